Background: an optimization exercise with open tools, aiming at small area. Do not read the settings as production practice.
The RTL was checked by simulation tests, not by an equivalence proof against the original design.
Runs are listed by start time; runs that overlapped did not see each other's results, and the first one shown may already differ from the original design.
Not every run is shown, and edits may drop behaviour that the tests do not exercise.
Power is estimated from default activity; no workload was simulated.

==> flow/design.v <==
module dscpi_core (
    input  wire         clk,
    input  wire         rst_n,
    input  wire         tick,
    input  wire         latch,
    input  wire [3:0]   q,
    input  wire         offhook,
    input  wire         hw_fault,
    output wire [1:0]   tone_class,
    output wire         tone_en,
    output wire [15:0]  tone_on,
    output wire [15:0]  tone_range,
    input  wire         cmd_valid,
    input  wire [1:0]   cmd_op,
    input  wire [7:0]   cmd_arg,
    input  wire [127:0] cmd_frame,
    output reg          rsp_valid,
    output reg  [1:0]   rsp_code,
    output wire [158:0] status
);
    localparam [2:0] LS_IDLE  = 3'd0,
                     LS_AWAIT = 3'd1,
                     LS_HS    = 3'd2,
                     LS_RX    = 3'd3,
                     LS_ACK   = 3'd4;
    localparam [1:0] TONE_NONE = 2'd0,
                     TONE_DIAL = 2'd1,
                     TONE_KISS = 2'd2;
    localparam [1:0] CMD_GET_STATUS = 2'd0,
                     CMD_SET_DEBUG  = 2'd1,
                     CMD_RESET      = 2'd2,
                     CMD_INJECT     = 2'd3;
    localparam [1:0] RSP_OK     = 2'd0,
                     RSP_BUSY   = 2'd1,
                     RSP_HALTED = 2'd2;
    localparam [7:0] SYM_ERROR = 8'h3F;
    localparam [9:0] T_OFFHOOK   = 10'd1000;
    localparam [9:0] T_HANDSHAKE = 10'd550;
    localparam [9:0] T_SAMPLE    = 10'd50;
    localparam [9:0] T_KISSOFF   = 10'd800;
    localparam [15:0] DIAL_ON    = 16'd1136;
    localparam [15:0] DIAL_RANGE = 16'd2273;
    localparam [15:0] KISS_ON    = 16'd357;
    localparam [15:0] KISS_RANGE = 16'd714;
    function [7:0] decode;
        input [3:0] r;
        begin
            case (r)
                4'd0:    decode = 8'h44;           
                4'd10:   decode = 8'h30;           
                4'd11:   decode = 8'h2A;           
                4'd12:   decode = 8'h23;           
                4'd13:   decode = 8'h41;           
                4'd14:   decode = 8'h42;           
                4'd15:   decode = 8'h43;           
                default: decode = 8'h30 + {4'd0, r};  
            endcase
        end
    endfunction
    function [7:0] sym_of_byte;
        input [7:0] b;
        begin
            if ((b >= 8'h30 && b <= 8'h39) || b == 8'h2A || b == 8'h23 ||
                (b >= 8'h41 && b <= 8'h44) || b == 8'h3F)
                sym_of_byte = b;
            else
                sym_of_byte = SYM_ERROR;
        end
    endfunction
    function [3:0] weight;
        input [7:0] s;
        begin
            case (s)
                8'h31, 8'h32, 8'h33, 8'h34, 8'h35,
                8'h36, 8'h37, 8'h38, 8'h39: weight = s[3:0];
                8'h30:   weight = 4'd10;
                8'h2A:   weight = 4'd11;
                8'h23:   weight = 4'd12;
                8'h41:   weight = 4'd13;
                8'h42:   weight = 4'd14;
                8'h43:   weight = 4'd15;
                default: weight = 4'd0;
            endcase
        end
    endfunction
    function checksum_ok;
        input [127:0] f;
        integer i;
        reg [7:0] sum;
        reg       all_weighted;
        begin
            sum = 8'd0;
            all_weighted = 1'b1;
            for (i = 0; i < 16; i = i + 1) begin
                sum = sum + {4'd0, weight(f[8*i +: 8])};
                if (weight(f[8*i +: 8]) == 4'd0)
                    all_weighted = 1'b0;
            end
            checksum_ok = all_weighted && (sum % 8'd15 == 8'd0);
        end
    endfunction
    function [2:0] clamp_debug;
        input [7:0] v;
        begin
            if (v[7])
                clamp_debug = 3'd0;
            else if (v > 8'd5)
                clamp_debug = 3'd5;
            else
                clamp_debug = v[2:0];
        end
    endfunction
    reg [7:0]   cur_sym;
    reg [1:0]   tone_q;
    reg [2:0]   line_state;
    reg [9:0]   timer;
    reg         fa_active;
    reg [4:0]   fa_count;
    reg [127:0] fa_buf;
    reg         last_valid;
    reg [127:0] last_frame;
    reg         checksum_valid;
    reg [4:0]   err_cause;
    reg [2:0]   debug_level;
    reg [15:0]  status_version;
    reg         halted;
    reg         latch_q;         
    reg [1:0]   t_tone;
    reg [2:0]   t_line_state;
    reg [9:0]   t_timer;
    reg         t_fa_active;
    reg [4:0]   t_fa_count;
    reg [127:0] t_fa_buf;
    reg         t_last_valid;
    reg [127:0] t_last_frame;
    reg         t_checksum_valid;
    reg [4:0]   t_err_cause;
    reg         t_finalize;
    reg         t_sample;
    reg         t_cv;
    reg [1:0]   c_tone;
    reg [2:0]   c_line_state;
    reg [9:0]   c_timer;
    reg         c_fa_active;
    reg [4:0]   c_fa_count;
    reg [127:0] c_fa_buf;
    reg         c_last_valid;
    reg [127:0] c_last_frame;
    reg         c_checksum_valid;
    reg [4:0]   c_err_cause;
    reg [2:0]   c_debug_level;
    reg         c_finalize;
    reg [1:0]   c_rsp_code;
    reg [127:0] inj_frame;
    reg         inj_cv;
    reg         tick_changed;
    reg         cmd_changed;
    reg [15:0]  n_status_version;
    reg [7:0]   n_cur_sym;
    integer i;
    always @* begin
        t_tone           = tone_q;
        t_line_state     = line_state;
        t_timer          = timer;
        t_fa_active      = fa_active;
        t_fa_count       = fa_count;
        t_fa_buf         = fa_buf;
        t_last_valid     = last_valid;
        t_last_frame     = last_frame;
        t_checksum_valid = checksum_valid;
        t_err_cause      = err_cause;
        t_finalize       = 1'b0;
        t_sample         = 1'b0;
        t_cv             = 1'b0;
        if (!halted && tick) begin
            if (hw_fault)
                t_err_cause[3] = 1'b1;
            case (line_state)
                LS_IDLE: begin
                    if (!hw_fault) begin
                        if (offhook) begin
                            t_tone       = TONE_NONE;
                            t_line_state = LS_AWAIT;
                            t_timer      = T_OFFHOOK;
                        end else begin
                            t_tone       = TONE_DIAL;
                        end
                    end
                end
                LS_AWAIT: begin
                    if (timer > 10'd1) begin
                        t_timer = timer - 10'd1;
                    end else begin
                        t_line_state = LS_HS;
                        t_timer      = T_HANDSHAKE;
                    end
                end
                LS_HS: begin
                    if (timer > 10'd1) begin
                        t_timer = timer - 10'd1;
                    end else begin
                        t_line_state = LS_RX;
                        t_fa_active  = 1'b1;       
                        t_fa_count   = 5'd0;
                        t_sample     = 1'b1;
                        t_timer      = T_SAMPLE;
                    end
                end
                LS_RX: begin
                    if (timer > 10'd1) begin
                        t_timer = timer - 10'd1;
                    end else if (fa_count < 5'd16) begin
                        t_sample = 1'b1;
                        t_timer  = T_SAMPLE;
                    end else begin
                        t_tone       = TONE_KISS;
                        t_line_state = LS_ACK;
                        t_timer      = T_KISSOFF;
                    end
                end
                LS_ACK: begin
                    if (timer > 10'd1) begin
                        t_timer = timer - 10'd1;
                    end else begin
                        t_tone = TONE_NONE;
                        if (offhook) begin
                            t_line_state = LS_AWAIT;
                            t_timer      = T_OFFHOOK;
                        end else begin
                            t_line_state = LS_IDLE;
                            t_timer      = 10'd0;
                        end
                    end
                end
                default: ;
            endcase
            if (t_sample) begin
                t_fa_buf[8*t_fa_count[3:0] +: 8] = cur_sym;
                t_fa_count = t_fa_count + 5'd1;
                if (cur_sym == SYM_ERROR)
                    t_err_cause[0] = 1'b1;
                if (t_fa_count == 5'd16) begin
                    t_cv             = checksum_ok(t_fa_buf);
                    t_last_frame     = t_fa_buf;
                    t_last_valid     = 1'b1;
                    t_checksum_valid = t_cv;
                    if (!t_cv)
                        t_err_cause[1] = 1'b1;
                    t_fa_active      = 1'b0;
                    t_finalize       = 1'b1;
                end
            end
        end
        tick_changed = t_finalize ||
                       t_line_state != line_state ||
                       t_last_valid != last_valid ||
                       t_last_frame != last_frame ||
                       t_checksum_valid != checksum_valid ||
                       t_err_cause != err_cause;
        n_cur_sym = cur_sym;
        if (!halted && latch && !latch_q)
            n_cur_sym = decode(q);
        c_tone           = t_tone;
        c_line_state     = t_line_state;
        c_timer          = t_timer;
        c_fa_active      = t_fa_active;
        c_fa_count       = t_fa_count;
        c_fa_buf         = t_fa_buf;
        c_last_valid     = t_last_valid;
        c_last_frame     = t_last_frame;
        c_checksum_valid = t_checksum_valid;
        c_err_cause      = t_err_cause;
        c_debug_level    = debug_level;
        c_finalize       = 1'b0;
        c_rsp_code       = RSP_OK;
        for (i = 0; i < 16; i = i + 1)
            inj_frame[8*i +: 8] = sym_of_byte(cmd_frame[8*i +: 8]);
        inj_cv = checksum_ok(inj_frame);
        if (cmd_valid) begin
            if (halted) begin
                if (cmd_op != CMD_GET_STATUS)
                    c_rsp_code = RSP_HALTED;
            end else begin
                case (cmd_op)
                    CMD_GET_STATUS: ;
                    CMD_SET_DEBUG: begin
                        c_debug_level = clamp_debug(cmd_arg);
                    end
                    CMD_RESET: begin
                        c_tone       = TONE_NONE;
                        c_line_state = LS_IDLE;
                        c_timer      = 10'd0;
                        c_fa_active  = 1'b0;
                        c_fa_count   = 5'd0;
                        c_err_cause  = 5'd0;
                    end
                    CMD_INJECT: begin
                        if (t_fa_active) begin
                            c_rsp_code = RSP_BUSY;
                        end else begin
                            c_fa_buf   = inj_frame;
                            c_fa_count = 5'd16;
                            for (i = 0; i < 16; i = i + 1)
                                if (inj_frame[8*i +: 8] == SYM_ERROR)
                                    c_err_cause[0] = 1'b1;
                            c_last_frame     = inj_frame;
                            c_last_valid     = 1'b1;
                            c_checksum_valid = inj_cv;
                            if (!inj_cv)
                                c_err_cause[1] = 1'b1;
                            c_fa_active      = 1'b0;
                            c_finalize       = 1'b1;
                        end
                    end
                endcase
            end
        end
        cmd_changed = c_finalize ||
                      c_line_state != t_line_state ||
                      c_last_valid != t_last_valid ||
                      c_last_frame != t_last_frame ||
                      c_checksum_valid != t_checksum_valid ||
                      c_err_cause != t_err_cause ||
                      c_debug_level != debug_level;
        n_status_version = status_version + {15'd0, tick_changed}
                                          + {15'd0, cmd_changed};
    end
    always @(posedge clk) begin
        latch_q <= latch;
    end
    always @(posedge clk) begin
        if (!rst_n) begin
            cur_sym        <= SYM_ERROR;
            tone_q         <= TONE_NONE;
            line_state     <= LS_IDLE;
            timer          <= 10'd0;
            fa_active      <= 1'b0;
            fa_count       <= 5'd0;
            fa_buf         <= {16{SYM_ERROR}};
            last_valid     <= 1'b0;
            last_frame     <= {16{SYM_ERROR}};
            checksum_valid <= 1'b0;
            err_cause      <= hw_fault ? 5'b01000 : 5'b00000;
            debug_level    <= 3'd0;
            status_version <= 16'd0;
            halted         <= hw_fault;
            rsp_valid      <= 1'b0;
            rsp_code       <= RSP_OK;
        end else begin
            cur_sym        <= n_cur_sym;
            tone_q         <= c_tone;
            line_state     <= c_line_state;
            timer          <= c_timer;
            fa_active      <= c_fa_active;
            fa_count       <= c_fa_count;
            fa_buf         <= c_fa_buf;
            last_valid     <= c_last_valid;
            last_frame     <= c_last_frame;
            checksum_valid <= c_checksum_valid;
            err_cause      <= c_err_cause;
            debug_level    <= c_debug_level;
            status_version <= n_status_version;
            rsp_valid      <= cmd_valid;
            rsp_code       <= c_rsp_code;
        end
    end
    assign tone_class = tone_q;
    assign tone_en    = (tone_q != TONE_NONE);
    assign tone_on    = (tone_q == TONE_DIAL) ? DIAL_ON :
                        (tone_q == TONE_KISS) ? KISS_ON : 16'd0;
    assign tone_range = (tone_q == TONE_DIAL) ? DIAL_RANGE :
                        (tone_q == TONE_KISS) ? KISS_RANGE : 16'd0;
    assign status = {halted,                
                     debug_level,           
                     err_cause,             
                     (err_cause != 5'd0),   
                     checksum_valid,        
                     last_valid,            
                     line_state,            
                     status_version,        
                     last_frame};           
endmodule
==> flow/constraint.sdc <==
create_clock -name core_clock -period 20.0 [get_ports {clk}]
set_input_delay 4.0000 -clock core_clock [delete_from_list [all_inputs] [get_ports {clk}]]
set_output_delay 4.0000 -clock core_clock [all_outputs]
set_load 0.01 [all_outputs]
==> flow/config.mk <==
export PLATFORM = sky130hd
export DESIGN_NAME = dscpi_core
export DESIGN_NICKNAME = dscpi_core
export VERILOG_FILES = /design/flow/design.v
export SDC_FILE = /design/flow/constraint.sdc
export NUM_CORES = 4
export LEC_CHECK = 0
export CAP_MARGIN = 20
export CORE_MARGIN = 2
export CORE_UTILIZATION = 40
export SLEW_MARGIN = 20
==> flow/run.sh <==
#!/bin/bash
# synth_recipe.tcl (not shown) runs the flow's synth.tcl, then flattens the netlist and writes it again
# the make line also repeats each setting of config.mk as NAME=value (left out here)
make -C /OpenROAD-flow-scripts/flow DESIGN_CONFIG=/design/flow/config.mk WORK_HOME=/design/flow/orfs CLKGATE_MAP_FILE= SYNTH_SCRIPT=/design/flow/synth_recipe.tcl finish
==> summary.txt, run 1 <==
* Worst r2r dst: status_version[12]$_SDFF_PN0_
* FF-to-FF Start: line_state[1]$_SDFF_PN0_
* Cell Int Power at between 1 and 1.5 mW
* Kind of critical path: in -> reg
* GP Congestion at 1.03
* Post-synth top cells: nor2_1, nand2_1, o21ai_0
* Sw frac at 0.326
* Worst-case reg-to-reg path depth at 50
* Synth warn at 1
* Starting Density at 0.406
* Adder-Cell Fraction of Synth Area at 0.0959
* First-pass GRT wire length at 179 mm
* # port buffers at between 300 and 400
* CP Data Required Time at ~20 ns
* CP endpoint kind: register
* Arrival time worst endpoint at between 15 and 20 ns
* Reg power frac at 0.346
* Hold Crit Start: last_frame[111]$_SDFF_PN0_
* Finished Layout Cells at about 5000
* Reg-to-reg slack, setup at around 4.5 ns
* Synth area leader: dfxtp_1
* Die X-Extent at between 200 and 300 um
* Cell family with most CP delay: adder cells
* Async SR Flop Fraction at 0
* Buffers and inverters on the worst path at 5
* Initial antenna violation count at 4
* Drt initial violations at roughly 3600
* Hold Path Sink: last_frame[111]$_SDFF_PN0_
* Core box area at ~70000 um^2
* Hold buffers post-CTS at 0
* Max-cap viol count at 0
* IO Pins at around 350
* Top cells by area, synth: dfxtp_1, fa_1, o21ai_0
* Largest family of logic cells by synthesized area: compound AO/OA/AOI/OAI gates
* Max VDD drop at 0.0519 mV
* Hold path cells at 2
* Via count at approximately 31000
* GR Util All Layers at 0.316
* Ys flop type: dfxtp_1
* CP max FO at 12
* Fin crit share at 0.776
* Worst skew pair latency at a little under 0.6 ns
* Syn Inst Count at slightly below 4000
* Hold Crit Class: reg -> reg
* Mapped Avg Cell Area at approximately 7.2 um^2
* Clock buffer count from CTS at 38
* P&R area growth vs syn at 17.1%
* Clk sinks at around 320
* Htree depth at 2
* Slew Limit Fails at 0
* GR Overflow Total at 0
* Power share of the clock group at 0.409
* Skew final at approximately 0.015 ns
* Leakage at ~13 nW
* Max Freq at about 64 MHz
* Synth Register Bits at 315
* DR DRC count at 0
* Pin count of the biggest net entering global routing at just under 80
* Worst Tran Pin Value at around 1.1 ns
* Simple-gate share of the synthesized area at 0.260
* Synthesized area at about 29000 um^2
* Die outline height at between 200 and 300 um
* Row count at slightly below 100
* Combinational Power Share at 0.245
* # fillers at approximately 7100
* Post-CTS setup buffers at 0
* Rel. slew slack at 0.246
* Vias per Instance at 6.17
* Post-cts sizing count at 0
* Crit-path slowest cell: a31oi_1
* Status: timing/DRC/antenna clean
* Unrepaired setup endpoints after global routing: no
* Largest stage delay on the critical path at around 0.73 ns
* Area of the die at roughly 73000 um^2
* Total Routed Length at 121 mm
* Top-count cell post-synth: nor2_1
* Sequential area share after synthesis at 0.221
* Share of the synthesized area in the top cell type at 0.220
* Yosys cell types at around 120
* Tmin final at between 15 and 20 ns
* Total power at around 1.9 mW
* PD cells at about 57 nW/um^2
* Vias in the first global route at around 28000
* Clock Tree Root: clkbuf_16
* Setup crit start kind: input pin
* Most used cell, CP: fa_1
* Setup TNS at 0 ns
* Clock transition at path regs at 0.07 ns
* NetSw at between 600 and 700 uW
* DP Wirelength at roughly 90 mm
* Inst Count DP at 4961
* Mux cell area share after synthesis at 0.0485
* Fin nets at around 4400
* Post-synth EDFFs at 1
* Compound-Gate Fraction of Synth Area at 0.287
* DRT Pass-1 Iters at 7
* Xor/xnor share of the synthesized area at 0.0156
* Maximum clock path buffer count at 3
* Placed cell areas at between 30000 and 40000 um^2
* Final setup vio count at 0
* Post-route ant nets at 0
* Final Hold Slack at between 0.4 and 0.5 ns
* DR WL/cell at around 24 um
* Final Hold Viols at 0
* CTS tree: built
* Finished Cell Area at 33400 um^2
* Layout cell share with drive strength beyond 1 at 0.0604
## cell type report
cell class,instances,area [um^2],area share
well taps,940,1180,0.0352
repair buffers,373,3620,0.108
diodes,1,2.50,0.0000749
inverters,167,627,0.0188
multi-input cells,3166,20300,0.608
clock inverters,21,308,0.00921
clock buffers,49,1050,0.0315
flip-flops and latches,315,6320,0.189
## cells by family after synthesis
kind of cell    after synthesis
simple gates               1531
compound gates             1281
buf+inv                     475
flops                       315
fa+ha+maj                   156
mux                         132
xor+xnor                     49
other cells                   1
## cells in the final DEF (no fill, tap or decap), types with 15 or more instances in the layout
| cell | count |
|---|---|
| nor2_1 | 452 |
| nand2_1 | 424 |
| o21ai_0 | 388 |
| clkdlybuf4s50_1 | 327 |
| dfxtp_1 | 312 |
| a21oi_1 | 310 |
| inv_1 | 163 |
| a211oi_1 | 126 |
| fa_1 | 105 |
| nor3_1 | 101 |
| nor2b_1 | 92 |
| mux2i_1 | 92 |
| nand3_1 | 89 |
| o211ai_1 | 56 |
| a21o_1 | 56 |
| nand2b_1 | 55 |
| nor3b_1 | 50 |
| ha_1 | 49 |
| nor4_1 | 47 |
| buf_4 | 46 |
| a31oi_1 | 38 |
| clkbuf_16 | 38 |
| mux2_2 | 35 |
| and3_1 | 33 |
| nand4_1 | 30 |
| xor2_1 | 28 |
| o21a_1 | 26 |
| or2_2 | 24 |
| or3_1 | 20 |
| xnor2_1 | 20 |
| o31ai_1 | 19 |
| o21ai_1 | 17 |
| a22oi_1 | 17 |
| conb_1 | 17 |
| o22ai_1 | 16 |
| and2_1 | 15 |
## tightest hold or removal path, stage by stage, from the launching register on
cell	delay (ns)
dfxtp_1	0.31
nand2_1	0.05
a21oi_1	0.05
## through the flow
step / worst slack (ns) / utilization
2_1_floorplan: 6.14 / -
3_3_place_gp: 3.96 / 0.455
3_5_place_dp: 4.06 / 0.456
4_1_cts: 4.64 / 0.475
5_1_grt: 3.52 / 0.475
6_report: 4.47 / 0.475
## sequential cells by signal (all words and copies together), names as in the netlist
signal          flops
line_state          3
fa_buf            128
tone_q              2
timer              10
fa_active           1
rsp_code            2
last_frame        128
last_valid          1
err_cause           5
status_version     16
latch_q             1
checksum_valid      1
rsp_valid           1
halted              1
fa_count            5
debug_level         3
cur_sym             7
## how the worst max path moves through the flow
| stage | startpoint | to | cells after the start |
|---|---|---|---|
| detailed placement | cmd_frame[64] | err_cause[1]$_SDFF_PN0_ | 42 |
| global route | line_state[1]$_SDFF_PN0_ | status_version[15]$_SDFF_PN0_ | 50 |
| CTS | cmd_frame[64] | err_cause[1]$_SDFF_PN0_ | 42 |
| floorplan | cmd_frame[71] | err_cause[1]$_SDFF_PN0_ | 39 |
| global placement | cmd_frame[105] | err_cause[1]$_SDFF_PN0_ | 37 |
| finish | cmd_frame[64] | err_cause[1]$_SDFF_PN0_ | 40 |
## power by group through the flow
stage	combinational, mW	clock (mW)	sequential [mW]
global placement	0.455	0	0.670
finish	0.465	0.775	0.657
detailed placement	0.455	0	0.670
global route	0.503	0.804	0.658
CTS	0.458	0.779	0.656
floorplan	0.311	0	0.663
## routing by layer
metal	up-vias	global-route usage	routed length [um]
met2	1490	0.475	52500
li1	14400	-	-
met5	-	0	20
met3	228	0.0533	11500
met1	14900	0.452	52600
met4	2	0.116	4600
==> inputs of run 2 (changes only) <==
==> flow/design.v (replaced) <==
module dscpi_core (
    input  wire         clk,
    input  wire         rst_n,
    input  wire         tick,
    input  wire         latch,
    input  wire [3:0]   q,
    input  wire         offhook,
    input  wire         hw_fault,
    output wire [1:0]   tone_class,
    output wire         tone_en,
    output wire [15:0]  tone_on,
    output wire [15:0]  tone_range,
    input  wire         cmd_valid,
    input  wire [1:0]   cmd_op,
    input  wire [7:0]   cmd_arg,
    input  wire [127:0] cmd_frame,
    output reg          rsp_valid,
    output wire [1:0]   rsp_code,
    output wire [158:0] status
);
    localparam [2:0] LS_IDLE  = 3'd0,
                     LS_AWAIT = 3'd1,
                     LS_HS    = 3'd2,
                     LS_RX    = 3'd3,
                     LS_ACK   = 3'd4;
    localparam [4:0] C_ERROR = 5'h0F;
    function [4:0] code_of_q;
        input [3:0] r;
        begin
            case (r)
                4'd0:    code_of_q = 5'h14;             
                4'd10:   code_of_q = 5'h00;             
                4'd11:   code_of_q = 5'h0A;             
                4'd12:   code_of_q = 5'h0B;             
                4'd13:   code_of_q = 5'h11;             
                4'd14:   code_of_q = 5'h12;             
                4'd15:   code_of_q = 5'h13;             
                default: code_of_q = {1'b0, r};         
            endcase
        end
    endfunction
    function [7:0] byte_of_code;
        input [4:0] c;
        reg x;
        reg [3:0] n;
        begin
            x = c[4];
            n = c[3:0];
            byte_of_code = {1'b0, x, ~x,
                            ~x & ~(n[3] & ~n[2] & n[1]),
                            n[3] & ~(~n[2] & n[1] & n[0]),
                            n[2:0]};
        end
    endfunction
    function byte_ok;
        input [7:0] b;
        begin
            byte_ok = (b[7:4] == 4'h3 && (b[3:0] <= 4'h9 || b[3:0] == 4'hF)) ||
                      b == 8'h2A || b == 8'h23 ||
                      (b[7:4] == 4'h4 && b[3:0] >= 4'h1 && b[3:0] <= 4'h4);
        end
    endfunction
    function [4:0] code_of_byte;
        input [7:0] b;
        begin
            if (!byte_ok(b))
                code_of_byte = C_ERROR;
            else if (b == 8'h23)
                code_of_byte = 5'h0B;
            else
                code_of_byte = {b[6], b[3:0]};
        end
    endfunction
    function [3:0] weight_of_byte;
        input [7:0] b;
        begin
            case (b)
                8'h30:   weight_of_byte = 4'd10;
                8'h2A:   weight_of_byte = 4'd11;
                8'h23:   weight_of_byte = 4'd12;
                8'h41:   weight_of_byte = 4'd13;
                8'h42:   weight_of_byte = 4'd14;
                8'h43:   weight_of_byte = 4'd15;
                default: weight_of_byte = b[3:0];
            endcase
        end
    endfunction
    function [2:0] clamp_debug;
        input [7:0] v;
        begin
            if (v[7])
                clamp_debug = 3'd0;
            else if (v > 8'd5)
                clamp_debug = 3'd5;
            else
                clamp_debug = v[2:0];
        end
    endfunction
    function [3:0] add15;
        input [3:0] a;
        input [3:0] b;
        reg [3:0] s;
        reg [3:0] r;
        reg       c;
        integer k;
        begin
            c = 1'b0;
            for (k = 0; k < 4; k = k + 1) begin
                s[k] = a[k] ^ b[k] ^ c;
                c    = (a[k] & b[k]) | (a[k] & c) | (b[k] & c);
            end
            for (k = 0; k < 4; k = k + 1) begin
                r[k] = s[k] ^ c;
                c    = s[k] & c;
            end
            add15 = r;
        end
    endfunction
    function [7:0] csa15;
        input [3:0] a;
        input [3:0] b;
        input [3:0] c;
        reg [3:0] m;
        begin
            m = (a & b) | (a & c) | (b & c);
            csa15 = {m[2:0], m[3], a ^ b ^ c};
        end
    endfunction
    reg         cs_e;            
    reg [3:0]   cs_q;            
    reg [2:0]   line_state;
    reg         dial;            
    reg [3:0]   t_hi;            
    reg [5:0]   t_lo;            
    reg [74:0]  fa_buf;          
    reg [3:0]   ck_sum;          
    reg         ck_all;          
    reg         last_valid;
    reg [79:0]  last_frame;      
    reg         checksum_valid;
    reg         err0, err1, err3;
    reg [2:0]   debug_level;
    reg [15:0]  status_version;
    reg         halted;
    reg         latch_q;
    reg         rsp_nok;         
    wire [4:0] cs_code  = cs_e ? C_ERROR : code_of_q(cs_q);
    wire       cs_wok   = !cs_e && cs_q != 4'd0;
    wire tk      = tick && !halted;
    wire in_idle = line_state == LS_IDLE;
    wire in_hs   = line_state == LS_HS;
    wire in_rx   = line_state == LS_RX;
    wire gt1     = (t_lo > 6'd1) || (t_hi != 4'd0 && !in_rx);
    wire expire  = tk && !in_idle && !gt1;
    wire rx_more = t_hi != 4'd0;                      
    wire sample  = expire && (in_hs || (in_rx && rx_more));
    wire t_fin   = sample && in_rx && t_hi == 4'd15;
    wire [3:0] smp_sum = add15(in_hs ? 4'd0 : ck_sum, cs_q);
    wire       smp_all = (in_hs || ck_all) && cs_wok;
    wire       t_cv    = smp_all && smp_sum == 4'd15;
    reg  [2:0] t_ls;
    reg        t_dial;
    always @* begin
        t_ls   = line_state;
        t_dial = dial;
        if (tk) begin
            case (line_state)
                LS_IDLE:
                    if (!hw_fault) begin
                        if (offhook) begin
                            t_ls   = LS_AWAIT;
                            t_dial = 1'b0;
                        end else begin
                            t_dial = 1'b1;
                        end
                    end
                LS_AWAIT: if (!gt1) t_ls = LS_HS;
                LS_HS:    if (!gt1) t_ls = LS_RX;
                LS_RX:    if (!gt1 && !rx_more) t_ls = LS_ACK;
                LS_ACK:   if (!gt1) t_ls = offhook ? LS_AWAIT : LS_IDLE;
                default: ;
            endcase
        end
    end
    reg [9:0] n_timer;
    always @* begin
        n_timer = {t_hi, t_lo};
        if (tk) begin
            if (in_idle) begin
                n_timer = 10'd1000;
            end else if (gt1) begin
                n_timer = {t_hi, t_lo} - 10'd1;
            end else begin
                case (line_state)
                    LS_AWAIT: n_timer = 10'd550;
                    LS_HS:    n_timer = {4'd1, 6'd50};
                    LS_RX:    n_timer = rx_more ? {t_hi + 4'd1, 6'd50} : 10'd800;
                    default:  n_timer = 10'd1000;
                endcase
            end
        end
    end
    wire t_err0 = err0 || (sample && cs_e);
    wire t_err3 = err3 || (tk && hw_fault);
    wire err1_t = err1 || (t_fin && !t_cv);
    wire tick_changed = t_fin || (t_ls != line_state) ||
                        (t_err0 && !err0) || (t_err3 && !err3);
    wire t_active = (t_ls == LS_RX) && (sample ? t_hi != 4'd15 : rx_more);
    wire cmd     = cmd_valid && !halted;
    wire c_dbg   = cmd && cmd_op == 2'd1;
    wire c_rst   = cmd && cmd_op == 2'd2;
    wire c_inj   = cmd && cmd_op == 2'd3 && !t_active;
    reg [79:0] inj_code;
    reg        inj_err;
    reg        inj_all;
    reg [3:0]  inj_sum;
    integer i;
    always @* begin
        inj_err = 1'b0;
        inj_all = 1'b1;
        for (i = 0; i < 16; i = i + 1) begin
            inj_code[5*i +: 5] = code_of_byte(cmd_frame[8*i +: 8]);
            if (!byte_ok(cmd_frame[8*i +: 8]) || cmd_frame[8*i +: 8] == 8'h3F) begin
                inj_err = 1'b1;
                inj_all = 1'b0;
            end
            if (cmd_frame[8*i +: 8] == 8'h44)
                inj_all = 1'b0;
        end
    end
    reg [3:0] w [0:15];
    always @* begin
        for (i = 0; i < 16; i = i + 1)
            w[i] = weight_of_byte(cmd_frame[8*i +: 8]);
    end
    wire [7:0] l1_0 = csa15(w[0],  w[1],  w[2]);
    wire [7:0] l1_1 = csa15(w[3],  w[4],  w[5]);
    wire [7:0] l1_2 = csa15(w[6],  w[7],  w[8]);
    wire [7:0] l1_3 = csa15(w[9],  w[10], w[11]);
    wire [7:0] l1_4 = csa15(w[12], w[13], w[14]);
    wire [7:0] l2_0 = csa15(l1_0[3:0], l1_0[7:4], l1_1[3:0]);
    wire [7:0] l2_1 = csa15(l1_1[7:4], l1_2[3:0], l1_2[7:4]);
    wire [7:0] l2_2 = csa15(l1_3[3:0], l1_3[7:4], l1_4[3:0]);
    wire [7:0] l3_0 = csa15(l2_0[3:0], l2_0[7:4], l2_1[3:0]);
    wire [7:0] l3_1 = csa15(l2_1[7:4], l2_2[3:0], l2_2[7:4]);
    wire [7:0] l4_0 = csa15(l3_0[3:0], l3_0[7:4], l3_1[3:0]);
    wire [7:0] l4_1 = csa15(l3_1[7:4], l1_4[7:4], w[15]);
    wire [7:0] l5_0 = csa15(l4_0[3:0], l4_0[7:4], l4_1[3:0]);
    wire [7:0] l6_0 = csa15(l5_0[3:0], l5_0[7:4], l4_1[7:4]);
    wire [3:0] fa  = l6_0[3:0];
    wire [3:0] fb  = l6_0[7:4];
    wire       inj_cv = inj_all && ((fb == ~fa) ||
                                    (fa == 4'd0  && fb == 4'd0) ||
                                    (fa == 4'd15 && fb == 4'd15));
    wire [2:0] dbg_new = clamp_debug(cmd_arg);
    wire cmd_changed = c_inj ||
                       (c_rst && (t_ls != LS_IDLE || t_err0 || err1_t || t_err3)) ||
                       (c_dbg && dbg_new != debug_level);
    wire [15:0] inc = {14'd0, tick_changed && cmd_changed,
                       tick_changed ^ cmd_changed};
    always @(posedge clk) begin
        latch_q <= latch;
    end
    always @(posedge clk) begin
        {t_hi, t_lo} <= n_timer;
        if (sample) begin
            fa_buf <= {cs_code, fa_buf[74:5]};
            ck_sum <= smp_sum;
            ck_all <= smp_all;
        end
        rsp_nok <= halted ? cmd_op != 2'd0 : (cmd_op == 2'd3 && t_active);
    end
    always @(posedge clk) begin
        if (!rst_n) begin
            cs_e           <= 1'b1;
            line_state     <= LS_IDLE;
            dial           <= 1'b0;
            last_valid     <= 1'b0;
            last_frame     <= {16{C_ERROR}};
            checksum_valid <= 1'b0;
            err0           <= 1'b0;
            err1           <= 1'b0;
            err3           <= hw_fault;
            debug_level    <= 3'd0;
            status_version <= 16'd0;
            halted         <= hw_fault;
            rsp_valid      <= 1'b0;
        end else begin
            if (latch && !latch_q) begin
                cs_e <= 1'b0;
                cs_q <= q;
            end
            if (c_rst) begin
                line_state <= LS_IDLE;
                dial       <= 1'b0;
                err0       <= 1'b0;
                err1       <= 1'b0;
                err3       <= 1'b0;
            end else begin
                line_state <= t_ls;
                dial       <= t_dial;
                err0       <= t_err0 || (c_inj && inj_err);
                err1       <= err1_t || (c_inj && !inj_cv);
                err3       <= t_err3;
            end
            if (c_inj) begin
                last_valid     <= 1'b1;
                last_frame     <= inj_code;
                checksum_valid <= inj_cv;
            end else if (t_fin) begin
                last_valid     <= 1'b1;
                last_frame     <= {cs_code, fa_buf};
                checksum_valid <= t_cv;
            end
            if (c_dbg)
                debug_level <= dbg_new;
            status_version <= status_version + inc;
            rsp_valid      <= cmd_valid;
        end
    end
    wire in_ack = line_state == LS_ACK;
    assign tone_class = {in_ack, dial};
    assign tone_en    = in_ack | dial;
    assign tone_on    = dial   ? 16'd1136 :
                        in_ack ? 16'd357  : 16'd0;
    assign tone_range = dial   ? 16'd2273 :
                        in_ack ? 16'd714  : 16'd0;
    assign rsp_code = {rsp_nok & halted, rsp_nok & ~halted};
    reg [127:0] lf_bytes;
    always @* begin
        for (i = 0; i < 16; i = i + 1)
            lf_bytes[8*i +: 8] = byte_of_code(last_frame[5*i +: 5]);
    end
    wire [4:0] err_cause = {1'b0, err3, 1'b0, err1, err0};
    assign status = {halted,                
                     debug_level,           
                     err_cause,             
                     (err_cause != 5'd0),   
                     checksum_valid,        
                     last_valid,            
                     line_state,            
                     status_version,        
                     lf_bytes};             
endmodule
--- a/flow/config.mk
+++ b/flow/config.mk
@@ -5,6 +5,7 @@
 export SDC_FILE = /design/flow/constraint.sdc
 export NUM_CORES = 4
 export LEC_CHECK = 0
+export ABC_AREA = 1
 export CAP_MARGIN = 20
 export CORE_MARGIN = 2
 export CORE_UTILIZATION = 40
==> run 2 against run 1 <==
Power fell by 24%. Clock-buffer cell count fell by 17. Non-clock buffer count fell by 54. Via count fell by 51%. Critical path type unchanged. Synthesized area fell by 45%. Register-to-register slack improved by 9.4 ns. Sequential share of layout area rose by 7.5 points.
==> summary.txt, run 2 <==
* Total Routed Length at 51.8 mm
* Post-CTS setup buffers at 0
* IO Pins at 346
* CP endpoint kind: register
* PD cells at between 70 and 80 nW/um^2
* Share of the synthesized area in the top cell type at 0.181
* Most common cell after layout, fill and taps aside: nand2_1
* Final Hold Viols at 0
* Finished Layout Cells at approximately 3100
* Clock buffer count from CTS at 24
* Biggest regs: last_frame: 80 flops, fa_buf: 75 flops, status_version: 16 flops
* Biggest register: last_frame
* Commonest non-fill, non-tap cells in the layout: nand2_1, inv_1, clkdlybuf4s50_1, nor2_1, nand3_1
* Core box area at 38700 um^2
* Worst Tran Pin Value at a little over 0.9 ns
* Clock Tree Root: clkbuf_16
* Clock transition at path regs at 0.07 ns
* Worst skew pair latency at 0.53 ns
* # port buffers at 310
* Max-cap viol count at 0
* Unrepaired setup endpoints after global routing: no
* Top-count cell post-synth: nand2_1
* Post-cts sizing count at 0
* GR Overflow Total at 0
* Pin count of the biggest net entering global routing at 64
* Sequential area share after synthesis at 0.324
* CP Data Required Time at 20.45 ns
* Vias in the first global route at ~14000
* Hold buffers post-CTS at 0
* Max VDD drop at roughly 0.1 mV
* Skew final at between 0.01 and 0.015 ns
* Yosys cell types at 49
* Post-synth top cells: nand2_1, inv_1, nor2_1
* CP max FO at 6
* Synth Register Bits at about 210
* DRT Pass-1 Iters at 8
* Setup crit start kind: input pin
* Vias per Instance at 4.96
* Row count at 72
* Finished Cell Area at between 15000 and 20000 um^2
* Starting Density at 0.406
* Kind of critical path: in -> reg
* Arrival time worst endpoint at approximately 10 ns
* CTS tree: built
* GR Util All Layers at 0.248
* Tmin final at slightly below 10 ns
* Htree depth at 1
* Hold Crit Class: reg -> reg
* DR WL/cell at around 17 um
* Top cells by area, synth: edfxtp_1, nand2_1, dfxtp_1
* First-pass GRT wire length at roughly 80 mm
* Initial antenna violation count at 7
* Die X-Extent at between 200 and 250 um
* Final setup vio count at 0
* Syn Inst Count at around 2300
* Synth area leader: edfxtp_1
* P&R area growth vs syn at 22.7%
* Ys flop type: dfxtp_1
* Leakage at about 9 nW
* Core Util, Final at 0.498
* Setup TNS at 0 ns
* Post-route ant nets at 0
* Maximum clock path buffer count at 3
* DR DRC count at 0
* Layout cell share with drive strength beyond 1 at 0.0339
* Inst Count DP at ~3000
* Placed cell areas at approximately 19000 um^2
* Total power at between 1 and 1.5 mW
* Async SR Flop Fraction at 0
* Max Freq at 101 MHz
* Fin crit share at 0.494
* Area of the die at roughly 41000 um^2
* Synthesized area at approximately 16000 um^2
* DP Wirelength at 41.3 mm
* Fin nets at 2769
* Die outline height at between 200 and 250 um
* Max reg flops at 80
* Slew Limit Fails at 0
* Synth warn at 2
* Clk sinks at between 200 and 250
* GP Congestion at 0.940
* Rel. slew slack at 0.392
* Status: timing/DRC/antenna clean
* Drt initial violations at around 1100
* Mapped Avg Cell Area at about 6.7 um^2
* Post-synth EDFFs at 95
* Via count at roughly 15000
-- run 2: cell types whose count changed in the layout (fill, tap and decap cells not counted), sizes merged, moves of 94 or more --
cell    previous run  this run
a211oi           131         2
edfxtp             1        95
nand2            430       612
inv              168       400
o21ai            409       111
mux2i             95         0
nor2             457       316
dfxtp            314       112
a21oi            313        55
nand3             90       222
-- run 2: cells by family after synthesis --
| group | count (synthesis) | share of synthesized area |
|---|---|---|
| DFF | 207 | 0.324 |
| xor gates and xnor gates | 10 | 0.00557 |
| adders and majority gates | 72 | 0.0859 |
| other | 1 | 0.000238 |
| buffers and inverters | 566 | 0.169 |
| and+or+nand+nor | 1270 | 0.342 |
| AOI/OAI and AO/OA | 210 | 0.0733 |
-- run 2: per-stage QoR --
step / hold slack, ns / setup slack, ns
final: 0.444 / 10.12
after detailed placement: 0.434 / 9.71
after global routing: 0.449 / 9.76
after floorplan: 0.426 / 10.90
after global placement: 0.429 / 9.84
after CTS: 0.444 / 10.25
-- run 2: worst paths after layout --
path,start,endpoint,slack [ns],depth (start not counted)
min,fa_buf[68]$_DFFE_PP_,fa_buf[63]$_DFFE_PP_,0.44,0
min reg2reg,fa_buf[68]$_DFFE_PP_,fa_buf[63]$_DFFE_PP_,0.44,0
max reg2reg,line_state[2]$_SDFF_PP0_,status_version[14]$_SDFF_PN0_,13.86,35
max,cmd_frame[51],checksum_valid$_SDFFE_PN0P_,10.12,24
-- run 2: worst max-delay path, stage by stage --
cell	delay (ns)
clkdlybuf4s50_1	0.51
nor2_1	0.31
inv_1	0.07
nor4_1	0.43
nor2_1	0.09
nand2_1	0.10
a21oi_1	0.06
nor3_1	0.47
fa_1	0.54
fa_1	0.44
fa_1	0.56
fa_1	0.45
fa_1	0.53
fa_1	0.46
or2_2	0.32
nor3_1	0.20
nor2_1	0.07
o21ai_0	0.07
nand3_1	0.10
nor2_1	0.09
nand3_1	0.15
nand2_1	0.13
nand2_1	0.06
a21oi_1	0.10
-- run 2: power by group --
part	internal [mW]	switching, mW
registers	0.448	0.00783
logic	0.243	0.308
clock network	0.253	0.181
total	0.944	0.497
-- run 2: layer usage --
metal	GRT usage	part of all wire
met5	0	0.00073
met3	0.0384	0.062
met2	0.422	0.48
met1	0.319	0.42
met4	0.0918	0.036
-- run 2: area by class of cell --
cell class	instances	area (um^2)
Antenna cell	4	10.0
Clock inverter	11	92.6
Tap cell	518	648
Fill cell	3906	19400
Clock buffer	32	682
Inverter	399	1500
Sequential cell	207	5090
Multi-Input combinational cell	1597	8110
Timing Repair Buffer	319	3170
==> inputs of run 3 (changes only) <==
--- a/flow/design.v
+++ b/flow/design.v
@@ -116,6 +116,47 @@
             add15 = r;
         end
     endfunction
+    function [9:0] dec10;
+        input [9:0] v;
+        reg b;
+        integer k;
+        begin
+            b = 1'b1;
+            for (k = 0; k < 10; k = k + 1) begin
+                dec10[k] = v[k] ^ b;
+                b        = b & ~v[k];
+            end
+        end
+    endfunction
+    function [3:0] inc4;
+        input [3:0] v;
+        reg c;
+        integer k;
+        begin
+            c = 1'b1;
+            for (k = 0; k < 4; k = k + 1) begin
+                inc4[k] = v[k] ^ c;
+                c       = c & v[k];
+            end
+        end
+    endfunction
+    function [15:0] add16_2;
+        input [15:0] v;
+        input        a1;
+        input        a0;
+        reg c;
+        integer k;
+        begin
+            add16_2[0] = v[0] ^ a0;
+            c          = v[0] & a0;
+            add16_2[1] = v[1] ^ a1 ^ c;
+            c          = (v[1] & a1) | (v[1] & c) | (a1 & c);
+            for (k = 2; k < 16; k = k + 1) begin
+                add16_2[k] = v[k] ^ c;
+                c          = c & v[k];
+            end
+        end
+    endfunction
     function [7:0] csa15;
         input [3:0] a;
         input [3:0] b;
@@ -150,7 +191,7 @@
     wire in_idle = line_state == LS_IDLE;
     wire in_hs   = line_state == LS_HS;
     wire in_rx   = line_state == LS_RX;
-    wire gt1     = (t_lo > 6'd1) || (t_hi != 4'd0 && !in_rx);
+    wire gt1     = (|t_lo[5:1]) || (t_hi != 4'd0 && !in_rx);
     wire expire  = tk && !in_idle && !gt1;
     wire rx_more = t_hi != 4'd0;                      
     wire sample  = expire && (in_hs || (in_rx && rx_more));
@@ -189,12 +230,12 @@
             if (in_idle) begin
                 n_timer = 10'd1000;
             end else if (gt1) begin
-                n_timer = {t_hi, t_lo} - 10'd1;
+                n_timer = dec10({t_hi, t_lo});
             end else begin
                 case (line_state)
                     LS_AWAIT: n_timer = 10'd550;
                     LS_HS:    n_timer = {4'd1, 6'd50};
-                    LS_RX:    n_timer = rx_more ? {t_hi + 4'd1, 6'd50} : 10'd800;
+                    LS_RX:    n_timer = rx_more ? {inc4(t_hi), 6'd50} : 10'd800;
                     default:  n_timer = 10'd1000;
                 endcase
             end
@@ -211,28 +252,42 @@
     wire c_rst   = cmd && cmd_op == 2'd2;
     wire c_inj   = cmd && cmd_op == 2'd3 && !t_active;
     reg [79:0] inj_code;
-    reg        inj_err;
-    reg        inj_all;
-    reg [3:0]  inj_sum;
+    reg        inj_err;          
+    reg        inj_all;          
+    reg [3:0]  w [0:15];
+    reg [7:0]  b;
+    reg        cls_d, cls_s, cls_x, okb, ok, dd, z;
     integer i;
     always @* begin
         inj_err = 1'b0;
         inj_all = 1'b1;
         for (i = 0; i < 16; i = i + 1) begin
-            inj_code[5*i +: 5] = code_of_byte(cmd_frame[8*i +: 8]);
-            if (!byte_ok(cmd_frame[8*i +: 8]) || cmd_frame[8*i +: 8] == 8'h3F) begin
+            b     = cmd_frame[8*i +: 8];
+            cls_d = b[7:4] == 4'h3;              
+            cls_s = b[7:4] == 4'h2;              
+            cls_x = b[7:4] == 4'h4;              
+            okb   = (cls_d && !(b[3] && (b[2] || b[1]))) ||
+                    (cls_s && b[3:0] == 4'hA) ||
+                    (cls_s && b[3:0] == 4'h3) ||
+                    (cls_x && !b[3] && (b[2] ? b[1:0] == 2'b00 : b[1:0] != 2'b00));
+            ok    = okb && rst_n;
+            dd    = cls_x && b[2];                
+            inj_code[5*i +: 5] = {cls_x && ok,
+                                  b[3] | ~ok | (cls_s & ~b[3]),
+                                  b[2] | ~ok,
+                                  b[1] | ~ok,
+                                  b[0] | ~ok};
+            if (!okb)
                 inj_err = 1'b1;
+            if (!okb || dd)
                 inj_all = 1'b0;
-            end
-            if (cmd_frame[8*i +: 8] == 8'h44)
-                inj_all = 1'b0;
+            z = b[3:0] == 4'h0;
+            w[i] = {~b[4] | b[3] | z,
+                    b[6] | (b[4] ? b[2] : b[0]),
+                    b[4] ? (b[1] | z) : (b[1] & (b[6] | ~b[0])),
+                    b[0] ^ (~b[6] & ~b[4])};
         end
     end
-    reg [3:0] w [0:15];
-    always @* begin
-        for (i = 0; i < 16; i = i + 1)
-            w[i] = weight_of_byte(cmd_frame[8*i +: 8]);
-    end
     wire [7:0] l1_0 = csa15(w[0],  w[1],  w[2]);
     wire [7:0] l1_1 = csa15(w[3],  w[4],  w[5]);
     wire [7:0] l1_2 = csa15(w[6],  w[7],  w[8]);
@@ -256,12 +311,16 @@
     wire cmd_changed = c_inj ||
                        (c_rst && (t_ls != LS_IDLE || t_err0 || err1_t || t_err3)) ||
                        (c_dbg && dbg_new != debug_level);
-    wire [15:0] inc = {14'd0, tick_changed && cmd_changed,
-                       tick_changed ^ cmd_changed};
     always @(posedge clk) begin
         latch_q <= latch;
     end
     always @(posedge clk) begin
+        if (!rst_n || c_inj)
+            last_frame <= inj_code;
+        else if (t_fin)
+            last_frame <= {cs_code, fa_buf};
+    end
+    always @(posedge clk) begin
         {t_hi, t_lo} <= n_timer;
         if (sample) begin
             fa_buf <= {cs_code, fa_buf[74:5]};
@@ -276,7 +335,6 @@
             line_state     <= LS_IDLE;
             dial           <= 1'b0;
             last_valid     <= 1'b0;
-            last_frame     <= {16{C_ERROR}};
             checksum_valid <= 1'b0;
             err0           <= 1'b0;
             err1           <= 1'b0;
@@ -305,16 +363,15 @@
             end
             if (c_inj) begin
                 last_valid     <= 1'b1;
-                last_frame     <= inj_code;
                 checksum_valid <= inj_cv;
             end else if (t_fin) begin
                 last_valid     <= 1'b1;
-                last_frame     <= {cs_code, fa_buf};
                 checksum_valid <= t_cv;
             end
             if (c_dbg)
                 debug_level <= dbg_new;
-            status_version <= status_version + inc;
+            status_version <= add16_2(status_version, tick_changed & cmd_changed,
+                                              tick_changed ^ cmd_changed);
             rsp_valid      <= cmd_valid;
         end
     end
--- a/flow/config.mk
+++ b/flow/config.mk
@@ -5,7 +5,6 @@
 export SDC_FILE = /design/flow/constraint.sdc
 export NUM_CORES = 4
 export LEC_CHECK = 0
-export ABC_AREA = 1
 export CAP_MARGIN = 20
 export CORE_MARGIN = 2
 export CORE_UTILIZATION = 40
==> run 3 against run 2 <==
Still clean on timing, DRC and antenna. Setup slack improved by 0.38 ns. Sequential cell count did not move. Non-clock buffer count fell by 3. Utilization rose by 0.83 points. Register-to-register slack barely moved. Critical path type unchanged. Largest cell class unchanged.
==> summary.txt, run 3 <==
* Share of the synthesized area in the top cell type at 0.381
* Arrival time worst endpoint at about 9.9 ns
* Post-cts sizing count at 0
* Worst Tran Pin Value at about 1.1 ns
* Status: timing/DRC/antenna clean
* Clock Tree Root: clkbuf_16
* CP Data Required Time at between 20 and 25 ns
* Core box area at 34300 um^2
* Rel. slew slack at 0.295
* NetSw at around 530 uW
* Drt initial violations at 778
* Most common cell after layout, fill and taps aside: clkdlybuf4s50_1
* CP endpoint kind: register
* Final setup vio count at 0
* Power share of the clock group at 0.283
* Fin nets at 1752
* Skew final at ~0.017 ns
* # fillers at 3098
* Ys flop type: edfxtp_1
* Commonest non-fill, non-tap cells in the layout: clkdlybuf4s50_1, edfxtp_1, inv_1, nor2_1, fa_1
* Top cells by area, synth: edfxtp_1, fa_1, buf_4
* GR Overflow Total at 0
* Synth area leader: edfxtp_1
* Sw frac at 0.330
* Die X-Extent at about 190 um
* CP max FO at 11
* Htree depth at 1
* Max reg flops at 80
* P&R area growth vs syn at 25.8%
* Async SR Flop Fraction at 0
* Crit-path slowest cell: clkdlybuf4s50_1
* PD cells at between 90 and 100 nW/um^2
* Cell family with most CP delay: adder cells
* Post-route ant nets at 0
* Starting Density at 0.403
* Worst skew pair latency at approximately 0.52 ns
* Leakage at roughly 6.3 nW
* Post-synth EDFFs at between 150 and 200
* CTS tree: built
* Post-CTS setup buffers at 0
* DR WL/cell at a little under 20 um
* Most used cell, CP: fa_1
* Biggest register: last_frame
* Buffers and inverters on the worst path at 1
* Vias per Instance at around 5.3
* Tmin final at ~9.5 ns
* # port buffers at 310
* Max-cap viol count at 0
* DR DRC count at 0
* Total Routed Length at between 30 and 40 mm
* Via count at roughly 11000
* Synth Register Bits at 207
* Sequential area share after synthesis at 0.427
* Final Hold Viols at 0
* Biggest regs: last_frame: 80 flops, fa_buf: 75 flops, status_version: 16 flops
* Cell Int Power at approximately 1.1 mW
* Hold buffers post-CTS at 0
* Clk sinks at just over 200
* Layout cell share with drive strength beyond 1 at 0.0470
* Setup crit start kind: input pin
* Max Freq at between 100 and 150 MHz
* Largest stage delay on the critical path at about 0.57 ns
* Max VDD drop at approximately 0.15 mV
* Unrepaired setup endpoints after global routing: no
* Hold Crit Class: reg -> reg
* DP Wirelength at slightly above 30 mm
* Crit-path cells: clkdlybuf4s50_1, nor2b_1, nor2b_1, o21ai_0, fa_1, fa_1, fa_1, fa_1, fa_1, fa_1, nor4_1, nand2_1, o21ai_0, o21ai_2, or4_4, o31ai_4, a31oi_1
* IO Pins at between 300 and 400
* Total power at ~1.6 mW
* Yosys cell types at 86
* Row count at roughly 70
* Finished Cell Area at approximately 17000 um^2
* Slew Limit Fails at 0
* Initial antenna violation count at 6
* Area of the die at about 36000 um^2
* First-pass GRT wire length at between 50 and 60 mm
* Post-synth top cells: edfxtp_1, buf_4, inv_1
* Clock transition at path regs at 0.06 ns
* Setup TNS at 0 ns
* Fin crit share at 0.475
* Vias in the first global route at 10300
* Placed cell areas at approximately 17000 um^2
* Synthesized area at between 10000 and 15000 um^2
* Kind of critical path: in -> reg
* DRT Pass-1 Iters at 5
* Pin count of the biggest net entering global routing at 81
* Maximum clock path buffer count at 3
* Synth warn at 2
* Syn Inst Count at ~1300
* Combinational Power Share at 0.416
* Mapped Avg Cell Area at between 10 and 15 um^2
* Top-count cell post-synth: edfxtp_1
* GR Util All Layers at 0.213
* Die outline height at between 150 and 200 um
* Clock buffer count from CTS at 24
* Reg power frac at 0.301
* GP Congestion at about 0.9
run 3: logic make-up after synthesis:
logic type	count (synthesis)	synth area share
mux	4	0.00299
xor+xnor	32	0.0203
fa+ha+maj	90	0.114
simple gates	391	0.163
flops	207	0.427
buf+inv	284	0.115
compound gates	301	0.157
other cells	1	0.000272
run 3: area by class of cell:
class	instances	area (um^2)	share of cell area
multi-input cells	853	6480	0.373
flip-flops and latches	207	5900	0.339
repair buffers	316	3160	0.182
clock buffers	30	674	0.0388
well taps	455	569	0.0328
inverters	111	417	0.0240
clock inverters	14	148	0.00850
diodes	6	15.0	0.000865
run 3: path summary, 6_finish.rpt:
check | startpoint | end | slack [ns] | cells past startpoint
setup / recovery | cmd_frame[28] | err1$_SDFF_PP0_ | 10.50 | 17
hold / removal | fa_buf[66]$_DFFE_PP_ | fa_buf[61]$_DFFE_PP_ | 0.45 | 0
setup reg to reg | t_hi[0]$_SDFFCE_PP1P_ | status_version[15]$_SDFF_PN0_ | 13.87 | 26
hold reg to reg | fa_buf[66]$_DFFE_PP_ | fa_buf[61]$_DFFE_PP_ | 0.45 | 0
run 3: metrics by stage:
stage	cells	worst slack [ns]	utilization	hold slack [ns]
2_1_floorplan	1344	6.34	-	0.426
3_3_place_gp	1941	10.05	0.481	0.430
3_5_place_dp	1941	10.0	0.481	0.435
4_1_cts	1985	10.50	0.505	0.450
5_1_grt	1988	10.22	0.506	0.462
6_report	1992	10.50	0.506	0.449
run 3: power groups by stage:
stage	Clock (mW)	Sequential, mW	Combinational, mW
final	0.454	0.482	0.666
after global routing	0.481	0.483	0.747
after floorplan	0	0.489	0.495
after global placement	0	0.491	0.668
after detailed placement	0	0.491	0.666
after CTS	0.464	0.482	0.670
run 3: per-layer routing:
metal,global-route usage,up-vias,wire length (um)
met1,0.268,5078,16400
met4,0.0665,4,1100
met3,0.0483,70,2660
li1,-,5005,-
met2,0.366,357,19200
met5,0,-,25
==> inputs of run 4 (changes only) <==
==> flow/flow/run.sh (new file) <==
#!/bin/bash
# The standard layout (standard.sh, standard synthesis included),
# with smaller port buffers and power/area recovery on non-critical gates.
set -euo pipefail
bash standard.sh "BUFFER_PORTS_ARGS=-buffer_cell sky130_fd_sc_hd__buf_1" \
    RECOVER_POWER=100 finish > make_finish.log 2>&1
==> flow/standard.sh (new file) <==
#!/bin/bash
# synth_recipe.tcl (not shown) runs the flow's synth.tcl, then flattens the netlist and writes it again
# the make line also repeats each setting of config.mk as NAME=value (left out here)
make -C /OpenROAD-flow-scripts/flow DESIGN_CONFIG=/design/flow/config.mk WORK_HOME=/design/flow/orfs CLKGATE_MAP_FILE= SYNTH_SCRIPT=/design/flow/synth_recipe.tcl "${@:-finish}"
removed: flow/run.sh
==> run 4 against run 3 <==
The layout now fails its checks (capacitance limit, slew limit). Global-route usage down 1.2 points. First-iteration DRC count decreased by 16%. Critical path depth fell by 6. Combinational power down 7.2%. Clock power increased by 3%. Final cell count up 0.35%. Non-clock buffer count grew 1. Sequential power hardly changed. Maximum frequency is 10% lower. Utilization decreased by 5.8 points. Critical endpoint is now last_frame[39]$_DFFE_PP_.
==> summary.txt, run 4 <==
* IO Pins at between 300 and 400
* Max-cap viol count at 7
* Post-route ant nets at 0
* Kind of critical path: in -> reg
* Hold Crit Start: fa_buf[44]$_DFFE_PP_
* DP Wirelength at 28.8 mm
* Setup crit start kind: input pin
* Status: failed layout checks
* Async SR Flop Fraction at 0
* Cell family with most CP delay: buffers and inverters
* Biggest register: last_frame
* Syn Inst Count at ~1300
* Die outline height at 190 um
* PD cells at approximately 100 nW/um^2
* DR DRC count at 0
* DR WL/cell at between 15 and 20 um
* Hold path cells at 0
* GR Util All Layers at 0.201
* Total power at about 1.6 mW
* Vias per Instance at 5.29
* GP Congestion at 0.851
* Max VDD drop at 0.148 mV
* # fillers at between 3000 and 4000
* Htree depth at 1
* Max reg flops at 80
* Worst Tran Pin Value at 4.70 ns
* Biggest regs: last_frame: 80 flops, fa_buf: 75 flops, status_version: 16 flops
* Ys flop type: edfxtp_1
* Most used cell, CP: clkbuf_1
* Top cells by area, synth: edfxtp_1, fa_1, buf_4
* Crit-path slowest cell: clkbuf_1
* Initial antenna violation count at 16
* Clock buffer count from CTS at 25
* Synthesized area at roughly 14000 um^2
* Hold Path Sink: fa_buf[39]$_DFFE_PP_
* Worst skew pair latency at between 0.5 and 0.6 ns
* Unrepaired setup endpoints after global routing: no
* Drt initial violations at roughly 660
* Hold buffers post-CTS at 0
* Via count at approximately 11000
* GR Overflow Total at 0
* Row count at 68
* Yosys cell types at 86
* Worst r2r dst: last_frame[39]$_DFFE_PP_
* Clock Tree Root: clkbuf_16
* Rel. slew slack at -2.13
* Final setup vio count at 0
* Reg-to-reg slack, setup at ~12 ns
* CP Data Required Time at ~20 ns
* Area of the die at between 30000 and 40000 um^2
* Arrival time worst endpoint at around 11 ns
* Hold Crit Class: reg -> reg
* Post-cts sizing count at 0
* FF-to-FF Start: t_hi[0]$_SDFFCE_PP1P_
* CTS tree: built
* Clk sinks at ~210
* Clock transition at path regs at roughly 0.06 ns
* Setup TNS at 0 ns
* Inst Count DP at just under 2000
* Largest stage delay on the critical path at between 1.5 and 2 ns
* Fin nets at between 1500 and 2000
* First-pass GRT wire length at between 50 and 60 mm
* Most common cell after layout, fill and taps aside: buf_1
* Maximum clock path buffer count at 3
* Buffers and inverters on the worst path at 5
* Synth warn at 2
* Critical path depth in cells at 11
* Slew Limit Fails at between 300 and 400
* Starting Density at 0.403
* CP endpoint kind: register
* # port buffers at 310
* Finished Layout Cells at 1999
* Tmin final at 10.56 ns
* Final Hold Viols at 0
* Fin crit share at 0.528
* P&R area growth vs syn at 11.5%
* SO Viols: capacitance limit, slew limit
* Post-CTS setup buffers at 0
* Leakage at 5.41 nW
* CP max FO at 47
* Top-count cell post-synth: edfxtp_1
* Worst-case reg-to-reg path depth at 11
* Core box area at between 30000 and 40000 um^2
* Pin count of the biggest net entering global routing at 81
* Mapped Avg Cell Area at roughly 11 um^2
* Max Freq at around 95 MHz
* Commonest non-fill, non-tap cells in the layout: buf_1, edfxtp_1, inv_1, nor2_1, fa_1
* Total Routed Length at ~38 mm
* Die X-Extent at 190 um
* Skew final at about 0.021 ns
* DRT Pass-1 Iters at 5
* Layout cell share with drive strength beyond 1 at 0.0398
* Share of the synthesized area in the top cell type at 0.381
* Vias in the first global route at approximately 10000
* Post-synth top cells: edfxtp_1, buf_4, inv_1
* Crit-path cells: buf_1, nand2b_1, inv_1, nand4_1, o31ai_1, a21oi_1, a311oi_4, clkbuf_1, or3_2, clkbuf_1, clkbuf_1
* Synth area leader: edfxtp_1
* Sequential area share after synthesis at 0.427
* Post-synth EDFFs at approximately 180
* Synth Register Bits at slightly above 200
## run 4: changes by cell type in the layout (fill, tap and decap cells not counted), sizes merged
cell,previous run,this run
diode,6,12
buf,7,309
clkinv,8,7
clkbuf,30,37
clkdlybuf4s50,309,0
bufinv,3,4
inv,111,112
## run 4: worst max path at each step
stage             startpoint                       endpoint
3_5_place_dp   cmd_frame[28]                err1$_SDFF_PP0_
6_report                tick       last_frame[39]$_DFFE_PP_
4_1_cts        cmd_frame[28]                err1$_SDFF_PP0_
2_1_floorplan           tick  status_version[14]$_SDFF_PN0_
3_3_place_gp   cmd_frame[28]                err1$_SDFF_PP0_
5_1_grt                 tick       last_frame[32]$_DFFE_PP_
## run 4: cells by family after synthesis
family | count (synthesis) | share of synthesized area
xor+xnor | 32 | 0.0203
simple gates | 391 | 0.163
mux | 4 | 0.00299
fa+ha+maj | 90 | 0.114
other cells | 1 | 0.000272
compound gates | 301 | 0.157
flops | 207 | 0.427
buf+inv | 284 | 0.115
## run 4: cell type report
type                    instances  area, um^2  area share
diodes                         12        30.0     0.00195
clock buffers                  29         641      0.0416
flip-flops and latches        207        5900       0.383
clock inverters                15         188      0.0122
inverters                     111         417      0.0271
multi-input cells             853        6450       0.419
well taps                     455         569      0.0370
repair buffers                317        1190      0.0776
## run 4: through the flow
| step | worst slack [ns] | util | hold slack, ns | area, um^2 |
|---|---|---|---|---|
| 6_report | 9.44 | 0.449 | 0.445 | 15400 |
| 3_3_place_gp | 10.46 | 0.425 | 0.430 | 14600 |
| 2_1_floorplan | 6.34 | - | 0.426 | 13900 |
| 3_5_place_dp | 10.40 | 0.425 | 0.432 | 14600 |
| 5_1_grt | 8.93 | 0.448 | 0.457 | 15400 |
| 4_1_cts | 10.95 | 0.449 | 0.449 | 15400 |
## run 4: metal layers
metal  routed length [um]  global-route usage
met3                 2410              0.0391
met2                18700               0.353
met5                   48                   0
met4                  864              0.0602
met1                15600               0.250
## run 4: worst register-to-register path, cell delays in order (launching register included)
cell      delay [ns]
edfxtp_1        0.40
inv_1           0.12
ha_1            0.20
nor3b_1         0.78
nand3_1         0.39
nor2_1          0.26
xor2_1          0.14
a311oi_4        0.23
clkbuf_1        1.20
or3_2           0.29
clkbuf_1        1.43
clkbuf_1        1.99
## run 4: report_power, final
part / internal (mW) / switching [mW]
Combinational: 0.283 / 0.335
Sequential: 0.476 / 0.00625
Clock: 0.281 / 0.187
==> inputs of run 5 (changes only) <==
==> flow/design.v (replaced) <==
module dscpi_core (
    input  wire         clk,
    input  wire         rst_n,
    input  wire         tick,
    input  wire         latch,
    input  wire [3:0]   q,
    input  wire         offhook,
    input  wire         hw_fault,
    output wire [1:0]   tone_class,
    output wire         tone_en,
    output wire [15:0]  tone_on,
    output wire [15:0]  tone_range,
    input  wire         cmd_valid,
    input  wire [1:0]   cmd_op,
    input  wire [7:0]   cmd_arg,
    input  wire [127:0] cmd_frame,
    output reg          rsp_valid,
    output wire [1:0]   rsp_code,
    output wire [158:0] status
);
    localparam [2:0] LS_IDLE  = 3'd0,
                     LS_AWAIT = 3'd1,
                     LS_HS    = 3'd2,
                     LS_RX    = 3'd3,
                     LS_ACK   = 3'd4;
    localparam [4:0] C_ERROR = 5'h00;    
    function [4:0] code_of_q;
        input [3:0] r;
        begin
            case (r)
                4'd0:    code_of_q = 5'h1B;             
                4'd10:   code_of_q = 5'h0F;             
                4'd11:   code_of_q = 5'h05;             
                4'd12:   code_of_q = 5'h04;             
                4'd13:   code_of_q = 5'h1E;             
                4'd14:   code_of_q = 5'h1D;             
                4'd15:   code_of_q = 5'h1C;             
                default: code_of_q = {1'b0, ~r};        
            endcase
        end
    endfunction
    function [7:0] byte_of_code;
        input [4:0] cs;
        reg [4:0] c;
        begin
            c = {cs[4], ~cs[3:0]};
            byte_of_code = {1'b0, c[4], ~c[4],
                            ~c[4] & ~(c[3] & ~c[2] & c[1]),
                            c[3] & ~(~c[2] & c[1] & c[0]),
                            c[2:0]};
        end
    endfunction
    function byte_sym;
        input [7:0] b;
        begin
            byte_sym = (b[7:4] == 4'h3 && !(b[3] && (b[2] || b[1]))) ||
                       (b[7:4] == 4'h2 && b[3:0] == 4'hA) ||
                       (b[7:4] == 4'h2 && b[3:0] == 4'h3) ||
                       (b[7:4] == 4'h4 && !b[3] &&
                        (b[2] ? b[1:0] == 2'b00 : b[1:0] != 2'b00));
        end
    endfunction
    function [4:0] code_of_byte;
        input [7:0] b;
        input       ok;
        begin
            code_of_byte = {b[7:4] == 4'h4 && ok,
                            ~(b[3] | (b[7:4] == 4'h2 && !b[3])) & ok,
                            ~b[2] & ok,
                            ~b[1] & ok,
                            ~b[0] & ok};
        end
    endfunction
    function [3:0] weight_of_byte;
        input [7:0] b;
        reg z;
        begin
            z = b[3:0] == 4'h0;
            weight_of_byte = {~b[4] | b[3] | z,
                              b[6] | (b[4] ? b[2] : b[0]),
                              b[4] ? (b[1] | z) : (b[1] & (b[6] | ~b[0])),
                              b[0] ^ (~b[6] & ~b[4])};
        end
    endfunction
    function [2:0] clamp_debug;
        input [7:0] v;
        begin
            if (v[7])
                clamp_debug = 3'd0;
            else if (v > 8'd5)
                clamp_debug = 3'd5;
            else
                clamp_debug = v[2:0];
        end
    endfunction
    function [3:0] add15;
        input [3:0] a;
        input [3:0] b;
        reg [3:0] s;
        reg       c;
        integer k;
        begin
            c = 1'b0;
            for (k = 0; k < 4; k = k + 1) begin
                s[k] = a[k] ^ b[k] ^ c;
                c    = (a[k] & b[k]) | (a[k] & c) | (b[k] & c);
            end
            for (k = 0; k < 4; k = k + 1) begin
                add15[k] = s[k] ^ c;
                c        = s[k] & c;
            end
        end
    endfunction
    function [7:0] csa15;
        input [3:0] a;
        input [3:0] b;
        input [3:0] c;
        reg [3:0] m;
        begin
            m = (a & b) | (a & c) | (b & c);
            csa15 = {m[2:0], m[3], a ^ b ^ c};
        end
    endfunction
    function [9:0] dec10;
        input [9:0] v;
        reg b;
        integer k;
        begin
            b = 1'b1;
            for (k = 0; k < 10; k = k + 1) begin
                dec10[k] = v[k] ^ b;
                b        = b & ~v[k];
            end
        end
    endfunction
    function [3:0] inc4;
        input [3:0] v;
        reg c;
        integer k;
        begin
            c = 1'b1;
            for (k = 0; k < 4; k = k + 1) begin
                inc4[k] = v[k] ^ c;
                c       = c & v[k];
            end
        end
    endfunction
    function [15:0] add16_2;
        input [15:0] v;
        input        a1;
        input        a0;
        reg c;
        integer k;
        begin
            add16_2[0] = v[0] ^ a0;
            c          = v[0] & a0;
            add16_2[1] = v[1] ^ a1 ^ c;
            c          = (v[1] & a1) | (v[1] & c) | (a1 & c);
            for (k = 2; k < 16; k = k + 1) begin
                add16_2[k] = v[k] ^ c;
                c          = c & v[k];
            end
        end
    endfunction
    reg         cs_e;            
    reg [3:0]   cs_q;            
    reg [2:0]   line_state;
    reg         dial;            
    reg [3:0]   t_hi;            
    reg [5:0]   t_lo;            
    reg [74:0]  fa_buf;          
    reg [3:0]   ck_sum;          
    reg         ck_all;          
    reg         last_valid;
    reg [79:0]  last_frame;      
    reg         checksum_valid;
    reg         err0, err1, err3;
    reg [2:0]   debug_level;
    reg [15:0]  status_version;
    reg         halted;
    reg         latch_q;
    reg         rsp_nok;         
    wire [4:0] cs_code = cs_e ? C_ERROR : code_of_q(cs_q);
    wire       cs_wok  = !cs_e && cs_q != 4'd0;    
    wire tk       = tick && !halted;
    wire in_idle  = line_state == LS_IDLE;
    wire in_await = line_state == LS_AWAIT;
    wire in_hs    = line_state == LS_HS;
    wire in_rx    = line_state == LS_RX;
    wire in_ack   = line_state == LS_ACK;
    wire gt1      = (|t_lo[5:1]) || (t_hi != 4'd0 && !in_rx);
    wire expire   = tk && !in_idle && !gt1;
    wire rx_more  = t_hi != 4'd0;                      
    wire sample   = expire && (in_hs || (in_rx && rx_more));
    wire t_fin    = sample && in_rx && t_hi == 4'd15;
    wire go_await = tk && in_idle && !hw_fault && offhook;
    wire [3:0] smp_sum = add15(in_hs ? 4'd0 : ck_sum, cs_q);
    wire       smp_all = (in_hs || ck_all) && cs_wok;
    wire       t_cv    = smp_all && smp_sum == 4'd15;
    wire [2:0] t_ls =
        go_await                                 ? LS_AWAIT :
        !expire                                  ? line_state :
        in_await                                 ? LS_HS :
        in_hs                                    ? LS_RX :
        in_rx                                    ? (rx_more ? LS_RX : LS_ACK) :
        in_ack                                   ? (offhook ? LS_AWAIT : LS_IDLE) :
                                                   line_state;
    wire       t_dial = (tk && in_idle && !hw_fault) ? !offhook : dial;
    wire [9:0] n_timer =
        !tk     ? {t_hi, t_lo} :
        in_idle ? 10'd1000 :
        gt1     ? dec10({t_hi, t_lo}) :
        in_await ? 10'd550 :
        in_hs   ? {4'd1, 6'd50} :
        in_rx   ? (rx_more ? {inc4(t_hi), 6'd50} : 10'd800) :
                  10'd1000;
    wire t_err0 = err0 || (sample && cs_e);
    wire t_err3 = err3 || (tk && hw_fault);
    wire err1_t = err1 || (t_fin && !t_cv);
    wire tick_changed = t_fin || (t_ls != line_state) ||
                        (t_err0 && !err0) || (t_err3 && !err3);
    wire t_active = (t_ls == LS_RX) && (sample ? t_hi != 4'd15 : rx_more);
    wire cmd   = cmd_valid && !halted;
    wire c_dbg = cmd && cmd_op == 2'd1;
    wire c_rst = cmd && cmd_op == 2'd2;
    wire c_inj = cmd && cmd_op == 2'd3 && !t_active;
    wire [79:0] inj_code;
    wire [15:0] inj_sym;         
    wire [15:0] inj_d;           
    wire [3:0]  w [0:15];
    genvar gi;
    generate
        for (gi = 0; gi < 16; gi = gi + 1) begin : g_sym
            wire [7:0] b = cmd_frame[8*gi +: 8];
            assign inj_sym[gi] = byte_sym(b);
            assign inj_d[gi]   = b[7:4] == 4'h4 && b[2];
            assign inj_code[5*gi +: 5] = code_of_byte(b, inj_sym[gi] && inj_ld);
            assign w[gi] = weight_of_byte(b);
        end
    endgenerate
    wire inj_err = !(&inj_sym);
    wire inj_ld  = rst_n && c_inj;
    wire inj_all = (&inj_sym) && !(|inj_d);
    wire [7:0] l1_0 = csa15(w[0],  w[1],  w[2]);
    wire [7:0] l1_1 = csa15(w[3],  w[4],  w[5]);
    wire [7:0] l1_2 = csa15(w[6],  w[7],  w[8]);
    wire [7:0] l1_3 = csa15(w[9],  w[10], w[11]);
    wire [7:0] l1_4 = csa15(w[12], w[13], w[14]);
    wire [7:0] l2_0 = csa15(l1_0[3:0], l1_0[7:4], l1_1[3:0]);
    wire [7:0] l2_1 = csa15(l1_1[7:4], l1_2[3:0], l1_2[7:4]);
    wire [7:0] l2_2 = csa15(l1_3[3:0], l1_3[7:4], l1_4[3:0]);
    wire [7:0] l3_0 = csa15(l2_0[3:0], l2_0[7:4], l2_1[3:0]);
    wire [7:0] l3_1 = csa15(l2_1[7:4], l2_2[3:0], l2_2[7:4]);
    wire [7:0] l4_0 = csa15(l3_0[3:0], l3_0[7:4], l3_1[3:0]);
    wire [7:0] l4_1 = csa15(l3_1[7:4], l1_4[7:4], w[15]);
    wire [7:0] l5_0 = csa15(l4_0[3:0], l4_0[7:4], l4_1[3:0]);
    wire [7:0] l6_0 = csa15(l5_0[3:0], l5_0[7:4], l4_1[7:4]);
    wire [3:0] fa  = l6_0[3:0];
    wire [3:0] fb  = l6_0[7:4];
    wire       inj_cv = inj_all && ((fb == ~fa) ||
                                    (fa == 4'd0  && fb == 4'd0) ||
                                    (fa == 4'd15 && fb == 4'd15));
    wire [2:0] dbg_new = clamp_debug(cmd_arg);
    wire cmd_changed = c_inj ||
                       (c_rst && (t_ls != LS_IDLE || t_err0 || err1_t || t_err3)) ||
                       (c_dbg && dbg_new != debug_level);
    always @(posedge clk) begin
        latch_q <= latch;
    end
    wire lf_tick = rst_n && t_fin && !c_inj;
    always @(posedge clk) begin
        if (!rst_n || c_inj || t_fin)
            last_frame <= inj_code | ({80{lf_tick}} & {cs_code, fa_buf});
    end
    always @(posedge clk) begin
        {t_hi, t_lo} <= n_timer;
        if (sample) begin
            fa_buf <= {cs_code, fa_buf[74:5]};
            ck_sum <= smp_sum;
            ck_all <= smp_all;
        end
        if (latch && !latch_q)
            cs_q <= q;
    end
    always @(posedge clk) begin
        if (!rst_n) begin
            cs_e           <= 1'b1;
            line_state     <= LS_IDLE;
            dial           <= 1'b0;
            last_valid     <= 1'b0;
            checksum_valid <= 1'b0;
            err0           <= 1'b0;
            err1           <= 1'b0;
            err3           <= hw_fault;
            debug_level    <= 3'd0;
            status_version <= 16'd0;
            halted         <= hw_fault;
            rsp_valid      <= 1'b0;
            rsp_nok        <= 1'b0;
        end else begin
            if (latch && !latch_q)
                cs_e <= 1'b0;
            if (c_rst) begin
                line_state <= LS_IDLE;
                dial       <= 1'b0;
                err0       <= 1'b0;
                err1       <= 1'b0;
                err3       <= 1'b0;
            end else begin
                line_state <= t_ls;
                dial       <= t_dial;
                err0       <= t_err0 || (c_inj && inj_err);
                err1       <= err1_t || (c_inj && !inj_cv);
                err3       <= t_err3;
            end
            if (c_inj) begin
                last_valid     <= 1'b1;
                checksum_valid <= inj_cv;
            end else if (t_fin) begin
                last_valid     <= 1'b1;
                checksum_valid <= t_cv;
            end
            if (c_dbg)
                debug_level <= dbg_new;
            status_version <= add16_2(status_version,
                                      tick_changed & cmd_changed,
                                      tick_changed ^ cmd_changed);
            rsp_valid      <= cmd_valid;
            rsp_nok        <= cmd_valid && (halted ? cmd_op != 2'd0 :
                                            (cmd_op == 2'd3 && t_active));
        end
    end
    assign tone_class = {in_ack, dial};
    assign tone_en    = in_ack | dial;
    assign tone_on    = dial   ? 16'd1136 :
                        in_ack ? 16'd357  : 16'd0;
    assign tone_range = dial   ? 16'd2273 :
                        in_ack ? 16'd714  : 16'd0;
    assign rsp_code = {rsp_nok & halted, rsp_nok & ~halted};
    wire [127:0] lf_bytes;
    generate
        for (gi = 0; gi < 16; gi = gi + 1) begin : g_out
            assign lf_bytes[8*gi +: 8] = byte_of_code(last_frame[5*gi +: 5]);
        end
    endgenerate
    wire [4:0] err_cause = {1'b0, err3, 1'b0, err1, err0};
    assign status = {halted,                
                     debug_level,           
                     err_cause,             
                     (err_cause != 5'd0),   
                     checksum_valid,        
                     last_valid,            
                     line_state,            
                     status_version,        
                     lf_bytes};             
endmodule
==> flow/flow/run.sh (replaced) <==
#!/bin/bash
# The standard layout (standard.sh, standard synthesis included),
# with the smallest buffer cell as the port buffers.
set -euo pipefail
bash standard.sh "BUFFER_PORTS_ARGS=-buffer_cell sky130_fd_sc_hd__buf_1" \
    finish > make_finish.log 2>&1
--- a/flow/config.mk
+++ b/flow/config.mk
@@ -7,5 +7,8 @@
 export LEC_CHECK = 0
 export CAP_MARGIN = 20
 export CORE_MARGIN = 2
-export CORE_UTILIZATION = 40
+export CORE_UTILIZATION = 65
+export CTS_BUF_LIST = sky130_fd_sc_hd__clkbuf_16
+export CTS_CLUSTER_DIAMETER = 100
+export CTS_CLUSTER_SIZE = 30
 export SLEW_MARGIN = 20
==> run 5 against run 4 <==
Now clean on timing, DRC and antenna. Maximum frequency up 21%. Synthesized area down 3.3%. Via count up 1.1%. Combinational power down 1%. Cell area down 5.0%. Register-to-register slack better by 1.4 ns. Non-clock buffer count down 2. Utilization up 28 points. Largest cell class unchanged.
==> summary.txt, run 5 <==
* Status: timing/DRC/antenna clean
* # port buffers at 310
* Vias per Instance at 5.86
* Maximum clock path buffer count at 3
* Skew final at around 0.013 ns
* Synth Register Bits at roughly 210
* Biggest register: last_frame
* Most used cell, CP: ha_1
* Kind of critical path: in -> reg
* Post-cts sizing count at 0
* Slew Limit Fails at 0
* Worst skew pair latency at 0.48 ns
* Finished Layout Cells at roughly 1800
* Setup ws final at between 10 and 15 ns
* Starting Density at 0.662
* Max-cap viol count at 0
* Clock buffer count from CTS at 10
* Syn Inst Count at approximately 1300
* Sw frac at 0.356
* Power share of the clock group at 0.177
* Async SR Flop Fraction at 0
* Ys flop type: edfxtp_1
* CP Data Required Time at roughly 20 ns
* CP endpoint kind: register
* Arrival time worst endpoint at around 9.1 ns
* Synthesized area at 13400 um^2
* Via count at roughly 11000
* DRT Pass-1 Iters at 5
* Max VDD drop at 0.145 mV
* Core Util, Final at 0.725
* Biggest regs: last_frame: 80 flops, fa_buf: 75 flops, status_version: 16 flops
* Max Freq at between 100 and 150 MHz
* Cell Int Power at between 800 and 900 uW
* Hold Crit Class: reg -> reg
* Hold buffers post-CTS at 0
* Post-synth EDFFs at roughly 180
* Cell family with most CP delay: adder cells
* Die X-Extent at about 150 um
* Row count at between 50 and 60
* Inst Count DP at between 1500 and 2000
* Most common cell after layout, fill and taps aside: buf_1
* Area of the die at about 22000 um^2
* Mapped Avg Cell Area at 10.2 um^2
* Post-CTS setup buffers at 0
* Drt initial violations at 740
* Setup TNS at 0 ns
* DP Wirelength at about 26 mm
* Worst Tran Pin Value at roughly 1.1 ns
* DR DRC count at 0
* Placed cell areas at approximately 14000 um^2
* Crit-path slowest cell: or3_1
* Top cells by area, synth: edfxtp_1, fa_1, dfxtp_1
* Seq. cell area at 5900 um^2
* Synth warn at 1
* Clk sinks at between 200 and 250
* Layout cell share with drive strength beyond 1 at 0.0296
* Multi-input gate area at 6360 um^2
* Final Hold Viols at 0
* Buffers and inverters on the worst path at 1
* Die outline height at between 100 and 150 um
* Commonest non-fill, non-tap cells in the layout: buf_1, edfxtp_1, inv_1, nand2_1, o21ai_0
* Synth area leader: edfxtp_1
* Combinational Power Share at 0.461
* First-pass GRT wire length at approximately 52 mm
* Pre-CTS WS at roughly 11 ns
* Fin nets at around 1800
* Post-route ant nets at 0
* GR Util All Layers at 0.303
* Clock transition at path regs at around 0.12 ns
* Core box area at 20200 um^2
* Htree depth at 1
* CTS tree: built
* Max reg flops at 80
* Clock Tree Root: clkbuf_16
* Top-count cell post-synth: edfxtp_1
* Reg power frac at 0.362
* Final Hold Slack at 0.456 ns
* Tmin final at 8.73 ns
* Setup crit start kind: input pin
* DR WL/cell at 18.2 um
* Rel. slew slack at 0.265
* Crit-path cells: buf_1, nand2b_1, nor3_4, o2111ai_1, nand3_1, a21oi_1, or3_1, ha_1, ha_1, fa_1, ha_1, ha_1, ha_1, ha_1, ha_1, ha_1, ha_1, ha_1, ha_1, ha_1, ha_1, ha_1, ha_1, and2_1
* PD cells at between 90 and 100 nW/um^2
* GR Overflow Total at 0
* P&R area growth vs syn at 9.50%
* Final setup vio count at 0
* # fillers at approximately 1600
* Total Routed Length at approximately 33 mm
* Unrepaired setup endpoints after global routing: no
* CP max FO at 7
* Vias in the first global route at 10000
* Pin count of the biggest net entering global routing at 83
* Total power at roughly 1.3 mW
* Yosys cell types at slightly below 80
* Share of the synthesized area in the top cell type at 0.394
* Fin crit share at 0.436
* NetSw at approximately 470 uW
* Largest stage delay on the critical path at 0.41 ns
* Post-synth top cells: edfxtp_1, inv_1, nand2_1
* Initial antenna violation count at 0
* IO Pins at 346
* GP Congestion at 0.926
* Leakage at around 5.3 nW
* Sequential area share after synthesis at 0.441
* Finished Cell Area at around 15000 um^2
[run 5: worst reg2reg max path: cells and delay by family, from the launching register on]
family	cells	cell delay [ns]
and+or+nand+nor	5	1.17
xor gates and xnor gates	1	0.33
DFF	1	0.42
AOI/OAI and AO/OA	1	0.20
buffers and inverters	2	0.94
adders and majority gates	17	3.41
[run 5: power by group through the flow]
stage	Sequential [mW]	Clock (mW)	Combinational, mW
after floorplan	0.488	0	0.478
after global placement	0.490	0	0.580
after detailed placement	0.490	0	0.604
after CTS	0.480	0.235	0.608
after global routing	0.482	0.247	0.688
final	0.480	0.234	0.612
[run 5: final cells by class]
cell class                      count  area share
Inverter                          140      0.0359
Timing Repair Buffer              315      0.0830
Sequential cell                   207       0.403
Clock inverter                      4     0.00103
Clock buffer                       11      0.0188
Tap cell                          270      0.0231
Antenna cell                        1    0.000171
Multi-Input combinational cell    876       0.435
[run 5: final timing paths]
path / slack [ns] / to / from / cells past startpoint
setup / recovery: 11.27 / status_version[14]$_SDFF_PN0_ / tick / 24
hold / removal: 0.46 / fa_buf[7]$_DFFE_PP_ / fa_buf[12]$_DFFE_PP_ / 0
setup reg to reg: 13.43 / status_version[14]$_SDFF_PN0_ / t_hi[0]$_SDFFCE_PP1P_ / 26
hold reg to reg: 0.46 / fa_buf[7]$_DFFE_PP_ / fa_buf[12]$_DFFE_PP_ / 0
[run 5: layer usage]
layer	wire, um	part of all wire	global-route usage	up-vias
met1	13400	0.40	0.421	5155
li1	-	-	-	5049
met5	0	0	0	-
met4	462	0.014	0.0630	0
met2	16700	0.50	0.515	454
met3	2630	0.079	0.0425	35
[run 5: kinds of logic (layout without fill, tap and decap cells)]
kind of cell / Yosys count / in the layout / share of synthesized area
adder cells (fa/ha/maj): 90 / 90 / 0.118
flip-flops: 207 / 207 / 0.441
multiplexers: 3 / 3 / 0.00234
buffers and inverters: 259 / 470 / 0.0945
other: 1 / 36 / 0.000281
AND/OR/NAND/NOR: 419 / 419 / 0.172
AO/OA/AOI/OAI: 296 / 296 / 0.149
XOR/XNOR: 33 / 33 / 0.0216
==> inputs of run 6 (changes only) <==
--- a/flow/config.mk
+++ b/flow/config.mk
@@ -8,7 +8,7 @@
 export CAP_MARGIN = 20
 export CORE_MARGIN = 2
 export CORE_UTILIZATION = 65
-export CTS_BUF_LIST = sky130_fd_sc_hd__clkbuf_16
-export CTS_CLUSTER_DIAMETER = 100
-export CTS_CLUSTER_SIZE = 30
+export CTS_BUF_LIST = sky130_fd_sc_hd__clkbuf_8
+export CTS_CLUSTER_DIAMETER = 60
+export CTS_CLUSTER_SIZE = 16
 export SLEW_MARGIN = 20
==> run 6 against run 5 <==
Utilization grew 0.11 points. Register-to-register slack gained 0.04 ns. Cell area grew 0.14%. First-iteration DRC count shrank 0.27%. Clock skew grew 0.031 ns. Global-route usage grew 0.084 points. Worst hold slack lost 0.036 ns. Power is essentially flat. Synthesized area is the same. Sequential share of layout area shrank 0.058 points. Combinational power is essentially flat. Largest power group unchanged.
==> summary.txt, run 6 <==
* CP endpoint kind: register
* Die outline height at around 150 um
* Setup ws final at about 11 ns
* Placed cell areas at between 10000 and 15000 um^2
* Synth warn at 1
* Syn Inst Count at about 1300
* Fin crit share at 0.432
* Die X-Extent at 147 um
* Core box area at around 20000 um^2
* IO Pins at 346
* Share of the synthesized area in the top cell type at 0.394
* Post-route ant nets at 0
* Status: timing/DRC/antenna clean
* Cell Int Power at 846 uW
* Pin count of the biggest net entering global routing at just over 80
* Hold Crit Class: reg -> reg
* NetSw at about 480 uW
* GR Overflow Total at 0
* Max reg flops at 80
* DRT Pass-1 Iters at 6
* Final Hold Viols at 0
* Sequential area share after synthesis at 0.441
* Vias in the first global route at about 10000
* Max Freq at 116 MHz
* Ys flop type: edfxtp_1
* Arrival time worst endpoint at ~9.1 ns
* Via count at 10700
* Power share of the clock group at 0.177
* Kind of critical path: in -> reg
* Skew final at around 0.044 ns
* Top cells by area, synth: edfxtp_1, fa_1, dfxtp_1
* Reg power frac at 0.362
* Most common cell after layout, fill and taps aside: buf_1
* Htree depth at 1
* DR DRC count at 0
* Synth Register Bits at about 210
* Synthesized area at between 10000 and 15000 um^2
* Max VDD drop at between 0.1 and 0.15 mV
* Worst Tran Pin Value at ~1.1 ns
* CTS tree: built
* Layout cell share with drive strength beyond 1 at 0.0358
* GRT Max-Usage Layer: met2
* Max-cap viol count at 0
* Unrepaired setup endpoints after global routing: no
* Clock buffer count from CTS at 17
* Post-synth top cells: edfxtp_1, inv_1, nand2_1
* Clock transition at path regs at approximately 0.11 ns
* Commonest non-fill, non-tap cells in the layout: buf_1, edfxtp_1, inv_1, nand2_1, o21ai_0
* Row count at between 50 and 60
* Setup crit start kind: input pin
* Finished Cell Area at 14600 um^2
* Worst skew pair latency at ~0.54 ns
* CP max FO at 8
* Top-count cell post-synth: edfxtp_1
* Fin nets at about 1800
* Initial antenna violation count at 0
* First-pass GRT wire length at 52.4 mm
* Post-cts sizing count at 0
* Vias per Instance at between 5 and 6
* Async SR Flop Fraction at 0
* Total Routed Length at 33.4 mm
* GR Util All Layers at 0.304
* Biggest regs: last_frame: 80 flops, fa_buf: 75 flops, status_version: 16 flops
* Post-synth EDFFs at about 180
* Biggest register: last_frame
* M2 GR Usage at 0.512
* Yosys cell types at between 70 and 80
* Drt initial violations at about 740
* Combinational Power Share at 0.462
* Met1 Usage GRT at 0.421
* Clock Tree Root: clkbuf_8
* Rel. slew slack at 0.252
* Hold buffers post-CTS at 0
* Mapped Avg Cell Area at 10.2 um^2
* Synth area leader: edfxtp_1
* Post-CTS setup buffers at 0
* CP Data Required Time at between 20 and 25 ns
* Maximum clock path buffer count at 3
* Leakage at 5.37 nW
* Sw frac at 0.362
* P&R area growth vs syn at 9.66%
* PD cells at a little over 90 nW/um^2
* Total power at approximately 1.3 mW
* Setup TNS at 0 ns
* Clk sinks at between 200 and 250
* GP Congestion at between 0.9 and 1
* # port buffers at slightly above 300
* Final setup vio count at 0
* DR WL/cell at roughly 18 um
* DP Wirelength at ~26 mm
* Starting Density at 0.662
* Pre-CTS WS at about 11 ns
* Tmin final at just under 9 ns
* Area of the die at around 22000 um^2
* M3 GR Usage at 0.0438
* Slew Limit Fails at 0
## run 6: changes by cell type in the layout (fill, tap and decap cells not counted), sizes merged
cell / delta
inv: +1
clkinv: +3
clkinvlp: +2
clkbuf: +6
bufinv: +1
## run 6: kinds of logic (layout without fill, tap and decap cells)
group / Yosys count / after routing / share of synthesized area
buffers and inverters: 259 / 483 / 0.0945
muxes: 3 / 3 / 0.00234
xor gates and xnor gates: 33 / 33 / 0.0216
and+or+nand+nor: 419 / 419 / 0.172
AOI/OAI and AO/OA: 296 / 296 / 0.149
DFF: 207 / 207 / 0.441
adders and majority gates: 90 / 90 / 0.118
other: 1 / 36 / 0.000281
## run 6: area by class of cell
cell class	instances	area [um^2]
Multi-Input combinational cell	876	6360
Sequential cell	207	5900
Fill cell	1557	5530
Timing Repair Buffer	315	1210
Inverter	140	526
Tap cell	270	338
Clock buffer	17	234
Clock inverter	11	77.6
Antenna cell	1	2.50
## run 6: layer usage
layer / routed length, um / part of all wire
met5: 0 / 0
met4: 696 / 0.021
met3: 2590 / 0.078
met2: 16500 / 0.49
met1: 13600 / 0.41
## run 6: worst paths after layout
check,slack [ns],end,startpoint,cells past startpoint
max,11.35,err1$_SDFF_PP0_,cmd_frame[56],17
min,0.42,fa_buf[35]$_DFFE_PP_,fa_buf[40]$_DFFE_PP_,0
max reg2reg,13.47,status_version[14]$_SDFF_PN0_,t_hi[0]$_SDFFCE_PP1P_,26
min reg2reg,0.42,fa_buf[35]$_DFFE_PP_,fa_buf[40]$_DFFE_PP_,0
## run 6: power by group through the flow
stage	Combinational [mW]	Clock, mW	Sequential, mW
floorplan	0.478	0	0.488
global placement	0.580	0	0.490
detailed placement	0.604	0	0.490
CTS	0.608	0.238	0.480
global route	0.688	0.252	0.482
finish	0.612	0.234	0.480
## run 6: stage by stage
stage	utilization	hold slack, ns	cells
2_1_floorplan	-	0.426	1342
3_3_place_gp	0.709	0.433	1807
3_5_place_dp	0.709	0.434	1807
4_1_cts	0.725	0.399	1835
5_1_grt	0.726	0.421	1836
6_report	0.726	0.420	1837
## run 6: worst max-delay path: stages
cell,delay [ns]
buf_1,0.19
nor2b_1,0.19
a211oi_1,0.45
fa_1,0.50
inv_1,0.09
fa_1,0.41
inv_1,0.10
fa_1,0.49
fa_1,0.53
fa_1,0.52
fa_1,0.64
xnor2_1,0.10
nor4_1,0.25
o21ai_0,0.10
nor3_1,0.17
nand4_1,0.15
o2bb2ai_1,0.20
==> inputs of run 7 (changes only) <==
--- a/flow/config.mk
+++ b/flow/config.mk
@@ -8,7 +8,7 @@
 export CAP_MARGIN = 20
 export CORE_MARGIN = 2
 export CORE_UTILIZATION = 65
-export CTS_BUF_LIST = sky130_fd_sc_hd__clkbuf_8
+export CTS_BUF_LIST = sky130_fd_sc_hd__clkbuf_16
 export CTS_CLUSTER_DIAMETER = 60
-export CTS_CLUSTER_SIZE = 16
+export CTS_CLUSTER_SIZE = 20
 export SLEW_MARGIN = 20
==> run 7 against run 6 <==
Via count grew 0.62%. Sequential cell count is the same. Power grew 7.1%. Critical endpoint is now status_version[14]$_SDFF_PN0_. Global-route usage grew 0.26 points. Maximum frequency shrank 0.58%. Register-to-register slack is essentially flat. Wire length grew 0.48%. Clock skew shrank 0.020 ns. Final cell count is essentially flat. Sequential power is essentially flat. Synthesized cell count is the same. Critical path type unchanged.
==> summary.txt, run 7 <==
* Post-synth top cells: edfxtp_1, inv_1, nand2_1
* Status: timing/DRC/antenna clean
* Clock transition at path regs at ~0.08 ns
* DR DRC count at 0
* Hold Crit Class: reg -> reg
* GR Util All Layers at 0.306
* Multi-input gate area at 6360 um^2
* CP Data Required Time at about 20 ns
* Sequential area share after synthesis at 0.441
* Clk sinks at approximately 210
* Die X-Extent at about 150 um
* DRT Pass-1 Iters at 5
* Seq. cell area at about 6000 um^2
* Worst Tran Pin Value at between 1 and 1.5 ns
* Synth warn at 1
* P&R area growth vs syn at 11.3%
* Total power at 1.42 mW
* Finished Layout Cells at 1836
* Reg-to-reg slack, setup at around 13 ns
* Vias per Instance at ~5.9
* Synthesized area at approximately 13000 um^2
* Htree depth at 1
* Most used cell, CP: ha_1
* Post-route ant nets at 0
* Most common cell after layout, fill and taps aside: buf_1
* Slew Limit Fails at 0
* Final Hold Viols at 0
* Post-CTS setup buffers at 0
* DR WL/cell at approximately 18 um
* Synth area leader: edfxtp_1
* Max-cap viol count at 0
* Ys flop type: edfxtp_1
* Clock Tree Root: clkbuf_16
* Tmin final at 8.70 ns
* Yosys cell types at 78
* CTS tree: built
* Setup crit start kind: input pin
* Final setup vio count at 0
* Syn Inst Count at 1308
* Rel. slew slack at 0.260
* GR Overflow Total at 0
* DP Wirelength at 25.6 mm
* Total Routed Length at around 34 mm
* Die outline height at between 100 and 150 um
* Skew final at 0.0234 ns
* Worst skew pair latency at ~0.50 ns
* Final Hold Slack at approximately 0.45 ns
* Biggest register: last_frame
* Setup TNS at 0 ns
* Mapped Avg Cell Area at a little over 10 um^2
* Maximum clock path buffer count at 3
* Largest stage delay on the critical path at 0.41 ns
* Buffers and inverters on the worst path at 1
* First-pass GRT wire length at 52.8 mm
* Via count at approximately 11000
* Top cells by area, synth: edfxtp_1, fa_1, dfxtp_1
* CP endpoint kind: register
* Initial antenna violation count at 0
* Fin crit share at 0.435
* Unrepaired setup endpoints after global routing: no
* Top-count cell post-synth: edfxtp_1
* Inst Count DP at approximately 1800
* Commonest non-fill, non-tap cells in the layout: buf_1, edfxtp_1, inv_1, nand2_1, o21ai_0
* Max reg flops at 80
* Vias in the first global route at 10100
* # fillers at 1528
* Layout cell share with drive strength beyond 1 at 0.0371
* Area of the die at approximately 22000 um^2
* Starting Density at 0.662
* Biggest regs: last_frame: 80 flops, fa_buf: 75 flops, status_version: 16 flops
* Hold buffers post-CTS at 0
* Clock buffer count from CTS at 16
* Kind of critical path: in -> reg
* Core box area at about 20000 um^2
* IO Pins at 346
* Max VDD drop at roughly 0.15 mV
* Placed cell areas at around 14000 um^2
* Max Freq at 115 MHz
* # port buffers at between 300 and 400
* Cell family with most CP delay: adder cells
* Leakage at 5.46 nW
* Crit-path cells: buf_1, nand2b_1, nor3_4, o2111ai_1, nand3_1, a21oi_1, or3_1, ha_1, ha_1, fa_1, ha_1, ha_1, ha_1, ha_1, ha_1, ha_1, ha_1, ha_1, ha_1, ha_1, ha_1, ha_1, ha_1, and2_1
* Post-cts sizing count at 0
* CP max FO at 7
* Row count at 52
* Drt initial violations at between 700 and 800
* Arrival time worst endpoint at a little over 9 ns
* Finished Cell Area at 14900 um^2
* Post-synth EDFFs at about 180
* GP Congestion at about 0.9
* Crit-path slowest cell: or3_1
* Share of the synthesized area in the top cell type at 0.394
* Synth Register Bits at 207
* Async SR Flop Fraction at 0
* Fin nets at 1795
* Pin count of the biggest net entering global routing at 83
* PD cells at between 90 and 100 nW/um^2
## run 7: cell counts after synthesis
Identical to the previous run, type by type.
## run 7: per-stage QoR
step / util / setup WS [ns]
floorplan: - / 8.62
global placement: 0.709 / 10.87
detailed placement: 0.709 / 10.76
CTS: 0.735 / 11.30
global route: 0.737 / 10.97
finish: 0.737 / 11.30
## run 7: kinds of logic after synthesis
logic type	share of synthesized area
flops	0.441
buf+inv	0.0945
mux	0.00234
compound gates	0.149
xor+xnor	0.0216
other cells	0.000281
fa+ha+maj	0.118
simple gates	0.172
## run 7: layout make-up
cell class / count / share of cell area
repair buffers: 315 / 0.0822
inverters: 140 / 0.0354
clock inverters: 10 / 0.00632
clock buffers: 17 / 0.0286
well taps: 270 / 0.0227
multi-input cells: 876 / 0.428
diodes: 1 / 0.000168
flip-flops and latches: 207 / 0.397
## run 7: report_power, final
part           switching (mW)  total, mW  internal (mW)  leakage [nW]
logic                   0.332      0.611          0.279          3.24
clock network           0.159      0.331          0.172         0.267
registers             0.00675      0.480          0.473          1.96
## run 7: final timing paths
check | cells past startpoint | to | start
max | 24 | status_version[14]$_SDFF_PN0_ | tick
min | 0 | fa_buf[7]$_DFFE_PP_ | fa_buf[12]$_DFFE_PP_
max reg2reg | 26 | status_version[14]$_SDFF_PN0_ | t_hi[0]$_SDFFCE_PP1P_
min reg2reg | 0 | fa_buf[7]$_DFFE_PP_ | fa_buf[12]$_DFFE_PP_
## run 7: routing by layer
metal	global-route usage	wire, um	up-vias
li1	-	-	5078
met1	0.421	13600	5232
met2	0.519	16700	447
met3	0.0484	2600	48
met4	0.0726	616	0
met5	0	0	-
==> inputs of run 8 (changes only) <==
--- a/flow/config.mk
+++ b/flow/config.mk
@@ -8,7 +8,5 @@
 export CAP_MARGIN = 20
 export CORE_MARGIN = 2
 export CORE_UTILIZATION = 65
-export CTS_BUF_LIST = sky130_fd_sc_hd__clkbuf_16
-export CTS_CLUSTER_DIAMETER = 60
-export CTS_CLUSTER_SIZE = 20
+export CTS_BUF_LIST = sky130_fd_sc_hd__clkbuf_8 sky130_fd_sc_hd__clkbuf_16
 export SLEW_MARGIN = 20
==> run 8 against run 7 <==
Sequential share of layout area down 0.59 points. Still clean. Synthesized area unchanged. Combinational power barely moved. Maximum frequency increased by 0.18%. Sequential power hardly changed. Final cell count up 0.76%. Power rose by 6.1%. Largest cell class unchanged. Largest power group unchanged.
==> summary.txt, run 8 <==
* IO Pins at 346
* Clock transition at path regs at about 0.06 ns
* Largest family of logic cells by synthesized area: simple AND/OR/NAND/NOR gates
* Htree depth at 1
* PD cells at about 100 nW/um^2
* CTS tree: built
* DR DRC count at 0
* Rel. slew slack at 0.273
* Die outline height at ~150 um
* Tmin final at 8.68 ns
* Adder-Cell Fraction of Synth Area at 0.118
* Pre-CTS WS at between 10 and 15 ns
* Most used cell, CP: ha_1
* Max Freq at 115 MHz
* Via count at approximately 11000
* Share of the synthesized area in the top cell type at 0.394
* Clock buffer count from CTS at 22
* First-pass GRT wire length at 53.4 mm
* Setup crit start kind: input pin
* Core box area at 20200 um^2
* Post-cts sizing count at 0
* Leakage at between 5 and 6 nW
* Xor/xnor share of the synthesized area at 0.0216
* Post-synth EDFFs at about 180
* Fin nets at roughly 1800
* Simple-gate share of the synthesized area at 0.172
* DR WL/cell at 18.3 um
* Layout cell share with drive strength beyond 1 at 0.0437
* Arrival time worst endpoint at 9.08 ns
* Skew final at 0.0107 ns
* Crit-path cells: buf_1, nand2b_1, nor3_4, o2111ai_1, nand3_1, a21oi_1, or3_1, ha_1, ha_1, fa_1, ha_1, ha_1, ha_1, ha_1, ha_1, ha_1, ha_1, ha_1, ha_1, ha_1, ha_1, ha_1, ha_1, and2_1
* Max reg flops at 80
* GP Congestion at ~0.9
* Final setup vio count at 0
* Vias in the first global route at between 10000 and 15000
* Sequential area share after synthesis at 0.441
* Row count at between 50 and 60
* Syn Inst Count at 1308
* Hold Crit Class: reg -> reg
* GR Overflow Total at 0
* Clk sinks at 207
* # port buffers at 310
* Post-CTS setup buffers at 0
* Synth area leader: edfxtp_1
* Setup ws final at between 10 and 15 ns
* CP max FO at 7
* Async SR Flop Fraction at 0
* Setup TNS at 0 ns
* Max VDD drop at approximately 0.15 mV
* Hold buffers post-CTS at 0
* Most common cell after layout, fill and taps aside: buf_1
* Clock Tree Root: clkbuf_16
* GR Util All Layers at 0.311
* Total Routed Length at about 34 mm
* Worst skew pair latency at 0.51 ns
* Post-route ant nets at 0
* Fin crit share at 0.434
* Slew Limit Fails at 0
* Area of the die at ~22000 um^2
* Top-count cell post-synth: edfxtp_1
* Final Hold Viols at 0
* Yosys cell types at 78
* CP endpoint kind: register
* # fillers at between 1000 and 1500
* Vias per Instance at 5.88
* Mux cell area share after synthesis at 0.00234
* Status: timing/DRC/antenna clean
* Mapped Avg Cell Area at ~10 um^2
* Largest stage delay on the critical path at 0.41 ns
* P&R area growth vs syn at 12.9%
* Top cells by area, synth: edfxtp_1, fa_1, dfxtp_1
* Synth warn at 1
* Ys flop type: edfxtp_1
* Commonest non-fill, non-tap cells in the layout: buf_1, edfxtp_1, inv_1, nand2_1, o21ai_0
* Initial antenna violation count at 0
* Starting Density at 0.662
* Biggest register: last_frame
* Worst Tran Pin Value at about 1.1 ns
* Finished Layout Cells at around 1900
* Synthesized area at 13400 um^2
* Compound-Gate Fraction of Synth Area at 0.149
* DP Wirelength at about 26 mm
* Crit-path slowest cell: or3_1
* CP Data Required Time at approximately 20 ns
* DRT Pass-1 Iters at 5
* Synth Register Bits at 207
* Unrepaired setup endpoints after global routing: no
* Pin count of the biggest net entering global routing at slightly above 80
* Post-synth top cells: edfxtp_1, inv_1, nand2_1
* Die X-Extent at 147 um
* Maximum clock path buffer count at 3
* Max-cap viol count at 0
* Kind of critical path: in -> reg
* Inst Count DP at 1807
* Biggest regs: last_frame: 80 flops, fa_buf: 75 flops, status_version: 16 flops
* Drt initial violations at 770
==> run 8: cell counts after synthesis <==
Identical to the previous run, type by type.
==> run 8: worst max-delay path, delay by kind of cell <==
| kind | cells | cell delay [ns] |
|---|---|---|
| fa+ha+maj | 16 | 3.27 |
| simple gates | 5 | 1.37 |
| compound gates | 2 | 0.39 |
| buf+inv | 1 | 0.07 |
==> run 8: routing by layer <==
metal / global-route usage / share of wire
met2: 0.528 / 0.50
met4: 0.0861 / 0.022
met1: 0.419 / 0.39
met5: 0 / 0
met3: 0.0497 / 0.082
==> run 8: worst paths after layout <==
kind                               from                             to  slack (ns)  cells after the start
setup / recovery                   tick  status_version[14]$_SDFF_PN0_       11.32                     24
setup reg to reg  t_hi[0]$_SDFFCE_PP1P_  status_version[14]$_SDFF_PN0_       13.48                     26
hold reg to reg    fa_buf[40]$_DFFE_PP_           fa_buf[35]$_DFFE_PP_        0.45                      0
hold / removal     fa_buf[40]$_DFFE_PP_           fa_buf[35]$_DFFE_PP_        0.45                      0
==> run 8: cell type report <==
type,instances,area (um^2),area share
Timing Repair Buffer,315,1210,0.0805
Antenna cell,2,5.00,0.000332
Clock inverter,14,120,0.00796
Clock buffer,26,628,0.0416
Tap cell,270,338,0.0224
Multi-Input combinational cell,876,6360,0.421
Inverter,140,526,0.0348
Sequential cell,207,5900,0.391
==> run 8: power by group <==
group | switching [mW] | leakage, nW | internal, mW
clock network | 0.168 | 0.374 | 0.250
registers | 0.00671 | 1.96 | 0.474
logic | 0.330 | 3.23 | 0.279
==> run 8: metrics by stage <==
stage / power [mW] / utilization / cell area (um^2) / hold slack [ns]
2_1_floorplan: 0.966 / - / 13500 / 0.426
3_5_place_dp: 1.09 / 0.709 / 14300 / 0.434
5_1_grt: 1.61 / 0.748 / 15100 / 0.457
4_1_cts: 1.51 / 0.746 / 15100 / 0.444
3_3_place_gp: 1.07 / 0.709 / 14300 / 0.433
6_report: 1.51 / 0.748 / 15100 / 0.450
==> run 8: cells by family after synthesis <==
kind of cell	Yosys count
compound gates	296
other cells	1
mux	3
buf+inv	259
flops	207
simple gates	419
fa+ha+maj	90
xor+xnor	33
==> inputs of run 9 (changes only) <==
--- a/flow/design.v
+++ b/flow/design.v
@@ -23,19 +23,19 @@
                      LS_HS    = 3'd2,
                      LS_RX    = 3'd3,
                      LS_ACK   = 3'd4;
-    localparam [4:0] C_ERROR = 5'h00;    
+    localparam [4:0] C_ERROR = 5'h1F;    
     function [4:0] code_of_q;
         input [3:0] r;
         begin
             case (r)
-                4'd0:    code_of_q = 5'h1B;             
-                4'd10:   code_of_q = 5'h0F;             
-                4'd11:   code_of_q = 5'h05;             
-                4'd12:   code_of_q = 5'h04;             
-                4'd13:   code_of_q = 5'h1E;             
-                4'd14:   code_of_q = 5'h1D;             
-                4'd15:   code_of_q = 5'h1C;             
-                default: code_of_q = {1'b0, ~r};        
+                4'd0:    code_of_q = 5'h04;             
+                4'd10:   code_of_q = 5'h10;             
+                4'd11:   code_of_q = 5'h1A;             
+                4'd12:   code_of_q = 5'h1B;             
+                4'd13:   code_of_q = 5'h01;             
+                4'd14:   code_of_q = 5'h02;             
+                4'd15:   code_of_q = 5'h03;             
+                default: code_of_q = {1'b1, r};         
             endcase
         end
     endfunction
@@ -43,7 +43,7 @@
         input [4:0] cs;
         reg [4:0] c;
         begin
-            c = {cs[4], ~cs[3:0]};
+            c = {~cs[4], cs[3:0]};
             byte_of_code = {1'b0, c[4], ~c[4],
                             ~c[4] & ~(c[3] & ~c[2] & c[1]),
                             c[3] & ~(~c[2] & c[1] & c[0]),
@@ -64,11 +64,11 @@
         input [7:0] b;
         input       ok;
         begin
-            code_of_byte = {b[7:4] == 4'h4 && ok,
-                            ~(b[3] | (b[7:4] == 4'h2 && !b[3])) & ok,
-                            ~b[2] & ok,
-                            ~b[1] & ok,
-                            ~b[0] & ok};
+            code_of_byte = {!(b[7:4] == 4'h4 && ok),
+                            b[3] | ~ok | (b[7:4] == 4'h2 && !b[3]),
+                            b[2] | ~ok,
+                            b[1] | ~ok,
+                            b[0] | ~ok};
         end
     endfunction
     function [3:0] weight_of_byte;
@@ -270,7 +270,7 @@
     wire lf_tick = rst_n && t_fin && !c_inj;
     always @(posedge clk) begin
         if (!rst_n || c_inj || t_fin)
-            last_frame <= inj_code | ({80{lf_tick}} & {cs_code, fa_buf});
+            last_frame <= inj_code & ({80{!lf_tick}} | {cs_code, fa_buf});
     end
     always @(posedge clk) begin
         {t_hi, t_lo} <= n_timer;
--- a/flow/config.mk
+++ b/flow/config.mk
@@ -8,5 +8,7 @@
 export CAP_MARGIN = 20
 export CORE_MARGIN = 2
 export CORE_UTILIZATION = 65
-export CTS_BUF_LIST = sky130_fd_sc_hd__clkbuf_8 sky130_fd_sc_hd__clkbuf_16
+export CTS_BUF_LIST = sky130_fd_sc_hd__clkbuf_16
+export CTS_CLUSTER_DIAMETER = 60
+export CTS_CLUSTER_SIZE = 20
 export SLEW_MARGIN = 20
==> run 9 against run 8 <==
Maximum frequency is 10% lower. Non-clock buffer count decreased by 1. Critical path type unchanged. Via count down 5.3%. Sequential power is 0.8% lower. Still clean. First-iteration DRC count down 0.91%. Setup slack lost 1.0 ns. Register-to-register slack gained 0.06 ns.
==> summary.txt, run 9 <==
* Status: timing/DRC/antenna clean
* CP max FO at 8
* Vias in the first global route at between 9000 and 10000
* Hold Path Sink: fa_buf[34]$_DFFE_PP_
* Setup crit start kind: input pin
* Unrepaired setup endpoints after global routing: no
* Hold Crit Start: fa_buf[39]$_DFFE_PP_
* Seq. cell area at 5900 um^2
* Biggest register: last_frame
* Mapped Avg Cell Area at 10.7 um^2
* Vias per Instance at around 5.9
* Via count at ~10000
* Synth area leader: edfxtp_1
* # fillers at between 1500 and 2000
* Post-CTS setup buffers at 0
* Row count at 52
* Core Util, Final at 0.723
* Max VDD drop at between 0.15 and 0.2 mV
* DP Wirelength at between 20 and 30 mm
* Arrival time worst endpoint at roughly 10 ns
* CTS tree: built
* Post-synth top cells: edfxtp_1, buf_4, nor2_1
* Drt initial violations at roughly 760
* Synth warn at 1
* Clock Tree Root: clkbuf_16
* Fin crit share at 0.484
* Top-count cell post-synth: edfxtp_1
* Total Routed Length at 33.4 mm
* Worst-case reg-to-reg path depth at 24
* Post-cts sizing count at 0
* Worst skew pair latency at between 0.4 and 0.5 ns
* Hold path cells at 0
* Finished Layout Cells at around 1700
* Kind of critical path: in -> reg
* Reg-to-reg slack, setup at about 14 ns
* First-pass GRT wire length at 51.4 mm
* Max reg flops at 80
* Setup TNS at 0 ns
* FF-to-FF Start: t_hi[0]$_SDFFCE_PP1P_
* Clk sinks at between 200 and 250
* # port buffers at 310
* Multi-input gate area at around 6300 um^2
* Top cells by area, synth: edfxtp_1, fa_1, buf_4
* GP Congestion at 0.964
* Commonest non-fill, non-tap cells in the layout: buf_1, edfxtp_1, nor2_1, inv_1, fa_1
* Syn Inst Count at roughly 1300
* Die X-Extent at 148 um
* Rel. slew slack at 0.304
* PD cells at 101 nW/um^2
* Initial antenna violation count at 3
* Maximum clock path buffer count at 3
* Hold buffers post-CTS at 0
* Clock transition at path regs at 0.07 ns
* CP Data Required Time at a little over 20 ns
* Starting Density at 0.664
* Ys flop type: edfxtp_1
* Inst Count DP at 1712
* Most used cell, CP: fa_1
* Pin count of the biggest net entering global routing at around 80
* IO Pins at roughly 350
* Post-route ant nets at 0
* Skew final at roughly 0.016 ns
* Crit-path slowest cell: fa_1
* Post-synth EDFFs at approximately 180
* Synthesized area at approximately 13000 um^2
* Worst Tran Pin Value at just over 1 ns
* Yosys cell types at 74
* Worst r2r dst: status_version[14]$_SDFF_PN0_
* Crit-path cells: buf_1, nor2b_1, a211oi_1, fa_1, fa_1, fa_1, fa_1, fa_1, fa_1, xnor2_1, nor4_1, a211oi_1, a2111o_1, a2111oi_0, nand3_1, o21a_1
* P&R area growth vs syn at 8.93%
* Final Hold Viols at 0
* Htree depth at 1
* Die outline height at between 100 and 150 um
* GR Overflow Total at 0
* Final setup vio count at 0
* GR Util All Layers at 0.301
* Core box area at roughly 20000 um^2
* Leakage at 5.10 nW
* Hold Crit Class: reg -> reg
* Layout cell share with drive strength beyond 1 at 0.0421
* Async SR Flop Fraction at 0
* Tmin final at approximately 9.7 ns
* Largest stage delay on the critical path at about 0.63 ns
* Share of the synthesized area in the top cell type at 0.390
* Clock buffer count from CTS at 17
* Max Freq at 103 MHz
* CP endpoint kind: register
* Biggest regs: last_frame: 80 flops, fa_buf: 75 flops, status_version: 16 flops
* Fin nets at between 1500 and 2000
* Sequential area share after synthesis at 0.438
* Area of the die at between 20000 and 25000 um^2
* DR WL/cell at about 19 um
* Max-cap viol count at 0
* Most common cell after layout, fill and taps aside: buf_1
* Slew Limit Fails at 0
* Synth Register Bits at slightly above 200
* DRT Pass-1 Iters at 6
* DR DRC count at 0
==> run 9: changes by cell type after synthesis, moves of 15 or more <==
cell,delta
o31a_1,-16
buf_4,+49
nand2_1,-70
a21oi_1,+18
nor2_1,+31
o21ai_0,-35
inv_1,-49
o31ai_1,-15
a21boi_0,+17
o22a_1,+58
==> run 9: metrics by stage <==
step | hold slack [ns] | instance area (um^2) | power (mW) | setup WS [ns]
final | 0.450 | 14700 | 1.47 | 10.31
after global routing | 0.463 | 14700 | 1.57 | 10.01
after CTS | 0.453 | 14600 | 1.46 | 10.51
after detailed placement | 0.437 | 14100 | 1.11 | 10.03
after global placement | 0.431 | 14100 | 1.07 | 10.28
after floorplan | 0.426 | 13600 | 0.983 | 8.19
==> run 9: final cells by class <==
| cell class | instances | area share |
|---|---|---|
| Antenna cell | 1 | 0.000171 |
| Clock buffer | 17 | 0.0290 |
| Clock inverter | 13 | 0.0104 |
| Inverter | 91 | 0.0233 |
| Multi-Input combinational cell | 831 | 0.429 |
| Sequential cell | 207 | 0.402 |
| Tap cell | 270 | 0.0230 |
| Timing Repair Buffer | 314 | 0.0830 |
==> run 9: logic make-up after synthesis <==
logic type	share of synthesized area
AO/OA/AOI/OAI	0.156
XOR/XNOR	0.0234
adder cells (fa/ha/maj)	0.117
buffers and inverters	0.106
flip-flops	0.438
multiplexers	0.00223
other	0.000278
AND/OR/NAND/NOR	0.158
==> run 9: worst max-delay path, delay by kind of cell <==
kind                     cells  cell delay, ns
adder cells (fa/ha/maj)      6            3.29
AO/OA/AOI/OAI                5            1.83
AND/OR/NAND/NOR              3            0.57
buffers and inverters        1            0.28
XOR/XNOR                     1            0.10
==> run 9: routing by layer <==
| layer | wire length, um | up-vias | track usage |
|---|---|---|---|
| met1 | 13700 | 4931 | 0.418 |
| met4 | 548 | 4 | 0.0643 |
| li1 | - | 4831 | - |
| met5 | 27 | - | 0 |
| met3 | 3310 | 45 | 0.0735 |
| met2 | 15800 | 495 | 0.487 |
==> run 9: where the power goes <==
group | internal (mW) | leakage (nW) | switching [mW]
combinational | 0.291 | 3.05 | 0.353
sequential | 0.472 | 1.76 | 0.00571
clock | 0.188 | 0.283 | 0.165
==> run 9: worst max-delay path by stage <==
stage	start	end	slack, ns	depth (start not counted)
6_report	cmd_frame[4]	err1$_SDFF_PP0_	10.31	16
5_1_grt	cmd_frame[4]	err1$_SDFF_PP0_	10.01	16
4_1_cts	cmd_frame[4]	err1$_SDFF_PP0_	10.51	16
3_5_place_dp	cmd_frame[0]	err1$_SDFF_PP0_	10.03	16
3_3_place_gp	cmd_frame[42]	err1$_SDFF_PP0_	10.28	17
2_1_floorplan	tick	status_version[14]$_SDFF_PN0_	8.19	23
==> inputs of run 10 (changes only) <==
--- a/flow/config.mk
+++ b/flow/config.mk
@@ -7,8 +7,8 @@
 export LEC_CHECK = 0
 export CAP_MARGIN = 20
 export CORE_MARGIN = 2
-export CORE_UTILIZATION = 65
+export CORE_UTILIZATION = 70
 export CTS_BUF_LIST = sky130_fd_sc_hd__clkbuf_16
-export CTS_CLUSTER_DIAMETER = 60
-export CTS_CLUSTER_SIZE = 20
+export CTS_CLUSTER_DIAMETER = 80
+export CTS_CLUSTER_SIZE = 25
 export SLEW_MARGIN = 20
==> run 10 against run 9 <==
Utilization is 4.8 points higher. Setup slack better by 0.36 ns. Synthesized cell count stayed put. Die area shrank 7.0%. Largest cell class unchanged. Highest routed layer unchanged.
==> summary.txt, run 10 <==
* GR Overflow Total at 0
* Htree depth at 1
* Worst-case reg-to-reg path depth at 24
* Vias per Instance at 6.17
* Syn Inst Count at 1261
* GP Congestion at just over 0.9
* Kind of critical path: in -> reg
* Worst skew pair latency at ~0.47 ns
* Sequential area share after synthesis at 0.438
* Drt initial violations at 960
* Clock buffer count from CTS at 13
* Setup ws final at roughly 11 ns
* Biggest regs: last_frame: 80 flops, fa_buf: 75 flops, status_version: 16 flops
* Post-synth top cells: edfxtp_1, buf_4, nor2_1
* Total Routed Length at approximately 34 mm
* Fin crit share at 0.466
* # port buffers at 310
* Core box area at between 15000 and 20000 um^2
* Ys flop type: edfxtp_1
* Tmin final at between 9 and 10 ns
* Layout cell share with drive strength beyond 1 at 0.0355
* Starting Density at 0.718
* Hold buffers post-CTS at 0
* Slew Limit Fails at 0
* First-pass GRT wire length at 51.5 mm
* Setup TNS at 0 ns
* Post-route ant nets at 0
* IO Pins at between 300 and 400
* DP Wirelength at between 20 and 30 mm
* Hold Path Sink: fa_buf[41]$_DFFE_PP_
* M2 GR Usage at 0.552
* Share of the synthesized area in the top cell type at 0.390
* Skew final at ~0.021 ns
* FF-to-FF Start: t_hi[0]$_SDFFCE_PP1P_
* DR WL/cell at 20.0 um
* Arrival time worst endpoint at approximately 10 ns
* Row count at 50
* Number of diodes at 0
* Die outline height at 143 um
* Reg-to-reg slack, setup at 13.48 ns
* Final setup vio count at 0
* Leakage at 5.04 nW
* Max Freq at approximately 110 MHz
* Synthesized area at 13500 um^2
* Fin nets at between 1500 and 2000
* Async SR Flop Fraction at 0
* Setup crit start kind: input pin
* CP Data Required Time at 20.38 ns
* Core Util, Final at 0.771
* Maximum clock path buffer count at 3
* DRT Pass-1 Iters at 5
* CP max FO at 7
* Via count at about 10000
* Pin count of the biggest net entering global routing at 83
* Clock transition at path regs at 0.10 ns
* Worst Tran Pin Value at about 1.0 ns
* Clock Tree Root: clkbuf_16
* Post-CTS setup buffers at 0
* Rel. slew slack at 0.301
* Mapped Avg Cell Area at 10.7 um^2
* Initial antenna violation count at 1
* Max reg flops at 80
* DR DRC count at 0
* # fillers at approximately 1300
* CTS tree: built
* Die X-Extent at about 140 um
* Yosys cell types at 74
* Hold Crit Class: reg -> reg
* Unrepaired setup endpoints after global routing: no
* M3 GR Usage at 0.0399
* Post-synth EDFFs at approximately 180
* Hold path cells at 0
* Most common cell after layout, fill and taps aside: buf_1
* Synth warn at 1
* Top cells by area, synth: edfxtp_1, fa_1, buf_4
* Biggest register: last_frame
* Vias in the first global route at between 9000 and 10000
* Pre-CTS WS at 10.18 ns
* Max VDD drop at ~0.14 mV
* Status: timing/DRC/antenna clean
* GR Util All Layers at 0.327
* Area of the die at a little over 20000 um^2
* Top-count cell post-synth: edfxtp_1
* CP endpoint kind: register
* Worst r2r dst: status_version[14]$_SDFF_PN0_
* Synth area leader: edfxtp_1
* Max-cap viol count at 0
* Hold Crit Start: fa_buf[46]$_DFFE_PP_
* Clk sinks at 207
* PD cells at 95.6 nW/um^2
* P&R area growth vs syn at 7.38%
* Met1 Usage GRT at 0.462
* GRT Max-Usage Layer: met2
* Post-cts sizing count at 0
* Synth Register Bits at roughly 210
* Commonest non-fill, non-tap cells in the layout: buf_1, edfxtp_1, nor2_1, inv_1, fa_1
* Total power at 1.38 mW
* Final Hold Viols at 0
==> run 10: layout make-up <==
| cell class | count | area, um^2 | area share |
|---|---|---|---|
| inverter | 91 | 342 | 0.0236 |
| clock buffer | 13 | 325 | 0.0225 |
| timing repair buffer | 316 | 1250 | 0.0863 |
| sequential | 207 | 5900 | 0.408 |
| multi-input combinational | 831 | 6300 | 0.436 |
| tap | 234 | 293 | 0.0202 |
| clock inverter | 8 | 60.1 | 0.00415 |
==> run 10: stage by stage <==
| stage | cells | hold WS, ns | instance area, um^2 |
|---|---|---|---|
| 2_1_floorplan | 1295 | 0.426 | 13600 |
| 3_3_place_gp | 1677 | 0.431 | 14000 |
| 3_5_place_dp | 1677 | 0.436 | 14000 |
| 4_1_cts | 1698 | 0.450 | 14400 |
| 5_1_grt | 1700 | 0.461 | 14500 |
| 6_report | 1700 | 0.447 | 14500 |
==> run 10: critical path, cell delays in order <==
cell and delay (ns):
buf_1 0.29, nor2_1 0.13, a211o_1 0.35, fa_1 0.57
inv_1 0.07, fa_1 0.48, fa_1 0.46, fa_1 0.53
fa_1 0.54, fa_1 0.63, xnor2_1 0.10, nor4_1 0.26
a211oi_1 0.11, a2111o_1 0.40, a2111oi_0 0.44, nand3_1 0.13
o21a_1 0.20
==> run 10: logic make-up after synthesis <==
group                    synth area share
multiplexers                      0.00223
AND/OR/NAND/NOR                     0.158
flip-flops                          0.438
AO/OA/AOI/OAI                       0.156
buffers and inverters               0.106
other                            0.000278
XOR/XNOR                           0.0234
adder cells (fa/ha/maj)             0.117
==> run 10: worst max-delay path by stage <==
stage / startpoint / endpoint / slack, ns / depth (start not counted)
6_report: cmd_frame[24] / err1$_SDFF_PP0_ / 10.67 / 17
5_1_grt: cmd_frame[0] / err1$_SDFF_PP0_ / 10.44 / 16
4_1_cts: tick / status_version[14]$_SDFF_PN0_ / 10.65 / 25
3_5_place_dp: cmd_frame[24] / err1$_SDFF_PP0_ / 10.18 / 17
3_3_place_gp: cmd_frame[24] / err1$_SDFF_PP0_ / 10.33 / 17
2_1_floorplan: tick / status_version[14]$_SDFF_PN0_ / 8.19 / 23
==> run 10: power breakdown <==
group	total, mW	switching [mW]	internal [mW]
clock network	0.272	0.147	0.124
logic	0.635	0.344	0.291
registers	0.477	0.00572	0.472
==> run 10: layer usage <==
metal | routed length [um] | share of wire
met2 | 16600 | 0.49
met3 | 3310 | 0.097
met4 | 700 | 0.021
met5 | 13 | 0.00038
met1 | 13300 | 0.39
==> inputs of run 11 (changes only) <==
==> flow/flow/run.sh (replaced) <==
#!/bin/bash
# The standard layout (standard.sh, standard synthesis included),
# with the smallest buffer cell as the port buffers and a clock tree of
# few large clock buffers without dummy balancing loads.
set -euo pipefail
bash standard.sh "BUFFER_PORTS_ARGS=-buffer_cell sky130_fd_sc_hd__buf_1" \
    "CTS_ARGS=-sink_clustering_enable -repair_clock_nets -sink_clustering_size 25 -sink_clustering_max_diameter 80 -buf_list sky130_fd_sc_hd__clkbuf_16 -dont_use_dummy_load" \
    finish > make_finish.log 2>&1
--- a/flow/config.mk
+++ b/flow/config.mk
@@ -8,7 +8,4 @@
 export CAP_MARGIN = 20
 export CORE_MARGIN = 2
 export CORE_UTILIZATION = 70
-export CTS_BUF_LIST = sky130_fd_sc_hd__clkbuf_16
-export CTS_CLUSTER_DIAMETER = 80
-export CTS_CLUSTER_SIZE = 25
 export SLEW_MARGIN = 20
==> run 11 against run 10 <==
Critical path depth is the same. Synthesized area is the same. Global-route usage shrank 0.098 points. Clock skew grew 0.021 ns. Sequential cell count is the same. Sequential power is essentially flat. Final cell count shrank 0.47%. Maximum frequency is essentially flat. Wire length shrank 0.53%.
==> summary.txt, run 11 <==
* Leakage at about 5.0 nW
* DR WL/cell at 20.0 um
* Core box area at about 19000 um^2
* Yosys cell types at 74
* Fin crit share at 0.467
* Unrepaired setup endpoints after global routing: no
* Layout cell share with drive strength beyond 1 at 0.0329
* Rel. slew slack at 0.272
* Fin nets at ~1700
* Setup TNS at 0 ns
* IO Pins at about 350
* Biggest regs: last_frame: 80 flops, fa_buf: 75 flops, status_version: 16 flops
* Pre-CTS WS at roughly 10 ns
* Slew Limit Fails at 0
* Syn Inst Count at 1261
* M2 GR Usage at 0.549
* Maximum clock path buffer count at 3
* Skew final at 0.0423 ns
* Hold Crit Class: reg -> reg
* Arrival time worst endpoint at 9.72 ns
* # fillers at approximately 1300
* Top-count cell post-synth: edfxtp_1
* Tmin final at 9.34 ns
* Kind of critical path: in -> reg
* CP max FO at 7
* Die outline height at between 100 and 150 um
* Synth Register Bits at around 210
* Via count at roughly 10000
* Drt initial violations at 886
* Hold buffers post-CTS at 0
* Share of the synthesized area in the top cell type at 0.390
* PD cells at 94.3 nW/um^2
* DP Wirelength at ~26 mm
* Largest family of logic cells by synthesized area: simple AND/OR/NAND/NOR gates
* Worst skew pair latency at 0.48 ns
* Post-synth EDFFs at around 180
* Worst Tran Pin Value at around 1.1 ns
* Final setup vio count at 0
* P&R area growth vs syn at 6.94%
* M3 GR Usage at 0.0372
* Area of the die at about 20000 um^2
* Met1 Usage GRT at 0.463
* GR Overflow Total at 0
* Async SR Flop Fraction at 0
* Synth area leader: edfxtp_1
* Vias per Instance at 6.19
* Compound-Gate Fraction of Synth Area at 0.156
* Max VDD drop at 0.141 mV
* Clock Tree Root: clkbuf_16
* Clk sinks at roughly 210
* GRT Max-Usage Layer: met2
* Number of diodes at 0
* Total Routed Length at 33.8 mm
* Mux cell area share after synthesis at 0.00223
* DR DRC count at 0
* First-pass GRT wire length at a little over 50 mm
* Synthesized area at 13500 um^2
* Final Hold Viols at 0
* Max reg flops at 80
* Setup crit start kind: input pin
* Vias in the first global route at 9545
* Max-cap viol count at 0
* DRT Pass-1 Iters at 7
* Pin count of the biggest net entering global routing at 83
* Most common cell after layout, fill and taps aside: buf_1
* Mapped Avg Cell Area at 10.7 um^2
* Initial antenna violation count at 0
* GP Congestion at a little over 0.9
* Status: timing/DRC/antenna clean
* Max Freq at 107 MHz
* Core Util, Final at 0.768
* CP endpoint kind: register
* Adder-Cell Fraction of Synth Area at 0.117
* GR Util All Layers at 0.326
* Post-cts sizing count at 0
* Xor/xnor share of the synthesized area at 0.0234
* Post-route ant nets at 0
* Post-CTS setup buffers at 0
* Row count at 50
* Biggest register: last_frame
* Simple-gate share of the synthesized area at 0.158
* Starting Density at 0.718
* Clock buffer count from CTS at 13
* Commonest non-fill, non-tap cells in the layout: buf_1, edfxtp_1, nor2_1, inv_1, fa_1
* Top cells by area, synth: edfxtp_1, fa_1, buf_4
* # port buffers at 310
* Ys flop type: edfxtp_1
* Setup ws final at between 10 and 15 ns
* Clock transition at path regs at roughly 0.10 ns
* Htree depth at 1
* Post-synth top cells: edfxtp_1, buf_4, nor2_1
* CP Data Required Time at 20.38 ns
* Die X-Extent at between 100 and 150 um
* CTS tree: built
* Synth warn at 1
* Sequential area share after synthesis at 0.438
[run 11: per-stage QoR]
stage / instances / total power, mW / instance area, um^2 / hold WS, ns
floorplan: 1295 / 0.983 / 13600 / 0.426
global placement: 1677 / 1.09 / 14000 / 0.431
detailed placement: 1677 / 1.11 / 14000 / 0.436
CTS: 1690 / 1.36 / 14400 / 0.420
global route: 1692 / 1.44 / 14400 / 0.434
finish: 1692 / 1.36 / 14400 / 0.425
[run 11: area by class of cell]
cell class                      count  area [um^2]  share of cell area
Multi-Input combinational cell    831         6300               0.437
Sequential cell                   207         5900               0.409
Timing Repair Buffer              316         1250              0.0867
Inverter                           91          342              0.0237
Clock buffer                       13          325              0.0226
Tap cell                          234          293              0.0203
[run 11: where the power goes]
group          switching (mW)  internal [mW]  total [mW]
Clock                   0.133          0.117       0.250
Combinational           0.340          0.290       0.631
Sequential            0.00568          0.472       0.478
[run 11: layer usage]
metal  share of wire  wire length (um)
met1            0.40             13600
met2            0.49             16400
met3           0.090              3020
met4           0.023               760
met5               0                 0
[run 11: final timing paths]
path / slack (ns) / endpoint / depth (start not counted) / startpoint
hold reg to reg: 0.43 / fa_buf[41]$_DFFE_PP_ / 0 / fa_buf[46]$_DFFE_PP_
setup / recovery: 10.66 / err1$_SDFF_PP0_ / 17 / cmd_frame[24]
hold / removal: 0.43 / fa_buf[41]$_DFFE_PP_ / 0 / fa_buf[46]$_DFFE_PP_
setup reg to reg: 13.48 / status_version[14]$_SDFF_PN0_ / 24 / t_hi[0]$_SDFFCE_PP1P_
[run 11: logic make-up (layout without fill, tap and decap cells)]
| group | Yosys count | count (layout) |
|---|---|---|
| mux | 3 | 3 |
| buf+inv | 257 | 420 |
| other cells | 1 | 35 |
| simple gates | 373 | 373 |
| flops | 207 | 207 |
| compound gates | 294 | 294 |
| fa+ha+maj | 90 | 90 |
| xor+xnor | 36 | 36 |
[run 11: worst max-delay path: stages]
cell and delay [ns]:
buf_1 0.30, nor2_1 0.12, a211o_1 0.34, fa_1 0.56
inv_1 0.06, fa_1 0.48, fa_1 0.46, fa_1 0.54
fa_1 0.54, fa_1 0.63, xnor2_1 0.10, nor4_1 0.27
a211oi_1 0.11, a2111o_1 0.40, a2111oi_0 0.45, nand3_1 0.13
o21a_1 0.20
==> inputs of run 12 (changes only) <==
--- a/flow/design.v
+++ b/flow/design.v
@@ -77,9 +77,9 @@
         begin
             z = b[3:0] == 4'h0;
             weight_of_byte = {~b[4] | b[3] | z,
-                              b[6] | (b[4] ? b[2] : b[0]),
-                              b[4] ? (b[1] | z) : (b[1] & (b[6] | ~b[0])),
-                              b[0] ^ (~b[6] & ~b[4])};
+                              b[2] | ~(b[4] | b[3]),
+                              (b[1] & (b[4] | b[6] | b[3])) | z,
+                              b[0] ^ ~(b[6] | b[4])};
         end
     endfunction
     function [2:0] clamp_debug;
==> run 12 against run 11 <==
Still clean. Clock power grew 2%. Sequential cell count is the same. Power shrank 2.8%. Worst hold slack lost 0.0088 ns. Largest cell class unchanged.
==> summary.txt, run 12 <==
* DP Wirelength at 24.2 mm
* Biggest regs: last_frame: 80 flops, fa_buf: 75 flops, status_version: 16 flops
* PD cells at a little over 90 nW/um^2
* Clock Tree Root: clkbuf_16
* Total Routed Length at between 30 and 40 mm
* Ys flop type: edfxtp_1
* Biggest register: last_frame
* Clock buffer count from CTS at 13
* Via count at between 10000 and 15000
* Rel. slew slack at 0.318
* GR Util All Layers at 0.313
* FF-to-FF Start: t_hi[0]$_SDFFCE_PP1P_
* GR Overflow Total at 0
* CP max FO at 25
* Unrepaired setup endpoints after global routing: no
* Syn Inst Count at roughly 1200
* Hold Path Sink: fa_buf[47]$_DFFE_PP_
* Worst r2r dst: status_version[14]$_SDFF_PN0_
* Htree depth at 1
* Worst-case reg-to-reg path depth at 25
* Mapped Avg Cell Area at between 10 and 15 um^2
* Final Hold Viols at 0
* Synth area leader: edfxtp_1
* IO Pins at 346
* Clock transition at path regs at around 0.10 ns
* Hold Crit Start: fa_buf[52]$_DFFE_PP_
* Top-count cell post-synth: edfxtp_1
* Setup TNS at 0 ns
* Arrival time worst endpoint at about 9.5 ns
* DRT Pass-1 Iters at 5
* Leakage at 4.86 nW
* Clk sinks at ~210
* Hold Crit Class: reg -> reg
* P&R area growth vs syn at 6.12%
* Max-cap viol count at 0
* Maximum clock path buffer count at 3
* Vias per Instance at roughly 6.3
* Die X-Extent at about 140 um
* DR DRC count at 0
* Vias in the first global route at about 9600
* GP Congestion at about 0.92
* Max reg flops at 80
* Post-CTS setup buffers at 0
* CP endpoint kind: register
* Drt initial violations at approximately 830
* # port buffers at just over 300
* Sequential area share after synthesis at 0.440
* CP Data Required Time at ~20 ns
* DR WL/cell at just under 20 um
* Slew Limit Fails at 0
* Core box area at roughly 19000 um^2
* First-pass GRT wire length at between 40 and 50 mm
* Async SR Flop Fraction at 0
* Row count at 50
* Status: timing/DRC/antenna clean
* Post-cts sizing count at 0
* Commonest non-fill, non-tap cells in the layout: buf_1, edfxtp_1, inv_1, nor2_1, o22a_1
* Pin count of the biggest net entering global routing at 83
* Max VDD drop at 0.187 mV
* Top cells by area, synth: edfxtp_1, fa_1, buf_4
* Starting Density at 0.714
* Kind of critical path: in -> reg
* CTS tree: built
* Yosys cell types at 74
* Synth warn at 1
* Initial antenna violation count at 0
* Layout cell share with drive strength beyond 1 at 0.0212
* Hold path cells at 0
* Post-synth EDFFs at about 180
* Setup crit start kind: input pin
* Worst Tran Pin Value at slightly above 1 ns
* Reg-to-reg slack, setup at ~13 ns
* Fin nets at ~1700
* Share of the synthesized area in the top cell type at 0.392
* Synthesized area at 13400 um^2
* Post-synth top cells: edfxtp_1, buf_4, inv_1
* Fin crit share at 0.456
* Die outline height at approximately 140 um
* Max Freq at 110 MHz
* Hold buffers post-CTS at 0
* Final setup vio count at 0
* Worst skew pair latency at 0.49 ns
* Tmin final at roughly 9.1 ns
* Total power at between 1 and 1.5 mW
* Number of diodes at 0
* Skew final at between 0.04 and 0.05 ns
* Area of the die at roughly 20000 um^2
* Synth Register Bits at between 200 and 250
* Most common cell after layout, fill and taps aside: buf_1
* Post-route ant nets at 0
-- run 12: cell types whose count changed in the layout (fill, tap and decap cells not counted), moves of 10 or more --
cell	delta
o31ai_1	+18
nor4b_1	+13
a211o_1	-12
nor2b_1	-10
nand3_1	+16
nand2b_1	-15
nor2_1	-22
nand2_1	-11
-- run 12: worst max-delay path by stage --
stage | endpoint | slack, ns | cells after the start | from
6_report | status_version[14]$_SDFF_PN0_ | 10.88 | 24 | tick
5_1_grt | status_version[15]$_SDFF_PN0_ | 10.59 | 25 | tick
4_1_cts | status_version[14]$_SDFF_PN0_ | 10.88 | 24 | tick
3_5_place_dp | status_version[14]$_SDFF_PN0_ | 10.41 | 24 | tick
3_3_place_gp | status_version[14]$_SDFF_PN0_ | 10.56 | 24 | tick
2_1_floorplan | status_version[14]$_SDFF_PN0_ | 8.62 | 21 | tick
-- run 12: power by group --
part           internal (mW)  switching [mW]
Sequential             0.471         0.00490
Combinational          0.267           0.322
Clock                  0.117           0.138
-- run 12: logic make-up (layout without fill, tap and decap cells) --
| logic type | after synthesis | count (layout) | share of synthesized area |
|---|---|---|---|
| DFF | 207 | 207 | 0.440 |
| and+or+nand+nor | 352 | 352 | 0.158 |
| buffers and inverters | 259 | 417 | 0.111 |
| AOI/OAI and AO/OA | 280 | 280 | 0.151 |
| adders and majority gates | 90 | 90 | 0.118 |
| other | 1 | 35 | 0.000280 |
| muxes | 2 | 2 | 0.00159 |
| xor gates and xnor gates | 33 | 33 | 0.0216 |
-- run 12: final cells by class --
type / instances / area (um^2)
timing repair buffer: 313 / 1200
tap: 234 / 293
inverter: 91 / 342
fill: 1313 / 4540
clock buffer: 13 / 325
multi-input combinational: 792 / 6170
sequential: 207 / 5900
-- run 12: stage by stage --
step,worst slack (ns),std cells,utilization,instance area [um^2],hold slack (ns)
after detailed placement,10.41,1636,0.739,13900,0.435
after floorplan,8.62,1258,-,13500,0.426
after global placement,10.56,1636,0.739,13900,0.431
final,10.88,1650,0.758,14200,0.416
after global routing,10.59,1650,0.758,14200,0.443
after CTS,10.88,1649,0.757,14200,0.424
-- run 12: worst max-delay path, cell delays in order --
cell	delay, ns
buf_1	0.10
or3b_2	0.46
or3_1	0.37
xnor2_1	0.14
o21ai_1	0.10
o2111a_2	0.46
or3_1	0.44
ha_1	0.29
ha_1	0.19
fa_1	0.37
ha_1	0.20
ha_1	0.18
ha_1	0.18
ha_1	0.18
ha_1	0.19
ha_1	0.18
ha_1	0.18
ha_1	0.18
ha_1	0.18
ha_1	0.18
ha_1	0.18
ha_1	0.18
ha_1	0.25
and2_1	0.15
-- run 12: metal layers --
layer	vias up	wire length (um)	track usage
li1	4725	-	-
met4	0	835	0.0792
met2	600	15900	0.534
met1	4985	13000	0.432
met3	59	2870	0.0377
met5	-	0	0
==> inputs of run 13 (changes only) <==
==> flow/flow/run.sh (replaced) <==
#!/bin/bash
# The standard layout (standard.sh, standard synthesis included),
# with the smallest buffer cell as the port buffers and a clock tree of
# few large clock buffers without dummy balancing loads.
set -euo pipefail
bash standard.sh "BUFFER_PORTS_ARGS=-buffer_cell sky130_fd_sc_hd__buf_1" \
    "CTS_ARGS=-sink_clustering_enable -repair_clock_nets -sink_clustering_size 25 -sink_clustering_max_diameter 80 -buf_list sky130_fd_sc_hd__clkbuf_16 -root_buf sky130_fd_sc_hd__clkbuf_4 -tree_buf sky130_fd_sc_hd__clkbuf_8 -dont_use_dummy_load" \
    finish > make_finish.log 2>&1
==> run 13 against run 12 <==
Die area is the same. Clock power shrank 9.1%. Wire length shrank 0.59%. Cell area shrank 0.35%. Utilization shrank 0.27 points. Still clean on timing, DRC and antenna. Final cell count is essentially flat. Combinational power shrank 0.8%.
==> summary.txt, run 13 <==
* Status: timing/DRC/antenna clean
* Inst Count DP at about 1600
* Drt initial violations at between 700 and 800
* CP Data Required Time at approximately 21 ns
* PD cells at just over 90 nW/um^2
* Core Util, Final at 0.755
* Mux cell area share after synthesis at 0.00159
* Synth Register Bits at roughly 210
* First-pass GRT wire length at around 50 mm
* Mapped Avg Cell Area at roughly 11 um^2
* Unrepaired setup endpoints after global routing: no
* Worst Tran Pin Value at approximately 1.0 ns
* Adder-Cell Fraction of Synth Area at 0.118
* Syn Inst Count at approximately 1200
* Tmin final at 8.95 ns
* Arrival time worst endpoint at around 9.5 ns
* GR Overflow Total at 0
* Ys flop type: edfxtp_1
* Worst skew pair latency at between 0.6 and 0.7 ns
* Vias per Instance at roughly 6.3
* Synth area leader: edfxtp_1
* DP Wirelength at roughly 24 mm
* Hold Crit Class: reg -> reg
* Async SR Flop Fraction at 0
* Post-route ant nets at 0
* Total power at 1.29 mW
* Leakage at 4.84 nW
* Biggest register: last_frame
* Clk sinks at roughly 210
* Commonest non-fill, non-tap cells in the layout: buf_1, edfxtp_1, inv_1, nor2_1, o22a_1
* Yosys cell types at 74
* # port buffers at 310
* CP max FO at 25
* P&R area growth vs syn at 5.75%
* M3 GR Usage at 0.0360
* Rel. slew slack at 0.327
* Post-cts sizing count at 0
* Met1 Usage GRT at 0.430
* Vias in the first global route at between 9000 and 10000
* Final Hold Viols at 0
* Finished Layout Cells at 1651
* Post-CTS setup buffers at 0
* DR WL/cell at a little under 20 um
* Max Freq at around 110 MHz
* Clock transition at path regs at around 0.1 ns
* Area of the die at ~20000 um^2
* Slew Limit Fails at 0
* Via count at ~10000
* CP endpoint kind: register
* Share of the synthesized area in the top cell type at 0.392
* Die outline height at about 140 um
* Fin nets at approximately 1700
* Max reg flops at 80
* Fin crit share at 0.448
* Die X-Extent at ~140 um
* Compound-Gate Fraction of Synth Area at 0.151
* Simple-gate share of the synthesized area at 0.158
* Max-cap viol count at 0
* CTS tree: built
* Xor/xnor share of the synthesized area at 0.0216
* Starting Density at 0.714
* Most common cell after layout, fill and taps aside: buf_1
* IO Pins at between 300 and 400
* Row count at 50
* M2 GR Usage at 0.532
* Total Routed Length at 32.3 mm
* Layout cell share with drive strength beyond 1 at 0.0212
* Post-synth EDFFs at around 180
* Hold buffers post-CTS at 0
* Synth warn at 1
* Initial antenna violation count at 1
* DR DRC count at 0
* DRT Pass-1 Iters at 5
* GP Congestion at around 0.9
* GRT Max-Usage Layer: met2
* Biggest regs: last_frame: 80 flops, fa_buf: 75 flops, status_version: 16 flops
* Setup crit start kind: input pin
* Core box area at between 15000 and 20000 um^2
* Clock Tree Root: clkbuf_4
* Htree depth at 1
* Clock buffer count from CTS at 13
* Pin count of the biggest net entering global routing at 83
* GR Util All Layers at 0.312
* Setup TNS at 0 ns
* Sequential area share after synthesis at 0.440
* Post-synth top cells: edfxtp_1, buf_4, inv_1
* Largest family of logic cells by synthesized area: simple AND/OR/NAND/NOR gates
* Skew final at 0.0385 ns
* Max VDD drop at around 0.19 mV
* Kind of critical path: in -> reg
* Maximum clock path buffer count at 3
* Top cells by area, synth: edfxtp_1, fa_1, buf_4
* Top-count cell post-synth: edfxtp_1
* Final setup vio count at 0
* Synthesized area at around 13000 um^2
==> run 13: final timing paths <==
| kind | start | depth (start not counted) | slack (ns) | endpoint |
|---|---|---|---|---|
| min reg2reg | fa_buf[52]$_DFFE_PP_ | 0 | 0.42 | fa_buf[47]$_DFFE_PP_ |
| max | tick | 24 | 11.05 | status_version[14]$_SDFF_PN0_ |
| min | fa_buf[52]$_DFFE_PP_ | 0 | 0.42 | fa_buf[47]$_DFFE_PP_ |
| max reg2reg | t_hi[0]$_SDFFCE_PP1P_ | 25 | 13.28 | status_version[14]$_SDFF_PN0_ |
==> run 13: kinds of logic after synthesis <==
logic type      count (synthesis)
compound gates                280
xor+xnor                       33
fa+ha+maj                      90
buf+inv                       259
flops                         207
mux                             2
other cells                     1
simple gates                  352
==> run 13: power by group <==
group | switching (mW) | internal [mW]
combinational | 0.319 | 0.266
sequential | 0.00486 | 0.471
clock | 0.136 | 0.0951
total | 0.459 | 0.832
==> run 13: critical path, stage by stage <==
cell      delay (ns)
buf_1           0.10
or3b_2          0.46
or3_1           0.37
xnor2_1         0.14
o21ai_1         0.10
o2111a_2        0.46
or3_1           0.44
ha_1            0.29
ha_1            0.19
fa_1            0.37
ha_1            0.20
ha_1            0.18
ha_1            0.18
ha_1            0.18
ha_1            0.18
ha_1            0.18
ha_1            0.18
ha_1            0.18
ha_1            0.18
ha_1            0.18
ha_1            0.18
ha_1            0.18
ha_1            0.25
and2_1          0.15
==> run 13: per-stage QoR <==
step                area (um^2)  hold slack [ns]  setup WS, ns
finish                    14200            0.423         11.05
CTS                       14100            0.407         11.08
detailed placement        13900            0.435         10.41
global route              14200            0.445         10.77
floorplan                 13500            0.426          8.62
global placement          13900            0.431         10.56
==> run 13: routing by layer <==
layer | wire [um] | vias up
met5 | 0 | -
met4 | 853 | 0
met3 | 2840 | 59
met2 | 15800 | 570
met1 | 12800 | 4999
li1 | - | 4728
==> run 13: cell type report <==
class                           count  area, um^2
Fill cell                        1314        4590
Multi-Input combinational cell    792        6170
Clock buffer                       13         273
Tap cell                          234         293
Timing Repair Buffer              313        1200
Sequential cell                   207        5900
Antenna cell                        1        2.50
Inverter                           91         342
==> inputs of run 14 (changes only) <==
==> flow/flow/run.sh (replaced) <==
#!/bin/bash
# The standard layout (standard.sh, standard synthesis included),
# with the smallest buffer cell as the port buffers and a clock tree of
# few large clock buffers without dummy balancing loads.
set -euo pipefail
bash standard.sh "BUFFER_PORTS_ARGS=-buffer_cell sky130_fd_sc_hd__buf_1" \
    "CTS_ARGS=-sink_clustering_enable -repair_clock_nets -sink_clustering_size 25 -sink_clustering_max_diameter 80 -buf_list sky130_fd_sc_hd__clkbuf_16 -root_buf sky130_fd_sc_hd__clkbuf_4 -dont_use_dummy_load" \
    finish > make_finish.log 2>&1
==> run 14 against run 13 <==
Wire length is the same. Non-clock buffer count unchanged. Utilization unchanged. Worst hold slack is the same. Global-route usage stayed put. Critical path depth unchanged. Critical endpoint unchanged. Die area is the same. Final cell count did not move. Still clean. Sequential cell count stayed put. Sequential power hardly changed.
==> summary.txt, run 14 <==
* Vias per Instance at approximately 6.3
* Leakage at 4.84 nW
* Largest stage delay on the critical path at roughly 0.46 ns
* Final Hold Viols at 0
* Hold Crit Class: reg -> reg
* Most common cell after layout, fill and taps aside: buf_1
* Vias in the first global route at 9551
* IO Pins at about 350
* Max Freq at ~110 MHz
* Core Util, Final at 0.755
* Crit-path slowest cell: or3b_2
* Most used cell, CP: ha_1
* Fin crit share at 0.448
* DR DRC count at 0
* Post-cts sizing count at 0
* Rel. slew slack at 0.327
* Mux cell area share after synthesis at 0.00159
* NetSw at about 460 uW
* PD cells at between 90 and 100 nW/um^2
* Reg power frac at 0.368
* CP endpoint kind: register
* Max-cap viol count at 0
* Via count at ~10000
* Sequential area share after synthesis at 0.440
* Clk sinks at between 200 and 250
* Top-count cell post-synth: edfxtp_1
* Commonest non-fill, non-tap cells in the layout: buf_1, edfxtp_1, inv_1, nor2_1, o22a_1
* Total power at about 1.3 mW
* Post-synth top cells: edfxtp_1, buf_4, inv_1
* Setup TNS at 0 ns
* Initial antenna violation count at 1
* Hold buffers post-CTS at 0
* Htree depth at 1
* Share of the synthesized area in the top cell type at 0.392
* Kind of critical path: in -> reg
* Post-route ant nets at 0
* Post-CTS setup buffers at 0
* Sw frac at 0.355
* Xor/xnor share of the synthesized area at 0.0216
* Arrival time worst endpoint at 9.50 ns
* Power share of the clock group at 0.179
* Yosys cell types at 74
* Maximum clock path buffer count at 3
* Status: timing/DRC/antenna clean
* Synth Register Bits at 207
* Pin count of the biggest net entering global routing at 83
* Clock transition at path regs at 0.10 ns
* Total Routed Length at between 30 and 40 mm
* Unrepaired setup endpoints after global routing: no
* DP Wirelength at approximately 24 mm
* GR Overflow Total at 0
* Skew final at 0.0385 ns
* Cell Int Power at ~830 uW
* CTS tree: built
* Cell family with most CP delay: adder cells
* Crit-path cells: buf_1, or3b_2, or3_1, xnor2_1, o21ai_1, o2111a_2, or3_1, ha_1, ha_1, fa_1, ha_1, ha_1, ha_1, ha_1, ha_1, ha_1, ha_1, ha_1, ha_1, ha_1, ha_1, ha_1, ha_1, and2_1
* Syn Inst Count at 1224
* Post-synth EDFFs at approximately 180
* Ys flop type: edfxtp_1
* Die X-Extent at around 140 um
* Starting Density at 0.714
* Compound-Gate Fraction of Synth Area at 0.151
* Top cells by area, synth: edfxtp_1, fa_1, buf_4
* GR Util All Layers at 0.312
* Async SR Flop Fraction at 0
* Clock Tree Root: clkbuf_4
* Biggest regs: last_frame: 80 flops, fa_buf: 75 flops, status_version: 16 flops
* DRT Pass-1 Iters at 5
* First-pass GRT wire length at slightly below 50 mm
* Simple-gate share of the synthesized area at 0.158
* Max reg flops at 80
* Buffers and inverters on the worst path at 1
* Worst skew pair latency at about 0.65 ns
* Synth warn at 1
* Combinational Power Share at 0.453
* DR WL/cell at 19.6 um
* Core box area at between 15000 and 20000 um^2
* Largest family of logic cells by synthesized area: simple AND/OR/NAND/NOR gates
* Adder-Cell Fraction of Synth Area at 0.118
* Worst Tran Pin Value at around 1.0 ns
* Max VDD drop at 0.193 mV
* Synth area leader: edfxtp_1
* CP Data Required Time at 20.55 ns
* Slew Limit Fails at 0
* CP max FO at 25
* Clock buffer count from CTS at 13
* # port buffers at 310
* Tmin final at ~9 ns
* Area of the die at 20300 um^2
* Setup crit start kind: input pin
* Synthesized area at ~13000 um^2
* Fin nets at between 1500 and 2000
* Mapped Avg Cell Area at roughly 11 um^2
* Layout cell share with drive strength beyond 1 at 0.0212
* Biggest register: last_frame
* # fillers at 1314
* Final setup vio count at 0
* GP Congestion at between 0.9 and 1
* P&R area growth vs syn at 5.75%
* Die outline height at roughly 140 um
* Row count at 50
* Drt initial violations at slightly below 800
-- run 14: final cells by class --
cell class	count	area [um^2]	area share
clock buffers	13	273	0.0192
multi-input cells	792	6170	0.435
well taps	234	293	0.0207
repair buffers	313	1200	0.0849
flip-flops and latches	207	5900	0.416
diodes	1	2.50	0.000177
inverters	91	342	0.0241
-- run 14: final timing paths --
path / startpoint / end / slack, ns / cells past startpoint
worst max-delay path: tick / status_version[14]$_SDFF_PN0_ / 11.05 / 24
worst min-delay path: fa_buf[52]$_DFFE_PP_ / fa_buf[47]$_DFFE_PP_ / 0.42 / 0
worst max register to register: t_hi[0]$_SDFFCE_PP1P_ / status_version[14]$_SDFF_PN0_ / 13.28 / 25
worst min register to register: fa_buf[52]$_DFFE_PP_ / fa_buf[47]$_DFFE_PP_ / 0.42 / 0
-- run 14: power by group through the flow --
stage | clock network [mW] | registers (mW) | logic (mW)
finish | 0.231 | 0.476 | 0.585
global route | 0.244 | 0.477 | 0.670
CTS | 0.235 | 0.476 | 0.583
detailed placement | 0 | 0.486 | 0.581
global placement | 0 | 0.486 | 0.545
floorplan | 0 | 0.485 | 0.459
-- run 14: logic make-up after synthesis --
family | Yosys count
other cells | 1
mux | 2
compound gates | 280
buf+inv | 259
simple gates | 352
fa+ha+maj | 90
xor+xnor | 33
flops | 207
-- run 14: metal layers --
layer / routed length, um / up-vias / track usage / share of wire
li1: - / 4728 / - / -
met5: 0 / - / 0 / 0
met4: 853 / 0 / 0.0855 / 0.026
met1: 12800 / 4999 / 0.430 / 0.40
met3: 2840 / 59 / 0.0360 / 0.088
met2: 15800 / 570 / 0.532 / 0.49
-- run 14: metrics by stage --
step           hold slack [ns]  std cells  setup slack [ns]  area (um^2)
2_1_floorplan            0.426       1258              8.62        13500
3_3_place_gp             0.431       1636             10.56        13900
3_5_place_dp             0.435       1636             10.41        13900
4_1_cts                  0.407       1649             11.08        14100
5_1_grt                  0.445       1651             10.77        14200
6_report                 0.423       1651             11.05        14200
==> inputs of run 15 (changes only) <==
--- a/flow/config.mk
+++ b/flow/config.mk
@@ -7,5 +7,5 @@
 export LEC_CHECK = 0
 export CAP_MARGIN = 20
 export CORE_MARGIN = 2
-export CORE_UTILIZATION = 70
+export CORE_UTILIZATION = 80
 export SLEW_MARGIN = 20
==> run 15 against run 14 <==
Utilization is 10 points higher. Maximum frequency decreased by 0.69%. Non-clock buffer count decreased by 1. Setup slack got worse by 0.062 ns. Wire length increased by 4.1%. Register-to-register slack got worse by 0.07 ns. Sequential share of layout area increased by 0.13 points. Critical path type unchanged. Largest cell class unchanged.
==> summary.txt, run 15 <==
* Worst r2r dst: status_version[15]$_SDFF_PN0_
* Sw frac at 0.355
* Leakage at about 4.8 nW
* NetSw at 452 uW
* Post-CTS setup buffers at 0
* Final Hold Slack at 0.459 ns
* Hold Crit Class: reg -> reg
* Clock buffer count from CTS at 12
* Clock Tree Root: clkbuf_4
* Clock transition at path regs at 0.09 ns
* DR DRC count at 0
* Largest stage delay on the critical path at 0.47 ns
* GR Util All Layers at 0.373
* M2 GR Usage at 0.645
* Initial antenna violation count at 0
* Biggest regs: last_frame: 80 flops, fa_buf: 75 flops, status_version: 16 flops
* Most common cell after layout, fill and taps aside: buf_1
* PD cells at approximately 90 nW/um^2
* Clk sinks at between 200 and 250
* Maximum clock path buffer count at 3
* Row count at 47
* Fin nets at between 1500 and 2000
* Vias per Instance at between 6 and 7
* Share of the synthesized area in the top cell type at 0.392
* Status: timing/DRC/antenna clean
* Pre-CTS WS at about 10 ns
* Yosys cell types at 74
* DP Wirelength at 25.0 mm
* Placed cell areas at approximately 14000 um^2
* DRT Pass-1 Iters at 6
* Post-synth top cells: edfxtp_1, buf_4, inv_1
* Rel. slew slack at 0.325
* Core box area at around 16000 um^2
* Arrival time worst endpoint at ~9.5 ns
* Worst skew pair latency at approximately 0.64 ns
* Buffers and inverters on the worst path at 1
* Vias in the first global route at between 10000 and 15000
* FF-to-FF Start: t_hi[0]$_SDFFCE_PP1P_
* Mapped Avg Cell Area at roughly 11 um^2
* Synth area leader: edfxtp_1
* Setup crit start kind: input pin
* Sequential area share after synthesis at 0.440
* Worst-case reg-to-reg path depth at 26
* GP Congestion at 0.913
* Met1 Usage GRT at 0.490
* CP Data Required Time at 20.53 ns
* Synth warn at 1
* Max Freq at between 100 and 150 MHz
* Tmin final at about 9 ns
* Max reg flops at 80
* Setup TNS at 0 ns
* Setup ws final at approximately 11 ns
* Power share of the clock group at 0.171
* GR Overflow Total at 0
* Kind of critical path: in -> reg
* Drt initial violations at around 1400
* DR WL/cell at around 21 um
* Number of diodes at 0
* GRT Max-Usage Layer: met2
* Layout cell share with drive strength beyond 1 at 0.0198
* Post-synth EDFFs at between 150 and 200
* Pin count of the biggest net entering global routing at 83
* # port buffers at 310
* Biggest register: last_frame
* Die X-Extent at 133 um
* Syn Inst Count at about 1200
* Slew Limit Fails at 0
* Cell Int Power at 821 uW
* Synthesized area at roughly 13000 um^2
* Fin crit share at 0.451
* CP max FO at 25
* Top cells by area, synth: edfxtp_1, fa_1, buf_4
* Critical path depth in cells at 25
* P&R area growth vs syn at 5.41%
* Async SR Flop Fraction at 0
* Skew final at roughly 0.045 ns
* Most used cell, CP: ha_1
* Post-cts sizing count at 0
* Worst Tran Pin Value at between 1 and 1.5 ns
* CTS tree: built
* Top-count cell post-synth: edfxtp_1
* Ys flop type: edfxtp_1
* Hold buffers post-CTS at 0
* IO Pins at approximately 350
* Commonest non-fill, non-tap cells in the layout: buf_1, edfxtp_1, inv_1, nor2_1, o22a_1
* Total Routed Length at around 34 mm
* M3 GR Usage at 0.0613
* CP endpoint kind: register
* Die outline height at about 130 um
* Combinational Power Share at 0.455
* Crit-path slowest cell: o2111a_2
* Max VDD drop at between 0.15 and 0.2 mV
* First-pass GRT wire length at 52.3 mm
* Reg-to-reg slack, setup at between 10 and 15 ns
* Cell family with most CP delay: adder cells
* Final setup vio count at 0
* Area of the die at between 15000 and 20000 um^2
* Htree depth at 1
* Starting Density at 0.814
* Reg power frac at 0.374
* Final Hold Viols at 0
* Worst Setup EP: status_version[15]$_SDFF_PN0_
* Via count at 10700
* Synth Register Bits at 207
* Finished Cell Area at around 14000 um^2
* Worst setup startpoint: tick
* Max-cap viol count at 0
* Post-route ant nets at 0
* Unrepaired setup endpoints after global routing: no
## run 15: cell count changes in the layout (fill, tap and decap cells not counted), sizes merged
cell / delta
buf: -1
clkbuf: -1
diode: -1
## run 15: area by class of cell
| class | count | area, um^2 |
|---|---|---|
| clock buffers | 12 | 248 |
| fillers | 908 | 2330 |
| inverters | 91 | 342 |
| multi-input cells | 792 | 6170 |
| flip-flops and latches | 207 | 5900 |
| well taps | 220 | 275 |
| repair buffers | 312 | 1200 |
## run 15: metrics by stage
| stage | utilization | total power, mW | std cells |
|---|---|---|---|
| after CTS | 0.856 | 1.28 | 1633 |
| final | 0.858 | 1.27 | 1634 |
| after global routing | 0.858 | 1.35 | 1634 |
| after floorplan | - | 0.944 | 1258 |
| after detailed placement | 0.841 | 1.07 | 1621 |
| after global placement | 0.841 | 1.03 | 1621 |
## run 15: logic make-up (layout without fill, tap and decap cells)
| logic type | Yosys count | after routing | share of synthesized area |
|---|---|---|---|
| simple gates | 352 | 352 | 0.158 |
| compound gates | 280 | 280 | 0.151 |
| fa+ha+maj | 90 | 90 | 0.118 |
| xor+xnor | 33 | 33 | 0.0216 |
| buf+inv | 259 | 415 | 0.111 |
| other cells | 1 | 35 | 0.000280 |
| mux | 2 | 2 | 0.00159 |
| flops | 207 | 207 | 0.440 |
## run 15: worst min-delay path by stage
stage                          from              endpoint  cells after the start
2_1_floorplan  fa_buf[18]$_DFFE_PP_  fa_buf[13]$_DFFE_PP_                      0
5_1_grt        fa_buf[10]$_DFFE_PP_   fa_buf[5]$_DFFE_PP_                      0
4_1_cts         fa_buf[8]$_DFFE_PP_   fa_buf[3]$_DFFE_PP_                      0
3_5_place_dp   fa_buf[41]$_DFFE_PP_  fa_buf[36]$_DFFE_PP_                      0
6_report       fa_buf[10]$_DFFE_PP_   fa_buf[5]$_DFFE_PP_                      0
3_3_place_gp    fa_buf[5]$_DFFE_PP_   fa_buf[0]$_DFFE_PP_                      0
## run 15: power by group through the flow
stage / logic (mW) / clock network, mW / registers (mW)
CTS: 0.584 / 0.218 / 0.476
global placement: 0.542 / 0 / 0.485
finish: 0.579 / 0.218 / 0.476
global route: 0.647 / 0.230 / 0.477
floorplan: 0.459 / 0 / 0.485
detailed placement: 0.580 / 0 / 0.486
## run 15: layer usage
metal / up-vias / routed length (um)
met2: 775 / 17000
li1: 4735 / -
met3: 103 / 3790
met4: 0 / 1090
met5: - / 0
met1: 5089 / 11800

-- separate check: timing with driven ports --
The flow's constraints put no driver on any port. The routed layouts listed below were extracted and timed again, unchanged, in two steps.
Step 1, drivers: a clkbuf_16 drives clk and a buf_2 each remaining input, both assumed.
Step 2 also shifts input and output timing later by t, the mid clock arrival at the registers, as if the neighbouring blocks saw the same clock.
Slacks: ideal / step 1 / step 2; pairs: ideal / step 1.
| run | shift t [ns] | setup slack, ns | worst hold slack (ns) | clock arrival spread, ns |
|---|---|---|---|---|
| run 1 | 0.629 | 4.471 / 4.468 / 3.839 | 0.454 / 0.454 / 0.454 | 0.019 / 0.018 |
| run 2 | 0.576 | 10.118 / 10.146 / 9.570 | 0.444 / 0.444 / 0.444 | 0.012 / 0.012 |
| run 3 | 0.565 | 10.499 / 10.516 / 9.951 | 0.449 / 0.449 / 0.449 | 0.018 / 0.018 |
| run 4 | 0.583 | 9.444 / 9.468 / 8.885 | 0.445 / 0.445 / 0.445 | 0.022 / 0.021 |
| run 5 | 0.520 | 11.271 / 11.297 / 10.777 | 0.456 / 0.456 / 0.456 | 0.017 / 0.016 |
| run 6 | 0.561 | 11.352 / 11.374 / 10.812 | 0.420 / 0.420 / 0.420 | 0.050 / 0.051 |
| run 7 | 0.536 | 11.302 / 11.327 / 10.792 | 0.449 / 0.449 / 0.449 | 0.027 / 0.027 |
| run 8 | 0.548 | 11.318 / 11.339 / 10.791 | 0.450 / 0.450 / 0.450 | 0.012 / 0.012 |
| run 9 | 0.535 | 10.314 / 10.330 / 9.795 | 0.450 / 0.450 / 0.450 | 0.016 / 0.016 |
| run 10 | 0.510 | 10.673 / 10.690 / 10.180 | 0.447 / 0.447 / 0.447 | 0.021 / 0.021 |
| run 11 | 0.502 | 10.663 / 10.681 / 10.179 | 0.425 / 0.425 / 0.425 | 0.043 / 0.044 |
| run 12 | 0.508 | 10.885 / 10.897 / 10.388 | 0.416 / 0.416 / 0.416 | 0.043 / 0.043 |
| run 13 | 0.675 | 11.048 / 11.056 / 10.380 | 0.423 / 0.423 / 0.423 | 0.038 / 0.039 |
| run 14 | 0.675 | 11.048 / 11.056 / 10.380 | 0.423 / 0.423 / 0.423 | 0.038 / 0.039 |
| run 15 | 0.653 | 10.985 / 10.979 / 10.325 | 0.459 / 0.459 / 0.459 | 0.045 / 0.045 |
